This is an optimization exercise on Yosys and OpenROAD, whose aim is small area, a short achievable clock period and few clock cycles per item, not a production implementation.
At most, simulation tests tie the RTL to the original design; equivalence was not proved.
Order is by start time. A run may have started before the one above it ended, and the first run may already hold edits.
Not every run is shown, and edits may drop behaviour that the tests do not exercise.
For runs 2 to 4, 9 and 15 to 17, only the layout was checked, not whether the RTL still works.
Power is estimated from default activity; no workload was simulated.

===== flow/design.v =====
module anim_stream_decoder #(
    parameter NPIX = 4096
) (
    input  wire       clk,
    input  wire       rst,
    input  wire       in_valid,
    output wire       in_ready,
    input  wire [7:0] in_data,
    input  wire       in_last,
    output wire       o_valid,
    input  wire       o_ready,
    output wire [1:0] o_kind,     
    output wire [7:0] o_data,
    output wire       o_keep      
);
    localparam PW = $clog2(NPIX + 1);
    localparam K_HDR = 2'd0;
    localparam K_PAL = 2'd1;
    localparam K_PIX = 2'd2;
    localparam K_END = 2'd3;
    localparam E_OK        = 3'd0;
    localparam E_CONFIG    = 3'd1;
    localparam E_TRUNCATED = 3'd2;
    localparam E_FRAMING   = 3'd3;
    localparam E_TRAILING  = 3'd4;
    localparam S_HDR  = 4'd0;    
    localparam S_PAL  = 4'd1;    
    localparam S_LIT  = 4'd2;    
    localparam S_RHDR = 4'd3;    
    localparam S_SAME = 4'd4;    
    localparam S_DIFF = 4'd5;    
    localparam S_FEND = 4'd6;    
    localparam S_DISC = 4'd7;    
    localparam S_END  = 4'd8;    
    reg [3:0]    state;
    reg [14:0]   acc;
    reg [3:0]    cnt;
    reg          last_seen;     
    reg [1:0]    hdr_idx;
    reg [7:0]    nframes;
    reg          iv_zero;
    reg [2:0]    bpp;
    reg [8:0]    pal_left;
    reg [7:0]    frames;
    reg [PW-1:0] pix_left;
    reg [7:0]    run_left;
    reg [2:0]    err;
    reg          ov;
    reg [1:0]    okind;
    reg [7:0]    odata;
    reg          okeep;
    assign o_valid = ov;
    assign o_kind  = okind;
    assign o_data  = odata;
    assign o_keep  = okeep;
    wire slot_free = !ov || o_ready;
    reg [3:0] need;
    always @(*) begin
        case (state)
            S_HDR, S_PAL, S_RHDR: need = 4'd8;
            S_LIT, S_DIFF:        need = {1'b0, bpp};
            default:              need = 4'd0;
        endcase
    end
    wire reading  = (state == S_HDR) || (state == S_PAL) || (state == S_LIT) ||
                    (state == S_RHDR) || (state == S_DIFF);
    wire short    = reading && (cnt < need);
    wire fetch    = short && !last_seen;
    wire trunc    = short && last_seen;
    assign in_ready = fetch || (state == S_DISC && !last_seen);
    wire take_byte = in_valid && in_ready;
    wire [7:0] mask  = 8'hff >> (4'd8 - need);
    wire [7:0] field = acc[7:0] & mask;
    wire       have  = reading && !short;
    wire [6:0] rlen  = field[7:1];
    wire [7:0] rn    = (rlen == 7'd0) ? 8'd128 : {1'b0, rlen};
    wire [3:0] s_after_err = last_seen ? S_END : S_DISC;
    always @(posedge clk) begin
        if (rst) begin
            state     <= S_HDR;
            acc       <= 15'd0;
            cnt       <= 4'd0;
            last_seen <= 1'b0;
            hdr_idx   <= 2'd0;
            nframes   <= 8'd0;
            iv_zero   <= 1'b0;
            bpp       <= 3'd0;
            pal_left  <= 9'd0;
            frames    <= 8'd0;
            pix_left  <= 0;
            run_left  <= 8'd0;
            err       <= E_OK;
            ov        <= 1'b0;
            okind     <= 2'd0;
            odata     <= 8'd0;
            okeep     <= 1'b0;
        end else begin
            if (ov && o_ready)
                ov <= 1'b0;
            if (take_byte) begin
                if (state != S_DISC) begin
                    acc <= acc | ({7'd0, in_data} << cnt);
                    cnt <= cnt + 4'd8;
                end
                last_seen <= in_last;
            end
            if (trunc) begin
                err   <= E_TRUNCATED;
                state <= S_END;
            end
            case (state)
                S_HDR: begin
                    if (have && slot_free) begin
                        acc     <= acc >> 8;
                        cnt     <= cnt - 4'd8;
                        ov      <= 1'b1;
                        okind   <= K_HDR;
                        odata   <= field;
                        okeep   <= 1'b0;
                        hdr_idx <= hdr_idx + 2'd1;
                        case (hdr_idx)
                            2'd0: nframes <= field;
                            2'd1: iv_zero <= (field == 8'd0);
                            default: begin
                                bpp      <= field[2:0];
                                pal_left <= 9'd3 << field[2:0];
                                if (nframes == 8'd0 || iv_zero || field == 8'd0 || field >= 8'd8) begin
                                    err   <= E_CONFIG;
                                    state <= s_after_err;
                                end else begin
                                    state <= S_PAL;
                                end
                            end
                        endcase
                    end
                end
                S_PAL: begin
                    if (have && slot_free) begin
                        acc      <= acc >> 8;
                        cnt      <= cnt - 4'd8;
                        ov       <= 1'b1;
                        okind    <= K_PAL;
                        odata    <= field;
                        okeep    <= 1'b0;
                        pal_left <= pal_left - 9'd1;
                        if (pal_left == 9'd1) begin
                            frames   <= 8'd0;
                            pix_left <= NPIX;
                            state    <= S_LIT;
                        end
                    end
                end
                S_LIT, S_DIFF: begin
                    if (have && slot_free) begin
                        acc      <= acc >> need;
                        cnt      <= cnt - need;
                        ov       <= 1'b1;
                        okind    <= K_PIX;
                        odata    <= field;
                        okeep    <= 1'b0;
                        pix_left <= pix_left - 1'b1;
                        run_left <= run_left - 8'd1;
                        if (pix_left == 1)
                            state <= S_FEND;
                        else if (state == S_DIFF && run_left == 8'd1)
                            state <= S_RHDR;
                    end
                end
                S_RHDR: begin
                    if (have) begin
                        acc      <= acc >> 8;
                        cnt      <= cnt - 4'd8;
                        run_left <= rn;
                        if ({{(PW-8){1'b0}}, rn} > pix_left) begin
                            err   <= E_FRAMING;
                            state <= s_after_err;
                        end else begin
                            state <= field[0] ? S_DIFF : S_SAME;
                        end
                    end
                end
                S_SAME: begin
                    if (slot_free) begin
                        ov       <= 1'b1;
                        okind    <= K_PIX;
                        odata    <= 8'd0;
                        okeep    <= 1'b1;
                        pix_left <= pix_left - 1'b1;
                        run_left <= run_left - 8'd1;
                        if (pix_left == 1)
                            state <= S_FEND;
                        else if (run_left == 8'd1)
                            state <= S_RHDR;
                    end
                end
                S_FEND: begin
                    acc      <= 15'd0;
                    cnt      <= 4'd0;
                    frames   <= frames + 8'd1;
                    pix_left <= NPIX;
                    if (frames + 8'd1 == nframes) begin
                        err   <= last_seen ? E_OK : E_TRAILING;
                        state <= s_after_err;
                    end else begin
                        state <= S_RHDR;
                    end
                end
                S_DISC: begin
                    if (last_seen)
                        state <= S_END;
                end
                S_END: begin
                    if (slot_free) begin
                        ov        <= 1'b1;
                        okind     <= K_END;
                        odata     <= {5'd0, err};
                        okeep     <= 1'b0;
                        state     <= S_HDR;
                        acc       <= 15'd0;
                        cnt       <= 4'd0;
                        last_seen <= 1'b0;
                        hdr_idx   <= 2'd0;
                        err       <= E_OK;
                    end
                end
                default: state <= S_HDR;
            endcase
        end
    end
endmodule

===== flow/run.sh =====
#!/bin/bash
# synth_recipe.tcl (not shown) runs the flow's synth.tcl, then flattens the netlist and writes it again
# the make line also repeats each setting of config.mk as NAME=value (left out here)
make -C /OpenROAD-flow-scripts/flow DESIGN_CONFIG=/design/flow/config.mk WORK_HOME=/design/flow/orfs CLKGATE_MAP_FILE= SYNTH_SCRIPT=/design/flow/synth_recipe.tcl finish

===== flow/config.mk =====
export PLATFORM = sky130hd
export DESIGN_NAME = anim_stream_decoder
export DESIGN_NICKNAME = anim_stream_decoder
export VERILOG_FILES = /design/flow/design.v
export SDC_FILE = /design/flow/constraint.sdc
export NUM_CORES = 4
export LEC_CHECK = 0
export CAP_MARGIN = 20
export CORE_MARGIN = 2
export CORE_UTILIZATION = 40
export SLEW_MARGIN = 20

===== flow/constraint.sdc =====
create_clock -name core_clock -period 5.5 [get_ports {clk}]
set_input_delay 1.1000 -clock core_clock [delete_from_list [all_inputs] [get_ports {clk}]]
set_output_delay 1.1000 -clock core_clock [all_outputs]
set_load 0.01 [all_outputs]

==> metrics.md, run 1 <==
| Metric | Value |
|---|---|
| Status | no timing/DRC/antenna violations |
| CTS sink count | 91 |
| TritonCTS buffer count | 9 |
| Wirelength per Cell | 18.1 µm |
| Syn_area_per_cell | roughly 7.4 µm² |
| PD cells | 553 nW/µm² |
| # rows | 47 |
| Vias/cell | 5.99 |
| Endpoint type of the worst setup path | output pin |
| Vias in the first global route | about 6200 |
| Worst-path cell chain | and4bb_1 > o21ai_4 > clkinv_1 > ha_1 > fa_1 > and2b_1 > o21ai_2 > nand2_1 > a21oi_1 > clkdlybuf4s50_1 |
| 1st-iter DRT viols | 710 |
| DRC viols | 0 |
| Critical Path Max Stage Delay | between 0.6 and 0.7 ns |
| CP required | 4.40 ns |
| Post_cts resized | 0 |
| Sequential area share after synthesis | 0.274 |
| Area Overhead vs Synth | 10.1% |
| Max-cap violations | 0 |
| Synth warnings | 1 |
| Buffers on Ports | 25 |
| Sw power | 2.01 mW |
| # H-tree levels | 3 |
| Setup Skew | 0.00594 ns |
| TritonCTS clock tree | done |
| Placed cell area | 7050 µm² |
| Final core occ | 0.447 |
| Worst-Margin Slew | 0.887 ns |
| IO Count | 26 |
| Fin. max-slew vios | 0 |
| Post-CTS Setup Inserts | 0 |
| Placer congestion estimate | 1.00 |
| DR pass1 iterations | 5 |
| First-pass GRT wire length | about 33 mm |
| Cell area after synthesis | about 6700 µm² |
| Worst-path fanout max | 15 |
| Net Count, Synth | 941 |
| Max Freq | 0.192 GHz |
| Nets@finish | around 940 |
| Initial antenna violation count | 0 |
| Share of layout cells above drive strength 1 | 0.0718 |
| Final critical-path required period | around 5.2 ns |
| Die area | roughly 18000 µm² |
| RSZ-0062 raised after global routing | false |
| DRT antenna net count | 0 |
| Hold Crit Class | reg2reg |
| Crit path launch type | flop |
| Initial Utilization | 0.405 |
| Clk Latency, worst-skew pair | about 0.36 ns |
| Netlist cell types | ~80 |
| Cts hold-fix bufs | 0 |
| Multi-input logic area | 4470 µm² |
| # diodes | 0 |
| Crit path kind | reg2out |
| Final hold violation count | 0 |
| CTS Buffer Depth | 2 |
| CTS clk-pin slew, worst paths | 0.07 ns |
| Die span in y | 133 µm |
| Post-Layout Cell Count | 1125 |
| Slowest-stage cell, CP | dfxtp_1 |
| Share of power burned in registers | 0.251 |
| Fraction of registers with async set/reset | 0 |
| Clock share of power | 0.148 |
| Relative slew slack | 0.409 |
| GRT Total Usage | 0.233 |
| Design area | 7330 µm² |
| Switching Fraction | 0.496 |
| Internal Power | 2.04 mW |
| DP Cell Count | 1110 |
| Gate power share | 0.601 |
| Synthesized instance count | 903 |
| Post-synth EDFFs | 0 |
| Final setup violation count | 0 |
| Peak supply drop | 673 µV |
| Sum of negative setup slack | 0 ns |
| Primary FF master, synth | dfxtp_1 |
| Core Area | between 15000 and 20000 µm² |
| Cell leakage power | 2.71 nW |
| Critical path arrival | 4.12 ns |
| DR vias | 6734 |
| Layout fillers | 1673 |
| Final critical-path share of the clock period | 0.949 |
| Die span in x | between 100 and 150 µm |
| Hpwl dp | around 15 mm |
| GRT overflow | 0 |
| WL final | ~20 mm |
| Sequential cell area | 1820 µm² |
| Root buf cell | clkbuf_16 |
| Largest net degree at the start of global routing | 45 |
| FF+latch count, synth | 91 |
-- kinds of logic (layout without fill, tap and decap cells) --
kind of cell | count (synthesis) | in the layout | synth area share
simple gates | 357 | 357 | 0.263
compound gates | 280 | 280 | 0.270
flops | 91 | 91 | 0.274
buf+inv | 88 | 90 | 0.0547
mux | 41 | 41 | 0.0634
fa+ha+maj | 25 | 25 | 0.0481
xor+xnor | 21 | 21 | 0.0276
-- worst paths after layout --
| path | from | depth (start not counted) | slack, ns | to |
|---|---|---|---|---|
| worst max register to register | state[1] | 11 | 0.81 | acc[5] |
| worst max-delay path | state[1] | 10 | 0.28 | in_ready |
| worst min register to register | odata[0] | 2 | 0.46 | odata[0] |
| worst min-delay path | odata[0] | 2 | 0.46 | odata[0] |
-- metal layers --
metal	vias to the layer above	routed length, µm	part of all wire	GRT usage
met1	3146	9590	0.47	0.332
met5	-	0	0	0
met4	0	674	0.033	0.0938
met3	53	1270	0.062	0.0395
li1	3278	-	-	-
met2	257	8800	0.43	0.348
-- area by class of cell --
class / count / area share
Tap cell: 220 / 0.0376
Clock inverter: 5 / 0.00512
Sequential cell: 91 / 0.249
Timing Repair Buffer: 39 / 0.0478
Inverter: 36 / 0.0184
Multi-Input combinational cell: 724 / 0.610
Clock buffer: 10 / 0.0326
-- power by group through the flow --
| stage | clock [mW] | sequential (mW) | combinational (mW) |
|---|---|---|---|
| final | 0.600 | 1.02 | 2.43 |
| after global routing | 0.637 | 1.04 | 2.69 |
| after CTS | 0.611 | 1.01 | 2.40 |
| after detailed placement | 0 | 1.03 | 2.39 |
| after global placement | 0 | 1.03 | 2.39 |
| after floorplan | 0 | 0.949 | 1.81 |
-- cells in the mapped netlist, drive strengths merged, types with 4 or more instances --
cell       n  area share
nor2     114       0.065
a21oi     96       0.075
dfxtp     91        0.27
nand2     86       0.049
o21ai     62       0.052
inv       35       0.020
nor3      33       0.025
clkbuf    32       0.018
mux2i     32       0.048
nand3     25       0.019
ha        24       0.045
buf       20       0.016
o22ai     18       0.018
xnor2     18       0.024
a211oi    14       0.016
nor2b     14       0.013
a21o      13       0.015
a22oi     13       0.015
nor4      12       0.013
or3       12       0.011
a31oi      9      0.0085
mux2       9       0.015
nand2b     9      0.0085
nand4      9      0.0094
or2        9      0.0085
nand3b     8      0.0090
o2111ai    8       0.011
o211ai     8      0.0090
and3       6      0.0056
a311oi     5      0.0066
and2       5      0.0047
nor3b      4      0.0045
o21a       4      0.0045
o31a       4      0.0053
o31ai      4      0.0045
-- placed cells by master (no fill, tap or decap), types with 5 or more instances in the layout --
cell type and count:
nand3b_1 8, o211ai_1 8, o21ai_1 7, nor2_1 112, a211oi_1 14, o21ai_0 50, nand3_1 25, or3_1 12
nor3_1 33, buf_4 14, a21o_1 13, nor4_1 10, and2_1 5, or2_2 6, a311oi_1 5, ha_1 24
nand2_1 86, nand2b_1 9, xnor2_1 18, inv_1 33, clkdlybuf4s50_1 24, and3_1 6, mux2_2 9, mux2i_1 32
nor2b_1 14, o22ai_1 17, a22oi_1 13, nand4_1 8, dfxtp_1 91, a31oi_1 9, a21oi_1 93, clkbuf_16 9
o2111ai_1 7
-- registers in the layout, summed over array words and instances, names as in the netlist, 2 cells and up --
| register | flops |
|---|---|
| okind | 2 |
| bpp | 3 |
| pal_left | 9 |
| odata | 8 |
| hdr_idx | 2 |
| pix_left | 13 |
| acc | 15 |
| nframes | 8 |
| run_left | 8 |
| state | 4 |
| frames | 8 |
| cnt | 4 |
| err | 3 |
-- through the flow --
step / hold WS (ns) / setup WS (ns) / power, mW
finish: 0.458 / 0.279 / 4.05
global route: 0.480 / 0.0457 / 4.37
CTS: 0.458 / 0.348 / 4.02
detailed placement: 0.448 / 0.725 / 3.42
global placement: 0.443 / 0.799 / 3.42
floorplan: 0.432 / 1.96 / 2.76
-- worst max-delay path, delay by kind of cell (launching register included) --
kind            cells  cell delay (ns)
compound gates      3             0.71
fa+ha+maj           2             0.72
buf+inv             2             0.86
flops               1             0.61
simple gates        3             0.84
Testbench counts, summed over its fixed seeds: cycles 303,058, pixels 262,144.
==> inputs of run 2 (changes only) <==
==> flow/design.v (replaced) <==
module anim_stream_decoder #(
    parameter NPIX = 4096
) (
    input  wire       clk,
    input  wire       rst,
    input  wire       in_valid,
    output wire       in_ready,
    input  wire [7:0] in_data,
    input  wire       in_last,
    output wire       o_valid,
    input  wire       o_ready,
    output wire [1:0] o_kind,     
    output wire [7:0] o_data,
    output wire       o_keep      
);
    localparam PW = $clog2(NPIX + 1);
    localparam K_HDR = 2'd0;
    localparam K_PAL = 2'd1;
    localparam K_PIX = 2'd2;
    localparam K_END = 2'd3;
    localparam E_OK        = 3'd0;
    localparam E_CONFIG    = 3'd1;
    localparam E_TRUNCATED = 3'd2;
    localparam E_FRAMING   = 3'd3;
    localparam E_TRAILING  = 3'd4;
    localparam S_HDR  = 4'd0;    
    localparam S_PAL  = 4'd1;    
    localparam S_LIT  = 4'd2;    
    localparam S_RHDR = 4'd3;    
    localparam S_SAME = 4'd4;    
    localparam S_DIFF = 4'd5;    
    localparam S_FEND = 4'd6;    
    localparam S_DISC = 4'd7;    
    localparam S_END  = 4'd8;    
    localparam [PW-1:0] LIT0  = (NPIX > 128) ? 128 : NPIX;
    localparam [PW-1:0] NPIXW = NPIX;
    reg [3:0]    state;
    reg [7:0]    q0, q1, q2;
    reg [1:0]    nq;
    reg [2:0]    off;
    reg          last_seen;     
    reg          rdy;
    reg [1:0]    hdr_idx;
    reg [7:0]    frames;        
    reg          iv_zero;
    reg [2:0]    bpp;
    reg [PW-1:0] rem;           
    reg [7:0]    run_left;      
    reg [2:0]    err;
    reg          ov;
    reg [1:0]    okind;
    reg [7:0]    odata;
    reg          okeep;
    assign o_valid  = ov;
    assign o_kind   = okind;
    assign o_data   = odata;
    assign o_keep   = okeep;
    assign in_ready = rdy;
    wire slot_free = !ov || o_ready;
    wire take      = in_valid && rdy;
    wire [15:0] win = {q1, q0} >> off;
    wire [7:0]  f8  = win[7:0];
    wire [7:0]  pmask = 8'hff >> (4'd8 - {1'b0, bpp});
    wire [7:0]  pix = f8 & pmask;
    wire [3:0] offb  = {1'b0, off} + {1'b0, bpp};
    wire       av8   = nq[1] || (nq[0] && off == 3'd0);
    wire       avb   = nq[1] || (nq[0] && (!offb[3] || offb[2:0] == 3'd0));
    wire [6:0] rlen   = f8[7:1];
    wire [7:0] rn     = (rlen == 7'd0) ? 8'd128 : {1'b0, rlen};
    wire       rframe = {{(PW-8){1'b0}}, rn} > rem;
    wire [PW-1:0] rem_hdr = rem - {{(PW-8){1'b0}}, rn};
    wire run_last = (run_left == 8'd1);
    wire frm_last = (rem == {PW{1'b0}});
    wire [3:0] s_after_err = last_seen ? S_END : S_DISC;
    reg [3:0] nstate;
    reg       pop;
    reg       cons_b;
    reg       clr;
    always @(*) begin
        pop    = 1'b0;
        cons_b = 1'b0;
        clr    = 1'b0;
        case (state)
            S_HDR, S_PAL: pop = av8 && slot_free;
            S_LIT, S_DIFF: begin
                cons_b = avb && slot_free;
                pop    = cons_b && offb[3];
            end
            S_RHDR: pop = av8;
            S_SAME: pop = slot_free && run_last && !frm_last && av8;
            S_FEND: pop = (off != 3'd0);
            S_DISC, S_END: clr = 1'b1;
            default: ;
        endcase
    end
    wire [1:0] nq_pop = nq - {1'b0, pop};
    wire [1:0] nq_nxt = clr ? 2'd0 : nq_pop + {1'b0, take};
    wire       ls_nxt = (state == S_END && slot_free) ? 1'b0 :
                        take ? in_last : last_seen;
    always @(posedge clk) begin
        if (rst) begin
            state     <= S_HDR;
            nq        <= 2'd0;
            off       <= 3'd0;
            last_seen <= 1'b0;
            rdy       <= 1'b1;
            hdr_idx   <= 2'd0;
            ov        <= 1'b0;
        end else begin
            if (ov && o_ready)
                ov <= 1'b0;
            if (pop) begin
                q0 <= q1;
                q1 <= q2;
            end
            if (take) begin
                case (nq_pop)
                    2'd0: q0 <= in_data;
                    2'd1: q1 <= in_data;
                    default: q2 <= in_data;
                endcase
                last_seen <= in_last;
            end
            nq  <= nq_nxt;
            if (cons_b)
                off <= offb[2:0];
            case (state)
                S_HDR: begin
                    if (av8 && slot_free) begin
                        ov      <= 1'b1;
                        okind   <= K_HDR;
                        odata   <= f8;
                        okeep   <= 1'b0;
                        hdr_idx <= hdr_idx + 2'd1;
                        case (hdr_idx)
                            2'd0: frames  <= f8;
                            2'd1: iv_zero <= (f8 == 8'd0);
                            default: begin
                                bpp <= f8[2:0];
                                rem <= ({{(PW-2){1'b0}}, 2'd3} << f8[2:0]) - 1'b1;
                                if (frames == 8'd0 || iv_zero || f8 == 8'd0 || f8 >= 8'd8) begin
                                    err   <= E_CONFIG;
                                    state <= s_after_err;
                                end else begin
                                    state <= S_PAL;
                                end
                            end
                        endcase
                    end else if (!av8 && last_seen) begin
                        err   <= E_TRUNCATED;
                        state <= S_END;
                    end
                end
                S_PAL: begin
                    if (av8 && slot_free) begin
                        ov    <= 1'b1;
                        okind <= K_PAL;
                        odata <= f8;
                        okeep <= 1'b0;
                        rem   <= rem - 1'b1;
                        if (frm_last) begin
                            run_left <= LIT0[7:0];
                            rem      <= NPIXW - LIT0;
                            state    <= S_LIT;
                        end
                    end else if (!av8 && last_seen) begin
                        err   <= E_TRUNCATED;
                        state <= S_END;
                    end
                end
                S_LIT, S_DIFF: begin
                    if (avb && slot_free) begin
                        ov       <= 1'b1;
                        okind    <= K_PIX;
                        odata    <= pix;
                        okeep    <= 1'b0;
                        run_left <= run_left - 8'd1;
                        if (run_last) begin
                            if (frm_last) begin
                                state <= S_FEND;
                            end else if (state == S_LIT) begin
                                if (rem >= 128) begin
                                    run_left <= 8'd128;
                                    rem      <= rem - 8'd128;
                                end else begin
                                    run_left <= rem[7:0];
                                    rem      <= {PW{1'b0}};
                                end
                            end else begin
                                state <= S_RHDR;
                            end
                        end
                    end else if (!avb && last_seen) begin
                        err   <= E_TRUNCATED;
                        state <= S_END;
                    end
                end
                S_RHDR: begin
                    if (av8) begin
                        run_left <= rn;
                        rem      <= rem_hdr;
                        if (rframe) begin
                            err   <= E_FRAMING;
                            state <= s_after_err;
                        end else begin
                            state <= f8[0] ? S_DIFF : S_SAME;
                        end
                    end else if (last_seen) begin
                        err   <= E_TRUNCATED;
                        state <= S_END;
                    end
                end
                S_SAME: begin
                    if (slot_free) begin
                        ov       <= 1'b1;
                        okind    <= K_PIX;
                        odata    <= 8'd0;
                        okeep    <= 1'b1;
                        run_left <= run_left - 8'd1;
                        if (run_last) begin
                            if (frm_last) begin
                                state <= S_FEND;
                            end else if (av8) begin
                                run_left <= rn;
                                rem      <= rem_hdr;
                                if (rframe) begin
                                    err   <= E_FRAMING;
                                    state <= s_after_err;
                                end else begin
                                    state <= f8[0] ? S_DIFF : S_SAME;
                                end
                            end else begin
                                state <= S_RHDR;
                            end
                        end
                    end
                end
                S_FEND: begin
                    off    <= 3'd0;
                    frames <= frames - 8'd1;
                    rem    <= NPIXW;
                    if (frames == 8'd1) begin
                        if (last_seen && nq_pop == 2'd0) begin
                            err   <= E_OK;
                            state <= S_END;
                        end else begin
                            err   <= E_TRAILING;
                            state <= s_after_err;
                        end
                    end else begin
                        state <= S_RHDR;
                    end
                end
                S_DISC: begin
                    off <= 3'd0;
                    if (last_seen)
                        state <= S_END;
                end
                S_END: begin
                    off <= 3'd0;
                    if (slot_free) begin
                        ov        <= 1'b1;
                        okind     <= K_END;
                        odata     <= {5'd0, err};
                        okeep     <= 1'b0;
                        state     <= S_HDR;
                        last_seen <= 1'b0;
                        hdr_idx   <= 2'd0;
                    end
                end
                default: state <= S_HDR;
            endcase
            rdy <= !ls_nxt && (nq_nxt != 2'd3);
        end
    end
endmodule
--- a/flow/config.mk
+++ b/flow/config.mk
@@ -9,3 +9,4 @@
 export CORE_MARGIN = 2
 export CORE_UTILIZATION = 40
+export SETUP_SLACK_MARGIN = 3.0
 export SLEW_MARGIN = 20
==> run 2 against run 1 <==
Worst setup slack better by 1.9 ns. Still clean on timing, DRC and antenna. Highest routed layer unchanged. Critical path type is now reg2reg. Maximum frequency is 56% higher. Hold slack better by 0.020 ns. Sequential power is about 30% higher. Cell area is 22% higher. Critical path depth is 4 higher. Clock skew is 0.0060 ns higher.
==> metrics.md, run 2 <==
| Metric | Value |
|---|---|
| Die span in y | 132 µm |
| Die span in x | 132 µm |
| Biggest register | rem |
| Area Overhead vs Synth | 37.6% |
| DRT antenna net count | 0 |
| Die area | 17300 µm² |
| DRC viols | 0 |
| Vias/cell | 6.08 |
| Final hold violation count | 0 |
| Largest net degree at the start of global routing | 21 |
| TritonCTS buffer count | 9 |
| Post-synth EDFFs | slightly above 70 |
| Core Area | 15900 µm² |
| M1 GR Usage | 0.337 |
| CTS clk-pin slew, worst paths | 0.08 ns |
| First-pass GRT wire length | 33.7 mm |
| Buffers on Ports | 25 |
| Synth area leaders | edfxtp_1 33%, ha_1 6.0%, a21oi_1 4.8%, mux2i_1 4.6%, nand2_1 4.4% |
| Primary FF master, synth | edfxtp_1 |
| DR vias | 6264 |
| Design area | around 9000 µm² |
| Commonest cells after routing, fill and taps aside | 71 x edfxtp_1, 64 x nor2_1, 62 x buf_4 |
| Hpwl dp | approximately 15 mm |
| Nets@finish | 855 |
| Synth area leader | edfxtp_1 |
| Worst-Margin Slew | 0.749 ns |
| Max Freq | 0.298 GHz |
| Endpoint type of the worst setup path | flop |
| Max reg flops | 13 |
| Final critical-path required period | 3.35 ns |
| Hold Crit Class | reg2reg |
| GRT Total Usage | 0.248 |
| Crit path launch type | flop |
| Cell area after synthesis | around 6500 µm² |
| CTS sink count | 85 |
| Peak supply drop | 282 µV |
| Sum of negative setup slack | 0 ns |
| Leading cell types by count after synthesis | 77 x nand2_1, 76 x nor2_1, 71 x edfxtp_1, 62 x a21oi_1, 39 x o21ai_0 |
| Sw power | 2.87 mW |
| Relative slew slack | 0.497 |
| Critical path arrival | 3.56 ns |
| DP Cell Count | 928 |
| Worst-path fanout max | 5 |
| IO Count | 26 |
| Switching Fraction | 0.463 |
| Root buf cell | clkbuf_16 |
| Syn_area_per_cell | 9.05 µm² |
| WL final | 21.8 mm |
| Placed cell area | 7170 µm² |
| M2 GR Usage | 0.391 |
| Initial Utilization | 0.410 |
| Wirelength per Cell | between 20 and 25 µm |
| GRT overflow | 0 |
| Setup Skew | 0.0120 ns |
| Share of layout cells above drive strength 1 | 0.337 |
| 1st-iter DRT viols | roughly 560 |
| Gate power share | 0.681 |
| Met3 Use GR | 0.0397 |
| Share of power burned in registers | 0.215 |
| CTS Buffer Depth | 2 |
| Multi-input logic area | 4660 µm² |
| Cts hold-fix bufs | 0 |
| Layout fillers | 1347 |
| CP required | approximately 5.7 ns |
| PD cells | 692 nW/µm² |
| Net Count, Synth | 766 |
| RSZ-0062 raised after global routing | true |
| Max-cap violations | 0 |
| TritonCTS clock tree | done |
| FF+latch count, synth | 85 |
| Internal Power | 3.33 mW |
| Cell leakage power | 3.33 nW |
| Status | no timing/DRC/antenna violations |
| DR pass1 iterations | 5 |
| Sequential cell area | 2420 µm² |
| Post-Layout Cell Count | between 1000 and 1500 |
| Commonest non-fill, non-tap cell in the layout | edfxtp_1 |
| Crit path kind | reg2reg |
| Sequential area share after synthesis | 0.370 |
| Count leader, synth | nand2_1 |
| Final setup violation count | 0 |
| Clock share of power | 0.104 |
| Initial antenna violation count | 0 |
| # diodes | 0 |
| # H-tree levels | 3 |
| Synth warnings | 1 |
| Clk Latency, worst-skew pair | between 0.3 and 0.4 ns |
| Fin. max-slew vios | 0 |
| Final critical-path share of the clock period | 0.609 |
| Vias in the first global route | 6000 |
| Netlist cell types | 79 |
| Fraction of registers with async set/reset | 0 |
| Placer congestion estimate | 0.971 |
| GRT busiest layer | met2 |
| Area fraction of the dominant cell type after synthesis | 0.327 |
| Synthesized instance count | 720 |
| # rows | 46 |
[run 2: cell types whose count changed in the layout (fill, tap and decap cells not counted), moves of 28 or more]
| cell | delta |
|---|---|
| a21oi_1 | -46 |
| buf_4 | +48 |
| dfxtp_1 | -82 |
| edfxtp_1 | +71 |
| nor2_1 | -48 |
| o21ai_0 | -28 |
[run 2: cell type report]
| type | count | area share |
|---|---|---|
| clock buffer | 9 | 0.0251 |
| clock inverter | 7 | 0.00963 |
| inverter | 36 | 0.0174 |
| multi-input combinational | 560 | 0.520 |
| sequential | 85 | 0.270 |
| tap | 216 | 0.0302 |
| timing repair buffer | 116 | 0.126 |
| timing repair inverter | 1 | 0.000558 |
[run 2: worst paths after layout]
check                  start    endpoint  slack, ns  depth (start not counted)
setup reg to reg      off[0]     rem[11]       2.15                         14
hold / removal    hdr_idx[1]  hdr_idx[1]       0.48                          2
setup / recovery      off[0]     rem[11]       2.15                         14
hold reg to reg   hdr_idx[1]  hdr_idx[1]       0.48                          2
[run 2: cells by family after synthesis]
logic type               after synthesis  synth area share
flip-flops                            85             0.370
AO/OA/AOI/OAI                        198             0.198
AND/OR/NAND/NOR                      252             0.186
adder cells (fa/ha/maj)               33            0.0657
XOR/XNOR                              32            0.0430
buffers and inverters                 76            0.0559
multiplexers                          44            0.0811
[run 2: per-layer routing]
metal | up-vias | part of all wire
met1 | 3057 | 0.43
met4 | 0 | 0.036
met5 | - | 0
met3 | 54 | 0.075
li1 | 2863 | -
met2 | 290 | 0.46
[run 2: worst max-delay path, stage by stage, from the launching register on]
cell and delay (ns):
dfxtp_4 0.38, buf_8 0.12, buf_6 0.11, mux4_2 0.52
mux2i_4 0.20, buf_6 0.12, buf_6 0.11, ha_4 0.20
o211ai_1 0.30, a21oi_4 0.08, a41oi_4 0.36, buf_6 0.15
nand3b_1 0.11, mux2_4 0.34, o22ai_2 0.09
[run 2: metrics by stage]
| step | total power, mW | hold WS, ns | worst slack (ns) | util |
|---|---|---|---|---|
| 3_5_place_dp | 4.37 | 0.472 | 1.30 | 0.452 |
| 2_1_floorplan | 3.61 | 0.448 | 2.31 | - |
| 5_1_grt | 6.52 | 0.529 | 2.06 | 0.564 |
| 3_3_place_gp | 4.30 | 0.459 | 1.40 | 0.452 |
| 4_1_cts | 5.73 | 0.484 | 2.17 | 0.531 |
| 6_report | 6.20 | 0.479 | 2.15 | 0.564 |
[run 2: power by group through the flow]
stage	clock network, mW	registers (mW)	logic (mW)
floorplan	0	1.24	2.37
global placement	0	1.34	2.96
detailed placement	0	1.36	3.01
CTS	0.652	1.33	3.74
global route	0.673	1.36	4.49
finish	0.643	1.33	4.22
[run 2: what timing repair did]
| item | 4_1_cts | 5_1_grt |
|---|---|---|
| endpoints found under the setup margin | 130 | 104 |
| cloned | 2 | 1 |
| setup buffers | 58 | 25 |
| gates resized for setup | 98 | 72 |
| pin swaps | 49 | 42 |
==> inputs of run 3 (changes only) <==
==> flow/design.v (replaced) <==
module anim_stream_decoder #(
    parameter NPIX = 4096
) (
    input  wire       clk,
    input  wire       rst,
    input  wire       in_valid,
    output wire       in_ready,
    input  wire [7:0] in_data,
    input  wire       in_last,
    output wire       o_valid,
    input  wire       o_ready,
    output wire [1:0] o_kind,     
    output wire [7:0] o_data,
    output wire       o_keep      
);
    localparam PW = $clog2(NPIX + 1);
    localparam K_HDR = 2'd0;
    localparam K_PAL = 2'd1;
    localparam K_PIX = 2'd2;
    localparam K_END = 2'd3;
    localparam E_OK        = 3'd0;
    localparam E_CONFIG    = 3'd1;
    localparam E_TRUNCATED = 3'd2;
    localparam E_FRAMING   = 3'd3;
    localparam E_TRAILING  = 3'd4;
    localparam S_HDR0 = 4'd0;    
    localparam S_HDR1 = 4'd1;    
    localparam S_HDR2 = 4'd2;    
    localparam S_PAL  = 4'd3;    
    localparam S_LIT  = 4'd4;    
    localparam S_RHDR = 4'd5;    
    localparam S_SAME = 4'd6;    
    localparam S_DIFF = 4'd7;    
    localparam S_FEND = 4'd8;    
    localparam S_DISC = 4'd9;    
    localparam S_END  = 4'd10;   
    localparam [PW-1:0] NPIXW = NPIX;
    reg [3:0]    state;
    reg [7:0]    q0, q1, q2;
    reg [1:0]    nq;
    reg [2:0]    off;
    reg [3:0]    offb;
    reg          last_seen;     
    reg          rdy;
    reg [7:0]    frames;        
    reg          bad;           
    reg [2:0]    bpp;           
    reg [PW-1:0] left;          
    reg [7:0]    run_left;      
    reg          overrun;       
    reg          ov;
    reg [1:0]    okind;
    reg [7:0]    odata;
    reg          okeep;
    assign o_valid  = ov;
    assign o_kind   = okind;
    assign o_data   = odata;
    assign o_keep   = okeep;
    assign in_ready = rdy;
    wire slot_free = !ov || o_ready;
    wire take      = in_valid && rdy;
    wire [15:0] win   = {q1, q0} >> off;
    wire [7:0]  f8    = win[7:0];
    wire [7:0]  pmask = 8'hff >> (4'd8 - {1'b0, bpp});
    wire [7:0]  pix   = f8 & pmask;
    wire        f8z   = (f8 == 8'd0);
    wire av8 = nq[1] || (nq[0] && off == 3'd0);
    wire avb = nq[1] || (nq[0] && (!offb[3] || offb[2:0] == 3'd0));
    wire [6:0] rlen = f8[7:1];
    wire [7:0] rn   = {rlen == 7'd0, rlen};
    wire       left_big = (left[PW-1:8] != 0);
    wire       rn_gt = !left_big && (rn > left[7:0]);
    wire       rn_eq = !left_big && (rn == left[7:0]);
    wire run_last = (run_left == 8'd1);
    wire lst_last = (left == {{(PW-1){1'b0}}, 1'b1});
    wire cfg_bad  = bad || f8z || f8[7:3] != 5'd0;
    reg pop;
    always @(*) begin
        case (state)
            S_HDR0, S_HDR1, S_HDR2, S_PAL: pop = av8 && slot_free;
            S_LIT:  pop = avb && slot_free && offb[3];
            S_DIFF: pop = avb && slot_free && offb[3] && !overrun;
            S_RHDR: pop = av8;
            S_SAME: pop = slot_free && !overrun && run_last && !lst_last && av8;
            S_FEND: pop = (off != 3'd0);
            default: pop = 1'b0;
        endcase
    end
    wire clr = (state == S_DISC) || (state == S_END);
    wire [1:0] nq_pop = nq - {1'b0, pop};
    wire [1:0] nq_nxt = clr ? 2'd0 : nq_pop + {1'b0, take};
    wire       ls_nxt = (state == S_END && slot_free) ? 1'b0 :
                        take ? in_last : last_seen;
    wire [3:0] s_after_err = last_seen ? S_END : S_DISC;
    always @(posedge clk) begin
        if (rst) begin
            state     <= S_HDR0;
            nq        <= 2'd0;
            off       <= 3'd0;
            last_seen <= 1'b0;
            rdy       <= 1'b1;
            ov        <= 1'b0;
        end else begin
            if (ov && o_ready)
                ov <= 1'b0;
            q0 <= (nq_pop == 2'd0) ? in_data : pop ? q1 : q0;
            q1 <= (nq_pop[1] == 1'b0) ? in_data : pop ? q2 : q1;
            q2 <= (nq_pop != 2'd3) ? in_data : q2;
            nq        <= nq_nxt;
            last_seen <= ls_nxt;
            rdy       <= !ls_nxt && (nq_nxt != 2'd3);
            case (state)
                S_HDR0, S_HDR1, S_HDR2: begin
                    if (av8 && slot_free) begin
                        ov    <= 1'b1;
                        okind <= K_HDR;
                        odata <= f8;
                        okeep <= 1'b0;
                        case (state)
                            S_HDR0: begin
                                frames <= f8;
                                bad    <= f8z;
                                state  <= S_HDR1;
                            end
                            S_HDR1: begin
                                bad    <= bad || f8z;
                                state  <= S_HDR2;
                            end
                            default: begin
                                left <= {{(PW-2){1'b0}}, 2'd3} << f8[2:0];
                                offb <= {1'b0, f8[2:0]};
                                if (cfg_bad) begin
                                    bpp   <= E_CONFIG;
                                    state <= s_after_err;
                                end else begin
                                    bpp   <= f8[2:0];
                                    state <= S_PAL;
                                end
                            end
                        endcase
                    end else if (!av8 && last_seen) begin
                        bpp   <= E_TRUNCATED;
                        state <= S_END;
                    end
                end
                S_PAL: begin
                    if (av8 && slot_free) begin
                        ov    <= 1'b1;
                        okind <= K_PAL;
                        odata <= f8;
                        okeep <= 1'b0;
                        left  <= left - 1'b1;
                        if (lst_last) begin
                            left  <= NPIXW;
                            state <= S_LIT;
                        end
                    end else if (!av8 && last_seen) begin
                        bpp   <= E_TRUNCATED;
                        state <= S_END;
                    end
                end
                S_LIT, S_DIFF: begin
                    if (state == S_DIFF && overrun) begin
                        bpp   <= E_FRAMING;
                        state <= s_after_err;
                    end else if (avb && slot_free) begin
                        ov       <= 1'b1;
                        okind    <= K_PIX;
                        odata    <= pix;
                        okeep    <= 1'b0;
                        off      <= offb[2:0];
                        offb     <= {1'b0, offb[2:0]} + {1'b0, bpp};
                        left     <= left - 1'b1;
                        run_left <= run_left - 8'd1;
                        if (lst_last)
                            state <= S_FEND;
                        else if (state == S_DIFF && run_last)
                            state <= S_RHDR;
                    end else if (!avb && last_seen) begin
                        bpp   <= E_TRUNCATED;
                        state <= S_END;
                    end
                end
                S_RHDR: begin
                    if (av8) begin
                        run_left <= rn;
                        overrun  <= rn_gt;
                        state    <= f8[0] ? S_DIFF : S_SAME;
                    end else if (last_seen) begin
                        bpp   <= E_TRUNCATED;
                        state <= S_END;
                    end
                end
                S_SAME: begin
                    if (overrun) begin
                        bpp   <= E_FRAMING;
                        state <= s_after_err;
                    end else if (slot_free) begin
                        ov       <= 1'b1;
                        okind    <= K_PIX;
                        odata    <= 8'd0;
                        okeep    <= 1'b1;
                        left     <= left - 1'b1;
                        run_left <= run_left - 8'd1;
                        if (lst_last) begin
                            state <= S_FEND;
                        end else if (run_last) begin
                            if (av8) begin
                                run_left <= rn;
                                overrun  <= rn_gt || rn_eq;
                                state    <= f8[0] ? S_DIFF : S_SAME;
                            end else begin
                                state <= S_RHDR;
                            end
                        end
                    end
                end
                S_FEND: begin
                    off    <= 3'd0;
                    offb   <= {1'b0, bpp};
                    frames <= frames - 8'd1;
                    left   <= NPIXW;
                    if (frames == 8'd1) begin
                        if (last_seen && nq_pop == 2'd0) begin
                            bpp   <= E_OK;
                            state <= S_END;
                        end else begin
                            bpp   <= E_TRAILING;
                            state <= s_after_err;
                        end
                    end else begin
                        state <= S_RHDR;
                    end
                end
                S_DISC: begin
                    off <= 3'd0;
                    if (last_seen)
                        state <= S_END;
                end
                S_END: begin
                    off <= 3'd0;
                    if (slot_free) begin
                        ov    <= 1'b1;
                        okind <= K_END;
                        odata <= {5'd0, bpp};
                        okeep <= 1'b0;
                        state <= S_HDR0;
                    end
                end
                default: state <= S_HDR0;
            endcase
        end
    end
endmodule
--- a/flow/config.mk
+++ b/flow/config.mk
@@ -9,4 +9,3 @@
 export CORE_MARGIN = 2
 export CORE_UTILIZATION = 40
-export SETUP_SLACK_MARGIN = 3.0
 export SLEW_MARGIN = 20
==> run 3 against run 2 <==
Area after synthesis is 11% lower. Largest power group unchanged. Synthesized cell count fell by 19%. Sequential power is 3% lower. Via count is 25% lower. Die area shrank 11%. Maximum frequency fell by 22%. Flip-flop and latch count did not move. Power fell by 42%. Largest cell class unchanged. Cell count shrank 24%.
==> metrics.md, run 3 <==
| Metric | Value |
|---|---|
| Status | no timing/DRC/antenna violations |
| CTS sink count | between 80 and 90 |
| Met2 routed WL | approximately 6.5 mm |
| Critical Path Max Stage Delay | between 0.6 and 0.7 ns |
| Die span in y | 124 µm |
| RSZ-0062 raised after global routing | false |
| Synth area leader | edfxtp_1 |
| Area Overhead vs Synth | 11.9% |
| Worst-path fanout max | 12 |
| Core Area | about 14000 µm² |
| FF-to-FF End | q0[3] |
| IO Count | 26 |
| Crit path launch type | input port |
| TritonCTS buffer count | 9 |
| Sum of negative setup slack | 0 ns |
| CP most frequent cell | buf_4 |
| Buffers on Ports | 25 |
| Synth area leaders | edfxtp_1 38%, ha_1 5.4%, nor2_1 4.3%, dfxtp_1 4.2%, a21oi_1 3.8% |
| Biggest register | left |
| GRT Total Usage | 0.211 |
| Fin. max-slew vios | 0 |
| DRT antenna net count | 0 |
| Hpwl dp | 11.0 mm |
| Initial Utilization | 0.413 |
| Worst Hold Path EP | q1[7] |
| Max Freq | 0.234 GHz |
| Syn_area_per_cell | 9.85 µm² |
| Sequential area share after synthesis | 0.421 |
| 1st-iter DRT viols | 570 |
| DR vias | approximately 4700 |
| FF+latch count, synth | 85 |
| Vias/cell | 5.94 |
| Nets@finish | 641 |
| Final core occ | 0.462 |
| Post_cts resized | 0 |
| PD cells | 555 nW/µm² |
| Hold path cells | 1 |
| Wirelength per Cell | between 15 and 20 µm |
| Synth warnings | 1 |
| Relative slew slack | 0.275 |
| # H-tree levels | 3 |
| # rows | 43 |
| Worst-Margin Slew | 1.07 ns |
| CP startpoint | o_ready |
| Commonest cells after routing, fill and taps aside | 73 x edfxtp_1, 66 x nor2_1, 44 x a21oi_1 |
| CP required | about 5.5 ns |
| Die span in x | 124 µm |
| Count leader, synth | edfxtp_1 |
| Setup Skew | around 0.005 ns |
| First-pass GRT wire length | 24.4 mm |
| GRT overflow | 0 |
| Worst-path cell chain | clkdlybuf4s50_1 > nand2b_1 > o31ai_1 > buf_4 > nor2_1 > a221oi_1 > a22o_1 > inv_1 > ha_1 > xnor2_1 > buf_4 > nand2_1 > a21oi_1 |
| Final critical-path required period | 4.27 ns |
| Hold Crit Start | q2[7] |
| Initial antenna violation count | 0 |
| RR Startpoint | state[1] |
| Netlist cell types | between 60 and 70 |
| DP Cell Count | around 770 |
| DR top layer | met4 |
| Vias in the first global route | 4476 |
| Cell leakage power | 2.37 nW |
| Primary FF master, synth | edfxtp_1 |
| TritonCTS clock tree | done |
| R2r setup slk | about 1.3 ns |
| DRC viols | 0 |
| Peak supply drop | 255 µV |
| Net Count, Synth | 625 |
| Slowest-stage cell, CP | a21oi_1 |
| Post-synth EDFFs | 73 |
| Placer congestion estimate | between 0.9 and 1 |
| Cts hold-fix bufs | 0 |
| Leading cell types by count after synthesis | 73 x edfxtp_1, 66 x nor2_1, 44 x a21oi_1, 42 x nand2_1, 33 x inv_1 |
| Fraction of registers with async set/reset | 0 |
| Root buf cell | clkbuf_16 |
| Synthesized instance count | roughly 590 |
| DR pass1 iterations | 5 |
| Final critical-path share of the clock period | 0.776 |
| Worst Reg-to-Reg Cells | 11 |
| # diodes | 0 |
| Share of layout cells above drive strength 1 | 0.115 |
| Cell area after synthesis | 5770 µm² |
| Final hold violation count | 0 |
| Clk Latency, worst-skew pair | 0.36 ns |
| Crit path kind | in2reg |
| Commonest non-fill, non-tap cell in the layout | edfxtp_1 |
| Met1 Wirelength | 7.19 mm |
| Post-Layout Cell Count | 787 |
| Post-CTS Setup Inserts | 0 |
| Die area | ~15000 µm² |
| WL final | between 15 and 20 mm |
| Max reg flops | 13 |
| Max-cap violations | 0 |
| Area fraction of the dominant cell type after synthesis | 0.380 |
| Largest net degree at the start of global routing | 24 |
| Final setup violation count | 0 |
| WHS | ~0.55 ns |
| CTS clk-pin slew, worst paths | approximately 0.060 ns |
| Hold Crit Class | reg2reg |
| Endpoint type of the worst setup path | flop |
| CTS Buffer Depth | 2 |
| Critical path arrival | between 4 and 5 ns |
| Detail Route met3 WL | about 950 µm |
run 3: cell types whose count changed in the layout (fill, tap and decap cells not counted), moves of 9 or more:
cell | previous run | this run
mux2i_1 | 25 | 8
o21ai_2 | 9 | 0
buf_4 | 62 | 10
nand2_1 | 60 | 42
ha_4 | 10 | 0
buf_6 | 18 | 0
nand2_2 | 12 | 1
nor3_1 | 14 | 23
mux2_2 | 4 | 16
run 3: cells by family after synthesis:
group,synth area share
buf+inv,0.0479
fa+ha+maj,0.0577
compound gates,0.158
xor+xnor,0.0379
mux,0.0997
flops,0.421
simple gates,0.177
run 3: where the power goes:
group,internal (mW),switching (mW),total [mW]
Combinational,0.727,0.979,1.71
Clock,0.319,0.273,0.593
Sequential,1.07,0.223,1.29
Total,2.11,1.47,3.59
run 3: layout make-up:
| type | count | area [µm²] |
|---|---|---|
| inverter | 36 | 135 |
| fill | 1346 | 7530 |
| clock inverter | 5 | 36.3 |
| timing repair buffer | 35 | 325 |
| sequential | 85 | 2430 |
| multi-input combinational | 435 | 3060 |
| clock buffer | 11 | 243 |
| tap | 180 | 225 |
run 3: stage by stage:
stage	power, mW	instance area (µm²)	setup WS (ns)
after floorplan	2.46	5770	1.42
after global placement	2.93	6180	0.996
after detailed placement	2.98	6180	0.862
after CTS	3.59	6460	1.24
after global routing	3.84	6460	0.926
final	3.59	6460	1.23
run 3: layer usage:
metal	GRT usage	vias up
li1	-	2199
met1	0.306	2238
met2	0.301	195
met3	0.0458	43
met4	0.0920	0
met5	0	-
run 3: worst max path at each step:
stage	slack (ns)	to	cells after the start
floorplan	1.42	q2[0]	13
global placement	1.0	q0[0]	13
detailed placement	0.86	q0[0]	13
CTS	1.24	q0[2]	13
global route	0.93	q0[3]	13
finish	1.23	q0[3]	13
run 3: worst max-delay path, delay by kind of cell:
family / cells / cell delay (ns)
xor+xnor: 1 / 0.16
fa+ha+maj: 1 / 0.18
compound gates: 4 / 1.30
buf+inv: 4 / 0.90
simple gates: 3 / 0.62
==> inputs of run 4 (changes only) <==
--- a/flow/config.mk
+++ b/flow/config.mk
@@ -9,3 +9,4 @@
 export CORE_MARGIN = 2
 export CORE_UTILIZATION = 40
+export SETUP_SLACK_MARGIN = 3.0
 export SLEW_MARGIN = 20
==> run 4 against run 3 <==
Clock power is 5.6% higher. Core utilization is 9.1 points higher. Clock skew is 0.0026 ns higher. Still clean on timing, DRC and antenna. Synthesized cell count stayed put. Highest routed layer unchanged. Non-clock buffer count is 76 higher.
==> metrics.md, run 4 <==
| Metric | Value |
|---|---|
| Setup Skew | 0.00762 ns |
| Relative slew slack | 0.459 |
| Biggest register | left |
| Primary FF master, synth | edfxtp_1 |
| CTS sink count | 85 |
| Placer congestion estimate | 0.960 |
| GRT overflow | 0 |
| Vias/cell | 5.92 |
| Sum of negative setup slack | 0 ns |
| IO Count | 26 |
| CP required | 5.61 ns |
| Sequential area share after synthesis | 0.421 |
| Post-synth EDFFs | 73 |
| Synth area leader | edfxtp_1 |
| Crit path launch type | flop |
| Net Count, Synth | between 600 and 700 |
| Cell area after synthesis | 5770 µm² |
| Final hold violation count | 0 |
| Count leader, synth | edfxtp_1 |
| Worst-path fanout max | 10 |
| Leading cell types by count after synthesis | 73 x edfxtp_1, 66 x nor2_1, 44 x a21oi_1, 42 x nand2_1, 33 x inv_1 |
| Power, Total | 4.50 mW |
| FF+latch count, synth | 85 |
| Final setup violation count | 0 |
| GRT Total Usage | 0.229 |
| TritonCTS clock tree | done |
| DP Cell Count | 770 |
| Worst-Margin Slew | around 0.8 ns |
| Final core occ | 0.553 |
| Synth warnings | 1 |
| Placed cell area | 6340 µm² |
| Netlist cell types | 67 |
| Final critical-path share of the clock period | 0.529 |
| Max-cap violations | 0 |
| Final critical-path required period | 2.91 ns |
| Design area | 7730 µm² |
| Fraction of registers with async set/reset | 0 |
| Max reg flops | 13 |
| DR vias | between 5000 and 6000 |
| WHS | 0.549 ns |
| Max Freq | 0.344 GHz |
| Final setup margin | 2.59 ns |
| Synthesized instance count | a little under 600 |
| # rows | 43 |
| Die span in x | 124 µm |
| Clk Latency, worst-skew pair | 0.36 ns |
| Cts hold-fix bufs | 0 |
| CTS Buffer Depth | 2 |
| Fin. max-slew vios | 0 |
| Initial antenna violation count | 0 |
| Core Area | roughly 14000 µm² |
| DRT antenna net count | 0 |
| Largest net degree at the start of global routing | 24 |
| Die span in y | 124 µm |
| Endpoint type of the worst setup path | flop |
| Cell leakage power | 2.96 nW |
| DR pass1 iterations | 9 |
| WL final | 17.0 mm |
| DRC viols | 0 |
| Crit path kind | reg2reg |
| 1st-iter DRT viols | 639 |
| TritonCTS buffer count | 9 |
| CTS clk-pin slew, worst paths | 0.07 ns |
| Status | no timing/DRC/antenna violations |
| Hold Crit Class | reg2reg |
| Synth area leaders | edfxtp_1 38%, ha_1 5.4%, nor2_1 4.3%, dfxtp_1 4.2%, a21oi_1 3.8% |
| Peak supply drop | roughly 380 µV |
| Area Overhead vs Synth | 34.0% |
| Nets@finish | 718 |
| Layout fillers | 1231 |
| PD cells | just under 600 nW/µm² |
| Initial Utilization | 0.413 |
| Commonest cells after routing, fill and taps aside | 73 x edfxtp_1, 66 x buf_4, 60 x nor2_1 |
| Area fraction of the dominant cell type after synthesis | 0.380 |
| Buffers on Ports | 25 |
| First-pass GRT wire length | 26.4 mm |
| Die area | 15400 µm² |
| Critical path arrival | 3.02 ns |
| Syn_area_per_cell | around 9.8 µm² |
| # diodes | 0 |
| Root buf cell | clkbuf_16 |
| Share of layout cells above drive strength 1 | 0.303 |
| Post-place setup slack | 1.12 ns |
| Commonest non-fill, non-tap cell in the layout | edfxtp_1 |
| Wirelength per Cell | slightly below 20 µm |
| Post-Layout Cell Count | 864 |
| RSZ-0062 raised after global routing | true |
| # H-tree levels | 3 |
| Vias in the first global route | 4938 |
| Hpwl dp | 11.2 mm |
run 4: cell counts after synthesis:
Identical to the previous run, type by type.
run 4: kinds of logic (layout without fill, tap and decap cells):
family,after synthesis,count (layout),synth area share
AO/OA/AOI/OAI,145,145,0.158
XOR/XNOR,25,25,0.0379
adder cells (fa/ha/maj),26,26,0.0577
buffers and inverters,66,163,0.0479
flip-flops,85,85,0.421
multiplexers,40,40,0.0997
AND/OR/NAND/NOR,199,200,0.177
run 4: what timing repair did:
action,4_1_cts,5_1_grt
endpoints found under the setup margin,128,103
pin swaps,23,20
gates cloned,2,0
setup buffers,52,24
gates resized for setup,84,22
run 4: metal layers:
layer	wire [µm]	part of all wire	track usage	vias to the layer above
li1	-	-	-	2369
met1	7100	0.42	0.304	2427
met2	7980	0.47	0.360	273
met3	1540	0.091	0.0490	47
met4	419	0.025	0.0976	0
met5	0	0	0	-
run 4: area by class of cell:
type,count,area (µm²),share of cell area
tap,180,225,0.0291
multi-input combinational,436,3570,0.462
inverter,36,148,0.0191
clock buffer,9,225,0.0291
sequential,85,2450,0.317
clock inverter,7,75.1,0.00971
timing repair buffer,111,1040,0.134
run 4: worst paths after layout:
| kind | from | to | slack, ns | depth (start not counted) |
|---|---|---|---|---|
| hold reg to reg | q2[5] | q1[5] | 0.55 | 1 |
| setup / recovery | off[2] | overrun | 2.59 | 15 |
| hold / removal | q2[5] | q1[5] | 0.55 | 1 |
| setup reg to reg | off[2] | overrun | 2.59 | 15 |
run 4: where the power goes:
part	leakage, nW	internal [mW]	total (mW)	switching (mW)
Clock	0.145	0.322	0.626	0.303
Combinational	2.03	1.26	2.60	1.33
Sequential	0.785	1.07	1.28	0.212
run 4: critical path: stages, from the launching register on:
cell and delay, ns:
dfxtp_2 0.60, inv_1 0.28, nor3_1 0.40, a21oi_4 0.08, inv_2 0.14, nor2_4 0.06
nor4b_4 0.13, and2_4 0.17, ha_4 0.26, nand4_1 0.11, nor2_2 0.14, nor2_1 0.05
nand2_1 0.05, o21ai_1 0.06, nand2_1 0.06, o21ai_1 0.06
==> inputs of run 5 (changes only) <==
--- a/flow/design.v
+++ b/flow/design.v
@@ -14,5 +14,5 @@
     output wire       o_keep      
 );
-    localparam PW = $clog2(NPIX + 1);
+    localparam PW = (NPIX > 255) ? $clog2(NPIX + 1) : 9;
     localparam K_HDR = 2'd0;
     localparam K_PAL = 2'd1;
@@ -29,14 +29,16 @@
     localparam S_PAL  = 4'd3;    
     localparam S_LIT  = 4'd4;    
-    localparam S_RHDR = 4'd5;    
+    localparam S_DIFF = 4'd5;    
     localparam S_SAME = 4'd6;    
-    localparam S_DIFF = 4'd7;    
+    localparam S_RHDR = 4'd7;    
     localparam S_FEND = 4'd8;    
-    localparam S_DISC = 4'd9;    
-    localparam S_END  = 4'd10;   
+    localparam S_CHKS = 4'd9;    
+    localparam S_DISC = 4'd10;   
+    localparam S_END  = 4'd11;   
+    localparam S_CHKD = 4'd13;   
     localparam [PW-1:0] NPIXW = NPIX;
     reg [3:0]    state;
     reg [7:0]    q0, q1, q2;
-    reg [1:0]    nq;
+    reg          v0, v1, v2;
     reg [2:0]    off;
     reg [3:0]    offb;
@@ -48,5 +50,7 @@
     reg [PW-1:0] left;          
     reg [7:0]    run_left;      
-    reg          overrun;       
+    reg          run_last;      
+    reg          lst_last;      
+    reg          big;           
     reg          ov;
     reg [1:0]    okind;
@@ -60,18 +64,23 @@
     wire slot_free = !ov || o_ready;
     wire take      = in_valid && rdy;
+    wire st_byte = (state[3:2] == 2'b00);             
+    wire st_pixb = (state[3:1] == 3'b010);            
     wire [15:0] win   = {q1, q0} >> off;
     wire [7:0]  f8    = win[7:0];
     wire [7:0]  pmask = 8'hff >> (4'd8 - {1'b0, bpp});
-    wire [7:0]  pix   = f8 & pmask;
     wire        f8z   = (f8 == 8'd0);
-    wire av8 = nq[1] || (nq[0] && off == 3'd0);
-    wire avb = nq[1] || (nq[0] && (!offb[3] || offb[2:0] == 3'd0));
+    wire av8 = v1 || (v0 && off == 3'd0);
+    wire avb = v1 || (v0 && (!offb[3] || offb[2:0] == 3'd0));
     wire [6:0] rlen = f8[7:1];
     wire [7:0] rn   = {rlen == 7'd0, rlen};
-    wire       left_big = (left[PW-1:8] != 0);
-    wire       rn_gt = !left_big && (rn > left[7:0]);
-    wire       rn_eq = !left_big && (rn == left[7:0]);
-    wire run_last = (run_left == 8'd1);
-    wire lst_last = (left == {{(PW-1){1'b0}}, 1'b1});
+    wire [PW-1:0] left_dec = left - 1'b1;
+    wire [7:0]    run_dec  = run_left - 8'd1;
+    wire          dec_last = (left == {{(PW-2){1'b0}}, 2'd2});
+    wire          dec_big  = (left_dec[PW-1:8] != 0);
+    wire          run_dlast = (run_left == 8'd2);
+    wire          rn_last  = (rlen == 7'd1);
+    localparam    NBIG     = (NPIX >= 256);
+    localparam    NLAST    = (NPIX == 1);
+    wire overrun  = run_left > left[7:0];
     wire cfg_bad  = bad || f8z || f8[7:3] != 5'd0;
     reg pop;
@@ -79,8 +88,7 @@
         case (state)
             S_HDR0, S_HDR1, S_HDR2, S_PAL: pop = av8 && slot_free;
-            S_LIT:  pop = avb && slot_free && offb[3];
-            S_DIFF: pop = avb && slot_free && offb[3] && !overrun;
+            S_LIT, S_DIFF: pop = avb && offb[3] && slot_free;
+            S_SAME: pop = run_last && big && av8 && slot_free;
             S_RHDR: pop = av8;
-            S_SAME: pop = slot_free && !overrun && run_last && !lst_last && av8;
             S_FEND: pop = (off != 3'd0);
             default: pop = 1'b0;
@@ -88,13 +96,14 @@
     end
     wire clr = (state == S_DISC) || (state == S_END);
-    wire [1:0] nq_pop = nq - {1'b0, pop};
-    wire [1:0] nq_nxt = clr ? 2'd0 : nq_pop + {1'b0, take};
-    wire       ls_nxt = (state == S_END && slot_free) ? 1'b0 :
-                        take ? in_last : last_seen;
+    wire ls_nxt = (state == S_END && slot_free) ? 1'b0 :
+                  take ? in_last : last_seen;
+    wire v2_nxt = !clr && (take && !pop ? v1 : !take && pop ? 1'b0 : v2);
     wire [3:0] s_after_err = last_seen ? S_END : S_DISC;
     always @(posedge clk) begin
         if (rst) begin
             state     <= S_HDR0;
-            nq        <= 2'd0;
+            v0        <= 1'b0;
+            v1        <= 1'b0;
+            v2        <= 1'b0;
             off       <= 3'd0;
             last_seen <= 1'b0;
@@ -104,10 +113,20 @@
             if (ov && o_ready)
                 ov <= 1'b0;
-            q0 <= (nq_pop == 2'd0) ? in_data : pop ? q1 : q0;
-            q1 <= (nq_pop[1] == 1'b0) ? in_data : pop ? q2 : q1;
-            q2 <= (nq_pop != 2'd3) ? in_data : q2;
-            nq        <= nq_nxt;
+            q0 <= (!v0 || (!v1 && pop)) ? in_data : pop ? q1 : q0;
+            q1 <= (!v1 || (!v2 && pop)) ? in_data : pop ? q2 : q1;
+            q2 <= (!v2 || pop) ? in_data : q2;
+            if (clr) begin
+                v0 <= 1'b0;
+                v1 <= 1'b0;
+            end else if (take && !pop) begin
+                v0 <= 1'b1;
+                v1 <= v0;
+            end else if (!take && pop) begin
+                v0 <= v1;
+                v1 <= v2;
+            end
+            v2        <= v2_nxt;
             last_seen <= ls_nxt;
-            rdy       <= !ls_nxt && (nq_nxt != 2'd3);
+            rdy       <= !ls_nxt && !v2_nxt;
             case (state)
                 S_HDR0, S_HDR1, S_HDR2: begin
@@ -128,5 +147,6 @@
                             end
                             default: begin
-                                left <= {{(PW-2){1'b0}}, 2'd3} << f8[2:0];
+                                left     <= {{(PW-2){1'b0}}, 2'd3} << f8[2:0];
+                                lst_last <= 1'b0;
                                 offb <= {1'b0, f8[2:0]};
                                 if (cfg_bad) begin
@@ -150,8 +170,11 @@
                         odata <= f8;
                         okeep <= 1'b0;
-                        left  <= left - 1'b1;
+                        left     <= left_dec;
+                        lst_last <= dec_last;
                         if (lst_last) begin
-                            left  <= NPIXW;
-                            state <= S_LIT;
+                            left     <= NPIXW;
+                            lst_last <= NLAST;
+                            big      <= NBIG;
+                            state    <= S_LIT;
                         end
                     end else if (!av8 && last_seen) begin
@@ -161,16 +184,16 @@
                 end
                 S_LIT, S_DIFF: begin
-                    if (state == S_DIFF && overrun) begin
-                        bpp   <= E_FRAMING;
-                        state <= s_after_err;
-                    end else if (avb && slot_free) begin
+                    if (avb && slot_free) begin
                         ov       <= 1'b1;
                         okind    <= K_PIX;
-                        odata    <= pix;
+                        odata    <= f8 & pmask;
                         okeep    <= 1'b0;
                         off      <= offb[2:0];
                         offb     <= {1'b0, offb[2:0]} + {1'b0, bpp};
-                        left     <= left - 1'b1;
-                        run_left <= run_left - 8'd1;
+                        left     <= left_dec;
+                        lst_last <= dec_last;
+                        big      <= dec_big;
+                        run_left <= run_dec;
+                        run_last <= run_dlast;
                         if (lst_last)
                             state <= S_FEND;
@@ -182,36 +205,47 @@
                     end
                 end
-                S_RHDR: begin
-                    if (av8) begin
-                        run_left <= rn;
-                        overrun  <= rn_gt;
-                        state    <= f8[0] ? S_DIFF : S_SAME;
-                    end else if (last_seen) begin
-                        bpp   <= E_TRUNCATED;
-                        state <= S_END;
-                    end
-                end
                 S_SAME: begin
-                    if (overrun) begin
-                        bpp   <= E_FRAMING;
-                        state <= s_after_err;
-                    end else if (slot_free) begin
+                    if (slot_free) begin
                         ov       <= 1'b1;
                         okind    <= K_PIX;
                         odata    <= 8'd0;
                         okeep    <= 1'b1;
-                        left     <= left - 1'b1;
-                        run_left <= run_left - 8'd1;
-                        if (lst_last) begin
-                            state <= S_FEND;
-                        end else if (run_last) begin
-                            if (av8) begin
+                        left     <= left_dec;
+                        lst_last <= dec_last;
+                        big      <= dec_big;
+                        run_left <= run_dec;
+                        run_last <= run_dlast;
+                        if (run_last) begin
+                            if (big && av8) begin
                                 run_left <= rn;
-                                overrun  <= rn_gt || rn_eq;
+                                run_last <= rn_last;
                                 state    <= f8[0] ? S_DIFF : S_SAME;
+                            end else if (lst_last) begin
+                                state <= S_FEND;
                             end else begin
                                 state <= S_RHDR;
                             end
                         end
+                    end
+                end
+                S_RHDR: begin
+                    if (av8) begin
+                        run_left <= rn;
+                        run_last <= rn_last;
+                        if (big)
+                            state <= f8[0] ? S_DIFF : S_SAME;
+                        else
+                            state <= f8[0] ? S_CHKD : S_CHKS;
+                    end else if (last_seen) begin
+                        bpp   <= E_TRUNCATED;
+                        state <= S_END;
+                    end
+                end
+                S_CHKS, S_CHKD: begin
+                    if (overrun) begin
+                        bpp   <= E_FRAMING;
+                        state <= s_after_err;
+                    end else begin
+                        state <= state[2] ? S_DIFF : S_SAME;
                     end
                 end
@@ -220,7 +254,9 @@
                     offb   <= {1'b0, bpp};
                     frames <= frames - 8'd1;
-                    left   <= NPIXW;
+                    left     <= NPIXW;
+                    lst_last <= NLAST;
+                    big      <= NBIG;
                     if (frames == 8'd1) begin
-                        if (last_seen && nq_pop == 2'd0) begin
+                        if (last_seen && !v1 && !(v0 && off == 3'd0)) begin
                             bpp   <= E_OK;
                             state <= S_END;
--- a/flow/config.mk
+++ b/flow/config.mk
@@ -6,7 +6,8 @@
 export NUM_CORES = 4
 export LEC_CHECK = 0
+export ABC_AREA = 1
 export CAP_MARGIN = 20
 export CORE_MARGIN = 2
 export CORE_UTILIZATION = 40
-export SETUP_SLACK_MARGIN = 3.0
+export SETUP_SLACK_MARGIN = 3.3
 export SLEW_MARGIN = 20
==> run 5 against run 4 <==
Via count up 2.3%. Still clean. Sequential share of layout area increased by 2.8 points. Cell area decreased by 4.7%. Power is 17% lower. Wire length down 4.1%. Highest routed layer unchanged. Critical path depth is 5 lower.
==> metrics.md, run 5 <==
| Metric | Value |
|---|---|
| Synth area leader | edfxtp_1 |
| Die area | 15400 µm² |
| Syn_area_per_cell | 8.03 µm² |
| Critical path arrival | between 2 and 2.5 ns |
| 1st-iter DRT viols | 375 |
| Compound-Gate Fraction of Synth Area | 0.121 |
| Max Freq | about 0.44 GHz |
| Final setup margin | approximately 3.2 ns |
| Post-place setup slack | 2.17 ns |
| Worst-path cell chain | buf_6 > nor2_4 > inv_4 > nand2_4 > nand2_4 > o211ai_1 > buf_4 > a311oi_4 > buf_4 > buf_12 |
| Final hold violation count | 0 |
| Max-cap violations | 0 |
| Met2 routed WL | approximately 7.8 mm |
| Buffers on Ports | 25 |
| Biggest register | left |
| Setup Skew | 0.00758 ns |
| # diodes | 0 |
| WL final | 16.3 mm |
| Area fraction of the dominant cell type after synthesis | 0.390 |
| Net Count, Synth | 759 |
| Status | no timing/DRC/antenna violations |
| CTS sink count | 88 |
| Clk Latency, worst-skew pair | ~0.36 ns |
| Fin. max-slew vios | 0 |
| Multiplexer share of the synthesized area | 0 |
| Core Area | 14000 µm² |
| PD cells | 504 nW/µm² |
| Placer congestion estimate | 0.920 |
| CP startpoint | o_ready |
| TritonCTS buffer count | 9 |
| Initial antenna violation count | 0 |
| Die span in y | roughly 120 µm |
| Worst Path Buf+Inv | 5 |
| Worst-Margin Slew | 0.470 ns |
| Peak supply drop | 334 µV |
| Area Overhead vs Synth | 27.5% |
| Hold Crit Class | reg2reg |
| Leading cell types by count after synthesis | 170 x nand2_1, 101 x inv_1, 75 x edfxtp_1, 58 x nor2_1, 56 x nand3_1 |
| Vias/cell | 5.32 |
| Commonest non-fill, non-tap cell in the layout | nand2_1 |
| Vias in the first global route | 4906 |
| RSZ-0062 raised after global routing | true |
| GRT Total Usage | 0.208 |
| Post-synth EDFFs | 75 |
| Primary FF master, synth | edfxtp_1 |
| # rows | 43 |
| Simple-Gate Fraction of Synth Area | 0.265 |
| Netlist cell types | 49 |
| # H-tree levels | 3 |
| CTS clk-pin slew, worst paths | 0.07 ns |
| Hpwl dp | approximately 12 mm |
| Synth warnings | 1 |
| Share of layout cells above drive strength 1 | 0.238 |
| CP required | 5.58 ns |
| Final critical-path share of the clock period | 0.410 |
| RR Startpoint | left[7] |
| Synthesized instance count | 720 |
| Sum of negative setup slack | 0 ns |
| Die span in x | 124 µm |
| Fraction of registers with async set/reset | 0 |
| DR vias | 5235 |
| Cell area after synthesis | slightly below 6000 µm² |
| Power, Total | 3.71 mW |
| Critical Path Max Stage Delay | 0.34 ns |
| XOR/XNOR Fraction of Synth Area | 0.0333 |
| Worst path depth | 10 |
| Count leader, synth | nand2_1 |
| Cell leakage power | 3.14 nW |
| Wirelength per Cell | 16.6 µm |
| GRT overflow | 0 |
| Endpoint type of the worst setup path | flop |
| Main combinational cell family by area after synthesis | simple AND/OR/NAND/NOR gates |
| Nets@finish | 838 |
| Worst path top cell family by delay | buffers and inverters |
| Worst-path fanout max | 7 |
| TritonCTS clock tree | done |
| FF-to-FF End | state[3] |
| WHS | 0.540 ns |
| Root buf cell | clkbuf_16 |
| Max reg flops | 13 |
| Met1 Wirelength | approximately 7.3 mm |
| R2r setup slk | 3.28 ns |
| Cts hold-fix bufs | 0 |
| Final setup violation count | 0 |
| Synthesized-area fraction occupied by adder cells | 0.0576 |
| CP endpoint | left[9] |
| Crit path launch type | input port |
| Relative slew slack | 0.684 |
| DR top layer | met4 |
| DRC viols | 0 |
| FF+latch count, synth | 88 |
| Commonest cells after routing, fill and taps aside | 157 x nand2_1, 84 x inv_1, 75 x edfxtp_1 |
| Initial Utilization | 0.413 |
| DR pass1 iterations | 5 |
| Largest net degree at the start of global routing | 16 |
| Crit path kind | in2reg |
| CTS Buffer Depth | 2 |
| Slowest-stage cell, CP | a311oi_4 |
| First-pass GRT wire length | between 20 and 30 mm |
| Synth area leaders | edfxtp_1 39%, nand2_1 11%, inv_1 6.6%, ha_1 5.4%, nand3_1 4.8% |
| Sequential area share after synthesis | 0.435 |
| Detail Route met3 WL | 883 µm |
| Worst Reg-to-Reg Cells | 11 |
| IO Count | 26 |
| Layout fillers | 1308 |
| Final critical-path required period | 2.26 ns |
| DRT antenna net count | 0 |
[run 5: cell type report]
type	instances	area, µm²	share of cell area
clock buffer	9	225	0.0306
clock inverter	7	68.8	0.00934
inverter	112	442	0.0599
multi-input combinational	507	3130	0.425
sequential	88	2540	0.345
tap	180	225	0.0306
timing repair buffer	81	733	0.0995
[run 5: worst min path at each step]
stage                    from        end  depth (start not counted)
floorplan           last_seen  last_seen                          2
global placement        q2[7]      q1[7]                          2
detailed placement      q2[2]      q1[2]                          2
CTS                     q2[2]      q1[2]                          2
global route         state[0]   state[0]                          2
finish               state[0]   state[0]                          2
[run 5: worst register-to-register path: stages (launching register included)]
cell and delay [ns]:
edfxtp_1 0.39, inv_1 0.10, ha_1 0.30, nand2_1 0.09
nor2_2 0.13, nand4_1 0.33, nand3_1 0.23, o21ai_0 0.13
a211oi_2 0.21, nand2_1 0.09, nand2_1 0.07, a21oi_1 0.05
[run 5: cells by family (layout without fill, tap and decap cells)]
kind of cell,Yosys count,count (layout)
buffers and inverters,125,209
AND/OR/NAND/NOR,342,342
flip-flops,88,88
adder cells (fa/ha/maj),26,26
AO/OA/AOI/OAI,117,117
XOR/XNOR,22,22
[run 5: repair_timing]
| item | 4_1_cts | 5_1_grt |
|---|---|---|
| setup endpoints to repair | 144 | 96 |
| resized for setup | 80 | 49 |
| setup buffers | 30 | 25 |
| cloned | 1 | 0 |
| pin swaps | 13 | 11 |
[run 5: routing by layer]
layer  vias to the layer above  global-route usage
li1                       2582                   -
met1                      2479               0.286
met2                       147               0.333
met3                        27              0.0383
met4                         0              0.0687
met5                         -                   0
[run 5: stage by stage]
| stage | util | cell area (µm²) | std cells |
|---|---|---|---|
| 3_3_place_gp | 0.448 | 6270 | 912 |
| 2_1_floorplan | - | 5880 | 720 |
| 6_report | 0.527 | 7370 | 984 |
| 4_1_cts | 0.501 | 7010 | 959 |
| 3_5_place_dp | 0.448 | 6270 | 912 |
| 5_1_grt | 0.527 | 7370 | 984 |
[run 5: power by group]
part	switching (mW)	internal [mW]	leakage, nW
clock	0.273	0.352	0.144
sequential	0.139	0.998	0.815
combinational	1.19	0.758	2.18
Testbench counts for the RTL of run 5, summed over its fixed seeds: cycles 265,670, pixels 262,144.
==> inputs of run 6 (changes only) <==
--- a/flow/design.v
+++ b/flow/design.v
@@ -34,5 +34,4 @@
     localparam S_FEND = 4'd8;    
     localparam S_CHKS = 4'd9;    
-    localparam S_DISC = 4'd10;   
     localparam S_END  = 4'd11;   
     localparam S_CHKD = 4'd13;   
@@ -95,9 +94,8 @@
         endcase
     end
-    wire clr = (state == S_DISC) || (state == S_END);
-    wire ls_nxt = (state == S_END && slot_free) ? 1'b0 :
+    wire clr = (state == S_END);
+    wire ls_nxt = (state == S_END && slot_free && last_seen) ? 1'b0 :
                   take ? in_last : last_seen;
     wire v2_nxt = !clr && (take && !pop ? v1 : !take && pop ? 1'b0 : v2);
-    wire [3:0] s_after_err = last_seen ? S_END : S_DISC;
     always @(posedge clk) begin
         if (rst) begin
@@ -152,5 +150,5 @@
                                 if (cfg_bad) begin
                                     bpp   <= E_CONFIG;
-                                    state <= s_after_err;
+                                    state <= S_END;
                                 end else begin
                                     bpp   <= f8[2:0];
@@ -245,5 +243,5 @@
                     if (overrun) begin
                         bpp   <= E_FRAMING;
-                        state <= s_after_err;
+                        state <= S_END;
                     end else begin
                         state <= state[2] ? S_DIFF : S_SAME;
@@ -263,5 +261,5 @@
                         end else begin
                             bpp   <= E_TRAILING;
-                            state <= s_after_err;
+                            state <= S_END;
                         end
                     end else begin
@@ -269,12 +267,7 @@
                     end
                 end
-                S_DISC: begin
-                    off <= 3'd0;
-                    if (last_seen)
-                        state <= S_END;
-                end
                 S_END: begin
                     off <= 3'd0;
-                    if (slot_free) begin
+                    if (slot_free && last_seen) begin
                         ov    <= 1'b1;
                         okind <= K_END;
--- a/flow/config.mk
+++ b/flow/config.mk
@@ -9,5 +9,5 @@
 export CAP_MARGIN = 20
 export CORE_MARGIN = 2
-export CORE_UTILIZATION = 40
+export CORE_UTILIZATION = 60
 export SETUP_SLACK_MARGIN = 3.3
 export SLEW_MARGIN = 20
==> run 6 against run 5 <==
Largest cell class unchanged. Clock power down 28%. Global-route usage up 10 points. Worst setup slack better by 0.064 ns. Still clean on timing, DRC and antenna. Maximum frequency up 2.9%. Wire length down 2.3%. Flip-flop and latch count unchanged. Register-to-register slack better by 0.09 ns. Non-clock buffer count down 5.
==> metrics.md, run 6 <==
| Metric | Value |
|---|---|
| Status | no timing/DRC/antenna violations |
| Fraction of registers with async set/reset | 0 |
| Final hold violation count | 0 |
| Placed cell area | 6190 µm² |
| Post-synth EDFFs | 75 |
| Area fraction of the dominant cell type after synthesis | 0.392 |
| Synth warnings | 1 |
| Primary FF master, synth | edfxtp_1 |
| CTS sink count | 88 |
| Final critical-path required period | 2.19 ns |
| # H-tree levels | 3 |
| Max reg flops | 13 |
| Hold Crit Class | reg2reg |
| IO Count | 26 |
| Biggest register | left |
| Design area | 7080 µm² |
| # diodes | 0 |
| Largest net degree at the start of global routing | 20 |
| Syn_area_per_cell | ~7.8 µm² |
| Area Overhead vs Synth | 23.3% |
| TritonCTS buffer count | 9 |
| Fin. max-slew vios | 0 |
| First-pass GRT wire length | 24.3 mm |
| Die area | 10400 µm² |
| Met1 Wirelength | 6.71 mm |
| DRC viols | 0 |
| Final critical-path share of the clock period | 0.399 |
| Met2 routed WL | between 7 and 8 mm |
| WHS | about 0.54 ns |
| PD cells | 496 nW/µm² |
| Vias/cell | 5.83 |
| Post-place setup slack | around 2.3 ns |
| Sum of negative setup slack | 0 ns |
| Share of layout cells above drive strength 1 | 0.193 |
| DRT antenna net count | 0 |
| GRT overflow | 0 |
| Crit path launch type | input port |
| Hpwl dp | 11.6 mm |
| Cell area after synthesis | 5740 µm² |
| Core Area | 9280 µm² |
| R2r setup slk | 3.37 ns |
| Crit path kind | in2reg |
| Endpoint type of the worst setup path | flop |
| Peak supply drop | between 200 and 250 µV |
| Synth area leaders | edfxtp_1 39%, nand2_1 13%, nand3_1 6.2%, inv_1 5.9%, ha_1 5.0% |
| Final setup margin | ~3.3 ns |
| Relative slew slack | 0.604 |
| Worst-Margin Slew | around 0.59 ns |
| Buffers on Ports | 25 |
| Vias in the first global route | 4972 |
| DR pass1 iterations | 5 |
| Detail Route met3 WL | ~1.2 mm |
| Commonest cells after routing, fill and taps aside | 188 x nand2_1, 77 x inv_1, 75 x edfxtp_1 |
| 1st-iter DRT viols | 588 |
| Leading cell types by count after synthesis | 201 x nand2_1, 91 x inv_1, 75 x edfxtp_1, 71 x nand3_1, 71 x nor2_1 |
| Layout fillers | 700 |
| RSZ-0062 raised after global routing | true |
| Max Freq | ~0.46 GHz |
| Count leader, synth | nand2_1 |
| Die span in y | slightly above 100 µm |
| Initial antenna violation count | 0 |
| Synthesized instance count | roughly 740 |
| Synth area leader | edfxtp_1 |
| Critical path arrival | 2.28 ns |
| Cell leakage power | 3.08 nW |
| Nets@finish | 850 |
| WL final | 16.0 mm |
| Placer congestion estimate | 1.05 |
| GRT Total Usage | 0.308 |
| Sequential area share after synthesis | 0.438 |
| CP required | 5.59 ns |
| CTS clk-pin slew, worst paths | 0.10 ns |
| Cts hold-fix bufs | 0 |
| DR top layer | met4 |
| CTS Buffer Depth | 2 |
| Worst-path fanout max | 7 |
| Wirelength per Cell | 16.9 µm |
| # rows | 35 |
| Netlist cell types | between 40 and 50 |
| TritonCTS clock tree | done |
| Root buf cell | clkbuf_8 |
| Initial Utilization | 0.618 |
| Die span in x | 102 µm |
| Setup Skew | roughly 0.011 ns |
| FF+latch count, synth | 88 |
| Net Count, Synth | around 780 |
| Final setup violation count | 0 |
| Max-cap violations | 0 |
| Commonest non-fill, non-tap cell in the layout | nand2_1 |
| DR vias | 5518 |
| Clk Latency, worst-skew pair | 0.37 ns |
[run 6: cell count changes after synthesis, sizes merged, moves of 4 or more]
cell,previous run,this run
inv,111,100
nand2,182,209
nand3,59,71
nor2,70,77
nor3,18,10
o21ai,56,52
o32ai,6,2
[run 6: area by class of cell]
class	instances	area, µm²	share of cell area
Tap cell	129	161	0.0228
Clock inverter	7	71.3	0.0101
Timing Repair inverter	1	7.51	0.00106
Inverter	101	422	0.0596
Sequential cell	88	2540	0.358
Clock buffer	9	124	0.0175
Multi-Input combinational cell	536	3080	0.435
Timing Repair Buffer	76	678	0.0958
[run 6: logic make-up after synthesis]
logic type	after synthesis	share of synthesized area
flip-flops	88	0.438
adder cells (fa/ha/maj)	24	0.0536
buffers and inverters	115	0.0789
AND/OR/NAND/NOR	377	0.284
AO/OA/AOI/OAI	111	0.110
XOR/XNOR	23	0.0351
[run 6: what timing repair did]
action	in CTS	in global routing
setup endpoints to repair	145	96
gates cloned	0	3
pin swaps	8	15
setup buffers	21	28
resized for setup	53	59
[run 6: through the flow]
step | total power, mW | util | instances
2_1_floorplan | 2.19 | - | 738
3_3_place_gp | 2.61 | 0.667 | 879
3_5_place_dp | 2.65 | 0.667 | 879
4_1_cts | 3.20 | 0.715 | 916
5_1_grt | 3.72 | 0.763 | 947
6_report | 3.51 | 0.763 | 947
[run 6: path summary, 6_finish.rpt]
kind,startpoint,to,depth (start not counted)
max,o_ready,left[11],11
max reg2reg,off[0],bpp[0],12
min,state[2],state[2],2
min reg2reg,state[2],state[2],2
[run 6: metal layers]
metal,global-route usage,up-vias
li1,-,2618
met1,0.417,2567
met2,0.504,276
met3,0.0575,57
met4,0.103,0
met5,0,-
[run 6: worst max-delay path: stages]
cell and delay, ns:
buf_8 0.09, inv_12 0.03, nand2_8 0.08, buf_6 0.11
buf_6 0.09, nand2_4 0.05, nand2_4 0.07, o211ai_1 0.08
buf_4 0.17, a31oi_4 0.21, clkbuf_16 0.19
[run 6: power by group]
part / internal, mW / switching [mW] / leakage (nW)
clock: 0.179 / 0.272 / 0.101
combinational: 0.704 / 1.23 / 2.17
sequential: 0.982 / 0.148 / 0.813
total: 1.87 / 1.65 / 3.08
Testbench counts for the RTL of run 6, summed over its fixed seeds: cycles 265,670, pixels 262,144.
==> inputs of run 7 (changes only) <==
==> flow/design.v (replaced) <==
module anim_stream_decoder #(
    parameter NPIX = 4096
) (
    input  wire       clk,
    input  wire       rst,
    input  wire       in_valid,
    output wire       in_ready,
    input  wire [7:0] in_data,
    input  wire       in_last,
    output wire       o_valid,
    input  wire       o_ready,
    output wire [1:0] o_kind,     
    output wire [7:0] o_data,
    output wire       o_keep      
);
    localparam PW = (NPIX > 255) ? $clog2(NPIX + 1) : 9;
    localparam K_HDR = 2'd0;
    localparam K_PAL = 2'd1;
    localparam K_PIX = 2'd2;
    localparam K_END = 2'd3;
    localparam E_OK        = 3'd0;
    localparam E_CONFIG    = 3'd1;
    localparam E_TRUNCATED = 3'd2;
    localparam E_FRAMING   = 3'd3;
    localparam E_TRAILING  = 3'd4;
    localparam S_HDR0 = 4'd0;    
    localparam S_HDR1 = 4'd1;    
    localparam S_HDR2 = 4'd2;    
    localparam S_PAL  = 4'd3;    
    localparam S_LIT  = 4'd4;    
    localparam S_DIFF = 4'd5;    
    localparam S_SAME = 4'd6;    
    localparam S_RHDR = 4'd7;    
    localparam S_FEND = 4'd8;    
    localparam S_CHKS = 4'd9;    
    localparam S_END  = 4'd11;   
    localparam S_CHKD = 4'd13;   
    localparam [PW-1:0] NPIXW = NPIX;
    localparam          NBIG  = (NPIX >= 256);
    localparam          NLAST = (NPIX == 1);
    reg [3:0]    state;
    reg [7:0]    q0, q1, q2;
    reg          v0, v1, v2;
    reg [2:0]    off;
    reg [3:0]    offb;
    reg          last_seen;     
    reg          rdy;
    reg [7:0]    frames;        
    reg          ivz;           
    reg [2:0]    bpp;           
    reg [2:0]    err;           
    reg [PW-1:0] left;          
    reg          lst_last;      
    reg          big;           
    reg [7:0]    run_left;      
    reg          run_last;      
    reg          ov;
    reg [1:0]    okind;
    reg [7:0]    odata;
    reg          okeep;
    assign o_valid  = ov;
    assign o_kind   = okind;
    assign o_data   = odata;
    assign o_keep   = okeep;
    assign in_ready = rdy;
    wire slot_free = !ov || o_ready;
    wire take      = in_valid && rdy;
    wire [15:0] win   = {q1, q0} >> off;
    wire [7:0]  f8    = win[7:0];
    wire [7:0]  pmask = 8'hff >> (4'd8 - {1'b0, bpp});
    wire        f8z   = (f8 == 8'd0);
    wire off0 = (off == 3'd0);
    wire av8  = v1 || (v0 && off0);
    wire avb  = v1 || (v0 && (!offb[3] || offb[2:0] == 3'd0));
    wire [6:0] rlen    = f8[7:1];
    wire [7:0] rn      = {rlen == 7'd0, rlen};
    wire       rn_last = (rlen == 7'd1);
    wire [PW-1:0] left_dec  = left - 1'b1;
    wire [7:0]    run_dec   = run_left - 8'd1;
    wire          overrun   = run_left > left[7:0];
    wire          cfg_bad   = frames == 8'd0 || ivz || f8z || f8[7:3] != 5'd0;
    wire          fifo_done = !v1 && !(v0 && off0);   
    wire st_hdr  = (state[3:2] == 2'b00) && (state[1:0] != 2'b11);
    wire st_byte = (state[3:2] == 2'b00);             
    wire st_pixb = (state[3:1] == 3'b010);            
    wire st_same = (state == S_SAME);
    wire st_rhdr = (state == S_RHDR);
    wire st_fend = (state == S_FEND);
    wire st_chk  = (state == S_CHKS) || (state == S_CHKD);
    wire st_end  = (state == S_END);
    wire can  = st_byte && av8 || st_pixb && avb || st_same || st_end && last_seen;
    wire emit = can && slot_free;
    wire hdr_same = st_same && run_last && big && av8;
    wire hdr_rhdr = st_rhdr && av8;
    wire pop = st_byte && av8 && slot_free ||
               st_pixb && avb && offb[3] && slot_free ||
               hdr_same && slot_free || hdr_rhdr ||
               st_fend && !off0;
    wire trunc = last_seen && (st_byte && !av8 || st_pixb && !avb || st_rhdr && !av8);
    wire ls_nxt = (st_end && slot_free && last_seen) ? 1'b0 :
                  take ? in_last : last_seen;
    wire v2_nxt = !st_end && (take && !pop ? v1 : !take && pop ? 1'b0 : v2);
    reg [3:0] nstate;
    always @(*) begin
        nstate = state;
        if (trunc) begin
            nstate = S_END;
        end else begin
            case (state)
                S_HDR0: if (emit) nstate = S_HDR1;
                S_HDR1: if (emit) nstate = S_HDR2;
                S_HDR2: if (emit) nstate = cfg_bad ? S_END : S_PAL;
                S_PAL:  if (emit && lst_last) nstate = S_LIT;
                S_LIT:  if (emit && lst_last) nstate = S_FEND;
                S_DIFF: if (emit && lst_last) nstate = S_FEND;
                        else if (emit && run_last) nstate = S_RHDR;
                S_SAME: if (emit && run_last)
                            nstate = (big && av8) ? (f8[0] ? S_DIFF : S_SAME) :
                                     lst_last ? S_FEND : S_RHDR;
                S_RHDR: if (av8) nstate = big ? (f8[0] ? S_DIFF : S_SAME) :
                                                (f8[0] ? S_CHKD : S_CHKS);
                S_CHKS, S_CHKD: nstate = overrun ? S_END : (state[2] ? S_DIFF : S_SAME);
                S_FEND: nstate = (frames == 8'd1) ? S_END : S_RHDR;
                S_END:  if (emit) nstate = S_HDR0;
                default: nstate = S_HDR0;
            endcase
        end
    end
    reg [2:0] err_nxt;
    always @(*) begin
        case (state)
            S_HDR2:         err_nxt = av8 ? E_CONFIG : E_TRUNCATED;
            S_CHKS, S_CHKD: err_nxt = E_FRAMING;
            S_FEND:         err_nxt = (last_seen && fifo_done) ? E_OK : E_TRAILING;
            default:        err_nxt = E_TRUNCATED;
        endcase
    end
    always @(posedge clk) begin
        if (rst) begin
            state     <= S_HDR0;
            v0        <= 1'b0;
            v1        <= 1'b0;
            v2        <= 1'b0;
            off       <= 3'd0;
            last_seen <= 1'b0;
            rdy       <= 1'b1;
            ov        <= 1'b0;
        end else begin
            state <= nstate;
            q0 <= (!v0 || (!v1 && pop)) ? in_data : pop ? q1 : q0;
            q1 <= (!v1 || (!v2 && pop)) ? in_data : pop ? q2 : q1;
            q2 <= (!v2 || pop) ? in_data : q2;
            if (st_end) begin
                v0 <= 1'b0;
                v1 <= 1'b0;
            end else if (take && !pop) begin
                v0 <= 1'b1;
                v1 <= v0;
            end else if (!take && pop) begin
                v0 <= v1;
                v1 <= v2;
            end
            v2        <= v2_nxt;
            last_seen <= ls_nxt;
            rdy       <= !ls_nxt && !v2_nxt;
            if (st_pixb && emit) begin
                off  <= offb[2:0];
                offb <= {1'b0, offb[2:0]} + {1'b0, bpp};
            end else if (st_fend || st_end) begin
                off  <= 3'd0;
                offb <= {1'b0, bpp};
            end else if (state == S_HDR2) begin
                offb <= {1'b0, f8[2:0]};
            end
            if (slot_free) begin
                ov    <= can;
                okind <= st_end ? K_END : st_same || st_pixb ? K_PIX :
                         state == S_PAL ? K_PAL : K_HDR;
                odata <= st_end ? {5'd0, err} : st_same ? 8'd0 :
                         st_pixb ? f8 & pmask : f8;
                okeep <= st_same;
            end
            if (state == S_HDR0)
                frames <= f8;
            else if (st_fend)
                frames <= frames - 8'd1;
            if (state == S_HDR1)
                ivz <= f8z;
            if (state == S_HDR2)
                bpp <= f8[2:0];
            if (!st_end)
                err <= err_nxt;
            if (state == S_HDR2) begin
                left     <= {{(PW-2){1'b0}}, 2'd3} << f8[2:0];
                lst_last <= 1'b0;
            end else if (emit && lst_last && state == S_PAL || st_fend) begin
                left     <= NPIXW;
                lst_last <= NLAST;
                big      <= NBIG;
            end else if (emit && !st_end && !st_hdr) begin
                left     <= left_dec;
                lst_last <= (left == {{(PW-2){1'b0}}, 2'd2});
                big      <= (left_dec[PW-1:8] != 0);
            end
            if (hdr_same && slot_free || hdr_rhdr) begin
                run_left <= rn;
                run_last <= rn_last;
            end else if (emit) begin
                run_left <= run_dec;
                run_last <= (run_left == 8'd2);
            end
        end
    end
endmodule
==> run 7 against run 6 <==
Via count is 11% lower. Clock skew shrank 0.0023 ns. First-iteration DRC count shrank 22%. Clock power increased by 14%. Critical endpoint is now q1[5]. Largest power group unchanged.
==> metrics.md, run 7 <==
| Metric | Value |
|---|---|
| Status | no timing/DRC/antenna violations |
| Die span in y | 101 µm |
| CTS sink count | 91 |
| GRT Total Usage | 0.274 |
| CP required | 5.63 ns |
| WL final | between 10 and 15 mm |
| Hold Crit Class | reg2reg |
| IO Count | 26 |
| Clock share of power | 0.162 |
| Crit path kind | in2reg |
| Post-synth EDFFs | around 80 |
| # rows | 35 |
| RSZ-0062 raised after global routing | true |
| Netlist cell types | 41 |
| Multiplexer share of the synthesized area | 0 |
| CP startpoint | o_ready |
| Commonest non-fill, non-tap cell in the layout | nand2_1 |
| Net Count, Synth | 737 |
| Synthesized instance count | 700 |
| Max reg flops | 13 |
| TritonCTS buffer count | 9 |
| Critical path arrival | 2.39 ns |
| RR Startpoint | off[0] |
| Fin. max-slew vios | 0 |
| XOR/XNOR Fraction of Synth Area | 0.0311 |
| Die area | 10200 µm² |
| Final hold violation count | 0 |
| Initial Utilization | 0.615 |
| Synth warnings | 1 |
| Die span in x | 101 µm |
| Fraction of registers with async set/reset | 0 |
| CP endpoint | q1[5] |
| Worst-path fanout max | 8 |
| Post-Layout Cell Count | 874 |
| 1st-iter DRT viols | 460 |
| Cell leakage power | slightly below 3 nW |
| Primary FF master, synth | edfxtp_1 |
| GRT overflow | 0 |
| Core Area | 9150 µm² |
| Cts hold-fix bufs | 0 |
| Area Overhead vs Synth | 22.0% |
| Simple-Gate Fraction of Synth Area | 0.236 |
| Compound-Gate Fraction of Synth Area | 0.126 |
| Sum of negative setup slack | 0 ns |
| Vias in the first global route | 4637 |
| Internal Power | 1.85 mW |
| Crit path launch type | input port |
| # diodes | 0 |
| FF-to-FF End | state[3] |
| TritonCTS clock tree | done |
| DP Cell Count | approximately 800 |
| Wirelength per Cell | 15.9 µm |
| Gate power share | 0.471 |
| Sequential area share after synthesis | 0.463 |
| Placed cell area | between 5000 and 6000 µm² |
| First-pass GRT wire length | 21.6 mm |
| Max-cap violations | 0 |
| Initial antenna violation count | 0 |
| Biggest register | left |
| Share of layout cells above drive strength 1 | 0.202 |
| Commonest cells after routing, fill and taps aside | 152 x nand2_1, 94 x inv_1, 78 x edfxtp_1 |
| Cell area after synthesis | ~5600 µm² |
| DRT antenna net count | 0 |
| Share of power burned in registers | 0.368 |
| Setup Skew | around 0.0087 ns |
| Final setup margin | 3.24 ns |
| Endpoint type of the worst setup path | flop |
| DR pass1 iterations | 5 |
| DR vias | 4926 |
| Final critical-path required period | between 2 and 2.5 ns |
| PD cells | 464 nW/µm² |
| Max Freq | roughly 0.44 GHz |
| R2r setup slk | 3.34 ns |
| Main combinational cell family by area after synthesis | simple AND/OR/NAND/NOR gates |
| Final setup violation count | 0 |
| Worst Reg-to-Reg Cells | 15 |
| Synthesized-area fraction occupied by adder cells | 0.0547 |
| Syn_area_per_cell | between 8 and 9 µm² |
| Synth area leader | edfxtp_1 |
| Sw power | 1.33 mW |
| Design area | 6860 µm² |
| Placer congestion estimate | 0.882 |
| Clk Latency, worst-skew pair | 0.36 ns |
| Largest net degree at the start of global routing | 18 |
| CTS clk-pin slew, worst paths | ~0.09 ns |
| Count leader, synth | nand2_1 |
| Relative slew slack | 0.524 |
| Leading cell types by count after synthesis | 171 x nand2_1, 107 x inv_1, 78 x edfxtp_1, 76 x nor2_1, 57 x o21ai_0 |
| Area fraction of the dominant cell type after synthesis | 0.416 |
| Nets@finish | 795 |
| DRC viols | 0 |
| Synth area leaders | edfxtp_1 42%, nand2_1 11%, inv_1 7.1%, ha_1 5.1%, o21ai_0 5.1% |
| CTS Buffer Depth | 2 |
| Buffers on Ports | 25 |
| FF+latch count, synth | between 90 and 100 |
| Hpwl dp | 9.58 mm |
| # H-tree levels | 3 |
| Worst-Margin Slew | between 0.7 and 0.8 ns |
| Switching Fraction | 0.417 |
| Peak supply drop | 275 µV |
| Final critical-path share of the clock period | 0.411 |
| Vias/cell | 5.64 |
| Post-place setup slack | roughly 2.0 ns |
| Root buf cell | clkbuf_8 |
run 7: cell type report:
class | count | area (µm²)
multi-input combinational | 483 | 2840
sequential | 91 | 2630
fill | 658 | 2290
timing repair buffer | 57 | 554
inverter | 115 | 467
tap | 111 | 139
clock buffer | 10 | 128
clock inverter | 6 | 96.3
timing repair inverter | 1 | 7.51
run 7: routing by layer:
metal	track usage	vias up	share of wire
li1	-	2426	-
met1	0.354	2259	0.41
met2	0.452	201	0.48
met3	0.0569	40	0.073
met4	0.110	0	0.032
met5	0	-	0
run 7: what timing repair did:
action | CTS | global route
pin swaps | 17 | 17
setup endpoints to repair | 154 | 102
hold endpoints to repair | 0 | 0
gates resized for setup | 65 | 73
setup buffers | 20 | 11
cloned | 1 | 2
run 7: cell families (layout without fill, tap and decap cells):
| logic type | after synthesis | count (layout) |
|---|---|---|
| AO/OA/AOI/OAI | 121 | 121 |
| AND/OR/NAND/NOR | 317 | 318 |
| flip-flops | 91 | 91 |
| adder cells (fa/ha/maj) | 24 | 24 |
| buffers and inverters | 127 | 189 |
| XOR/XNOR | 20 | 20 |
run 7: worst min path at each step:
stage,endpoint,startpoint,slack (ns),cells after the start
final,state[2],state[2],0.52,2
after detailed placement,state[2],state[2],0.53,2
after floorplan,odata[0],err[0],0.50,2
after CTS,state[2],state[2],0.51,2
after global routing,state[2],state[2],0.54,2
after global placement,odata[2],err[2],0.54,2
run 7: worst max-delay path, cell delays in order:
cell and delay, ns:
buf_6 0.07, nor2_4 0.03, buf_6 0.12, nor2_4 0.11
nand3_4 0.08, a21oi_4 0.18, nor2_2 0.06, nand2_2 0.12
inv_4 0.07, o21ai_4 0.20, clkbuf_16 0.20, o21ai_2 0.05
run 7: through the flow:
step / util / hold WS (ns) / total power, mW
finish: 0.750 / 0.521 / 3.18
global route: 0.750 / 0.537 / 3.41
CTS: 0.713 / 0.512 / 2.99
detailed placement: 0.654 / 0.535 / 2.36
global placement: 0.654 / 0.535 / 2.32
floorplan: - / 0.500 / 2.04
run 7: power groups by stage:
| stage | sequential, mW | clock, mW | combinational, mW |
|---|---|---|---|
| finish | 1.17 | 0.515 | 1.50 |
| global route | 1.19 | 0.546 | 1.68 |
| CTS | 1.16 | 0.519 | 1.31 |
| detailed placement | 1.18 | 0 | 1.18 |
| global placement | 1.17 | 0 | 1.15 |
| floorplan | 1.15 | 0 | 0.885 |
Testbench counts for the RTL of run 7, summed over its fixed seeds: cycles 265,670, pixels 262,144.
==> inputs of run 8 (changes only) <==
==> flow/flow/run.sh (new file) <==
#!/bin/bash
# The standard layout (standard.sh: ORFS synthesis through finish),
# with one change: the buffers ORFS puts on the input and output ports are
# sky130_fd_sc_hd__buf_2 cells instead of the default delay-cell buffers.
# make's full output goes to flow_make.log in the work folder; each ORFS step
# also writes its own log under orfs/logs/.
set -euo pipefail
cd "$(dirname "${BASH_SOURCE[0]}")/.."
bash standard.sh "BUFFER_PORTS_ARGS=-buffer_cell sky130_fd_sc_hd__buf_2" finish > flow_make.log 2>&1
==> flow/standard.sh (new file) <==
#!/bin/bash
# synth_recipe.tcl (not shown) runs the flow's synth.tcl, then flattens the netlist and writes it again
# the make line also repeats each setting of config.mk as NAME=value (left out here)
make -C /OpenROAD-flow-scripts/flow DESIGN_CONFIG=/design/flow/config.mk WORK_HOME=/design/flow/orfs CLKGATE_MAP_FILE= SYNTH_SCRIPT=/design/flow/synth_recipe.tcl "${@:-finish}"
removed: flow/run.sh
==> run 8 against run 7 <==
Combinational power down 9%. Hold slack better by 0.0065 ns. Global-route usage up 0.46 points. Core utilization down 3.9 points. Clock power about the same. Power down 3.8%. Worst setup slack better by 0.10 ns. Via count down 2.1%. Non-clock buffer count down 6. Critical path depth down 6. Critical path type is now reg2reg. Largest power group unchanged.
==> metrics.md, run 8 <==
| Metric | Value |
|---|---|
| CTS clk-pin slew, worst paths | 0.10 ns |
| Area fraction of the dominant cell type after synthesis | 0.416 |
| Peak supply drop | approximately 250 µV |
| Synth warnings | 1 |
| Hpwl dp | approximately 9.9 mm |
| Die span in x | 101 µm |
| Max Freq | 0.463 GHz |
| Power, Total | 3.06 mW |
| Die span in y | 101 µm |
| 1st-iter DRT viols | 401 |
| DR vias | 4825 |
| Setup Skew | 0.0159 ns |
| Die area | 10200 µm² |
| Max reg flops | 13 |
| Largest net degree at the start of global routing | 18 |
| Relative slew slack | 0.531 |
| DRT antenna net count | 0 |
| Hold Crit Class | reg2reg |
| Final critical-path required period | 2.16 ns |
| Worst Reg-to-Reg Cells | 6 |
| Synth area leader | edfxtp_1 |
| CTS sink count | 91 |
| # H-tree levels | 3 |
| WHS | 0.527 ns |
| Nets@finish | 788 |
| Clk Latency, worst-skew pair | 0.38 ns |
| Commonest non-fill, non-tap cell in the layout | nand2_1 |
| Final hold violation count | 0 |
| Initial Utilization | 0.615 |
| Cell area after synthesis | 5630 µm² |
| RSZ-0062 raised after global routing | true |
| Wirelength per Cell | 15.8 µm |
| IO Count | 26 |
| PD cells | 471 nW/µm² |
| # diodes | 0 |
| Synth area leaders | edfxtp_1 42%, nand2_1 11%, inv_1 7.1%, ha_1 5.1%, o21ai_0 5.1% |
| Sequential area share after synthesis | 0.463 |
| Final setup violation count | 0 |
| # rows | 35 |
| Final core occ | 0.710 |
| Status | no timing/DRC/antenna violations |
| Net Count, Synth | 737 |
| Endpoint type of the worst setup path | flop |
| Cts hold-fix bufs | 0 |
| Syn_area_per_cell | about 8 µm² |
| Biggest register | left |
| Sum of negative setup slack | 0 ns |
| GRT overflow | 0 |
| Critical path arrival | 2.26 ns |
| Fin. max-slew vios | 0 |
| Count leader, synth | nand2_1 |
| Netlist cell types | 41 |
| Buffers on Ports | 25 |
| Crit path launch type | flop |
| Hold path cells | 2 |
| Initial antenna violation count | 0 |
| First-pass GRT wire length | between 20 and 25 mm |
| Vias in the first global route | 4597 |
| Primary FF master, synth | edfxtp_1 |
| FF+latch count, synth | 91 |
| Leading cell types by count after synthesis | 171 x nand2_1, 107 x inv_1, 78 x edfxtp_1, 76 x nor2_1, 57 x o21ai_0 |
| Final critical-path share of the clock period | 0.393 |
| Placer congestion estimate | slightly above 0.9 |
| Share of layout cells above drive strength 1 | 0.192 |
| Root buf cell | clkbuf_8 |
| Max-cap violations | 0 |
| Post-synth EDFFs | between 70 and 80 |
| DR pass1 iterations | 6 |
| GRT Total Usage | 0.279 |
| Vias/cell | 5.57 |
| TritonCTS clock tree | done |
| DRC viols | 0 |
| CTS Buffer Depth | 2 |
| Synthesized instance count | 700 |
| Fraction of registers with async set/reset | 0 |
| Commonest cells after routing, fill and taps aside | 162 x nand2_1, 95 x inv_1, 78 x edfxtp_1 |
| WL final | between 10 and 15 mm |
| TritonCTS buffer count | 9 |
| Area Overhead vs Synth | 15.6% |
| CP required | 5.60 ns |
| Worst-Margin Slew | 0.701 ns |
| Core Area | 9150 µm² |
| Cell leakage power | 2.88 nW |
| Worst-path fanout max | 12 |
| Crit path kind | reg2reg |
run 8: changes by cell type in the layout (fill, tap and decap cells not counted), sizes merged:
cell           delta
buf              +20
clkbuf            -3
clkdlybuf4s50    -10
clkinv            -2
clkinvlp          +1
dlygate4sd2      -13
inv               +1
nand2             -1
run 8: repair_timing:
item	in CTS	in global routing
setup buffers	13	13
pin swaps	8	12
gates resized for setup	39	29
endpoints found under the setup margin	123	72
gates cloned	1	0
run 8: path summary, 6_finish.rpt:
check,slack (ns),to,startpoint
worst max-delay path,3.34,left[2],state[3]
worst min-delay path,0.53,state[2],state[2]
worst max register to register,3.34,left[2],state[3]
worst min register to register,0.53,state[2],state[2]
run 8: where the power goes:
group / internal (mW) / switching [mW] / leakage (nW) / total [mW]
combinational: 0.486 / 0.883 / 1.92 / 1.37
sequential: 1.03 / 0.140 / 0.852 / 1.17
clock: 0.261 / 0.257 / 0.105 / 0.518
run 8: kinds of logic (layout without fill, tap and decap cells):
logic type      Yosys count  after routing  synth area share
compound gates          121            121             0.126
xor+xnor                 20             20            0.0311
fa+ha+maj                24             24            0.0547
buf+inv                 127            183            0.0892
flops                    91             91             0.463
simple gates            317            317             0.236
run 8: worst max-delay path, stage by stage (launching register included):
cell and delay, ns:
dfxtp_4 0.40, nor2_1 0.25, nand2_1 0.40, nor2_1 0.50, nor2_4 0.07, buf_4 0.17, inv_6 0.08
run 8: final cells by class:
cell class              count  area, µm²
multi-input cells         482       2680
inverters                 115        465
repair inverters            1       8.76
repair buffers             51        362
clock inverters             6       95.1
flip-flops and latches     91       2630
fillers                   752       2650
well taps                 111        139
clock buffers              10        128
run 8: metal layers:
layer	wire length (µm)	GRT usage	part of all wire	vias up
li1	-	-	-	2409
met1	6100	0.378	0.44	2220
met2	6510	0.449	0.47	169
met3	788	0.0381	0.057	27
met4	314	0.122	0.023	0
met5	0	0	0	-
run 8: per-stage QoR:
| step | setup slack (ns) | area, µm² | std cells |
|---|---|---|---|
| floorplan | 2.96 | 5670 | 700 |
| global placement | 2.49 | 5860 | 824 |
| detailed placement | 2.41 | 5860 | 824 |
| CTS | 3.30 | 6310 | 854 |
| global route | 3.21 | 6500 | 867 |
| finish | 3.34 | 6500 | 867 |
==> inputs of run 9 (changes only) <==
--- a/flow/design.v
+++ b/flow/design.v
@@ -51,5 +51,4 @@
     reg [2:0]    err;           
     reg [PW-1:0] left;          
-    reg          lst_last;      
     reg          big;           
     reg [7:0]    run_left;      
@@ -77,4 +76,5 @@
     wire       rn_last = (rlen == 7'd1);
     wire [PW-1:0] left_dec  = left - 1'b1;
+    wire          lst_last  = (left == {{(PW-1){1'b0}}, 1'b1});
     wire [7:0]    run_dec   = run_left - 8'd1;
     wire          overrun   = run_left > left[7:0];
@@ -193,12 +193,9 @@
             if (state == S_HDR2) begin
                 left     <= {{(PW-2){1'b0}}, 2'd3} << f8[2:0];
-                lst_last <= 1'b0;
             end else if (emit && lst_last && state == S_PAL || st_fend) begin
                 left     <= NPIXW;
-                lst_last <= NLAST;
                 big      <= NBIG;
             end else if (emit && !st_end && !st_hdr) begin
                 left     <= left_dec;
-                lst_last <= (left == {{(PW-2){1'b0}}, 2'd2});
                 big      <= (left_dec[PW-1:8] != 0);
             end
==> run 9 against run 8 <==
Worst setup slack worse by 0.016 ns. Maximum frequency shrank 0.74%. Die area is 0.87% lower. Register-to-register slack about the same. Critical path depth grew 5. Critical endpoint is now q1[4]. Largest cell class unchanged. Highest routed layer unchanged.
==> metrics.md, run 9 <==
| Metric | Value |
|---|---|
| Status | no timing/DRC/antenna violations |
| Synth warnings | 1 |
| Netlist cell types | 40 |
| FF+latch count, synth | 90 |
| Final critical-path required period | 2.18 ns |
| 1st-iter DRT viols | 365 |
| Setup Skew | 0.0184 ns |
| Power, Total | 3.06 mW |
| CP startpoint | o_ready |
| TritonCTS buffer count | 9 |
| Peak supply drop | around 280 µV |
| Max Freq | ~0.46 GHz |
| Die span in x | 100 µm |
| FF-to-FF End | q1[4] |
| Layout fillers | 738 |
| Endpoint type of the worst setup path | flop |
| GRT Total Usage | 0.274 |
| Hpwl dp | roughly 10 mm |
| Buffers on Ports | 25 |
| Commonest non-fill, non-tap cell in the layout | nand2_1 |
| Commonest cells after routing, fill and taps aside | 155 x nand2_1, 88 x inv_1, 77 x nor2_1, 77 x edfxtp_1, 39 x o21ai_0 |
| Area fraction of the dominant cell type after synthesis | 0.415 |
| Final critical-path share of the clock period | 0.396 |
| Post-place setup slack | 2.36 ns |
| Max-cap violations | 0 |
| R2r setup slk | between 3 and 4 ns |
| Relative slew slack | 0.362 |
| Final setup violation count | 0 |
| Initial antenna violation count | 0 |
| Main combinational cell family by area after synthesis | simple AND/OR/NAND/NOR gates |
| Crit path kind | in2reg |
| Design area | 6640 µm² |
| XOR/XNOR Fraction of Synth Area | 0.0299 |
| Post-synth EDFFs | between 70 and 80 |
| Multiplexer share of the synthesized area | 0.00180 |
| IO Count | 26 |
| Share of layout cells above drive strength 1 | 0.232 |
| Synthesized-area fraction occupied by adder cells | 0.0575 |
| Crit path launch type | input port |
| Area Overhead vs Synth | 19.2% |
| Placed cell area | 5810 µm² |
| CTS sink count | 90 |
| Die span in y | 100 µm |
| Max reg flops | 13 |
| Synth area leaders | edfxtp_1 41%, nand2_1 11%, inv_1 6.8%, nor2_1 6.1%, ha_1 5.4% |
| Final hold violation count | 0 |
| Placer congestion estimate | 0.904 |
| Simple-Gate Fraction of Synth Area | 0.236 |
| Initial Utilization | 0.612 |
| Cell area after synthesis | between 5000 and 6000 µm² |
| Syn_area_per_cell | around 8 µm² |
| Worst-Margin Slew | 0.954 ns |
| WL final | 13.8 mm |
| Vias/cell | around 5.5 |
| Hold Crit Class | reg2reg |
| Worst-path fanout max | 8 |
| Primary FF master, synth | edfxtp_1 |
| Largest net degree at the start of global routing | 17 |
| Cell leakage power | between 2 and 3 nW |
| First-pass GRT wire length | 21.3 mm |
| DR pass1 iterations | 5 |
| Vias in the first global route | around 4500 |
| CP endpoint | q1[4] |
| Nets@finish | 805 |
| DR vias | 4900 |
| GRT overflow | 0 |
| Wirelength per Cell | 15.6 µm |
| CTS Buffer Depth | 2 |
| CP required | 5.64 ns |
| Compound-Gate Fraction of Synth Area | 0.127 |
| Synthesized instance count | 700 |
| Leading cell types by count after synthesis | 167 x nand2_1, 101 x inv_1, 91 x nor2_1, 77 x edfxtp_1, 45 x o21ai_0 |
| Die area | 10100 µm² |
| RSZ-0062 raised after global routing | true |
| Sequential area share after synthesis | 0.462 |
| CTS clk-pin slew, worst paths | 0.09 ns |
| Fraction of registers with async set/reset | 0 |
| RR Startpoint | state[0] |
| # H-tree levels | 3 |
| Count leader, synth | nand2_1 |
| Fin. max-slew vios | 0 |
| DRC viols | 0 |
| PD cells | about 460 nW/µm² |
| Net Count, Synth | 738 |
| Final setup margin | 3.32 ns |
| Biggest register | left |
| Critical path arrival | 2.31 ns |
| Root buf cell | clkbuf_8 |
| Synth area leader | edfxtp_1 |
| TritonCTS clock tree | done |
| DRT antenna net count | 0 |
| # diodes | 0 |
| Clk Latency, worst-skew pair | 0.38 ns |
| # rows | 35 |
| Core Area | a little over 9000 µm² |
| Sum of negative setup slack | 0 ns |
| Hold path cells | 2 |
| Cts hold-fix bufs | 0 |
| Worst Reg-to-Reg Cells | 11 |
run 9: changes by cell type in the layout (fill, tap and decap cells not counted), moves of 4 or more:
cell     change
buf_4       +13
nand2_1      -7
xnor2_1      -4
nand3_1      -4
o21ai_0      -4
o21ai_1      -4
inv_1        -7
o21ai_2      +7
nor2_1       +9
nor2_2       +4
run 9: what timing repair did:
item                                    4_1_cts  5_1_grt
setup buffers                                21       20
resized for setup                            27       60
pin swaps                                     8       17
gates cloned                                  1        1
endpoints found under the setup margin      104       71
run 9: worst min path at each step:
stage | endpoint | start | slack, ns
global route | state[2] | state[2] | 0.54
CTS | off[1] | off[1] | 0.56
detailed placement | odata[2] | err[2] | 0.54
global placement | state[2] | state[2] | 0.55
floorplan | odata[0] | err[0] | 0.50
finish | state[2] | state[2] | 0.52
run 9: layer usage:
layer | GRT usage | up-vias | wire length, µm
li1 | - | 2440 | -
met1 | 0.368 | 2300 | 6220
met2 | 0.448 | 135 | 6730
met3 | 0.0355 | 25 | 553
met4 | 0.120 | 0 | 311
met5 | 0 | - | 0
run 9: kinds of logic after synthesis:
logic type / count (synthesis)
AND/OR/NAND/NOR: 320
multiplexers: 1
buffers and inverters: 123
XOR/XNOR: 19
adder cells (fa/ha/maj): 25
AO/OA/AOI/OAI: 122
flip-flops: 90
run 9: worst max-delay path, cell delays in order:
cell and delay [ns]:
buf_6 0.07, nor2_4 0.04, nor2_4 0.09, nand3_2 0.09, a21oi_4 0.23, nor2_4 0.05
nand2_4 0.11, inv_6 0.06, o21ai_4 0.21, clkbuf_16 0.19, o21ai_2 0.05
run 9: per-stage QoR:
step / hold WS, ns / utilization / std cells
finish: 0.520 / 0.729 / 883
detailed placement: 0.543 / 0.638 / 824
global route: 0.545 / 0.729 / 883
CTS: 0.559 / 0.688 / 862
global placement: 0.545 / 0.638 / 824
floorplan: 0.500 / - / 700
run 9: layout make-up:
type                       count  area, µm²  area share
multi-input combinational    487       2760       0.415
clock buffer                   9        124      0.0186
clock inverter                 7       75.1      0.0113
inverter                     111        443      0.0667
sequential                    90       2590       0.390
tap                          111        139      0.0209
timing repair buffer          67        507      0.0763
timing repair inverter         1       5.00    0.000753
run 9: where the power goes:
part,internal [mW],switching (mW),leakage (nW)
sequential,1.02,0.124,0.842
combinational,0.543,0.905,1.97
clock,0.213,0.254,0.104
total,1.77,1.28,2.91
==> inputs of run 10 (changes only) <==
--- a/flow/design.v
+++ b/flow/design.v
@@ -51,4 +51,5 @@
     reg [2:0]    err;           
     reg [PW-1:0] left;          
+    reg          lst_last;      
     reg          big;           
     reg [7:0]    run_left;      
@@ -76,5 +77,4 @@
     wire       rn_last = (rlen == 7'd1);
     wire [PW-1:0] left_dec  = left - 1'b1;
-    wire          lst_last  = (left == {{(PW-1){1'b0}}, 1'b1});
     wire [7:0]    run_dec   = run_left - 8'd1;
     wire          overrun   = run_left > left[7:0];
@@ -193,9 +193,12 @@
             if (state == S_HDR2) begin
                 left     <= {{(PW-2){1'b0}}, 2'd3} << f8[2:0];
+                lst_last <= 1'b0;
             end else if (emit && lst_last && state == S_PAL || st_fend) begin
                 left     <= NPIXW;
+                lst_last <= NLAST;
                 big      <= NBIG;
             end else if (emit && !st_end && !st_hdr) begin
                 left     <= left_dec;
+                lst_last <= (left == {{(PW-2){1'b0}}, 2'd2});
                 big      <= (left_dec[PW-1:8] != 0);
             end
==> flow/flow/run.sh (replaced) <==
#!/bin/bash
# The standard layout (standard.sh: ORFS synthesis through finish),
# with two changes: the buffers ORFS puts on the input and output ports are
# sky130_fd_sc_hd__buf_2 cells instead of the default delay-cell buffers, and
# clock tree synthesis adds no dummy loads.
# make's full output goes to flow_make.log in the work folder; each ORFS step
# also writes its own log under orfs/logs/.
set -euo pipefail
cd "$(dirname "${BASH_SOURCE[0]}")/.."
bash standard.sh "BUFFER_PORTS_ARGS=-buffer_cell sky130_fd_sc_hd__buf_2" \
    "CTS_ARGS=-sink_clustering_enable -repair_clock_nets -dont_use_dummy_load" \
    finish > flow_make.log 2>&1
==> run 10 against run 9 <==
Wire length down 0.48%. Power down 3.8%. Flip-flop and latch count up 1. Area after synthesis up 0.92%. Hold slack better by 0.015 ns. Cell area down 2.3%. Maximum frequency down 2.8%. Synthesized cell count unchanged. Cell count down 2.5%. Worst setup slack worse by 0.064 ns. Largest power group unchanged. Highest routed layer unchanged.
==> metrics.md, run 10 <==
| Metric | Value |
|---|---|
| Status | no timing/DRC/antenna violations |
| Initial antenna violation count | 0 |
| CTS clk-pin slew, worst paths | 0.08 ns |
| Peak supply drop | 257 µV |
| Slowest-stage cell, CP | a21oi_4 |
| IO Count | 26 |
| CP required | 5.56 ns |
| Main combinational cell family by area after synthesis | simple AND/OR/NAND/NOR gates |
| Simple-Gate Fraction of Synth Area | 0.236 |
| Share of layout cells above drive strength 1 | 0.199 |
| Largest net degree at the start of global routing | 18 |
| Synth warnings | 1 |
| Sum of negative setup slack | 0 ns |
| Synth area leader | edfxtp_1 |
| Worst Reg-to-Reg Cells | 9 |
| Setup Skew | approximately 0.034 ns |
| Leading cell types by count after synthesis | 171 x nand2_1, 107 x inv_1, 78 x edfxtp_1, 76 x nor2_1, 57 x o21ai_0 |
| Die span in x | 101 µm |
| Endpoint type of the worst setup path | flop |
| Root buf cell | clkbuf_8 |
| CP startpoint | o_ready |
| CP most frequent cell | nor2_4 |
| TritonCTS clock tree | done |
| Primary FF master, synth | edfxtp_1 |
| FF-to-FF End | q0[0] |
| CTS Buffer Depth | 2 |
| Worst-Margin Slew | 0.692 ns |
| Final setup violation count | 0 |
| Clk Latency, worst-skew pair | 0.37 ns |
| Initial Utilization | 0.615 |
| GRT overflow | 0 |
| Biggest register | left |
| Final critical-path required period | 2.24 ns |
| Final core occ | 0.709 |
| DRC viols | 0 |
| Buffers on Ports | 25 |
| Met1 Wirelength | ~5.9 mm |
| Worst path top cell family by delay | compound AO/OA/AOI/OAI gates |
| Die span in y | 101 µm |
| Sequential area share after synthesis | 0.463 |
| Detail Route met3 WL | 936 µm |
| First-pass GRT wire length | 22.0 mm |
| Hold Crit Class | reg2reg |
| # H-tree levels | 3 |
| Commonest cells after routing, fill and taps aside | 161 x nand2_1, 94 x inv_1, 78 x edfxtp_1 |
| Cell area after synthesis | ~5600 µm² |
| Syn_area_per_cell | 8.04 µm² |
| Vias/cell | about 5.6 |
| Met2 routed WL | 6.50 mm |
| Final hold violation count | 0 |
| Placer congestion estimate | 0.927 |
| Max-cap violations | 0 |
| Cts hold-fix bufs | 0 |
| Cell leakage power | between 2 and 3 nW |
| Hold path cells | 2 |
| Worst-path fanout max | 8 |
| Crit path launch type | input port |
| Max Freq | 0.446 GHz |
| Hold Crit Start | state[2] |
| Synthesized instance count | 700 |
| # rows | 35 |
| Worst Hold Path EP | state[2] |
| Synthesized-area fraction occupied by adder cells | 0.0547 |
| Crit path kind | in2reg |
| Multiplexer share of the synthesized area | 0 |
| Net Count, Synth | 737 |
| Vias in the first global route | 4646 |
| XOR/XNOR Fraction of Synth Area | 0.0311 |
| Core Area | around 9200 µm² |
| DR top layer | met4 |
| Post-synth EDFFs | 78 |
| Final critical-path share of the clock period | 0.407 |
| Worst-path cell chain | buf_6 > nor2_4 > nor2_4 > nand3_4 > a21oi_4 > nor2_2 > nand2_2 > inv_4 > o21ai_4 > o21ai_2 > inv_2 |
| Compound-Gate Fraction of Synth Area | 0.126 |
| Nets@finish | 789 |
| Critical path arrival | 2.30 ns |
| RSZ-0062 raised after global routing | true |
| Max reg flops | 13 |
| RR Startpoint | state[3] |
| Hpwl dp | 9.90 mm |
| GRT Total Usage | 0.281 |
| Relative slew slack | 0.537 |
| Fin. max-slew vios | 0 |
| Worst Path Buf+Inv | 3 |
| Commonest non-fill, non-tap cell in the layout | nand2_1 |
| Netlist cell types | 41 |
| TritonCTS buffer count | 9 |
| Die area | approximately 10000 µm² |
| Area fraction of the dominant cell type after synthesis | 0.416 |
| Critical Path Max Stage Delay | 0.21 ns |
| CTS sink count | 91 |
| DRT antenna net count | 0 |
| Synth area leaders | edfxtp_1 42%, nand2_1 11%, inv_1 7.1%, ha_1 5.1%, o21ai_0 5.1% |
| # diodes | 0 |
| Wirelength per Cell | 16.0 µm |
| WL final | 13.7 mm |
| Count leader, synth | nand2_1 |
| DR pass1 iterations | 7 |
| FF+latch count, synth | 91 |
| PD cells | 453 nW/µm² |
| R2r setup slk | around 3.3 ns |
| Fraction of registers with async set/reset | 0 |
| DR vias | 4846 |
| Area Overhead vs Synth | 15.4% |
| 1st-iter DRT viols | between 400 and 500 |
-- run 10: changes by cell type after synthesis, moves of 5 or more --
cell and delta:
inv_2 -5, o21ai_0 +12, nor2_1 -15, inv_1 +6, o21ai_1 -14, nand3_1 +6
-- run 10: worst max path at each step --
stage / end / slack (ns) / depth (start not counted)
finish: q0[0] / 3.26 / 11
global route: q0[0] / 3.19 / 11
CTS: left[7] / 3.30 / 11
detailed placement: q0[7] / 2.41 / 11
global placement: q0[5] / 2.49 / 11
floorplan: q0[0] / 2.96 / 10
-- run 10: routing by layer --
metal / vias up / track usage
met2: 212 / 0.449
met5: - / 0
met1: 2186 / 0.377
li1: 2410 / -
met4: 0 / 0.121
met3: 38 / 0.0513
-- run 10: metrics by stage --
| stage | worst slack, ns | hold WS (ns) | std cells | total power, mW | area [µm²] |
|---|---|---|---|---|---|
| floorplan | 2.96 | 0.500 | 700 | 2.04 | 5670 |
| global placement | 2.49 | 0.542 | 824 | 2.31 | 5860 |
| detailed placement | 2.41 | 0.529 | 824 | 2.34 | 5860 |
| CTS | 3.30 | 0.520 | 851 | 2.80 | 6240 |
| global route | 3.19 | 0.547 | 861 | 3.17 | 6490 |
| finish | 3.26 | 0.535 | 861 | 2.94 | 6490 |
-- run 10: cell type report --
| cell class | instances | area (µm²) |
|---|---|---|
| well taps | 111 | 139 |
| fillers | 731 | 2660 |
| inverters | 115 | 465 |
| flip-flops and latches | 91 | 2630 |
| clock buffers | 9 | 124 |
| repair inverters | 1 | 7.51 |
| repair buffers | 52 | 369 |
| multi-input cells | 482 | 2760 |
-- run 10: timing repair --
action,CTS,global route
gates resized for setup,38,49
setup buffers,17,10
gates cloned,1,0
pin swaps,11,15
setup endpoints to repair,123,75
-- run 10: kinds of logic after synthesis --
family | Yosys count
AND/OR/NAND/NOR | 317
buffers and inverters | 127
AO/OA/AOI/OAI | 121
flip-flops | 91
adder cells (fa/ha/maj) | 24
XOR/XNOR | 20
-- run 10: tightest hold or removal path: cells and delay by family, from the launching register on --
kind	cells	cell delay [ns]
AO/OA/AOI/OAI	1	0.06
flip-flops	1	0.38
AND/OR/NAND/NOR	1	0.07
-- run 10: power by group --
group          total [mW]  leakage (nW)  internal, mW  switching, mW
Clock               0.357        0.0647         0.147          0.210
Sequential           1.17         0.852          1.03          0.140
Combinational        1.41          1.93         0.506          0.905
Total                2.94          2.85          1.69           1.25
Testbench counts for the RTL of run 10, summed over its fixed seeds: cycles 265,670, pixels 262,144.
==> inputs of run 11 (changes only) <==
==> flow/flow/run.sh (replaced) <==
#!/bin/bash
# The standard layout (standard.sh: ORFS synthesis through finish),
# with one change: the buffers ORFS puts on the input and output ports are
# sky130_fd_sc_hd__buf_2 cells instead of the default delay-cell buffers.
# make's full output goes to flow_make.log in the work folder; each ORFS step
# also writes its own log under orfs/logs/.
set -euo pipefail
cd "$(dirname "${BASH_SOURCE[0]}")/.."
bash standard.sh "BUFFER_PORTS_ARGS=-buffer_cell sky130_fd_sc_hd__buf_2" finish > flow_make.log 2>&1
--- a/flow/config.mk
+++ b/flow/config.mk
@@ -10,4 +10,4 @@
 export CORE_MARGIN = 2
 export CORE_UTILIZATION = 60
-export SETUP_SLACK_MARGIN = 3.3
+export SETUP_SLACK_MARGIN = 3.45
 export SLEW_MARGIN = 20
==> run 11 against run 10 <==
Die area unchanged. Register-to-register slack worse by 0.04 ns. Clock power rose by about 30%. Cell area rose by 9.9%. First-iteration DRC count is 5.4% lower. Flip-flop and latch count unchanged. Clock-buffer cell count unchanged. Clock skew fell by 0.023 ns. Hold slack better by 0.028 ns. Wire length rose by 8.7%. Critical path type unchanged. Critical endpoint is now q0[6]. Largest power group unchanged.
==> metrics.md, run 11 <==
| Metric | Value |
|---|---|
| Status | no timing/DRC/antenna violations |
| Final critical-path share of the clock period | 0.407 |
| Share of power burned in registers | 0.353 |
| 1st-iter DRT viols | between 300 and 400 |
| Max Freq | 0.447 GHz |
| Synth area leaders | edfxtp_1 42%, nand2_1 11%, inv_1 7.1%, ha_1 5.1%, o21ai_0 5.1% |
| Power, Total | 3.34 mW |
| M1 GR Usage | 0.395 |
| Synthesized instance count | 700 |
| Slowest-stage cell, CP | o21ai_4 |
| Sum of negative setup slack | 0 ns |
| Clock share of power | 0.139 |
| Share of layout cells above drive strength 1 | 0.296 |
| Net Count, Synth | 737 |
| Cell leakage power | approximately 3.1 nW |
| Initial antenna violation count | 0 |
| Multiplexer share of the synthesized area | 0 |
| Fraction of registers with async set/reset | 0 |
| Final setup violation count | 0 |
| # H-tree levels | 3 |
| IO Count | 26 |
| Endpoint type of the worst setup path | flop |
| Hpwl dp | roughly 10 mm |
| Multi-input logic area | 3000 µm² |
| M2 GR Usage | 0.472 |
| Fin. max-slew vios | 0 |
| Worst-Margin Slew | 0.744 ns |
| R2r setup slk | 3.30 ns |
| DRC viols | 0 |
| Commonest cells after routing, fill and taps aside | 143 x nand2_1, 87 x inv_1, 78 x edfxtp_1 |
| Die span in x | ~100 µm |
| Clk Latency, worst-skew pair | 0.38 ns |
| GRT Total Usage | 0.294 |
| Max-cap violations | 0 |
| Internal Power | 1.89 mW |
| Initial Utilization | 0.615 |
| CP endpoint | q0[6] |
| Hold Crit Class | reg2reg |
| Largest net degree at the start of global routing | 19 |
| Final core occ | 0.779 |
| Compound-Gate Fraction of Synth Area | 0.126 |
| DP Cell Count | just over 800 |
| Crit path launch type | input port |
| GRT busiest layer | met2 |
| Relative slew slack | 0.502 |
| Critical Path Max Stage Delay | 0.25 ns |
| CTS clk-pin slew, worst paths | around 0.11 ns |
| FF-to-FF End | q0[6] |
| Worst-path fanout max | 8 |
| CTS sink count | just over 90 |
| Placed cell area | 5870 µm² |
| Synthesized-area fraction occupied by adder cells | 0.0547 |
| Netlist cell types | 41 |
| Area Overhead vs Synth | 26.8% |
| RR Startpoint | state[0] |
| Primary FF master, synth | edfxtp_1 |
| Crit path kind | in2reg |
| Worst Reg-to-Reg Cells | 12 |
| Commonest non-fill, non-tap cell in the layout | nand2_1 |
| Design area | slightly above 7000 µm² |
| Biggest register | left |
| Placer congestion estimate | 1.02 |
| Die area | about 10000 µm² |
| First-pass GRT wire length | between 20 and 25 mm |
| Synth area leader | edfxtp_1 |
| TritonCTS clock tree | done |
| Final critical-path required period | approximately 2.2 ns |
| CTS Buffer Depth | 2 |
| Root buf cell | clkbuf_8 |
| Sequential cell area | 2630 µm² |
| XOR/XNOR Fraction of Synth Area | 0.0311 |
| TritonCTS buffer count | 9 |
| # rows | 35 |
| Gate power share | 0.508 |
| Vias/cell | 5.70 |
| Count leader, synth | nand2_1 |
| CP startpoint | o_ready |
| Worst path top cell family by delay | compound AO/OA/AOI/OAI gates |
| DR vias | 5115 |
| Syn_area_per_cell | 8.04 µm² |
| Core Area | 9150 µm² |
| CP most frequent cell | nor2_4 |
| Area fraction of the dominant cell type after synthesis | 0.416 |
| Post-place setup slack | roughly 2.4 ns |
| RSZ-0062 raised after global routing | true |
| Switching Fraction | 0.435 |
| Synth warnings | 1 |
| DRT antenna net count | 0 |
| Final hold violation count | 0 |
| Worst-path cell chain | buf_8 > nor2_4 > nor2_4 > nand3_4 > a21oi_4 > nor2_2 > nand2_2 > inv_4 > o21ai_4 > buf_12 > buf_16 > o21ai_2 |
| Setup Skew | 0.0107 ns |
| Die span in y | 101 µm |
| WL final | between 10 and 15 mm |
| Met3 Use GR | 0.0465 |
| Vias in the first global route | 4745 |
| Critical path arrival | about 2.4 ns |
| Post-synth EDFFs | 78 |
| DR pass1 iterations | 6 |
| Worst path depth | 12 |
| Peak supply drop | roughly 270 µV |
| Layout fillers | 639 |
| FF+latch count, synth | 91 |
| Worst Path Buf+Inv | 4 |
| WHS | 0.563 ns |
| Post-Layout Cell Count | 898 |
| # diodes | 0 |
| Sw power | approximately 1.5 mW |
| Buffers on Ports | 25 |
| CP required | between 5 and 6 ns |
| Final setup margin | 3.26 ns |
| Nets@finish | approximately 820 |
| GRT overflow | 0 |
| PD cells | around 470 nW/µm² |
| Max reg flops | 13 |
| Leading cell types by count after synthesis | 171 x nand2_1, 107 x inv_1, 78 x edfxtp_1, 76 x nor2_1, 57 x o21ai_0 |
| Simple-Gate Fraction of Synth Area | 0.236 |
| Hold path cells | 2 |
| Sequential area share after synthesis | 0.463 |
| Wirelength per Cell | between 15 and 20 µm |
| Cell area after synthesis | 5630 µm² |
| Main combinational cell family by area after synthesis | simple AND/OR/NAND/NOR gates |
run 11: worst min-delay path by stage:
stage / endpoint / slack (ns) / start
after global placement: state[2] / 0.54 / state[2]
final: off[2] / 0.56 / off[2]
after detailed placement: state[2] / 0.54 / state[2]
after CTS: off[2] / 0.57 / off[2]
after floorplan: odata[0] / 0.50 / err[0]
after global routing: off[2] / 0.58 / off[2]
run 11: worst min-delay path, stage by stage (launching register included):
cell     delay (ns)
dfxtp_4        0.40
nand2_1        0.07
a21oi_1        0.06
run 11: power groups by stage:
| stage | registers [mW] | logic (mW) | clock network, mW |
|---|---|---|---|
| 3_3_place_gp | 1.17 | 1.15 | 0 |
| 6_report | 1.18 | 1.70 | 0.463 |
| 2_1_floorplan | 1.15 | 0.892 | 0 |
| 5_1_grt | 1.20 | 1.86 | 0.483 |
| 3_5_place_dp | 1.17 | 1.18 | 0 |
| 4_1_cts | 1.16 | 1.42 | 0.462 |
run 11: repair_timing:
action / in CTS / in global routing
cloned: 3 / 2
gates resized for setup: 67 / 98
pin swaps: 19 / 40
setup buffers: 28 / 24
hold buffers: 0 / 0
endpoints found under the setup margin: 126 / 106
endpoints found under the hold margin: 0 / 0
run 11: metal layers:
layer / vias up / wire length (µm)
met3: 51 / 1040
met5: - / 0
met4: 0 / 521
li1: 2475 / -
met2: 223 / 7120
met1: 2366 / 6260
run 11: final cells by class:
type / count / share of cell area
multi-input combinational: 483 / 0.420
sequential: 91 / 0.368
timing repair buffer: 81 / 0.0975
inverter: 115 / 0.0663
tap: 111 / 0.0195
clock buffer: 9 / 0.0174
clock inverter: 7 / 0.0100
timing repair inverter: 1 / 0.00105
run 11: cells by family (layout without fill, tap and decap cells):
family          Yosys count  after routing
buf+inv                 127            213
fa+ha+maj                24             24
simple gates            317            318
compound gates          121            121
flops                    91             91
xor+xnor                 20             20
==> inputs of run 12 (changes only) <==
--- a/flow/config.mk
+++ b/flow/config.mk
@@ -9,5 +9,5 @@
 export CAP_MARGIN = 20
 export CORE_MARGIN = 2
-export CORE_UTILIZATION = 60
-export SETUP_SLACK_MARGIN = 3.45
+export CORE_UTILIZATION = 50
+export SETUP_SLACK_MARGIN = 3.3
 export SLEW_MARGIN = 20
==> run 12 against run 11 <==
Critical path depth fell by 1. Wire length is 4.2% lower. Core utilization down 17 points. Global-route usage is 4.8 points lower. Synthesized cell count stayed put. Largest cell class unchanged. Still clean on timing, DRC and antenna. Worst setup slack improved by 0.039 ns.
==> metrics.md, run 12 <==
| Metric | Value |
|---|---|
| Status | no timing/DRC/antenna violations |
| CP required | between 5 and 6 ns |
| DRC viols | 0 |
| Worst-path cell chain | buf_6 > nor2_4 > nor2_4 > nand3_4 > a21oi_4 > nor2_4 > nand2_4 > inv_6 > o21ai_4 > o21ai_2 > inv_2 |
| Syn_area_per_cell | ~8.0 µm² |
| Cell area after synthesis | 5630 µm² |
| Fin. max-slew vios | 0 |
| Cell leakage power | 2.93 nW |
| Slowest-stage cell, CP | a21oi_4 |
| Worst Path Buf+Inv | 3 |
| # rows | 38 |
| GRT overflow | 0 |
| Commonest cells after routing, fill and taps aside | 163 x nand2_1, 96 x inv_1, 78 x edfxtp_1 |
| Root buf cell | clkbuf_8 |
| Sw power | 1.29 mW |
| Vias in the first global route | 4585 |
| 1st-iter DRT viols | 388 |
| Max-cap violations | 0 |
| Sum of negative setup slack | 0 ns |
| Final critical-path share of the clock period | 0.400 |
| Primary FF master, synth | edfxtp_1 |
| CP startpoint | o_ready |
| Worst path top cell family by delay | compound AO/OA/AOI/OAI gates |
| Switching Fraction | 0.423 |
| Worst-path fanout max | 8 |
| Clock share of power | 0.151 |
| WL final | 14.3 mm |
| CP most frequent cell | nor2_4 |
| Clk Latency, worst-skew pair | 0.38 ns |
| Critical path arrival | between 2 and 2.5 ns |
| Gate power share | 0.464 |
| TritonCTS clock tree | done |
| Setup Skew | 0.0141 ns |
| Fraction of registers with async set/reset | 0 |
| CTS clk-pin slew, worst paths | 0.09 ns |
| Final setup violation count | 0 |
| Synth warnings | 1 |
| Die span in x | 110 µm |
| Share of power burned in registers | 0.385 |
| FF-to-FF End | left[11] |
| Count leader, synth | nand2_1 |
| Share of layout cells above drive strength 1 | 0.204 |
| DP Cell Count | 853 |
| Area fraction of the dominant cell type after synthesis | 0.416 |
| Crit path launch type | input port |
| CTS sink count | 91 |
| Endpoint type of the worst setup path | flop |
| Net Count, Synth | 737 |
| First-pass GRT wire length | 22.6 mm |
| Power, Total | between 3 and 4 mW |
| Initial Utilization | 0.517 |
| Largest net degree at the start of global routing | 18 |
| Hold Crit Start | off[1] |
| # diodes | 0 |
| Netlist cell types | between 40 and 50 |
| Cts hold-fix bufs | 0 |
| Die area | roughly 12000 µm² |
| Initial antenna violation count | 0 |
| CTS Buffer Depth | 2 |
| Die span in y | 110 µm |
| Internal Power | ~1.8 mW |
| Wirelength per Cell | 15.9 µm |
| Core Area | 10900 µm² |
| DRT antenna net count | 0 |
| Worst Reg-to-Reg Cells | 9 |
| Synth area leaders | edfxtp_1 42%, nand2_1 11%, inv_1 7.1%, ha_1 5.1%, o21ai_0 5.1% |
| Buffers on Ports | 25 |
| Relative slew slack | 0.516 |
| Vias/cell | around 5.3 |
| Final hold violation count | 0 |
| TritonCTS buffer count | 9 |
| Synthesized instance count | 700 |
| GRT Total Usage | 0.246 |
| PD cells | 461 nW/µm² |
| Critical Path Max Stage Delay | about 0.2 ns |
| Design area | about 6600 µm² |
| Final critical-path required period | 2.20 ns |
| Sequential area share after synthesis | 0.463 |
| Crit path kind | in2reg |
| Leading cell types by count after synthesis | 171 x nand2_1, 107 x inv_1, 78 x edfxtp_1, 76 x nor2_1, 57 x o21ai_0 |
| DR vias | 4818 |
| Worst path depth | 11 |
| Max reg flops | 13 |
| Commonest non-fill, non-tap cell in the layout | nand2_1 |
| Synth area leader | edfxtp_1 |
| WHS | 0.554 ns |
| Hold Crit Class | reg2reg |
| Hpwl dp | 10.5 mm |
| Placed cell area | between 5000 and 6000 µm² |
| Hold path cells | 2 |
| Nets@finish | 796 |
| Area Overhead vs Synth | 17.4% |
| Post-synth EDFFs | 78 |
| RSZ-0062 raised after global routing | true |
| Peak supply drop | 252 µV |
| Biggest register | left |
| DR pass1 iterations | 5 |
| Worst Hold Path EP | off[1] |
| IO Count | 26 |
| Placer congestion estimate | 0.887 |
| RR Startpoint | state[3] |
| R2r setup slk | ~3.3 ns |
| FF+latch count, synth | 91 |
| # H-tree levels | 3 |
| Post-Layout Cell Count | 903 |
| Max Freq | 0.455 GHz |
| Worst-Margin Slew | 0.723 ns |
[run 12: cell types whose count changed in the layout (fill, tap and decap cells not counted), sizes merged]
cell,before,now
clkinv,4,7
buf,80,59
inv,114,111
clkbuf,10,9
clkinvlp,5,2
nand2,177,176
bufinv,0,2
[run 12: repair_timing]
item / CTS / global route
cloned: 0 / 1
pin swaps: 10 / 16
setup buffers: 17 / 17
setup endpoints to repair: 122 / 93
resized for setup: 35 / 42
endpoints found under the hold margin: 0 / 0
[run 12: area by class of cell]
type / instances / area (µm²)
fill: 991 / 4280
multi-input combinational: 482 / 2710
sequential: 91 / 2630
inverter: 115 / 474
timing repair buffer: 59 / 419
tap: 140 / 175
clock buffer: 9 / 124
clock inverter: 6 / 66.3
timing repair inverter: 1 / 5.00
[run 12: per-layer routing]
layer	wire length [µm]	track usage	vias to the layer above
met2	6670	0.394	124
met3	622	0.0347	28
met4	330	0.102	0
met5	0	0	-
li1	-	-	2426
met1	6700	0.335	2240
[run 12: logic make-up (layout without fill, tap and decap cells)]
logic type                 count (synthesis)  count (layout)  synth area share
and+or+nand+nor                          317             317             0.236
buffers and inverters                    127             190            0.0892
AOI/OAI and AO/OA                        121             121             0.126
DFF                                       91              91             0.463
adders and majority gates                 24              24            0.0547
xor gates and xnor gates                  20              20            0.0311
[run 12: worst max-delay path by stage]
stage / to / slack, ns
6_report: q0[1] / 3.30
3_5_place_dp: left[4] / 2.39
4_1_cts: v1 / 3.27
2_1_floorplan: q0[0] / 2.96
5_1_grt: q0[2] / 3.26
3_3_place_gp: left[4] / 2.47
[run 12: stage by stage]
stage / util / setup WS (ns)
finish: 0.607 / 3.30
detailed placement: 0.542 / 2.39
CTS: 0.583 / 3.27
global placement: 0.542 / 2.47
floorplan: - / 2.96
global route: 0.607 / 3.26
[run 12: tightest hold or removal path: cells and delay by family (launching register included)]
family | cells | cell delay (ns)
AOI/OAI and AO/OA | 1 | 0.05
and+or+nand+nor | 1 | 0.08
DFF | 1 | 0.39
[run 12: power by group through the flow]
stage          registers (mW)  logic, mW  clock network [mW]
2_1_floorplan            1.15      0.885                   0
3_3_place_gp             1.18       1.16                   0
3_5_place_dp             1.18       1.18                   0
4_1_cts                  1.17       1.31               0.467
5_1_grt                  1.19       1.57               0.494
6_report                 1.17       1.41               0.458
==> inputs of run 13 (changes only) <==
--- a/flow/config.mk
+++ b/flow/config.mk
@@ -9,5 +9,5 @@
 export CAP_MARGIN = 20
 export CORE_MARGIN = 2
-export CORE_UTILIZATION = 50
+export CORE_UTILIZATION = 70
 export SETUP_SLACK_MARGIN = 3.3
 export SLEW_MARGIN = 20
==> run 13 against run 12 <==
Hold slack lost 0.026 ns. Non-clock buffer count did not move. Core utilization grew 25 points. Power rose by 2.7%. Maximum frequency decreased by 1.9%. Area after synthesis unchanged. Cell area is 0.21% higher. First-iteration DRC count rose by 56%. Cell count fell by 4.1%. Global-route usage increased by 7.6 points. Sequential power about the same. Critical endpoint is now q0[2]. Largest cell class unchanged. Largest power group unchanged. Highest routed layer unchanged.
==> metrics.md, run 13 <==
| Metric | Value |
|---|---|
| Status | no timing/DRC/antenna violations |
| Sum of negative setup slack | 0 ns |
| Placer congestion estimate | 0.922 |
| DRC viols | 0 |
| First-pass GRT wire length | 21.8 mm |
| Leading cell types by count after synthesis | 171 x nand2_1, 107 x inv_1, 78 x edfxtp_1, 76 x nor2_1, 57 x o21ai_0 |
| CTS Buffer Depth | 2 |
| IO Count | 26 |
| Cts hold-fix bufs | 0 |
| Setup Skew | 0.0149 ns |
| Buffers on Ports | 25 |
| Root buf cell | clkbuf_8 |
| CP required | 5.57 ns |
| Commonest non-fill, non-tap cell in the layout | nand2_1 |
| WHS | 0.528 ns |
| TritonCTS clock tree | done |
| Worst-path cell chain | buf_6 > nor2_4 > nor2_4 > nand3_4 > a21oi_4 > nor2_4 > nand2_4 > inv_6 > o21ai_4 > o21ai_2 > inv_2 |
| FF+latch count, synth | 91 |
| Synth warnings | 1 |
| # H-tree levels | 3 |
| Layout fillers | 430 |
| Primary FF master, synth | edfxtp_1 |
| Post-synth EDFFs | 78 |
| Vias in the first global route | about 4700 |
| Share of layout cells above drive strength 1 | 0.211 |
| # diodes | 0 |
| R2r setup slk | 3.30 ns |
| WL final | 15.1 mm |
| Cell leakage power | roughly 3 nW |
| Worst Reg-to-Reg Cells | 10 |
| Critical path arrival | 2.31 ns |
| Synthesized instance count | 700 |
| PD cells | 472 nW/µm² |
| Relative slew slack | 0.333 |
| Fin. max-slew vios | 0 |
| Worst Hold Path EP | state[2] |
| Peak supply drop | 314 µV |
| CP most frequent cell | nor2_4 |
| Biggest register | left |
| Worst Path Buf+Inv | 3 |
| Max-cap violations | 0 |
| Fraction of registers with async set/reset | 0 |
| TritonCTS buffer count | 9 |
| Worst-Margin Slew | 0.996 ns |
| Max Freq | about 0.45 GHz |
| CTS clk-pin slew, worst paths | roughly 0.09 ns |
| DR vias | about 5200 |
| CTS sink count | 91 |
| Final critical-path required period | 2.24 ns |
| Initial Utilization | 0.724 |
| Core Area | 7770 µm² |
| Count leader, synth | nand2_1 |
| Hpwl dp | 10.0 mm |
| GRT overflow | 0 |
| Net Count, Synth | 737 |
| Worst-path fanout max | 8 |
| Area fraction of the dominant cell type after synthesis | 0.416 |
| Crit path kind | in2reg |
| Cell area after synthesis | between 5000 and 6000 µm² |
| Hold path cells | 2 |
| Synth area leader | edfxtp_1 |
| Nets@finish | about 800 |
| Initial antenna violation count | 0 |
| Syn_area_per_cell | 8.04 µm² |
| GRT Total Usage | 0.322 |
| Clk Latency, worst-skew pair | about 0.37 ns |
| Slowest-stage cell, CP | a21oi_4 |
| Vias/cell | 6.05 |
| Max reg flops | 13 |
| Wirelength per Cell | 17.4 µm |
| Crit path launch type | input port |
| Worst path top cell family by delay | compound AO/OA/AOI/OAI gates |
| Synth area leaders | edfxtp_1 42%, nand2_1 11%, inv_1 7.1%, ha_1 5.1%, o21ai_0 5.1% |
| Largest net degree at the start of global routing | 18 |
| Hold Crit Class | reg2reg |
| RSZ-0062 raised after global routing | true |
| RR Startpoint | v1 |
| Netlist cell types | 41 |
| Die span in y | 93.6 µm |
| Final hold violation count | 0 |
| Commonest cells after routing, fill and taps aside | 161 x nand2_1, 92 x inv_1, 78 x edfxtp_1 |
| Hold Crit Start | state[2] |
| Die area | around 9000 µm² |
| 1st-iter DRT viols | approximately 610 |
| Endpoint type of the worst setup path | flop |
| FF-to-FF End | q0[2] |
| DRT antenna net count | 0 |
| Area Overhead vs Synth | 17.7% |
| # rows | 32 |
| Final critical-path share of the clock period | 0.407 |
| Final setup violation count | 0 |
| DR pass1 iterations | 6 |
| Die span in x | 93.6 µm |
| Critical Path Max Stage Delay | ~0.21 ns |
| Sequential area share after synthesis | 0.463 |
==> run 13: cell types whose count changed in the layout (fill, tap and decap cells not counted), moves of 2 or more <==
cell,previous run,this run
clkinv_2,4,1
inv_1,96,92
inv_2,11,14
inv_4,1,3
nand2_1,163,161
nand2_4,1,3
nor2_1,64,66
==> run 13: timing repair <==
item,4_1_cts,5_1_grt
setup buffers,11,23
pin swaps,9,30
endpoints found under the setup margin,113,103
resized for setup,29,60
cloned,0,1
==> run 13: cell families after synthesis <==
group / Yosys count / share of synthesized area
and+or+nand+nor: 317 / 0.236
adders and majority gates: 24 / 0.0547
DFF: 91 / 0.463
xor gates and xnor gates: 20 / 0.0311
AOI/OAI and AO/OA: 121 / 0.126
buffers and inverters: 127 / 0.0892
==> run 13: through the flow <==
step           cells  total power [mW]  worst slack (ns)  cell area (µm²)   util
4_1_cts          842              2.89              3.25             6240  0.803
3_3_place_gp     815              2.28              2.51             5850  0.753
5_1_grt          866              3.31              3.21             6620  0.852
2_1_floorplan    700              2.04              2.96             5670      -
6_report         866              3.13              3.26             6620  0.852
3_5_place_dp     815              2.34              2.37             5850  0.753
==> run 13: worst reg2reg max path, stage by stage (launching register included) <==
cell and delay, ns:
dfxtp_1 0.51, inv_1 0.20, nand2_2 0.19, inv_1 0.12, nor2_1 0.11, o21ai_1 0.14
nand2_4 0.15, inv_6 0.06, o21ai_4 0.21, o21ai_2 0.08, inv_2 0.15
==> run 13: power breakdown <==
group          leakage, nW  switching (mW)  internal [mW]
clock network       0.0975           0.251          0.215
registers            0.852           0.145           1.03
logic                 1.97           0.952          0.531
==> run 13: area by class of cell <==
cell class | count | area [µm²] | share of cell area
multi-input cells | 482 | 2750 | 0.416
well taps | 102 | 128 | 0.0193
repair buffers | 59 | 438 | 0.0662
clock buffers | 10 | 128 | 0.0193
inverters | 115 | 470 | 0.0711
repair inverters | 1 | 6.26 | 0.000945
clock inverters | 6 | 72.6 | 0.0110
flip-flops and latches | 91 | 2630 | 0.397
==> run 13: per-layer routing <==
layer  up-vias  global-route usage  share of wire
met5         -                   0              0
met1      2377               0.409           0.37
met2       355               0.551           0.49
met4         0               0.121          0.042
li1       2429                   -              -
met3        75              0.0588          0.095
==> run 13: how the worst max path moves through the flow <==
stage / slack [ns] / depth (start not counted) / from / end
floorplan: 2.96 / 10 / o_ready / q0[0]
global placement: 2.51 / 11 / o_ready / q0[5]
detailed placement: 2.37 / 10 / off[0] / left[4]
CTS: 3.25 / 11 / o_ready / left[0]
global route: 3.21 / 11 / o_ready / q0[2]
finish: 3.26 / 11 / o_ready / q0[2]
==> inputs of run 14 (changes only) <==
--- a/flow/config.mk
+++ b/flow/config.mk
@@ -9,5 +9,5 @@
 export CAP_MARGIN = 20
 export CORE_MARGIN = 2
-export CORE_UTILIZATION = 70
-export SETUP_SLACK_MARGIN = 3.3
+export CORE_UTILIZATION = 60
+export SETUP_SLACK_MARGIN = 3.2
 export SLEW_MARGIN = 20
==> run 14 against run 13 <==
Still clean on timing, DRC and antenna. First-iteration DRC count fell by 42%. Sequential power barely moved. Via count fell by 8.0%. Clock skew rose by 0.0036 ns. Critical path depth fell by 2. Maximum frequency fell by 0.18%. Power fell by 6.1%. Clock-buffer cell count fell by 1. Area after synthesis did not move. Non-clock buffer count fell by 14. Critical endpoint is now run_left[7]. Largest cell class unchanged. Largest power group unchanged.
==> metrics.md, run 14 <==
| Metric | Value |
|---|---|
| Status | no timing/DRC/antenna violations |
| DP Cell Count | 824 |
| Hold path cells | 2 |
| Final setup violation count | 0 |
| GRT Total Usage | 0.277 |
| Wirelength per Cell | approximately 16 µm |
| RR Startpoint | state[2] |
| Biggest register | left |
| Cell leakage power | approximately 2.8 nW |
| Max Freq | 0.446 GHz |
| Initial antenna violation count | 0 |
| Post-synth EDFFs | 78 |
| Share of power burned in registers | 0.399 |
| DR vias | 4815 |
| Cell area after synthesis | around 5600 µm² |
| Worst-Margin Slew | around 0.99 ns |
| Hold Crit Start | state[2] |
| Count leader, synth | nand2_1 |
| Vias in the first global route | 4596 |
| Final hold violation count | 0 |
| Syn_area_per_cell | ~8.0 µm² |
| TritonCTS clock tree | done |
| PD cells | 460 nW/µm² |
| Synth area leaders | edfxtp_1 42%, nand2_1 11%, inv_1 7.1%, ha_1 5.1%, o21ai_0 5.1% |
| Endpoint type of the worst setup path | flop |
| # diodes | 0 |
| Root buf cell | clkbuf_8 |
| Gate power share | 0.442 |
| Net Count, Synth | between 700 and 800 |
| # H-tree levels | 3 |
| Clock share of power | 0.160 |
| Area fraction of the dominant cell type after synthesis | 0.416 |
| Internal Power | 1.69 mW |
| Commonest cells after routing, fill and taps aside | 165 x nand2_1, 99 x inv_1, 78 x edfxtp_1 |
| TritonCTS buffer count | 9 |
| CTS clk-pin slew, worst paths | 0.10 ns |
| Commonest non-fill, non-tap cell in the layout | nand2_1 |
| Final critical-path required period | ~2.2 ns |
| Max-cap violations | 0 |
| FF+latch count, synth | 91 |
| 1st-iter DRT viols | 353 |
| Die span in x | approximately 100 µm |
| Post-place setup slack | 2.39 ns |
| IO Count | 26 |
| Nets@finish | 782 |
| Worst Reg-to-Reg Cells | 12 |
| Die area | 10200 µm² |
| First-pass GRT wire length | 21.7 mm |
| Buffers on Ports | 25 |
| Synth warnings | 1 |
| Multi-input logic area | 2660 µm² |
| DR pass1 iterations | 6 |
| R2r setup slk | 3.30 ns |
| Clk Latency, worst-skew pair | 0.37 ns |
| # rows | 35 |
| Hpwl dp | roughly 10 mm |
| Switching Fraction | 0.425 |
| CTS Buffer Depth | 2 |
| WL final | 13.5 mm |
| Worst Hold Path EP | state[2] |
| Relative slew slack | 0.335 |
| Fin. max-slew vios | 0 |
| Sum of negative setup slack | 0 ns |
| Share of layout cells above drive strength 1 | 0.168 |
| Critical path arrival | 2.34 ns |
| Worst-path fanout max | 9 |
| RSZ-0062 raised after global routing | true |
| Sequential cell area | 2630 µm² |
| Peak supply drop | 261 µV |
| DRT antenna net count | 0 |
| Sw power | 1.25 mW |
| Fraction of registers with async set/reset | 0 |
| Placer congestion estimate | slightly above 0.9 |
| FF-to-FF End | offb[1] |
| Post-Layout Cell Count | ~860 |
| WHS | 0.525 ns |
| Sequential area share after synthesis | 0.463 |
| Leading cell types by count after synthesis | 171 x nand2_1, 107 x inv_1, 78 x edfxtp_1, 76 x nor2_1, 57 x o21ai_0 |
| Synth area leader | edfxtp_1 |
| DRC viols | 0 |
| Final setup margin | 3.26 ns |
| Largest net degree at the start of global routing | 23 |
| GRT overflow | 0 |
| CP required | 5.60 ns |
| Area Overhead vs Synth | 13.5% |
| Core Area | around 9200 µm² |
| Die span in y | 101 µm |
| Final core occ | 0.698 |
| Primary FF master, synth | edfxtp_1 |
| Cts hold-fix bufs | 0 |
| Hold Crit Class | reg2reg |
| Layout fillers | 775 |
| Setup Skew | between 0.015 and 0.02 ns |
| Max reg flops | 13 |
| Vias/cell | about 5.6 |
| Crit path launch type | input port |
| Final critical-path share of the clock period | 0.408 |
| Initial Utilization | 0.615 |
| Netlist cell types | 41 |
| Synthesized instance count | 700 |
| CTS sink count | 91 |
| Crit path kind | in2reg |
run 14: cell counts after synthesis:
No cell type changed its count.
run 14: timing repair:
action | in CTS | in global routing
cloned | 0 | 1
pin swaps | 3 | 9
setup buffers | 4 | 16
setup endpoints to repair | 108 | 62
resized for setup | 20 | 34
run 14: layout make-up:
class                   instances  share of cell area
multi-input cells             482               0.416
flip-flops and latches         91               0.411
inverters                     115              0.0723
repair buffers                 45              0.0470
well taps                     111              0.0217
clock buffers                   9              0.0194
clock inverters                 7              0.0116
repair inverters                1            0.000979
run 14: power by group through the flow:
stage | Combinational [mW] | Clock (mW) | Sequential (mW)
detailed placement | 1.16 | 0 | 1.18
finish | 1.30 | 0.469 | 1.17
CTS | 1.20 | 0.474 | 1.17
global placement | 1.13 | 0 | 1.17
global route | 1.47 | 0.497 | 1.19
floorplan | 0.883 | 0 | 1.15
run 14: cell families (layout without fill, tap and decap cells):
logic type / Yosys count / in the layout / synth area share
AND/OR/NAND/NOR: 317 / 317 / 0.236
XOR/XNOR: 20 / 20 / 0.0311
adder cells (fa/ha/maj): 24 / 24 / 0.0547
flip-flops: 91 / 91 / 0.463
AO/OA/AOI/OAI: 121 / 121 / 0.126
buffers and inverters: 127 / 177 / 0.0892
run 14: routing by layer:
layer,global-route usage,wire length [µm]
met1,0.364,5900
met3,0.0492,747
met4,0.144,484
met2,0.440,6380
met5,0,0
run 14: critical path, cell delays in order:
cell and delay, ns:
buf_2 0.10, nor2_4 0.06, nor2_4 0.11, nand3_4 0.08, a21oi_4 0.18, buf_4 0.16
clkinvlp_4 0.18, a21oi_4 0.21, buf_12 0.14
run 14: how the worst max path moves through the flow:
stage,to,slack (ns),from
CTS,left[4],3.16,off[0]
floorplan,q0[0],2.96,o_ready
detailed placement,left[4],2.39,off[0]
global route,offb[3],3.10,offb[1]
finish,run_left[7],3.26,o_ready
global placement,q0[5],2.49,o_ready
run 14: through the flow:
| stage | total power, mW | area, µm² |
|---|---|---|
| finish | 2.94 | 6390 |
| global route | 3.15 | 6390 |
| CTS | 2.84 | 6140 |
| detailed placement | 2.34 | 5860 |
| global placement | 2.30 | 5860 |
| floorplan | 2.03 | 5670 |
==> inputs of run 15 (changes only) <==
--- a/flow/design.v
+++ b/flow/design.v
@@ -61,5 +61,6 @@
     assign o_valid  = ov;
     assign o_kind   = okind;
-    assign o_data   = odata;
+    wire [7:0] pmask = 8'hff >> (4'd8 - {1'b0, bpp});
+    assign o_data   = odata & (okeep ? 8'h00 : (okind == K_PIX) ? pmask : 8'hff);
     assign o_keep   = okeep;
     assign in_ready = rdy;
@@ -68,5 +69,4 @@
     wire [15:0] win   = {q1, q0} >> off;
     wire [7:0]  f8    = win[7:0];
-    wire [7:0]  pmask = 8'hff >> (4'd8 - {1'b0, bpp});
     wire        f8z   = (f8 == 8'd0);
     wire off0 = (off == 3'd0);
@@ -177,6 +177,5 @@
                 okind <= st_end ? K_END : st_same || st_pixb ? K_PIX :
                          state == S_PAL ? K_PAL : K_HDR;
-                odata <= st_end ? {5'd0, err} : st_same ? 8'd0 :
-                         st_pixb ? f8 & pmask : f8;
+                odata <= st_end ? {5'd0, err} : f8;
                 okeep <= st_same;
             end
--- a/flow/config.mk
+++ b/flow/config.mk
@@ -10,4 +10,4 @@
 export CORE_MARGIN = 2
 export CORE_UTILIZATION = 60
-export SETUP_SLACK_MARGIN = 3.2
+export SETUP_SLACK_MARGIN = 3.3
 export SLEW_MARGIN = 20
==> run 15 against run 14 <==
Core utilization increased by 9.1 points. Worst setup slack got worse by 0.71 ns. Sequential share of layout area decreased by 5.0 points. Via count increased by 11%. Power increased by 25%. Non-clock buffer count increased by 39. Clock skew decreased by 0.0088 ns. Die area increased by 0.65%. Wire length increased by 19%. Hold slack improved by 0.021 ns. Largest cell class unchanged. Largest power group unchanged.
==> metrics.md, run 15 <==
| Metric | Value |
|---|---|
| CP startpoint | bpp[1] |
| Setup Skew | 0.00969 ns |
| Primary FF master, synth | edfxtp_1 |
| Core Area | between 9000 and 10000 µm² |
| RSZ-0062 raised after global routing | true |
| TritonCTS clock tree | done |
| WHS | ~0.55 ns |
| WL final | 16.1 mm |
| Max Freq | between 0.3 and 0.4 GHz |
| Hold path cells | 2 |
| Crit path kind | reg2out |
| Sequential area share after synthesis | 0.460 |
| Initial antenna violation count | 0 |
| DRT antenna net count | 0 |
| Cell area after synthesis | between 5000 and 6000 µm² |
| Die area | between 10000 and 15000 µm² |
| Die span in y | 101 µm |
| Netlist cell types | 43 |
| Wirelength per Cell | 17.8 µm |
| 1st-iter DRT viols | 614 |
| Count leader, synth | nand2_1 |
| R2r setup slk | 3.14 ns |
| DRC viols | 0 |
| Synth warnings | 1 |
| # H-tree levels | 3 |
| Synth area leaders | edfxtp_1 41%, nand2_1 11%, inv_1 6.6%, ha_1 5.3%, nor2_1 5.2% |
| Cts hold-fix bufs | 0 |
| PD cells | 506 nW/µm² |
| DR pass1 iterations | 7 |
| First-pass GRT wire length | 23.2 mm |
| Crit path launch type | flop |
| Critical path arrival | 1.86 ns |
| CP endpoint | o_data[2] |
| Cell leakage power | 3.16 nW |
| Nets@finish | 825 |
| Fin. max-slew vios | 0 |
| Peak supply drop | 357 µV |
| Area Overhead vs Synth | 28.2% |
| Vias/cell | approximately 5.9 |
| Die span in x | 101 µm |
| Placer congestion estimate | 0.958 |
| Share of layout cells above drive strength 1 | 0.306 |
| Worst Reg-to-Reg Cells | 12 |
| GRT overflow | 0 |
| Max-cap violations | 0 |
| Status | no timing/DRC/antenna violations |
| Placed cell area | 5980 µm² |
| Synth area leader | edfxtp_1 |
| IO Count | 26 |
| Commonest cells after routing, fill and taps aside | 138 x nand2_1, 83 x inv_1, 78 x edfxtp_1 |
| Power, Total | 3.68 mW |
| Final core occ | 0.789 |
| Vias in the first global route | 4657 |
| FF-to-FF End | q1[6] |
| Final critical-path required period | 2.96 ns |
| Sum of negative setup slack | 0 ns |
| GRT Total Usage | 0.293 |
| Buffers on Ports | 25 |
| Layout fillers | roughly 610 |
| Endpoint type of the worst setup path | output pin |
| Final critical-path share of the clock period | 0.537 |
| Relative slew slack | 0.483 |
| Hold Crit Class | reg2reg |
| CTS Buffer Depth | 2 |
| Hpwl dp | just over 10 mm |
| Post-synth EDFFs | 78 |
| # rows | 35 |
| Final setup violation count | 0 |
| Net Count, Synth | around 740 |
| Synthesized instance count | 703 |
| CTS clk-pin slew, worst paths | 0.09 ns |
| TritonCTS buffer count | 9 |
| RR Startpoint | state[1] |
| CP required | 4.40 ns |
| Area fraction of the dominant cell type after synthesis | 0.414 |
| # diodes | 0 |
| Syn_area_per_cell | 8.06 µm² |
| DR vias | 5333 |
| Initial Utilization | 0.616 |
| Largest net degree at the start of global routing | 17 |
| Leading cell types by count after synthesis | 164 x nand2_1, 100 x inv_1, 78 x edfxtp_1, 78 x nor2_1, 54 x o21ai_0 |
| Commonest non-fill, non-tap cell in the layout | nand2_1 |
| Max reg flops | 13 |
| Worst-Margin Slew | 0.772 ns |
| Fraction of registers with async set/reset | 0 |
| Root buf cell | clkbuf_8 |
| CTS sink count | 91 |
| Clk Latency, worst-skew pair | 0.38 ns |
| Design area | 7260 µm² |
| Biggest register | left |
| FF+latch count, synth | 91 |
| Final hold violation count | 0 |
| Worst-path fanout max | 2 |
## run 15: cells by family after synthesis
family,synth area share
buffers and inverters,0.0879
xor gates and xnor gates,0.0294
DFF,0.460
and+or+nand+nor,0.246
AOI/OAI and AO/OA,0.121
adders and majority gates,0.0566
## run 15: worst max-delay path, stage by stage, from the launching register on
cell and delay (ns):
edfxtp_1 0.44, inv_2 0.10, ha_4 0.14, inv_2 0.05, ha_4 0.21, or2_4 0.25, o21ai_2 0.13, nor2_1 0.04
buf_2 0.13
## run 15: area by class of cell
class / count / area (µm²) / share of cell area
multi-input combinational: 489 / 3070 / 0.423
sequential: 91 / 2620 / 0.361
clock buffer: 9 / 124 / 0.0171
timing repair inverter: 2 / 13.8 / 0.00190
inverter: 110 / 447 / 0.0615
tap: 111 / 139 / 0.0191
clock inverter: 7 / 124 / 0.0171
timing repair buffer: 84 / 722 / 0.0995
## run 15: report_power, final
| part | leakage (nW) | total (mW) | switching [mW] | internal [mW] |
|---|---|---|---|---|
| Combinational | 2.19 | 1.89 | 1.15 | 0.742 |
| Clock | 0.126 | 0.571 | 0.264 | 0.307 |
| Sequential | 0.850 | 1.21 | 0.164 | 1.05 |
| Total | 3.16 | 3.68 | 1.58 | 2.10 |
## run 15: layer usage
layer,wire length (µm),global-route usage
met4,607,0.0769
met5,0,0
met2,7520,0.468
met1,6490,0.418
met3,1470,0.0511
## run 15: what timing repair did
action / CTS / global route
endpoints found under the setup margin: 98 / 94
pin swaps: 17 / 30
resized for setup: 67 / 95
setup buffers: 24 / 33
cloned: 2 / 2
## run 15: how the worst min path moves through the flow
| stage | from | to | slack (ns) |
|---|---|---|---|
| final | off[2] | off[2] | 0.55 |
| after global routing | err[1] | odata[1] | 0.57 |
| after CTS | err[1] | odata[1] | 0.57 |
| after detailed placement | err[1] | odata[1] | 0.54 |
| after global placement | err[1] | odata[1] | 0.54 |
| after floorplan | err[0] | odata[0] | 0.50 |
## run 15: per-stage QoR
stage	instances	worst slack, ns
after floorplan	703	3.04
after global placement	826	2.54
after detailed placement	826	2.50
after CTS	868	2.59
after global routing	903	2.49
final	903	2.54
==> inputs of run 16 (changes only) <==
--- a/flow/design.v
+++ b/flow/design.v
@@ -61,6 +61,5 @@
     assign o_valid  = ov;
     assign o_kind   = okind;
-    wire [7:0] pmask = 8'hff >> (4'd8 - {1'b0, bpp});
-    assign o_data   = odata & (okeep ? 8'h00 : (okind == K_PIX) ? pmask : 8'hff);
+    assign o_data   = odata;
     assign o_keep   = okeep;
     assign in_ready = rdy;
@@ -69,4 +68,5 @@
     wire [15:0] win   = {q1, q0} >> off;
     wire [7:0]  f8    = win[7:0];
+    wire [7:0]  pmask = 8'hff >> (4'd8 - {1'b0, bpp});
     wire        f8z   = (f8 == 8'd0);
     wire off0 = (off == 3'd0);
@@ -177,5 +177,6 @@
                 okind <= st_end ? K_END : st_same || st_pixb ? K_PIX :
                          state == S_PAL ? K_PAL : K_HDR;
-                odata <= st_end ? {5'd0, err} : f8;
+                odata <= st_end ? {5'd0, err} : st_same ? 8'd0 :
+                         st_pixb ? f8 & pmask : f8;
                 okeep <= st_same;
             end
@@ -190,5 +191,5 @@
             if (!st_end)
                 err <= err_nxt;
-            if (state == S_HDR2) begin
+            if (st_hdr) begin
                 left     <= {{(PW-2){1'b0}}, 2'd3} << f8[2:0];
                 lst_last <= 1'b0;
@@ -197,5 +198,5 @@
                 lst_last <= NLAST;
                 big      <= NBIG;
-            end else if (emit && !st_end && !st_hdr) begin
+            end else if (emit) begin
                 left     <= left_dec;
                 lst_last <= (left == {{(PW-2){1'b0}}, 2'd2});
==> run 16 against run 15 <==
Synthesized cell count shrank 2.7%. Worst setup slack gained 0.80 ns. Cell area shrank 9.3%. Global-route usage shrank 1.9 points. Clock-buffer cell count is the same. Die area shrank 0.70%. Maximum frequency grew 37%. Non-clock buffer count shrank 20. Largest cell class unchanged. Highest routed layer unchanged.
==> metrics.md, run 16 <==
| Metric | Value |
|---|---|
| Multi-input logic area | 2730 µm² |
| Cell leakage power | 2.87 nW |
| Worst Reg-to-Reg Cells | 12 |
| Commonest cells after routing, fill and taps aside | 153 x nand2_1, 87 x inv_1, 78 x edfxtp_1 |
| DR top layer | met4 |
| DRT antenna net count | 0 |
| Placed cell area | 5840 µm² |
| CTS sink count | 91 |
| Initial Utilization | 0.614 |
| Design area | about 6600 µm² |
| Leading cell types by count after synthesis | 156 x nand2_1, 98 x inv_1, 78 x edfxtp_1, 64 x nor2_1, 52 x o21ai_0 |
| Post-synth EDFFs | 78 |
| GRT overflow | 0 |
| GRT Total Usage | 0.274 |
| WL final | 13.9 mm |
| Hpwl dp | 10.1 mm |
| Critical Path Max Stage Delay | 0.19 ns |
| Max Freq | around 0.46 GHz |
| Die span in x | 101 µm |
| CP required | 5.62 ns |
| Clk Latency, worst-skew pair | about 0.38 ns |
| Worst path top cell family by delay | buffers and inverters |
| Endpoint type of the worst setup path | flop |
| Hold path cells | 2 |
| Detail Route met3 WL | around 1000 µm |
| Worst Hold Path EP | q1[1] |
| Wirelength per Cell | 16.1 µm |
| Fin. max-slew vios | 0 |
| Sum of negative setup slack | 0 ns |
| Crit path launch type | input port |
| Share of layout cells above drive strength 1 | 0.213 |
| Max-cap violations | 0 |
| Synth area leaders | edfxtp_1 42%, nand2_1 10%, inv_1 6.5%, ha_1 5.1%, dfxtp_1 4.6% |
| Netlist cell types | 45 |
| R2r setup slk | about 3.3 ns |
| Placer congestion estimate | 0.946 |
| Post-Layout Cell Count | 862 |
| Cts hold-fix bufs | 0 |
| Relative slew slack | 0.490 |
| CTS clk-pin slew, worst paths | 0.09 ns |
| Final hold violation count | 0 |
| Core Area | 9150 µm² |
| Layout fillers | 713 |
| Root buf cell | clkbuf_8 |
| Final critical-path share of the clock period | 0.392 |
| Fraction of registers with async set/reset | 0 |
| Biggest register | left |
| Setup Skew | approximately 0.014 ns |
| Commonest non-fill, non-tap cell in the layout | nand2_1 |
| RSZ-0062 raised after global routing | true |
| Vias in the first global route | 4390 |
| CTS Buffer Depth | 2 |
| TritonCTS buffer count | 9 |
| # H-tree levels | 3 |
| Critical path arrival | 2.27 ns |
| FF+latch count, synth | 91 |
| Synth area leader | edfxtp_1 |
| Hold Crit Class | reg2reg |
| Worst-path fanout max | 8 |
| Final core occ | 0.719 |
| Final setup violation count | 0 |
| WHS | 0.580 ns |
| Primary FF master, synth | edfxtp_1 |
| Nets@finish | 783 |
| TritonCTS clock tree | done |
| Worst-Margin Slew | 0.762 ns |
| Peak supply drop | a little over 400 µV |
| Hold Crit Start | q2[1] |
| # diodes | 0 |
| Status | no timing/DRC/antenna violations |
| Synth warnings | 1 |
| Net Count, Synth | 721 |
| # rows | 35 |
| Area Overhead vs Synth | 17.1% |
| Worst-path cell chain | buf_6 > nor2_4 > inv_2 > nand2_1 > o21ai_2 > inv_2 > nand2_4 > buf_4 > o21ai_0 > inv_2 |
| Met2 routed WL | 6.28 mm |
| Largest net degree at the start of global routing | 19 |
| Sequential cell area | roughly 2600 µm² |
| Slowest-stage cell, CP | o21ai_0 |
| Buffers on Ports | 25 |
| 1st-iter DRT viols | 336 |
| Area fraction of the dominant cell type after synthesis | 0.417 |
| PD cells | 522 nW/µm² |
| Count leader, synth | nand2_1 |
| Die area | approximately 10000 µm² |
| Initial antenna violation count | 0 |
| Worst Path Buf+Inv | 5 |
| Crit path kind | in2reg |
| CP most frequent cell | inv_2 |
| Max reg flops | 13 |
| DR pass1 iterations | 5 |
| DRC viols | 0 |
| IO Count | 26 |
| Sequential area share after synthesis | 0.463 |
| Die span in y | 101 µm |
| DR vias | 4928 |
| Cell area after synthesis | approximately 5600 µm² |
| DP Cell Count | 807 |
| First-pass GRT wire length | 21.6 mm |
| Met1 Wirelength | 6.22 mm |
| FF-to-FF End | big |
| Synthesized instance count | 684 |
| RR Startpoint | off[0] |
| Final critical-path required period | 2.15 ns |
| Vias/cell | 5.72 |
| Syn_area_per_cell | a little over 8 µm² |
-- run 16: logic make-up after synthesis --
logic type	after synthesis	synth area share
DFF	91	0.463
adders and majority gates	24	0.0548
buffers and inverters	122	0.0877
AOI/OAI and AO/OA	122	0.129
and+or+nand+nor	306	0.236
xor gates and xnor gates	19	0.0296
-- run 16: worst max-delay path by stage --
stage	start	endpoint	slack (ns)	cells past startpoint
finish	o_ready	q1[0]	3.35	10
global placement	o_ready	q0[5]	2.50	11
global route	off[0]	state[3]	3.18	19
detailed placement	o_ready	q0[5]	2.44	11
floorplan	o_ready	q0[0]	3.07	10
CTS	off[0]	state[3]	3.25	18
-- run 16: cell type report --
cell class | count | share of cell area
clock buffers | 9 | 0.0188
clock inverters | 7 | 0.0103
inverters | 109 | 0.0654
multi-input cells | 471 | 0.415
flip-flops and latches | 91 | 0.397
well taps | 111 | 0.0211
repair buffers | 64 | 0.0728
-- run 16: repair_timing --
action / in CTS / in global routing
setup buffers: 11 / 28
setup endpoints to repair: 100 / 90
gates resized for setup: 18 / 47
pin swaps: 6 / 18
-- run 16: metrics by stage --
stage          power (mW)  setup WS, ns
2_1_floorplan        2.31          3.07
3_3_place_gp         2.64          2.50
3_5_place_dp         2.68          2.44
4_1_cts              3.19          3.25
5_1_grt              3.68          3.18
6_report             3.44          3.35
-- run 16: report_power, final --
part	switching, mW	leakage, nW	internal [mW]	total, mW
registers	0.180	0.861	1.07	1.25
logic	1.08	1.91	0.660	1.74
clock network	0.275	0.0993	0.176	0.451
total	1.53	2.87	1.91	3.44
-- run 16: layer usage --
metal,up-vias,track usage
met5,-,0
met4,0,0.0938
met3,40,0.0541
met2,199,0.413
met1,2268,0.397
li1,2421,-
-- run 16: worst min-delay path, cell delays in order, from the launching register on --
cell and delay (ns):
edfxtp_1 0.33, inv_1 0.04, o21ai_1 0.11
==> inputs of run 17 (changes only) <==
--- a/flow/design.v
+++ b/flow/design.v
@@ -45,5 +45,4 @@
     reg [3:0]    offb;
     reg          last_seen;     
-    reg          rdy;
     reg [7:0]    frames;        
     reg          ivz;           
@@ -63,4 +62,5 @@
     assign o_data   = odata;
     assign o_keep   = okeep;
+    wire   rdy      = !last_seen && !v2;
     assign in_ready = rdy;
     wire slot_free = !ov || o_ready;
@@ -144,5 +144,4 @@
             off       <= 3'd0;
             last_seen <= 1'b0;
-            rdy       <= 1'b1;
             ov        <= 1'b0;
         end else begin
@@ -163,5 +162,4 @@
             v2        <= v2_nxt;
             last_seen <= ls_nxt;
-            rdy       <= !ls_nxt && !v2_nxt;
             if (st_pixb && emit) begin
                 off  <= offb[2:0];
==> run 17 against run 16 <==
Cell count rose by 0.58%. Critical path type unchanged. Combinational power down 7%. Clock skew is 0.0026 ns lower. Die area shrank 0.79%. Still clean on timing, DRC and antenna. Area after synthesis is 0.82% lower. Cell area increased by 1.1%.
==> metrics.md, run 17 <==
| Metric | Value |
|---|---|
| Buffers on Ports | 25 |
| Crit path kind | in2reg |
| Fraction of registers with async set/reset | 0 |
| Critical Path Max Stage Delay | 0.29 ns |
| Core Area | 9110 µm² |
| Die area | ~10000 µm² |
| Clk Latency, worst-skew pair | between 0.3 and 0.4 ns |
| 1st-iter DRT viols | 517 |
| TritonCTS buffer count | 9 |
| CP required | 5.78 ns |
| Synth area leader | edfxtp_1 |
| TritonCTS clock tree | done |
| Share of layout cells above drive strength 1 | 0.241 |
| Worst Path Buf+Inv | 2 |
| PD cells | 489 nW/µm² |
| Max reg flops | 13 |
| Post-synth EDFFs | approximately 80 |
| Crit path launch type | input port |
| Count leader, synth | nand2_1 |
| Biggest register | left |
| Final critical-path required period | 2.23 ns |
| # diodes | 0 |
| Commonest cells after routing, fill and taps aside | 152 x nand2_1, 93 x inv_1, 78 x edfxtp_1 |
| Die span in y | 100 µm |
| Slowest-stage cell, CP | ha_4 |
| Critical path arrival | approximately 2.5 ns |
| Post-place setup slack | 2.61 ns |
| Vias in the first global route | between 4000 and 5000 |
| Final setup violation count | 0 |
| Sum of negative setup slack | 0 ns |
| Net Count, Synth | 731 |
| Worst-Margin Slew | 0.981 ns |
| Sequential area share after synthesis | 0.463 |
| Cell leakage power | 2.91 nW |
| Placer congestion estimate | 0.897 |
| Commonest non-fill, non-tap cell in the layout | nand2_1 |
| Hold Crit Class | reg2reg |
| Power, Total | approximately 3.3 mW |
| Vias/cell | 5.79 |
| DRT antenna net count | 0 |
| GRT overflow | 0 |
| DR vias | 5018 |
| Worst path top cell family by delay | simple AND/OR/NAND/NOR gates |
| Area Overhead vs Synth | 19.4% |
| Relative slew slack | 0.343 |
| WL final | 14.5 mm |
| DR pass1 iterations | 8 |
| Synth warnings | 1 |
| Leading cell types by count after synthesis | 175 x nand2_1, 104 x inv_1, 78 x edfxtp_1, 68 x nor2_1, 40 x o21ai_0 |
| Fin. max-slew vios | 0 |
| DRC viols | 0 |
| Worst-path cell chain | buf_6 > nor2_4 > nor2_4 > nand3_2 > a21oi_4 > nor2_2 > nand2_2 > buf_12 > ha_4 > a211oi_4 > a211oi_2 |
| Hpwl dp | 10.1 mm |
| Initial antenna violation count | 0 |
| CTS Buffer Depth | 2 |
| Netlist cell types | 39 |
| Final core occ | 0.731 |
| Max-cap violations | 0 |
| CTS clk-pin slew, worst paths | 0.10 ns |
| Primary FF master, synth | edfxtp_1 |
| Largest net degree at the start of global routing | 21 |
| Root buf cell | clkbuf_8 |
| RSZ-0062 raised after global routing | true |
| Syn_area_per_cell | ~8 µm² |
| Nets@finish | between 700 and 800 |
| Wirelength per Cell | 16.7 µm |
| Status | no timing/DRC/antenna violations |
| Synthesized instance count | approximately 690 |
| Peak supply drop | 283 µV |
| Worst-path fanout max | 6 |
| GRT Total Usage | 0.281 |
| Final critical-path share of the clock period | 0.405 |
| Max Freq | approximately 0.45 GHz |
| Cell area after synthesis | 5580 µm² |
| # H-tree levels | 3 |
| Final setup margin | 3.27 ns |
| Die span in x | between 100 and 150 µm |
| Layout fillers | 700 |
| Final hold violation count | 0 |
| Setup Skew | 0.0111 ns |
| Area fraction of the dominant cell type after synthesis | 0.420 |
| FF+latch count, synth | 90 |
| Endpoint type of the worst setup path | flop |
| Initial Utilization | 0.612 |
| Synth area leaders | edfxtp_1 42%, nand2_1 12%, inv_1 7.0%, ha_1 5.2%, nor2_1 4.6% |
| # rows | 35 |
| IO Count | 26 |
| CP most frequent cell | nor2_4 |
| First-pass GRT wire length | roughly 22 mm |
| CTS sink count | 90 |
-- run 17: layout make-up --
| cell class | instances | area, µm² | share of cell area |
|---|---|---|---|
| Clock inverter | 7 | 60.1 | 0.00902 |
| Multi-Input combinational cell | 479 | 2830 | 0.426 |
| Clock buffer | 9 | 124 | 0.0186 |
| Tap cell | 111 | 139 | 0.0209 |
| Inverter | 113 | 434 | 0.0652 |
| Sequential cell | 90 | 2600 | 0.390 |
| Timing Repair Buffer | 58 | 468 | 0.0703 |
-- run 17: tightest hold or removal path: stages (launching register included) --
cell	delay, ns
edfxtp_1	0.34
nand2_1	0.05
o21ai_0	0.06
-- run 17: report_power, final --
part / internal (mW) / switching [mW]
combinational: 0.613 / 1.01
clock: 0.173 / 0.268
sequential: 1.04 / 0.158
-- run 17: final timing paths --
kind         startpoint        to  slack [ns]  cells past startpoint
min              err[0]  odata[0]        0.56                      2
max reg2reg      off[0]  state[3]        3.29                     15
max             o_ready        v1        3.27                     11
min reg2reg      err[0]  odata[0]        0.56                      2
-- run 17: timing repair --
item                                   CTS  global route
resized for setup                       29            71
endpoints found under the hold margin    0             0
hold buffers                             0             0
cloned                                   0             2
setup endpoints to repair              104           104
pin swaps                                9            18
setup buffers                           17            14
-- run 17: stage by stage --
step,std cells,instance area (µm²),hold slack [ns]
floorplan,694,5610,0.500
global placement,818,5810,0.538
detailed placement,818,5810,0.536
CTS,851,6250,0.554
global route,867,6660,0.583
finish,867,6660,0.556
-- run 17: kinds of logic (layout without fill, tap and decap cells) --
| family | after synthesis | after routing | synth area share |
|---|---|---|---|
| compound gates | 117 | 117 | 0.123 |
| flops | 90 | 90 | 0.463 |
| mux | 1 | 1 | 0.00180 |
| simple gates | 316 | 316 | 0.236 |
| xor+xnor | 21 | 21 | 0.0330 |
| fa+ha+maj | 24 | 24 | 0.0552 |
| buf+inv | 125 | 187 | 0.0880 |
-- run 17: metal layers --
layer  routed length, µm  vias up  GRT usage
met3                1020       37     0.0348
li1                    -     2416          -
met5                   0        -          0
met2                7060      224      0.460
met1                6070     2341      0.382
met4                 350        0      0.109
==> inputs of run 18 (changes only) <==
--- a/flow/design.v
+++ b/flow/design.v
@@ -45,4 +45,5 @@
     reg [3:0]    offb;
     reg          last_seen;     
+    reg          rdy;
     reg [7:0]    frames;        
     reg          ivz;           
@@ -62,5 +63,4 @@
     assign o_data   = odata;
     assign o_keep   = okeep;
-    wire   rdy      = !last_seen && !v2;
     assign in_ready = rdy;
     wire slot_free = !ov || o_ready;
@@ -144,4 +144,5 @@
             off       <= 3'd0;
             last_seen <= 1'b0;
+            rdy       <= 1'b1;
             ov        <= 1'b0;
         end else begin
@@ -162,4 +163,5 @@
             v2        <= v2_nxt;
             last_seen <= ls_nxt;
+            rdy       <= !ls_nxt && !v2_nxt;
             if (st_pixb && emit) begin
                 off  <= offb[2:0];
@@ -189,5 +191,5 @@
             if (!st_end)
                 err <= err_nxt;
-            if (st_hdr) begin
+            if (state == S_HDR2) begin
                 left     <= {{(PW-2){1'b0}}, 2'd3} << f8[2:0];
                 lst_last <= 1'b0;
@@ -196,5 +198,5 @@
                 lst_last <= NLAST;
                 big      <= NBIG;
-            end else if (emit) begin
+            end else if (emit && !st_end && !st_hdr) begin
                 left     <= left_dec;
                 lst_last <= (left == {{(PW-2){1'b0}}, 2'd2});
--- a/flow/config.mk
+++ b/flow/config.mk
@@ -10,4 +10,5 @@
 export CORE_MARGIN = 2
 export CORE_UTILIZATION = 60
+export PLACE_DENSITY = 0.7
 export SETUP_SLACK_MARGIN = 3.3
 export SLEW_MARGIN = 20
==> run 18 against run 17 <==
Still clean on timing, DRC and antenna. Sequential share of layout area increased by 1.2 points. Via count is 3.2% lower. Register-to-register slack improved by 0.10 ns. Sequential power hardly changed. Non-clock buffer count shrank 9. Critical endpoint unchanged. Largest cell class unchanged.
==> metrics.md, run 18 <==
| Metric | Value |
|---|---|
| Status | no timing/DRC/antenna violations |
| Worst-Margin Slew | 0.988 ns |
| Max-cap violations | 0 |
| Vias in the first global route | 4460 |
| Power, Total | 3.06 mW |
| CTS sink count | 91 |
| Share of layout cells above drive strength 1 | 0.185 |
| Initial Utilization | 0.615 |
| TritonCTS buffer count | 9 |
| Die span in x | 101 µm |
| Critical path arrival | 2.48 ns |
| Sum of negative setup slack | 0 ns |
| Cell area after synthesis | 5630 µm² |
| CP required | 5.75 ns |
| Initial antenna violation count | 0 |
| Design area | 6520 µm² |
| Setup Skew | approximately 0.015 ns |
| Synthesized instance count | 700 |
| Die area | 10200 µm² |
| WHS | 0.529 ns |
| Clk Latency, worst-skew pair | 0.37 ns |
| Vias/cell | ~5.6 |
| Critical Path Max Stage Delay | 0.22 ns |
| Sequential area share after synthesis | 0.463 |
| Placer congestion estimate | 0.901 |
| GRT overflow | 0 |
| First-pass GRT wire length | 21.7 mm |
| Final hold violation count | 0 |
| Nets@finish | 787 |
| 1st-iter DRT viols | 351 |
| Synth area leaders | edfxtp_1 42%, nand2_1 11%, inv_1 7.1%, ha_1 5.1%, o21ai_0 5.1% |
| Core Area | 9150 µm² |
| Relative slew slack | 0.339 |
| Fraction of registers with async set/reset | 0 |
| Max Freq | 0.447 GHz |
| Count leader, synth | nand2_1 |
| Biggest register | left |
| Worst Path Buf+Inv | 3 |
| DR vias | between 4000 and 5000 |
| Slowest-stage cell, CP | a211oi_4 |
| Synth warnings | 1 |
| Fin. max-slew vios | 0 |
| Crit path kind | in2reg |
| Placed cell area | roughly 5900 µm² |
| Crit path launch type | input port |
| Endpoint type of the worst setup path | flop |
| DRC viols | 0 |
| CTS Buffer Depth | 2 |
| Layout fillers | 738 |
| Max reg flops | 13 |
| Final setup violation count | 0 |
| WL final | 13.7 mm |
| Root buf cell | clkbuf_8 |
| Worst path top cell family by delay | simple AND/OR/NAND/NOR gates |
| DRT antenna net count | 0 |
| Area fraction of the dominant cell type after synthesis | 0.416 |
| Hold Crit Class | reg2reg |
| PD cells | 469 nW/µm² |
| Buffers on Ports | 25 |
| Die span in y | 101 µm |
| # diodes | 0 |
| Netlist cell types | 41 |
| DR pass1 iterations | 7 |
| # H-tree levels | 3 |
| FF+latch count, synth | slightly above 90 |
| TritonCTS clock tree | done |
| Primary FF master, synth | edfxtp_1 |
| Worst-path cell chain | buf_6 > nor2_4 > nor2_4 > nand3_4 > a21oi_4 > nor2_2 > nand2_2 > inv_4 > ha_4 > nor2_4 > buf_6 > a211oi_4 > a211oi_2 |
| RSZ-0062 raised after global routing | true |
| Final critical-path required period | 2.24 ns |
| Synth area leader | edfxtp_1 |
| CP most frequent cell | nor2_4 |
| Worst-path fanout max | 3 |
| Area Overhead vs Synth | 16.0% |
| Commonest non-fill, non-tap cell in the layout | nand2_1 |
| Leading cell types by count after synthesis | 171 x nand2_1, 107 x inv_1, 78 x edfxtp_1, 76 x nor2_1, 57 x o21ai_0 |
| Post-synth EDFFs | 78 |
| Final critical-path share of the clock period | 0.407 |
| CTS clk-pin slew, worst paths | 0.09 ns |
| IO Count | 26 |
| Cell leakage power | 2.90 nW |
| GRT Total Usage | 0.277 |
| # rows | 35 |
| Net Count, Synth | 737 |
| Syn_area_per_cell | ~8 µm² |
| Hpwl dp | 9.96 mm |
| Largest net degree at the start of global routing | 18 |
| Peak supply drop | ~300 µV |
| Commonest cells after routing, fill and taps aside | 164 x nand2_1, 95 x inv_1, 78 x edfxtp_1 |
| Wirelength per Cell | 15.8 µm |
## run 18: cell types whose count changed after synthesis, sizes merged, moves of 3 or more
cell and change:
o32ai -3, xor2 -3, o21ai +6, nor2 +8
clkbuf +5, clkinv +3, nand3b -3, buf -5
## run 18: layer usage
metal  vias up  track usage  routed length (µm)
li1       2408            -                   -
met1      2277        0.382                6200
met2       155        0.452                6640
met3        16       0.0534                 656
met4         0       0.0685                 186
met5         -            0                   0
## run 18: cells by family after synthesis
logic type,count (synthesis),share of synthesized area
buffers and inverters,127,0.0892
AND/OR/NAND/NOR,317,0.236
flip-flops,91,0.463
adder cells (fa/ha/maj),24,0.0547
AO/OA/AOI/OAI,121,0.126
XOR/XNOR,20,0.0311
## run 18: area by class of cell
class | instances | area (µm²) | area share
multi-input cells | 483 | 2710 | 0.415
flip-flops and latches | 91 | 2630 | 0.403
inverters | 115 | 459 | 0.0704
repair buffers | 49 | 363 | 0.0556
clock inverters | 6 | 95.1 | 0.0146
well taps | 111 | 139 | 0.0213
repair inverters | 1 | 6.26 | 0.000959
clock buffers | 10 | 128 | 0.0196
## run 18: where the power goes
group	switching [mW]	total (mW)	internal [mW]
sequential	0.139	1.17	1.03
clock	0.257	0.519	0.261
combinational	0.889	1.37	0.482
## run 18: worst paths after layout
path                               start  endpoint  slack (ns)  cells after the start
worst max register to register  state[0]        v1        3.39                     12
worst min-delay path            state[2]  state[2]        0.53                      2
worst max-delay path             o_ready        v1        3.26                     13
worst min register to register  state[2]  state[2]        0.53                      2
## run 18: through the flow
| stage | setup slack, ns | util | cells |
|---|---|---|---|
| 2_1_floorplan | 2.96 | - | 700 |
| 3_3_place_gp | 2.49 | 0.640 | 824 |
| 3_5_place_dp | 2.43 | 0.640 | 824 |
| 4_1_cts | 3.27 | 0.684 | 850 |
| 5_1_grt | 3.19 | 0.713 | 866 |
| 6_report | 3.26 | 0.713 | 866 |
## run 18: tightest hold or removal path, cell delays in order (launching register included)
cell     delay (ns)
dfxtp_4        0.38
nand2_1        0.07
a21oi_1        0.06
## run 18: timing repair
| item | in CTS | in global routing |
|---|---|---|
| hold buffers | 0 | 0 |
| pin swaps | 9 | 15 |
| setup buffers | 10 | 14 |
| cloned | 0 | 2 |
| resized for setup | 26 | 45 |
| endpoints found under the setup margin | 112 | 106 |
Testbench counts for the RTL of run 18, summed over its fixed seeds: cycles 265,670, pixels 262,144.
==> inputs of run 19 (changes only) <==
--- a/flow/config.mk
+++ b/flow/config.mk
@@ -10,5 +10,5 @@
 export CORE_MARGIN = 2
 export CORE_UTILIZATION = 60
-export PLACE_DENSITY = 0.7
+export PLACE_DENSITY = 0.85
 export SETUP_SLACK_MARGIN = 3.3
 export SLEW_MARGIN = 20
==> run 19 against run 18 <==
Clock skew decreased by 0.0014 ns. Flip-flop and latch count did not move. Critical endpoint is now left[11]. Area after synthesis stayed put. Maximum frequency up 1.1%. Global-route usage up 0.44 points. Via count is 4.6% higher. Clock-buffer cell count stayed put. Hold slack got worse by 0.0044 ns. Still clean on timing, DRC and antenna. Sequential power about the same.
==> metrics.md, run 19 <==
| Metric | Value |
|---|---|
| Vias in the first global route | 4670 |
| Sequential area share after synthesis | 0.463 |
| RSZ-0062 raised after global routing | true |
| Area Overhead vs Synth | 15.9% |
| Clk Latency, worst-skew pair | approximately 0.38 ns |
| Cts hold-fix bufs | 0 |
| Initial antenna violation count | 0 |
| Detail Route met3 WL | 1.37 mm |
| CP required | 5.59 ns |
| Critical Path Max Stage Delay | 0.59 ns |
| Multi-input logic area | 2740 µm² |
| Max-cap violations | 0 |
| Leading cell types by count after synthesis | 171 x nand2_1, 107 x inv_1, 78 x edfxtp_1, 76 x nor2_1, 57 x o21ai_0 |
| GRT Total Usage | 0.281 |
| Syn_area_per_cell | ~8 µm² |
| Worst-path cell chain | nor2_1 > nand2_1 > nor2_1 > nor2_4 > bufinv_8 |
| WL final | 14.4 mm |
| Post-synth EDFFs | 78 |
| Worst Path Buf+Inv | 1 |
| CTS Buffer Depth | 2 |
| Worst path top cell family by delay | simple AND/OR/NAND/NOR gates |
| Endpoint type of the worst setup path | flop |
| Synth area leaders | edfxtp_1 42%, nand2_1 11%, inv_1 7.1%, ha_1 5.1%, o21ai_0 5.1% |
| Clock share of power | 0.145 |
| Final critical-path required period | roughly 2.2 ns |
| First-pass GRT wire length | 22.2 mm |
| Max Freq | 0.452 GHz |
| Fraction of registers with async set/reset | 0 |
| CTS clk-pin slew, worst paths | 0.10 ns |
| TritonCTS buffer count | 9 |
| DRC viols | 0 |
| Synth warnings | 1 |
| PD cells | 468 nW/µm² |
| Share of power burned in registers | 0.386 |
| Fin. max-slew vios | 0 |
| Worst-Margin Slew | 0.953 ns |
| Largest net degree at the start of global routing | 18 |
| Root buf cell | clkbuf_8 |
| # H-tree levels | 3 |
| Initial Utilization | 0.615 |
| DR vias | 5077 |
| Final hold violation count | 0 |
| CTS sink count | 91 |
| Commonest non-fill, non-tap cell in the layout | nand2_1 |
| Hpwl dp | 10.0 mm |
| Die span in y | a little over 100 µm |
| Final core occ | 0.712 |
| Die span in x | 101 µm |
| Count leader, synth | nand2_1 |
| Area fraction of the dominant cell type after synthesis | 0.416 |
| Design area | about 6500 µm² |
| Commonest cells after routing, fill and taps aside | 162 x nand2_1, 96 x inv_1, 78 x edfxtp_1 |
| Peak supply drop | 312 µV |
| DRT antenna net count | 0 |
| Share of layout cells above drive strength 1 | 0.200 |
| Slowest-stage cell, CP | nor2_1 |
| Vias/cell | 5.86 |
| # diodes | 0 |
| Biggest register | left |
| Netlist cell types | 41 |
| Layout fillers | 653 |
| Nets@finish | 788 |
| Max reg flops | 13 |
| Power, Total | around 3 mW |
| Final setup violation count | 0 |
| Cell leakage power | around 2.9 nW |
| Sum of negative setup slack | 0 ns |
| DR top layer | met4 |
| Net Count, Synth | about 740 |
| Buffers on Ports | 25 |
| Hold Crit Class | reg2reg |
| Synth area leader | edfxtp_1 |
| Sw power | 1.33 mW |
| Synthesized instance count | 700 |
| Final setup margin | 3.29 ns |
| FF+latch count, synth | 91 |
| IO Count | 26 |
| GRT overflow | 0 |
| DR pass1 iterations | 6 |
| Met2 routed WL | 6.96 mm |
| Worst-path fanout max | 12 |
| Met1 Wirelength | 5.57 mm |
| Crit path kind | reg2reg |
| Relative slew slack | 0.363 |
| CP most frequent cell | nor2_1 |
| Setup Skew | 0.0141 ns |
| Wirelength per Cell | 16.6 µm |
| Status | no timing/DRC/antenna violations |
| Crit path launch type | flop |
| Switching Fraction | 0.436 |
| TritonCTS clock tree | done |
| # rows | 35 |
| Post-place setup slack | 2.45 ns |
| Final critical-path share of the clock period | 0.402 |
| Internal Power | 1.72 mW |
| Core Area | 9150 µm² |
| Cell area after synthesis | ~5600 µm² |
| Critical path arrival | 2.30 ns |
| Sequential cell area | around 2600 µm² |
| Placer congestion estimate | 0.961 |
| Die area | ~10000 µm² |
| Placed cell area | 5860 µm² |
| 1st-iter DRT viols | 424 |
| Primary FF master, synth | edfxtp_1 |
| Gate power share | 0.469 |
==> run 19: power by group through the flow <==
stage	clock network (mW)	registers (mW)	logic [mW]
after floorplan	0	1.15	0.885
after global routing	0.467	1.20	1.59
after CTS	0.439	1.17	1.26
final	0.442	1.18	1.43
after global placement	0	1.17	1.12
after detailed placement	0	1.18	1.17
==> run 19: final timing paths <==
kind / from / endpoint / slack, ns / cells past startpoint
worst max-delay path: state[3] / left[11] / 3.29 / 5
worst min-delay path: state[2] / state[2] / 0.52 / 2
worst max register to register: state[3] / left[11] / 3.29 / 5
worst min register to register: state[2] / state[2] / 0.52 / 2
==> run 19: timing repair <==
item,in CTS,in global routing
endpoints found under the setup margin,112,83
hold endpoints to repair,0,0
gates resized for setup,33,48
gates cloned,0,1
setup buffers,8,18
pin swaps,6,22
==> run 19: metrics by stage <==
step / std cells / hold WS (ns)
6_report: 867 / 0.525
4_1_cts: 848 / 0.514
2_1_floorplan: 700 / 0.500
3_5_place_dp: 824 / 0.539
5_1_grt: 867 / 0.535
3_3_place_gp: 824 / 0.538
==> run 19: logic make-up after synthesis <==
| group | synth area share |
|---|---|
| AOI/OAI and AO/OA | 0.126 |
| xor gates and xnor gates | 0.0311 |
| adders and majority gates | 0.0547 |
| buffers and inverters | 0.0892 |
| DFF | 0.463 |
| and+or+nand+nor | 0.236 |
==> run 19: per-layer routing <==
layer | GRT usage | vias up
li1 | - | 2411
met1 | 0.368 | 2310
met2 | 0.467 | 297
met3 | 0.0402 | 59
met4 | 0.122 | 0
met5 | 0 | -
==> run 19: worst register-to-register path, stage by stage, from the launching register on <==
cell	delay (ns)
dfxtp_4	0.40
nor2_1	0.22
nand2_1	0.41
nor2_1	0.60
nor2_4	0.08
bufinv_8	0.23
==> run 19: layout make-up <==
| cell class | instances | share of cell area |
|---|---|---|
| Clock buffer | 10 | 0.0196 |
| Timing Repair inverter | 1 | 0.000768 |
| Inverter | 115 | 0.0722 |
| Tap cell | 111 | 0.0213 |
| Timing Repair Buffer | 51 | 0.0549 |
| Multi-Input combinational cell | 482 | 0.420 |
| Clock inverter | 6 | 0.00883 |
| Sequential cell | 91 | 0.403 |
==> inputs of run 20 (changes only) <==
--- a/flow/config.mk
+++ b/flow/config.mk
@@ -10,5 +10,4 @@
 export CORE_MARGIN = 2
 export CORE_UTILIZATION = 60
-export PLACE_DENSITY = 0.85
-export SETUP_SLACK_MARGIN = 3.3
+export SETUP_SLACK_MARGIN = 3.35
 export SLEW_MARGIN = 20
==> run 20 against run 19 <==
Global-route usage fell by 0.37 points. Still clean on timing, DRC and antenna. Sequential power about the same. Wire length shrank 0.24%. Cell area up 2.0%. Clock skew fell by 0.0031 ns. Highest routed layer unchanged. Combinational power barely moved. Area after synthesis unchanged. Critical path type is now in2reg. Largest cell class unchanged.
==> metrics.md, run 20 <==
| Metric | Value |
|---|---|
| Status | no timing/DRC/antenna violations |
| Leading cell types by count after synthesis | 171 x nand2_1, 107 x inv_1, 78 x edfxtp_1, 76 x nor2_1, 57 x o21ai_0 |
| First-pass GRT wire length | roughly 22 mm |
| GRT overflow | 0 |
| Synth area leader | edfxtp_1 |
| Largest net degree at the start of global routing | 18 |
| FF+latch count, synth | 91 |
| DR pass1 iterations | 5 |
| Die span in y | 101 µm |
| IO Count | 26 |
| Worst-path fanout max | 8 |
| Count leader, synth | nand2_1 |
| Clock share of power | 0.143 |
| Hold Crit Class | reg2reg |
| Max-cap violations | 0 |
| Post-synth EDFFs | 78 |
| Buffers on Ports | 25 |
| Setup Skew | 0.0109 ns |
| Wirelength per Cell | 16.4 µm |
| Net Count, Synth | 737 |
| Area fraction of the dominant cell type after synthesis | 0.416 |
| RR Startpoint | state[0] |
| Sw power | 1.34 mW |
| DRT antenna net count | 0 |
| Worst Hold Path EP | state[2] |
| Worst Reg-to-Reg Cells | 11 |
| RSZ-0062 raised after global routing | true |
| Relative slew slack | 0.483 |
| Sum of negative setup slack | 0 ns |
| Netlist cell types | 41 |
| Endpoint type of the worst setup path | flop |
| Power, Total | slightly above 3 mW |
| Placer congestion estimate | approximately 0.94 |
| Crit path launch type | input port |
| Max Freq | 0.453 GHz |
| Switching Fraction | 0.435 |
| PD cells | 463 nW/µm² |
| Cell leakage power | 2.93 nW |
| Worst-path cell chain | buf_6 > nor2_4 > nor2_4 > nand3_4 > a21oi_4 > nor2_4 > nand2_4 > inv_6 > o21ai_4 > clkbuf_16 > o21ai_2 |
| Initial Utilization | 0.615 |
| CTS clk-pin slew, worst paths | 0.10 ns |
| Primary FF master, synth | edfxtp_1 |
| CP required | between 5 and 6 ns |
| Final critical-path required period | around 2.2 ns |
| Placed cell area | 5860 µm² |
| Design area | around 6600 µm² |
| Max reg flops | 13 |
| Hpwl dp | 10.1 mm |
| Synth warnings | 1 |
| TritonCTS buffer count | 9 |
| Share of layout cells above drive strength 1 | 0.224 |
| CTS Buffer Depth | 2 |
| # diodes | 0 |
| Commonest cells after routing, fill and taps aside | 159 x nand2_1, 95 x inv_1, 78 x edfxtp_1 |
| Core Area | just over 9000 µm² |
| Syn_area_per_cell | 8.04 µm² |
| Synth area leaders | edfxtp_1 42%, nand2_1 11%, inv_1 7.1%, ha_1 5.1%, o21ai_0 5.1% |
| TritonCTS clock tree | done |
| CP startpoint | o_ready |
| Worst-Margin Slew | 0.773 ns |
| Share of power burned in registers | 0.381 |
| # H-tree levels | 3 |
| Root buf cell | clkbuf_8 |
| WL final | roughly 14 mm |
| Vias/cell | between 5 and 6 |
| Clk Latency, worst-skew pair | 0.37 ns |
| Hold Crit Start | state[2] |
| DP Cell Count | between 800 and 900 |
| Synthesized instance count | 700 |
| CP most frequent cell | nor2_4 |
| R2r setup slk | about 3.4 ns |
| Fin. max-slew vios | 0 |
| Final critical-path share of the clock period | 0.401 |
| CTS sink count | 91 |
| Critical Path Max Stage Delay | approximately 0.22 ns |
| Hold path cells | 2 |
| Final setup violation count | 0 |
| Sequential area share after synthesis | 0.463 |
| Gate power share | 0.476 |
| Internal Power | 1.74 mW |
| Cts hold-fix bufs | 0 |
| Final hold violation count | 0 |
| Peak supply drop | 300 µV |
| Biggest register | left |
| Commonest non-fill, non-tap cell in the layout | nand2_1 |
| Die area | just over 10000 µm² |
| Critical path arrival | roughly 2.4 ns |
| Slowest-stage cell, CP | o21ai_4 |
| Fraction of registers with async set/reset | 0 |
| Initial antenna violation count | 0 |
| Final setup margin | 3.29 ns |
| 1st-iter DRT viols | 407 |
| Post-Layout Cell Count | 875 |
| Area Overhead vs Synth | 18.1% |
| Die span in x | 101 µm |
| # rows | 35 |
| FF-to-FF End | q1[6] |
| Cell area after synthesis | 5630 µm² |
| DR vias | 5012 |
| Post-place setup slack | 2.43 ns |
| Vias in the first global route | 4507 |
| DRC viols | 0 |
| GRT Total Usage | 0.278 |
| Crit path kind | in2reg |
| Nets@finish | 796 |
run 20: worst max-delay path by stage:
stage             endpoint  slack [ns]  depth (start not counted)
2_1_floorplan        q0[0]        2.96                         10
3_3_place_gp       left[4]        2.48                         10
3_5_place_dp         q0[6]        2.43                         11
4_1_cts                 v1        3.27                         10
5_1_grt        run_left[5]        3.25                         10
6_report             q1[6]        3.29                         11
run 20: worst max-delay path, delay by kind of cell:
kind	cells	cell delay, ns
and+or+nand+nor	5	0.43
AOI/OAI and AO/OA	3	0.47
buffers and inverters	3	0.34
run 20: metal layers:
| layer | vias up | wire length (µm) | part of all wire | GRT usage |
|---|---|---|---|---|
| li1 | 2436 | - | - | - |
| met1 | 2316 | 6130 | 0.43 | 0.371 |
| met2 | 216 | 6910 | 0.48 | 0.459 |
| met3 | 44 | 857 | 0.060 | 0.0506 |
| met4 | 0 | 428 | 0.030 | 0.0885 |
| met5 | - | 0 | 0 | 0 |
run 20: per-stage QoR:
stage / utilization / hold slack [ns]
2_1_floorplan: - / 0.500
3_3_place_gp: 0.640 / 0.542
3_5_place_dp: 0.640 / 0.545
4_1_cts: 0.684 / 0.533
5_1_grt: 0.726 / 0.554
6_report: 0.726 / 0.522
run 20: final cells by class:
class	instances	area [µm²]
clock buffers	9	124
clock inverters	7	58.8
fillers	697	2510
inverters	115	465
multi-input cells	482	2790
flip-flops and latches	91	2630
well taps	111	139
repair buffers	59	435
repair inverters	1	6.26
run 20: kinds of logic (layout without fill, tap and decap cells):
family | after synthesis | count (layout) | synth area share
simple gates | 317 | 317 | 0.236
flops | 91 | 91 | 0.463
xor+xnor | 20 | 20 | 0.0311
buf+inv | 127 | 191 | 0.0892
fa+ha+maj | 24 | 24 | 0.0547
compound gates | 121 | 121 | 0.126
run 20: power groups by stage:
stage | Clock, mW | Combinational, mW | Sequential (mW)
floorplan | 0 | 0.885 | 1.15
global placement | 0 | 1.13 | 1.17
detailed placement | 0 | 1.17 | 1.18
CTS | 0.441 | 1.27 | 1.17
global route | 0.466 | 1.61 | 1.19
finish | 0.439 | 1.46 | 1.17
run 20: timing repair:
| item | CTS | global route |
|---|---|---|
| gates resized for setup | 37 | 64 |
| setup buffers | 13 | 20 |
| cloned | 0 | 2 |
| pin swaps | 11 | 22 |
| setup endpoints to repair | 126 | 87 |
==> inputs of run 21 (changes only) <==
--- a/flow/config.mk
+++ b/flow/config.mk
@@ -10,4 +10,4 @@
 export CORE_MARGIN = 2
 export CORE_UTILIZATION = 60
-export SETUP_SLACK_MARGIN = 3.35
+export SETUP_SLACK_MARGIN = 3.25
 export SLEW_MARGIN = 20
==> run 21 against run 20 <==
Clock power rose by 4%. Clock skew barely moved. Synthesized cell count did not move. Cell area fell by 2.5%. Clock-buffer cell count rose by 1. Highest routed layer unchanged. Area after synthesis did not move. Still clean. Combinational power fell by 5%. Sequential share of layout area rose by 0.90 points. Wire length fell by 2.9%.
==> metrics.md, run 21 <==
| Metric | Value |
|---|---|
| Status | no timing/DRC/antenna violations |
| WL final | 13.9 mm |
| # H-tree levels | 3 |
| FF+latch count, synth | 91 |
| Nets@finish | 791 |
| DR pass1 iterations | 5 |
| Power, Total | 3.01 mW |
| CTS clk-pin slew, worst paths | 0.09 ns |
| Worst-path cell chain | nor2_1 > nand3_1 > nand2_2 > a21oi_1 > nand2_2 > nand3_4 > inv_2 > nand2_2 > nand2_4 > o21ai_2 > inv_2 > nor2_4 > clkinvlp_4 |
| Vias in the first global route | 4537 |
| Synth area leader | edfxtp_1 |
| Simple-Gate Fraction of Synth Area | 0.236 |
| Placer congestion estimate | 0.965 |
| FF-to-FF End | left[3] |
| Relative slew slack | 0.357 |
| Worst Hold Path EP | state[2] |
| Synth warnings | 1 |
| Synth area leaders | edfxtp_1 42%, nand2_1 11%, inv_1 7.1%, ha_1 5.1%, o21ai_0 5.1% |
| # rows | 35 |
| RSZ-0062 raised after global routing | true |
| Worst-path fanout max | 10 |
| CTS Buffer Depth | 2 |
| CTS sink count | 91 |
| Hold Crit Start | state[2] |
| Area fraction of the dominant cell type after synthesis | 0.416 |
| Fraction of registers with async set/reset | 0 |
| Peak supply drop | 291 µV |
| DR vias | 4870 |
| Hpwl dp | 9.99 mm |
| Final setup violation count | 0 |
| Leading cell types by count after synthesis | 171 x nand2_1, 107 x inv_1, 78 x edfxtp_1, 76 x nor2_1, 57 x o21ai_0 |
| Max Freq | 0.434 GHz |
| Die span in x | 101 µm |
| Slowest-stage cell, CP | dfxtp_2 |
| Max reg flops | 13 |
| R2r setup slk | 3.20 ns |
| Sequential area share after synthesis | 0.463 |
| IO Count | 26 |
| Multiplexer share of the synthesized area | 0 |
| Root buf cell | clkbuf_8 |
| Net Count, Synth | ~740 |
| Worst path top cell family by delay | simple AND/OR/NAND/NOR gates |
| Hold path cells | 2 |
| Syn_area_per_cell | 8.04 µm² |
| Synthesized-area fraction occupied by adder cells | 0.0547 |
| Setup Skew | around 0.011 ns |
| First-pass GRT wire length | about 22 mm |
| Largest net degree at the start of global routing | 18 |
| RR Startpoint | off[2] |
| PD cells | 465 nW/µm² |
| Cts hold-fix bufs | 0 |
| GRT overflow | 0 |
| Final critical-path share of the clock period | 0.419 |
| Endpoint type of the worst setup path | flop |
| Worst-Margin Slew | 0.962 ns |
| Worst Reg-to-Reg Cells | 13 |
| Hold Crit Class | reg2reg |
| Worst Path Buf+Inv | 3 |
| TritonCTS clock tree | done |
| Primary FF master, synth | edfxtp_1 |
| CP most frequent cell | nand2_2 |
| Die span in y | approximately 100 µm |
| Sum of negative setup slack | 0 ns |
| Main combinational cell family by area after synthesis | simple AND/OR/NAND/NOR gates |
| Cell leakage power | 2.87 nW |
| Count leader, synth | nand2_1 |
| Fin. max-slew vios | 0 |
| Post-synth EDFFs | 78 |
| Netlist cell types | about 40 |
| Compound-Gate Fraction of Synth Area | 0.126 |
| CP required | 5.58 ns |
| Initial Utilization | 0.615 |
| Core Area | 9150 µm² |
| DRT antenna net count | 0 |
| Clk Latency, worst-skew pair | 0.36 ns |
| Biggest register | left |
| Final critical-path required period | 2.30 ns |
| Area Overhead vs Synth | 15.2% |
| # diodes | 0 |
| Cell area after synthesis | 5630 µm² |
| Synthesized instance count | 700 |
| 1st-iter DRT viols | 399 |
| TritonCTS buffer count | 9 |
| Crit path kind | reg2reg |
| Critical path arrival | 2.39 ns |
| Layout fillers | 727 |
| Max-cap violations | 0 |
| Critical Path Max Stage Delay | between 0.4 and 0.5 ns |
| Crit path launch type | flop |
| Commonest cells after routing, fill and taps aside | 165 x nand2_1, 95 x inv_1, 78 x edfxtp_1 |
| XOR/XNOR Fraction of Synth Area | 0.0311 |
| Share of layout cells above drive strength 1 | 0.182 |
| Final hold violation count | 0 |
| Vias/cell | 5.60 |
| Wirelength per Cell | 16.0 µm |
| GRT Total Usage | 0.278 |
| Commonest non-fill, non-tap cell in the layout | nand2_1 |
| Buffers on Ports | 25 |
| Die area | 10200 µm² |
| DRC viols | 0 |
| Final core occ | 0.708 |
| Initial antenna violation count | 0 |
[run 21: changes by cell type in the layout (fill, tap and decap cells not counted), sizes merged]
cell / change
buf: -3
clkinv: -3
bufinv: +1
clkbuf: -1
clkinvlp: +1
inv: -1
[run 21: area by class of cell]
type                       instances  area, µm²  area share
multi-input combinational        482       2670       0.412
timing repair inverter             1       7.51     0.00116
clock buffer                      10        128      0.0197
timing repair buffer              54        397      0.0612
clock inverter                     5       62.6     0.00965
inverter                         115        459      0.0709
tap                              111        139      0.0214
sequential                        91       2620       0.404
[run 21: repair_timing]
action                                  4_1_cts  5_1_grt
setup buffers                                 8       21
pin swaps                                     4       18
gates cloned                                  1        0
endpoints found under the setup margin      111       79
resized for setup                            26       30
[run 21: kinds of logic (layout without fill, tap and decap cells)]
logic type / Yosys count / after routing
flip-flops: 91 / 91
XOR/XNOR: 20 / 20
AND/OR/NAND/NOR: 317 / 317
AO/OA/AOI/OAI: 121 / 121
buffers and inverters: 127 / 185
adder cells (fa/ha/maj): 24 / 24
[run 21: tightest hold or removal path: stages (launching register included)]
cell and delay [ns]:
dfxtp_4 0.37, nand2_1 0.07, a21oi_1 0.06
[run 21: worst max path at each step]
stage | startpoint | end | cells past startpoint
after detailed placement | off[0] | left[4] | 10
after global routing | state[1] | left[3] | 14
after CTS | state[3] | left[5] | 15
after floorplan | o_ready | q0[0] | 10
final | off[2] | left[3] | 13
after global placement | o_ready | q0[5] | 11
[run 21: power breakdown]
part	total, mW	leakage (nW)	internal [mW]	switching (mW)
clock network	0.457	0.0894	0.211	0.246
registers	1.17	0.851	1.03	0.139
logic	1.39	1.93	0.490	0.895
[run 21: per-layer routing]
layer  GRT usage  up-vias  part of all wire
li1            -     2418                 -
met1       0.363     2221              0.43
met2       0.468      195              0.47
met3      0.0479       36             0.065
met4      0.0980        0             0.028
met5           0        -                 0
[run 21: stage by stage]
step                      std cells  setup slack (ns)  instance area, µm²  hold WS [ns]
after global placement          824              2.50                5860         0.542
after floorplan                 700              2.96                5670         0.500
after CTS                       848              3.23                6200         0.523
after detailed placement        824              2.37                5860         0.546
final                           869              3.20                6480         0.527
after global routing            869              3.07                6480         0.565

[separate check: timing with driven ports]
The flow's constraints put no driver on any port. The routed layouts listed below were extracted and timed again, unchanged, in two steps.
Step 1 (the two cells are an assumption about what drives the block):
set clk [get_ports {clk}]
set_driving_cell -lib_cell sky130_fd_sc_hd__clkbuf_16 $clk
set_driving_cell -lib_cell sky130_fd_sc_hd__buf_2 [delete_from_list [all_inputs] $clk]
Step 2 times the ports against the registers' clock, not the clock port: input delays grow and output delays shrink by t, the midpoint of the rising clock arrivals with the driver on.
Slacks: no drivers / after step 1 / after step 2; pairs: no drivers / after step 1.
run	t (ns)	slack for setup (ns)	hold slack, ns	worst register clock-pin slew, ns	worst slew at a driven data input, ns
run 1	0.394	0.279 / 0.240 / 0.634	0.458 / 0.458 / 0.458	0.07 / 0.07	0.05
run 2	0.403	2.150 / 2.150 / 1.921	0.479 / 0.479 / 0.479	0.08 / 0.08	0.03
run 3	0.397	1.229 / 1.249 / 0.852	0.548 / 0.548 / 0.548	0.07 / 0.07	0.03
run 4	0.401	2.593 / 2.593 / 2.277	0.549 / 0.549 / 0.549	0.07 / 0.07	0.04
run 5	0.393	3.244 / 3.245 / 2.852	0.540 / 0.540 / 0.540	0.07 / 0.07	0.04
run 6	0.400	3.308 / 3.294 / 2.894	0.539 / 0.539 / 0.539	0.10 / 0.10	0.05
run 7	0.390	3.237 / 3.234 / 2.844	0.521 / 0.521 / 0.521	0.10 / 0.10	0.04
run 8	0.403	3.340 / 3.340 / 2.961	0.527 / 0.527 / 0.527	0.10 / 0.10	0.04
run 9	0.406	3.324 / 3.321 / 2.915	0.520 / 0.520 / 0.520	0.10 / 0.10	0.04
run 10	0.382	3.260 / 3.257 / 2.875	0.535 / 0.535 / 0.535	0.09 / 0.09	0.04
run 11	0.406	3.262 / 3.243 / 2.837	0.563 / 0.563 / 0.563	0.11 / 0.11	0.05
run 12	0.407	3.302 / 3.298 / 2.891	0.554 / 0.554 / 0.554	0.10 / 0.10	0.04
run 13	0.393	3.259 / 3.254 / 2.861	0.528 / 0.528 / 0.528	0.10 / 0.10	0.04
run 14	0.398	3.255 / 3.271 / 2.872	0.525 / 0.525 / 0.525	0.10 / 0.10	0.03
run 15	0.401	2.545 / 2.514 / 2.709	0.546 / 0.546 / 0.546	0.10 / 0.10	0.04
run 16	0.404	3.347 / 3.350 / 2.946	0.580 / 0.580 / 0.580	0.11 / 0.11	0.04
run 17	0.391	3.275 / 3.272 / 2.882	0.556 / 0.556 / 0.556	0.10 / 0.10	0.04
run 18	0.394	3.263 / 3.264 / 2.870	0.529 / 0.529 / 0.529	0.10 / 0.10	0.04
run 19	0.408	3.287 / 3.287 / 2.890	0.525 / 0.525 / 0.525	0.11 / 0.11	0.05
run 20	0.401	3.294 / 3.290 / 2.889	0.522 / 0.522 / 0.522	0.10 / 0.10	0.04
run 21	0.389	3.198 / 3.198 / 2.813	0.527 / 0.527 / 0.527	0.10 / 0.10	0.04
After both steps every run listed still meets setup and hold. The setup slack of run 11, which loses most, moves by -0.019 ns with the drivers and by -0.425 ns with both steps.
